Context: an optimization exercise on an open-source flow, tuned for small area, a short achievable clock period and few clock cycles per item. The choices shown serve that exercise and are no tape-out recipe. At most, simulation tests tie the RTL to the original design; equivalence was not proved. Runs are listed by start time; runs that overlapped did not see each other's results, and the first one shown may already differ from the original design. Not every run is shown, and edits may drop behaviour that the tests do not exercise. Function not checked in run 2: the RTL went through the layout flow alone. Power figures rest on the tool's default switching activity, not on a simulated workload.

## flow/config.mk

```make
export PLATFORM = sky130hd
export DESIGN_NAME = l3cc_pll
export DESIGN_NICKNAME = l3cc_pll
export VERILOG_FILES = /design/flow/design.v
export SDC_FILE = /design/flow/constraint.sdc
export NUM_CORES = 4
export LEC_CHECK = 0
export CAP_MARGIN = 20
export CORE_MARGIN = 2
export CORE_UTILIZATION = 40
export SLEW_MARGIN = 20
```

## flow/constraint.sdc

```tcl
create_clock -name core_clock -period 5.0 [get_ports {clk}]
set_input_delay 1.0000 -clock core_clock [delete_from_list [all_inputs] [get_ports {clk}]]
set_output_delay 1.0000 -clock core_clock [all_outputs]
set_load 0.01 [all_outputs]
```

## flow/design.v

```verilog
module l3cc_pll (
    input  wire        clk,
    input  wire        rst,         
    input  wire        start,       
    input  wire [31:0] target,
    input  wire [31:0] source,
    output wire        ready,
    output reg         done,        
    output reg         err,
    output reg         prescale,
    output reg         nwarn,
    output reg         ksat,
    output wire [3:0]  n,
    output reg  [23:0] k,
    output reg  [31:0] ndiv
);
    localparam [2:0] S_IDLE = 3'd0,
                     S_DIV1 = 3'd1,    
                     S_DIV2 = 3'd2,    
                     S_FRAC = 3'd3,    
                     S_DEC  = 3'd4;    
    localparam [31:0] FIXED_SCALE = 32'd167772160;   
    reg [2:0]  state;
    reg [31:0] t_r;         
    reg [31:0] s_r;         
    reg        pre_r;       
    reg [63:0] dq;
    reg [31:0] rem;
    reg [31:0] dvs;
    reg [6:0]  cnt;         
    wire [32:0] rem_sh  = {rem, dq[63]};
    wire [32:0] rem_sub = rem_sh - {1'b0, dvs};
    wire        q_bit   = ~rem_sub[32];
    wire [31:0] rem_nxt = q_bit ? rem_sub[31:0] : rem_sh[31:0];
    wire [31:0] quo32   = dq[31:0];
    wire [31:0] s_half  = {1'b0, s_r[31:1]};
    wire [63:0] frac_dividend = {32'd0, rem} * {32'd0, FIXED_SCALE};
    wire [27:0] kpart   = dq[27:0];
    wire [24:0] kfull   = dq[24:0] + {24'd0, (rem >= 32'd5)};
    assign ready = (state == S_IDLE);
    assign n     = ndiv[3:0];
    always @(posedge clk) begin
        if (rst) begin
            state <= S_IDLE;
            done  <= 1'b0;
        end else begin
            done <= 1'b0;
            case (state)
                S_IDLE: begin
                    if (start) begin
                        t_r   <= target;
                        s_r   <= source;
                        pre_r <= 1'b0;
                        if (target == 32'd0 || source == 32'd0) begin
                            done <= 1'b1;
                            err  <= 1'b1;
                        end else begin
                            dq    <= {target, 32'd0};
                            rem   <= 32'd0;
                            dvs   <= source;
                            cnt   <= 7'd32;
                            state <= S_DIV1;
                        end
                    end
                end
                S_DIV1, S_DIV2, S_FRAC, S_DEC: begin
                    if (cnt != 7'd0) begin
                        dq  <= {dq[62:0], q_bit};
                        rem <= rem_nxt;
                        cnt <= cnt - 7'd1;
                    end else begin
                        case (state)
                            S_DIV1: begin
                                if (quo32 < 32'd6) begin
                                    if (s_half == 32'd0) begin
                                        done  <= 1'b1;
                                        err   <= 1'b1;
                                        state <= S_IDLE;
                                    end else begin
                                        pre_r <= 1'b1;
                                        dq    <= {t_r, 32'd0};
                                        rem   <= 32'd0;
                                        dvs   <= s_half;
                                        cnt   <= 7'd32;
                                        state <= S_DIV2;
                                    end
                                end else begin
                                    ndiv  <= quo32;
                                    dq    <= frac_dividend << 4;
                                    rem   <= 32'd0;
                                    cnt   <= 7'd60;
                                    state <= S_FRAC;
                                end
                            end
                            S_DIV2: begin
                                ndiv  <= quo32;
                                dq    <= frac_dividend << 4;
                                rem   <= 32'd0;
                                cnt   <= 7'd60;
                                state <= S_FRAC;
                            end
                            S_FRAC: begin
                                dq    <= {kpart, 36'd0};
                                rem   <= 32'd0;
                                dvs   <= 32'd10;
                                cnt   <= 7'd28;
                                state <= S_DEC;
                            end
                            default: begin   
                                done     <= 1'b1;
                                err      <= 1'b0;
                                prescale <= pre_r;
                                nwarn    <= (ndiv < 32'd6) || (ndiv > 32'd12);
                                if (kfull[24]) begin
                                    k    <= 24'hFFFFFF;
                                    ksat <= 1'b1;
                                end else begin
                                    k    <= kfull[23:0];
                                    ksat <= 1'b0;
                                end
                                state <= S_IDLE;
                            end
                        endcase
                    end
                end
                default: state <= S_IDLE;
            endcase
        end
    end
endmodule
```

## flow/run.sh

```bash
#!/bin/bash
# synth_recipe.tcl (not shown) runs the flow's synth.tcl, then flattens the netlist and writes it again
# the make line also repeats each setting of config.mk as NAME=value (left out here)
make -C /OpenROAD-flow-scripts/flow DESIGN_CONFIG=/design/flow/config.mk WORK_HOME=/design/flow/orfs CLKGATE_MAP_FILE= SYNTH_SCRIPT=/design/flow/synth_recipe.tcl finish
```

==> results.yml, run 1 <==
synth:
  synth_warnings: 1
  ys_ff_latch: 263
  synth-main-ff-cell: "edfxtp_1"
  async_reset_ff_frac: 0
  synth.avg_cell_area_um2: 10.7
  netlist_top_cells_area: "edfxtp_1 52%, ha_1 8.0%, nand2_1 4.4%"
  syn_inst: 1409
  yosys.area.top_type: "edfxtp_1"
  yosysUniqueCellTypes: 67
  synth_edf_count: 259
  synth.top_cell.area_share: 0.518
  mappedNetlistNets: 1574
  synth_area_mm2: 0.0150
  ys_seq_area_frac: 0.523
pwr:
  comb_power_share: 0.214
  p_leak_nw: 6.82
  seqPwrFrac: 0.441
  clock_power_share: 0.345
  ir_drop_mv: 0.254
  swShare: 0.291
  internal-power_mw: 4.34
  p_sw_mw: 1.79
  power_density_mw_per_mm2: 344
cts:
  htree_levels: 1
  cts.sinks: 263
  clock-root-buffer: "clkbuf_16"
  cts_setup_buffers: 0
  cts_buffers: 29
  clk_latency_ps: 580
  hold_buffers: 0
  path_clk_slew_ps: 70
  ctsResizeCount: 0
  cts_tree: "built"
  clockBufferDepth: 3
critical_path:
  cp_slowest_cell: "edfxtp_1"
  r2r-start: "rem[11]$_SDFFCE_PN0P_"
  critPathMaxStageDelay_ps: 480
  start_kind: "flip-flop"
  crit_chain: "nor4_1 -> nand4_1 -> nor4_1 -> nand3_1 -> ha_1 -> ha_1 -> nand3_1 -> nor3_1 -> and4_1 -> nand4_1 -> xor2_2 -> buf_4 -> o21ai_0"
  crit_start: "rem[11]$_SDFFCE_PN0P_"
  cp_data_required_time_ps: 5310
  endpoint_kind: "flip-flop"
  rr_worst_depth: 13
  path_max_fanout: 25
  cp_data_arrival_time_ps: 4070
  path_class: "reg -> reg"
final_layout:
  num_antenna_cells: 0
  fillers: 3381
  seq_area_mm2: 0.00786
  stdcell_count: 2017
  area_delta_synth_final_pct: 18.6
  fin_nets: 1691
  drive_above_1_share: 0.0607
  multi_input_area_mm2: 0.00678
routing:
  vias_per_cell: 5.75
  drt_iter0_drc: 962
  wire_per_inst_um: 19.7
  ant_nets: 0
  post-route-drc-count: 0
  dr_total_vias: 11600
  first_pass_iters: 6
  routed_wl_um: 39700
grt:
  overflow: 0
  grt_start_max_net_pins: 72
  grt_pass1_wl_um: 61500
  antenna_found_initial: 0
  grt_use_total: 0.200
  grt_pass1_vias: 10900
placement:
  dp.cells: 1963
  place_congestion: 0.866
  io_buffers: 132
  dp_hpwl_um: 29200
die:
  core_area_mm2: 0.0368
  io_pins: 133
  fp-row-count: 70
  die_y_um: 198
  start_util: 0.408
  die_x_um: 198
  die_area_mm2: 0.0391
timing:
  relSlewSlack: 0.331
  tns_ps: 0
  rsz0062_at_grt: "false"
  slew_viol_final: 0
  period_minus_slack_ps: 3760
  tightest_slew_ps: 1000
  fmax_mhz: 266
  final.setup_skew_ps: 14.0
  period_share: 0.751
  final_hold_viol_count: 0
  setup_viol: 0
min_path:
  min-delay-start: "pre_r$_DFFE_PP_"
  min_path_type: "reg -> reg"
  hold_path_depth: 0
run_status:
  outcome: "timing/DRC/antenna clean"
flow_run:
  drv_cap: 0
worst max-delay path, delay by kind of cell (launching register included):
| family | cells | cell delay, ps |
|---|---|---|
| simple gates | 8 | 1870 |
| fa+ha+maj | 2 | 580 |
| flops | 1 | 480 |
| buf+inv | 1 | 280 |
| xor+xnor | 1 | 140 |
| compound gates | 1 | 130 |
area by class of cell:
cell class	instances	area share
flip-flops and latches	263	0.441
clock buffers	33	0.0416
clock inverters	21	0.0108
multi-input cells	1034	0.381
repair buffers	150	0.0825
well taps	468	0.0329
inverters	48	0.0101
metal layers:
layer / global-route usage / vias up / wire length [µm]
li1: - / 5584 / -
met1: 0.283 / 5552 / 17800
met2: 0.326 / 404 / 18500
met3: 0.0255 / 49 / 2540
met4: 0.0510 / 0 / 803
met5: 0 / - / 0
cells by family after synthesis:
| logic type | after synthesis | share of synthesized area |
|---|---|---|
| AO/OA/AOI/OAI | 322 | 0.138 |
| XOR/XNOR | 73 | 0.0426 |
| adder cells (fa/ha/maj) | 98 | 0.0827 |
| buffers and inverters | 112 | 0.0304 |
| flip-flops | 263 | 0.523 |
| multiplexers | 24 | 0.0171 |
| AND/OR/NAND/NOR | 517 | 0.166 |
worst paths after layout:
kind                             end  slack, ps
setup / recovery  k[6]$_SDFFCE_PP1P_       1240
hold / removal    prescale$_DFFE_PP_        420
setup reg to reg  k[6]$_SDFFCE_PP1P_       1240
hold reg to reg   prescale$_DFFE_PP_        420
metrics by stage:
step           setup slack [ps]  instance area, µm²  hold slack, ps  utilization  power [mW]
2_1_floorplan              57.7               15000             400            -        3.66
3_3_place_gp                975               16900             416        0.459        4.03
3_5_place_dp               1000               16900             408        0.459        4.05
4_1_cts                    1220               17800             422        0.484        6.17
5_1_grt                    1010               17800             425        0.484        6.41
6_report                   1240               17800             421        0.484        6.13
cell usage in the layout (no fill, tap or decap), types with 5 or more instances in the layout:
master	instances
edfxtp_1	259
nand2_1	175
clkdlybuf4s50_1	132
a21oi_1	110
ha_1	96
nor2_1	88
nand3_1	66
o21ai_0	49
inv_1	47
nor4_1	46
xor2_1	36
xnor2_1	35
and3_1	34
o22ai_1	33
clkbuf_16	29
a221oi_1	25
a21o_1	25
nand4_1	22
nor3_1	22
mux2i_1	20
buf_4	17
nand2b_1	15
clkinv_2	11
o21a_1	10
nor2b_1	10
o211ai_1	10
a211oi_1	9
a31oi_1	8
o31ai_1	7
and2_1	6
or3_1	6
o21bai_1	5
clkinv_1	5
Yosys cell counts (7+ instances only):
library cell	n
a21oi_1	110
nand4_1	22
o211ai_1	10
a211oi_1	9
nand2b_1	15
nor2_1	89
a221oi_1	25
o31ai_1	7
xnor2_1	35
mux2i_1	20
nor2b_1	10
a21o_1	25
nor4_1	47
nand3_1	66
clkbuf_1	45
inv_1	47
o21ai_0	49
nand2_1	177
o21a_1	10
nor3_1	24
buf_1	10
a31oi_1	8
ha_1	96
edfxtp_1	259
xor2_1	38
and3_1	36
o22ai_1	33
sequential cells by signal (all words and copies together) (netlist names):
register and flops:
t_r 32, rem 32, nwarn 1, k 24, dq 64, pre_r 1
state 3, ndiv 32, prescale 1, dvs 32, s_r 31, ksat 1
err 1, done 1, cnt 7
power by group through the flow:
stage / logic, mW / clock network [mW] / registers (mW)
2_1_floorplan: 0.965 / 0 / 2.69
3_3_place_gp: 1.29 / 0 / 2.75
3_5_place_dp: 1.30 / 0 / 2.75
4_1_cts: 1.31 / 2.16 / 2.70
5_1_grt: 1.45 / 2.24 / 2.72
6_report: 1.31 / 2.12 / 2.70
Testbench counts, summed over its fixed seeds: cycles 235,551, items 1,600.
==> run 2: changes to the inputs <==
==> flow/design.v (replaced) <==
module l3cc_pll (
    input  wire        clk,
    input  wire        rst,         
    input  wire        start,       
    input  wire [31:0] target,
    input  wire [31:0] source,
    output wire        ready,
    output wire        done,        
    output wire        err,
    output wire        prescale,
    output wire        nwarn,
    output wire        ksat,
    output wire [3:0]  n,
    output wire [23:0] k,
    output wire [31:0] ndiv
);
    localparam integer R  = 2;             
    localparam integer DW = 31 + R;        
    localparam integer RW = DW + 1;        
    reg        busy;        
    reg        prep;        
    reg        fin;         
    reg [5:0]  cnt;         
    reg [RW-1:0] rem;       
    reg [DW-1:0] d;         
    reg [56:0]   q;         
    reg          pre_r;
    reg          err_r;
    assign ready = ~busy;
    assign done  = fin;
    wire [34:0] six_s = {1'b0, source, 2'b00} + {2'b00, source, 1'b0};
    wire        pre_in = {3'b000, target} < six_s;
    wire [31:0] t_p = rem[31:0];
    wire [31:0] s_p = d[31:0];
    function [4:0] msb32(input [31:0] x);
        integer i;
        begin
            msb32 = 5'd0;
            for (i = 0; i < 32; i = i + 1)
                if (x[i]) msb32 = i[4:0];
        end
    endfunction
    wire [31:0] seff   = pre_r ? {1'b0, s_p[31:1]} : s_p;
    wire [4:0]  mt     = msb32(t_p);
    wire [4:0]  ms     = msb32(s_p);
    wire [6:0]  kdiff  = {2'b00, mt} - {2'b00, ms} + {6'd0, pre_r};
    wire [5:0]  kraw   = kdiff[6] ? 6'd0 : kdiff[5:0];
    wire [6:0]  kpad   = {1'b0, kraw} + 7'd26;
    wire [5:0]  kq     = kraw + ((R - kpad % R) % R);
    wire [DW-1:0] d_al = {{(DW-32){1'b0}}, seff} << kq;
    wire [6:0]  nsteps = {1'b0, kq} + 7'd26;
    wire [6:0]  ncyc   = nsteps / R;
    wire        err_p  = (t_p == 32'd0) || (s_p == 32'd0) ||
                         (pre_r && s_p[31:1] == 31'd0);
    wire [RW-1:0] rs [0:R];
    wire [R-1:0]  qb;
    assign rs[0] = rem;
    genvar g;
    generate
        for (g = 0; g < R; g = g + 1) begin : stage
            wire [RW:0] diff = {1'b0, rs[g]} - {2'b00, d};
            assign qb[R-1-g] = ~diff[RW];
            wire [RW-1:0] keep = qb[R-1-g] ? diff[RW-1:0] : rs[g];
            assign rs[g+1] = {keep[RW-2:0], 1'b0};
        end
    endgenerate
    always @(posedge clk) begin
        if (rst) begin
            busy <= 1'b0;
            prep <= 1'b0;
            fin  <= 1'b0;
        end else begin
            fin <= 1'b0;
            if (!busy) begin
                if (start) begin
                    busy <= 1'b1;
                    prep <= 1'b1;
                end
            end else if (prep) begin
                prep <= 1'b0;
            end else if (cnt == 6'd0) begin
                busy <= 1'b0;
                fin  <= 1'b1;
            end
        end
    end
    always @(posedge clk) begin
        if (!busy) begin
            rem   <= {{(RW-32){1'b0}}, target};
            d     <= {{(DW-32){1'b0}}, source};
            pre_r <= pre_in;
        end else if (prep) begin
            d     <= d_al;
            q     <= 57'd0;
            cnt   <= ncyc[5:0] - 6'd1;
            err_r <= err_p;
        end else begin
            rem   <= rs[R];
            q     <= {q[56-R:0], qb};
            cnt   <= cnt - 6'd1;
        end
    end
    wire [24:0] kinc = {1'b0, q[24:1]} + {24'd0, q[0]};
    assign err      = err_r;
    assign prescale = pre_r;
    assign ndiv     = q[56:25];
    assign n        = q[28:25];
    assign nwarn    = (ndiv < 32'd6) || (ndiv > 32'd12);
    assign ksat     = kinc[24];
    assign k        = kinc[23:0] | {24{kinc[24]}};
endmodule
==> results.yml, run 2 <==
synth:
  syn_inst: 1787
  yosysUniqueCellTypes: 81
  synthAdderAreaFrac: 0.123
  synth.top_cell.area_share: 0.258
  async_reset_ff_frac: 0
  synth.avg_cell_area_um2: 8.40
  synth.top_cells.by_count: "199 x nand2_1, 141 x ha_1, 140 x a21oi_1"
  synthSimpleGateAreaFrac: 0.187
  yosys.area.top_type: "edfxtp_1"
  synth_warnings: 1
  synth_xor_area_frac: 0.0588
  synthMuxAreaShare: 0.0543
  synth_edf_count: 129
  synth-main-ff-cell: "edfxtp_1"
  synth-compound-area-share: 0.249
  netlist_top_cells_area: "edfxtp_1 26%, ha_1 12%, nand2_1 5.0%"
  synth_comb_area_leader: "compound AO/OA/AOI/OAI gates"
  synth_area_mm2: 0.0150
  ys_seq_area_frac: 0.266
  mappedNetlistNets: 1999
  yosysMostFrequentCell: "nand2_1"
  ys_ff_latch: 135
cts:
  htree_levels: 4
  clockBufferDepth: 2
  path_clk_slew_ps: 70
  cts.sinks: 135
  cts_tree: "built"
  hold_buffers: 0
  cts_buffers: 17
  clk_latency_ps: 440
  clock-root-buffer: "clkbuf_16"
final_layout:
  top_register: "q"
  mostFrequentLayoutCells: "460 x buf_4, 177 x nand2_1, 129 x edfxtp_1, 124 x nor2_1, 122 x ha_1"
  final_common_cell: "buf_4"
  largest_register_ffs: 57
  area_delta_synth_final_pct: 49.6
  fin_nets: 2565
  final_cell_area_mm2: 0.0224
  fillers: 3124
  num_antenna_cells: 0
  drive_above_1_share: 0.339
placement:
  post-place-ws_ps: -920
  io_buffers: 132
  placed_area_mm2: 0.0200
  place_congestion: 0.957
  dp_hpwl_um: 43800
grt:
  antenna_found_initial: 0
  overflow: 0
  grt_pass1_wl_um: 85200
  grt_use_total: 0.280
  grt_start_max_net_pins: 73
  grt_pass1_vias: 16000
timing:
  final.setup_skew_ps: 20.5
  period_share: 1.15
  fmax_mhz: 175
  period_minus_slack_ps: 5730
  setup_ws_ps: -730
  slew_viol_final: 0
  tightest_slew_ps: 835
  relSlewSlack: 0.443
  rsz0062_at_grt: "true"
  final_hold_viol_count: 0
  setup_viol: 73
  tns_ps: -39800
flow_run:
  drv_cap: 0
routing:
  post-route-drc-count: 0
  dr.max_layer_used: "met4"
  dr_wl_met3_um: 3750
  wire_per_inst_um: 19.9
  first_pass_iters: 8
  vias_per_cell: 5.74
  dr_total_vias: 16300
  drt_iter0_drc: 1326
  met1_length_um: 23700
  wl_met2_um: 27000
  routed_wl_um: 56300
  ant_nets: 0
die:
  die_y_um: 198
  io_pins: 133
  die_x_um: 198
  die_area_mm2: 0.0391
  core_area_mm2: 0.0368
  fp-row-count: 70
  start_util: 0.408
min_path:
  min_path_type: "reg -> reg"
critical_path:
  cp_data_arrival_time_ps: 5850
  path_max_fanout: 11
  start_kind: "flip-flop"
  cp_data_required_time_ps: 5120
  endpoint_kind: "flip-flop"
  path_class: "reg -> reg"
run_status:
  failed_checks: "negative setup slack"
  outcome: "complete, but fails checks"
run 2: area by class of cell:
| class | count | area, µm² | share of cell area |
|---|---|---|---|
| inverters | 96 | 373 | 0.0166 |
| well taps | 468 | 586 | 0.0261 |
| flip-flops and latches | 135 | 4000 | 0.178 |
| clock buffers | 17 | 425 | 0.0190 |
| clock inverters | 15 | 201 | 0.00897 |
| repair buffers | 648 | 5580 | 0.249 |
| multi-input cells | 1455 | 11300 | 0.503 |
run 2: repair_timing:
item | 4_1_cts | 5_1_grt
setup buffers | 40 | 29
endpoints found under the setup margin | 74 | 75
pin swaps | 52 | 90
gates resized for setup | 128 | 171
cloned | 4 | 2
hold endpoints to repair | 0 | 0
run 2: final timing paths:
| path | from | end | slack [ps] | cells past startpoint |
|---|---|---|---|---|
| worst max-delay path | rem[2]$_DFFE_PN_ | rem[8]$_DFFE_PN_ | -730 | 22 |
| worst min-delay path | rem[33]$_SDFFE_PN0N_ | rem[33]$_SDFFE_PN0N_ | 470 | 2 |
| worst max register to register | rem[2]$_DFFE_PN_ | rem[8]$_DFFE_PN_ | -730 | 22 |
| worst min register to register | rem[33]$_SDFFE_PN0N_ | rem[33]$_SDFFE_PN0N_ | 470 | 2 |
run 2: metrics by stage:
step	hold slack (ps)	std cells	util
after floorplan	428	1787	-
after CTS	476	2809	0.585
final	471	2834	0.610
after global routing	511	2834	0.610
after detailed placement	458	2734	0.544
after global placement	448	2734	0.544
run 2: critical path: stages (launching register included):
cell,delay [ps]
edfxtp_1,410
buf_6,150
ha_4,230
nor2b_4,130
o31ai_4,310
a211oi_2,140
o31a_1,340
a41o_1,290
a311oi_4,390
buf_12,200
mux2_4,320
ha_4,160
or4_4,520
o21ai_4,180
a211o_1,250
o21ai_4,90
a221oi_4,370
o31ai_4,120
a311o_1,330
buf_12,170
buf_8,130
nand2_1,50
a31oi_1,100
run 2: logic make-up (layout without fill, tap and decap cells):
family / Yosys count / in the layout
buf+inv: 198 / 776
xor+xnor: 99 / 99
simple gates: 591 / 592
flops: 135 / 135
fa+ha+maj: 145 / 145
compound gates: 559 / 559
mux: 60 / 60
run 2: per-layer routing:
layer / vias to the layer above / GRT usage
met1: 7711 / 0.357
li1: 7760 / -
met2: 681 / 0.487
met4: 0 / 0.0916
met5: - / 0
met3: 127 / 0.0398
Power of run 2 is not shown: default switching activity piles up to over one toggle a cycle in this logic, so the estimate is an artifact.
==> run 3: changes to the inputs <==
==> flow/design.v (replaced) <==
module l3cc_pll (
    input  wire        clk,
    input  wire        rst,         
    input  wire        start,       
    input  wire [31:0] target,
    input  wire [31:0] source,
    output wire        ready,
    output wire        done,        
    output wire        err,
    output wire        prescale,
    output wire        nwarn,
    output wire        ksat,
    output wire [3:0]  n,
    output wire [23:0] k,
    output wire [31:0] ndiv
);
    reg        busy;        
    reg        p1;
    reg        p2;
    reg        fin;         
    reg [5:0]  cnt;         
    reg [32:0] rem;         
    reg [31:0] d;           
    reg [56:0] q;           
    reg        pre_r;
    reg        err_r;
    reg [4:0]  sh_r;        
    wire       div = busy & ~p1 & ~p2;
    assign ready = ~busy;
    assign done  = fin;
    wire [31:0] t_r = rem[31:0];
    wire [33:0] op_a  = {2'b00, d};
    wire [33:0] op_b  = {1'b0, d, 1'b0};
    wire [33:0] op_c  = ~{3'b000, t_r[31:1]};
    wire [33:0] cs_s  = op_a ^ op_b ^ op_c;
    wire [33:0] cs_c  = (op_a & op_b) | (op_a & op_c) | (op_b & op_c);
    wire [34:0] cs_t  = {1'b0, cs_s} + {cs_c, 1'b0};
    wire        pre_p = cs_t[34];
    function [4:0] msb32(input [31:0] x);
        integer i, j;
        reg [31:0] above;    
        reg [31:0] lead;     
        begin
            above[31] = 1'b0;
            for (i = 30; i >= 0; i = i - 1)
                above[i] = above[i+1] | x[i+1];
            lead = x & ~above;
            for (j = 0; j < 5; j = j + 1) begin
                msb32[j] = 1'b0;
                for (i = 0; i < 32; i = i + 1)
                    if ((i >> j) & 1) msb32[j] = msb32[j] | lead[i];
            end
        end
    endfunction
    wire [5:0]  e     = {1'b0, msb32(t_r)} - {1'b0, msb32(d)};
    wire [4:0]  sh_p  = e[5] ? 5'd0 : e[4:0];
    wire        err_p = (t_r == 32'd0) || (d[31:1] == 31'd0 && (d[0] == 1'b0 || t_r[31:3] == 29'd0 && t_r[2:0] < 3'd6));
    wire [31:0] s_al  = {d[31:1], d[0] & ~pre_r} << sh_r;
    wire [33:0] diff  = {1'b0, rem} - {2'b00, d};
    wire        qb    = ~diff[33];
    wire [32:0] keep  = qb ? diff[32:0] : rem;
    always @(posedge clk) begin
        if (rst) begin
            busy <= 1'b0;
            p1   <= 1'b0;
            p2   <= 1'b0;
            fin  <= 1'b0;
        end else begin
            fin <= 1'b0;
            p1  <= 1'b0;
            p2  <= p1;
            if (!busy) begin
                if (start) begin
                    busy <= 1'b1;
                    p1   <= 1'b1;
                end
            end else if (div && cnt == 6'd0) begin
                busy <= 1'b0;
                fin  <= 1'b1;
            end
        end
    end
    always @(posedge clk) begin
        if (!busy) begin
            rem <= {1'b0, target};
            d   <= source;
        end else if (p1) begin
            pre_r <= pre_p;
            err_r <= err_p;
            sh_r  <= sh_p;
        end else if (p2) begin
            d   <= s_al;
            cnt <= {1'b0, sh_r} + {5'd0, pre_r} + 6'd25;
        end else begin
            rem <= {keep[31:0], 1'b0};
            cnt <= cnt - 6'd1;
        end
        q <= div ? {q[55:0], qb} : 57'd0;
    end
    wire [24:0] kinc = {1'b0, q[24:1]} + {24'd0, q[0]};
    assign err      = err_r;
    assign prescale = pre_r;
    assign ndiv     = q[56:25];
    assign n        = q[28:25];
    assign nwarn    = (ndiv < 32'd6) || (ndiv > 32'd12);
    assign ksat     = kinc[24];
    assign k        = kinc[23:0] | {24{kinc[24]}};
endmodule
--- a/flow/config.mk
+++ b/flow/config.mk
@@ -8,4 +8,5 @@
 export CAP_MARGIN = 20
 export CORE_MARGIN = 2
 export CORE_UTILIZATION = 40
+export SETUP_SLACK_MARGIN = 2
 export SLEW_MARGIN = 20
==> results.yml, run 3 <==
timing:
  relSlewSlack: 0.323
  tightest_slew_ps: 1010
  period_minus_slack_ps: 3350
  rsz0062_at_grt: "true"
  tns_ps: 0
  final_hold_viol_count: 0
  slew_viol_final: 0
  setup_viol: 0
  final.setup_skew_ps: 11.8
  fmax_mhz: 298
  period_share: 0.670
final_layout:
  mostFrequentLayoutCells: "133 x nand2_1, 112 x buf_4, 106 x clkdlybuf4s50_1, 90 x inv_1, 89 x nor2_1"
  fin_nets: 1725
  largest_register_ffs: 57
  seq_area_mm2: 0.00357
  final_cell_area_mm2: 0.0156
  area_delta_synth_final_pct: 32.0
  stdcell_count: 1932
  drive_above_1_share: 0.247
  multi_input_area_mm2: 0.00812
  fillers: 2622
  top_register: "q"
  final_common_cell: "nand2_1"
  num_antenna_cells: 0
routing:
  wire_per_inst_um: 18.9
  routed_wl_um: 36600
  drt_iter0_drc: 960
  post-route-drc-count: 0
  dr_total_vias: 10700
  vias_per_cell: 5.52
  first_pass_iters: 6
  ant_nets: 0
cts:
  clockBufferDepth: 2
  cts_tree: "built"
  path_clk_slew_ps: 70
  cts_buffers: 17
  clock-root-buffer: "clkbuf_16"
  clk_latency_ps: 440
  hold_buffers: 0
  htree_levels: 4
  cts.sinks: 139
critical_path:
  cp_data_arrival_time_ps: 2350
  crit_chain: "and3_4 -> and2_4 -> and3_4 -> and4_1 -> and2_4 -> nand2_4 -> or2_4 -> buf_6 -> o21ai_2 -> buf_2"
  critPathMaxStageDelay_ps: 350
  path_max_fanout: 7
  cp_data_required_time_ps: 4000
  start_kind: "flip-flop"
  endpoint_kind: "primary output"
  cp_num_buf_inv: 2
  critPathTopFamily: "simple AND/OR/NAND/NOR gates"
  cp_slowest_cell: "dfxtp_4"
  path_class: "reg -> out"
pwr:
  p_sw_mw: 2.93
  internal-power_mw: 3.87
  power_density_mw_per_mm2: 436
  swShare: 0.431
  seqPwrFrac: 0.248
  ir_drop_mv: 0.287
  comb_power_share: 0.562
  clock_power_share: 0.190
  p_leak_nw: 6.52
placement:
  io_buffers: 132
  dp.cells: 1780
  place_congestion: 0.878
  placed_area_mm2: 0.0134
  dp_hpwl_um: 24700
grt:
  antenna_found_initial: 0
  overflow: 0
  grt_use_total: 0.230
  grt_pass1_wl_um: 55800
  grt_start_max_net_pins: 59
  grt_pass1_vias: 10200
synth:
  synth.top_cell.area_share: 0.196
  synth.avg_cell_area_um2: 8.81
  synth_edf_count: 77
  mappedNetlistNets: 1530
  yosys.area.top_type: "edfxtp_1"
  yosysMostFrequentCell: "nand2_1"
  ys_seq_area_frac: 0.301
  ys_ff_latch: 139
  syn_inst: 1340
  synth_area_mm2: 0.0118
  synth.top_cells.by_count: "165 x nand2_1, 119 x inv_1, 94 x nor2_1"
  synth_warnings: 1
  netlist_top_cells_area: "edfxtp_1 20%, dfxtp_1 11%, ha_1 9.6%"
  synth-main-ff-cell: "edfxtp_1"
  yosysUniqueCellTypes: 72
  async_reset_ff_frac: 0
die:
  start_util: 0.409
  die_y_um: 176
  io_pins: 133
  core_area_mm2: 0.0289
  die_area_mm2: 0.0309
  fp-row-count: 62
  die_x_um: 176
run_status:
  outcome: "timing/DRC/antenna clean"
flow_run:
  drv_cap: 0
min_path:
  min_path_type: "reg -> reg"
-- run 3: path summary, 6_finish.rpt --
| path | start | end | depth (start not counted) | slack (ps) |
|---|---|---|---|---|
| max | q[3]$_SDFF_PN0_ | k[6] | 10 | 1650 |
| min | q[33]$_SDFF_PN0_ | q[34]$_SDFF_PN0_ | 1 | 480 |
| max reg2reg | d[31]$_DFFE_PP_ | sh_r[1]$_SDFFCE_PN0P_ | 15 | 1770 |
| min reg2reg | q[33]$_SDFF_PN0_ | q[34]$_SDFF_PN0_ | 1 | 480 |
-- run 3: cell families after synthesis --
logic type,count (synthesis),synth area share
fa+ha+maj,123,0.151
mux,53,0.0676
xor+xnor,48,0.0356
simple gates,466,0.191
compound gates,301,0.173
buf+inv,210,0.0814
flops,139,0.301
-- run 3: cell type report --
type / instances / share of cell area
timing repair buffer: 259 / 0.152
multi-input combinational: 998 / 0.521
tap: 384 / 0.0308
clock buffer: 17 / 0.0273
clock inverter: 15 / 0.00972
sequential: 139 / 0.229
inverter: 120 / 0.0306
-- run 3: power groups by stage --
stage                     registers, mW  logic [mW]  clock network (mW)
final                              1.69        3.82                1.29
after global routing               1.71        4.19                1.35
after CTS                          1.68        3.30                1.31
after detailed placement           1.73        2.79                   0
after global placement             1.73        2.77                   0
after floorplan                    1.60        2.22                   0
-- run 3: through the flow --
| stage | setup WS, ps | power (mW) | utilization | hold slack, ps |
|---|---|---|---|---|
| final | 1650 | 6.80 | 0.540 | 477 |
| after global routing | 1560 | 7.25 | 0.540 | 504 |
| after CTS | 1650 | 6.29 | 0.513 | 478 |
| after detailed placement | 1230 | 4.51 | 0.463 | 460 |
| after global placement | 1300 | 4.50 | 0.462 | 444 |
| after floorplan | 1880 | 3.82 | - | 438 |
-- run 3: repair_timing --
action | CTS | global route
setup endpoints to repair | 66 | 64
gates resized for setup | 195 | 114
setup buffers | 70 | 41
pin swaps | 33 | 51
cloned | 6 | 3
-- run 3: per-layer routing --
metal,wire length [µm],share of wire,GRT usage
met5,0,0,0
met2,16400,0.45,0.354
met1,17000,0.46,0.327
met3,2010,0.055,0.0379
met4,1160,0.032,0.0771
Testbench counts for the RTL of run 3, summed over its fixed seeds: cycles 51,749, items 1,600.
==> run 4: changes to the inputs <==
==> flow/design.v (replaced) <==
module l3cc_pll (
    input  wire        clk,
    input  wire        rst,         
    input  wire        start,       
    input  wire [31:0] target,
    input  wire [31:0] source,
    output wire        ready,
    output wire        done,        
    output wire        err,
    output wire        prescale,
    output wire        nwarn,
    output wire        ksat,
    output wire [3:0]  n,
    output wire [23:0] k,
    output wire [31:0] ndiv
);
    function [40:0] bk_carry(input [39:0] a, input [39:0] b, input cin);
        reg [39:0] g, p;
        integer i, l;
        begin
            g = a & b;
            p = a ^ b;
            for (l = 1; l < 40; l = l * 2)
                for (i = 2 * l - 1; i < 40; i = i + 2 * l) begin
                    g[i] = g[i] | (p[i] & g[i - l]);
                    p[i] = p[i] & p[i - l];
                end
            for (l = 32; l >= 1; l = l / 2)
                for (i = 3 * l - 1; i < 40; i = i + 2 * l) begin
                    g[i] = g[i] | (p[i] & g[i - l]);
                    p[i] = p[i] & p[i - l];
                end
            bk_carry = {g | (p & {40{cin}}), cin};
        end
    endfunction
    function [4:0] msb32(input [31:0] x);
        integer i, j;
        reg [31:0] above;    
        reg [31:0] lead;     
        begin
            above[31] = 1'b0;
            for (i = 30; i >= 0; i = i - 1)
                above[i] = above[i+1] | x[i+1];
            lead = x & ~above;
            for (j = 0; j < 5; j = j + 1) begin
                msb32[j] = 1'b0;
                for (i = 0; i < 32; i = i + 1)
                    if ((i >> j) & 1) msb32[j] = msb32[j] | lead[i];
            end
        end
    endfunction
    reg        busy;        
    reg        al;          
    reg        fin;         
    reg [4:0]  cnt;         
    reg [34:0] rem;         
    reg [32:0] d;           
    reg [56:0] q;           
    reg        pre_r;
    reg        err_r;
    reg [5:0]  e_r;         
    reg [4:0]  run;         
    wire       div = busy & ~al;
    assign ready = ~busy;
    assign done  = fin;
    wire [33:0] op_a  = {2'b00, source};
    wire [33:0] op_b  = {1'b0, source, 1'b0};
    wire [33:0] op_c  = ~{3'b000, target[31:1]};
    wire [33:0] cs_s  = op_a ^ op_b ^ op_c;
    wire [33:0] cs_c  = (op_a & op_b) | (op_a & op_c) | (op_b & op_c);
    wire [40:0] pre_c = bk_carry({6'd0, cs_s}, {5'd0, cs_c, 1'b0}, 1'b0);
    wire        pre_a = pre_c[34];
    wire [5:0]  e_a   = {1'b0, msb32(target)} - {1'b0, msb32(source)};
    wire        err_a = (target == 32'd0) || (source[31:1] == 31'd0 &&
                        (source[0] == 1'b0 || target[31:3] == 29'd0 && target[2:0] < 3'd6));
    wire [5:0]  e1    = e_r + 6'd1;
    wire [4:0]  h_np  = e_r[5:1] + {4'd0, e_r[0]};              
    wire [4:0]  h_p   = e1[5] ? 5'd0 : (e1[5:1] + {4'd0, e1[0]});
    wire [4:0]  sh_r  = pre_r ? h_p : h_np;
    wire [31:0] seff  = pre_r ? {1'b0, d[31:1]} : d[31:0];
    wire [32:0] s_al  = {1'b0, seff} << {sh_r, 1'b0};
    wire [39:0] r_x   = {5'd0, rem};
    wire [39:0] d1_x  = {7'd0, d};
    wire [39:0] d2_x  = {6'd0, d, 1'b0};
    wire [40:0] c1    = bk_carry(r_x, ~d1_x, 1'b1);
    wire [40:0] c2    = bk_carry(r_x, ~d2_x, 1'b1);
    wire [39:0] cs3_s = r_x ^ ~d1_x ^ ~d2_x;
    wire [39:0] cs3_k = (r_x & ~d1_x) | (r_x & ~d2_x) | (~d1_x & ~d2_x);
    wire [39:0] cs3_b = {cs3_k[38:0], 1'b1};    
    wire [40:0] c3    = bk_carry(cs3_s, cs3_b, 1'b1);
    wire        ge1   = c1[37];
    wire        ge2   = c2[37];
    wire        ge3   = ~(cs3_s[36] ^ cs3_b[36] ^ c3[36]);   
    wire [32:0] dif1  = rem[32:0] ^ ~d1_x[32:0] ^ c1[32:0];
    wire [32:0] dif2  = rem[32:0] ^ ~d2_x[32:0] ^ c2[32:0];
    wire [32:0] dif3  = cs3_s[32:0] ^ cs3_b[32:0] ^ c3[32:0];
    wire [1:0]  qd    = ge3 ? 2'd3 : ge2 ? 2'd2 : ge1 ? 2'd1 : 2'd0;
    wire [32:0] keep  = ge3 ? dif3 : ge2 ? dif2 : ge1 ? dif1 : rem[32:0];
    always @(posedge clk) begin
        if (rst) begin
            busy <= 1'b0;
            al   <= 1'b0;
            fin  <= 1'b0;
        end else begin
            fin <= 1'b0;
            al  <= 1'b0;
            if (!busy) begin
                if (start) begin
                    busy <= 1'b1;
                    al   <= 1'b1;
                end
            end else if (div && cnt == 5'd0) begin
                busy <= 1'b0;
                fin  <= 1'b1;
            end
        end
    end
    always @(posedge clk) begin
        if (!busy) begin
            rem   <= {2'b00, target, 1'b0};
            d     <= {1'b0, source};
            pre_r <= pre_a;
            err_r <= err_a;
            e_r   <= e_a;
        end else if (al) begin
            d     <= s_al;
            cnt   <= sh_r + 5'd12;
        end else begin
            rem   <= {keep, 2'b00};
            cnt   <= cnt - 5'd1;
        end
        q <= div ? {q[54:0], qd} : 57'd0;
        run <= !div ? 5'd0 : (qd == 2'd3) ? ((run[4:1] == 4'hF) ? 5'd31 : run + 5'd2) :
               {4'd0, qd[0]};
    end
    reg  [24:0] ones;
    integer     oi;
    always @* begin
        for (oi = 0; oi < 25; oi = oi + 1) ones[oi] = (run > oi);
    end
    wire        sat   = ones[24];
    assign err      = err_r;
    assign prescale = pre_r;
    assign ndiv     = q[56:25];
    assign n        = q[28:25];
    assign nwarn    = (ndiv[31:4] != 28'd0) || (ndiv[3:0] < 4'd6) || (ndiv[3:0] > 4'd12);
    assign ksat     = sat;
    assign k        = (q[24:1] ^ ones[23:0]) | {24{sat}};
endmodule
--- a/flow/config.mk
+++ b/flow/config.mk
@@ -8,5 +8,5 @@
 export CAP_MARGIN = 20
 export CORE_MARGIN = 2
 export CORE_UTILIZATION = 40
-export SETUP_SLACK_MARGIN = 2
+export SETUP_SLACK_MARGIN = 1
 export SLEW_MARGIN = 20
==> results.yml, run 4 <==
grt:
  grt_pass1_wl_um: 79300
  met2_usage: 0.431
  grt_use_met3: 0.0343
  grt_start_max_net_pins: 60
  grt_pass1_vias: 14100
  use_met1: 0.315
  antenna_found_initial: 0
  overflow: 0
  top_usage_layer: "met2"
  grt_use_total: 0.249
timing:
  setup_viol: 0
  relSlewSlack: 0.323
  tns_ps: 0
  rsz0062_at_grt: "true"
  fmax_mhz: 258
  tightest_slew_ps: 1010
  period_minus_slack_ps: 3880
  final.setup_skew_ps: 13.5
  final_hold_viol_count: 0
  slew_viol_final: 0
  period_share: 0.776
critical_path:
  cp_data_arrival_time_ps: 4090
  endpoint_kind: "flip-flop"
  start_kind: "flip-flop"
  crit_chain: "inv_2 -> fa_1 -> ha_1 -> a21oi_1 -> o21ai_1 -> a41oi_2 -> o21ai_2 -> o211ai_4 -> a21oi_2 -> o21a_2 -> or3_1 -> buf_6 -> o221ai_2 -> nor2_1"
  path_class: "reg -> reg"
  cp_slowest_cell: "edfxtp_1"
  critPathTopFamily: "compound AO/OA/AOI/OAI gates"
  cp_num_buf_inv: 2
  path_max_fanout: 17
  cp_data_required_time_ps: 5210
  critPathMaxStageDelay_ps: 480
synth:
  mappedNetlistNets: 2149
  async_reset_ff_frac: 0
  synth_warnings: 1
  synthSimpleGateAreaFrac: 0.172
  netlist_top_cells_area: "edfxtp_1 15%, ha_1 13%, dfxtp_1 8.6%"
  synth-main-ff-cell: "edfxtp_1"
  yosys.area.top_type: "edfxtp_1"
  synth.avg_cell_area_um2: 8.54
  synthMuxAreaShare: 0.0568
  synth_comb_area_leader: "adder cells"
  yosysMostFrequentCell: "ha_1"
  synth-compound-area-share: 0.198
  synth_xor_area_frac: 0.0548
  synth.top_cell.area_share: 0.146
  synth.top_cells.by_count: "168 x ha_1, 157 x inv_1, 156 x a21oi_1"
  synthAdderAreaFrac: 0.213
  synth_edf_count: 77
  ys_ff_latch: 145
  ys_seq_area_frac: 0.232
  synth_area_mm2: 0.0158
  yosysUniqueCellTypes: 85
  syn_inst: 1851
pwr:
  total_power_mw: 12.3
  seqPwrFrac: 0.156
  swShare: 0.506
  power_density_mw_per_mm2: 668
  comb_power_share: 0.733
  p_leak_nw: 7.91
  internal-power_mw: 6.09
  p_sw_mw: 6.24
  clock_power_share: 0.110
  ir_drop_mv: 0.338
final_layout:
  area_delta_synth_final_pct: 16.8
  top_register: "q"
  fillers: 3813
  mostFrequentLayoutCells: "167 x ha_1, 151 x a21oi_1, 135 x inv_1, 135 x nand2_1, 129 x clkdlybuf4s50_1"
  fin_nets: 2246
  drive_above_1_share: 0.0918
  num_antenna_cells: 0
  largest_register_ffs: 57
  final_common_cell: "ha_1"
placement:
  io_buffers: 132
  place_congestion: 0.945
  dp_hpwl_um: 40600
die:
  io_pins: 133
  core_area_mm2: 0.0388
  fp-row-count: 72
  start_util: 0.407
  die_x_um: 203
  die_area_mm2: 0.0411
  die_y_um: 203
routing:
  wire_per_inst_um: 20.9
  vias_per_cell: 5.79
  routed_wl_um: 51900
  drt_iter0_drc: 1112
  dr_total_vias: 14300
  first_pass_iters: 8
  post-route-drc-count: 0
  ant_nets: 0
cts:
  cts.sinks: 145
  hold_buffers: 0
  htree_levels: 4
  cts_tree: "built"
  cts_buffers: 17
  path_clk_slew_ps: 70
  clk_latency_ps: 460
  clockBufferDepth: 2
  clock-root-buffer: "clkbuf_16"
run_status:
  outcome: "timing/DRC/antenna clean"
min_path:
  min_path_type: "reg -> reg"
flow_run:
  drv_cap: 0
==> run 4: cell families (layout without fill, tap and decap cells) <==
logic type	Yosys count	after routing
AO/OA/AOI/OAI	482	482
XOR/XNOR	99	99
adder cells (fa/ha/maj)	231	231
buffers and inverters	263	372
flip-flops	145	145
multiplexers	82	82
AND/OR/NAND/NOR	549	550
==> run 4: cell type report <==
cell class / instances / area (µm²) / share of cell area
clock buffers: 19 / 453 / 0.0245
multi-input cells: 1444 / 11200 / 0.605
clock inverters: 13 / 139 / 0.00752
inverters: 159 / 602 / 0.0326
repair buffers: 181 / 1770 / 0.0959
well taps: 518 / 648 / 0.0351
flip-flops and latches: 145 / 3680 / 0.199
==> run 4: metal layers <==
metal  up-vias  part of all wire
met5         -                 0
met4         0             0.034
met3        88             0.057
met2       506              0.48
met1      6925              0.42
li1       6825                 -
==> run 4: final timing paths <==
| path | startpoint | to | slack (ps) | cells after the start |
|---|---|---|---|---|
| max | d[7]$_DFFE_PN_ | rem[27]$_DFFE_PP_ | 1120 | 14 |
| min | q[0]$_SDFF_PN0_ | q[2]$_SDFF_PN0_ | 440 | 1 |
| max reg2reg | d[7]$_DFFE_PN_ | rem[27]$_DFFE_PP_ | 1120 | 14 |
| min reg2reg | q[0]$_SDFF_PN0_ | q[2]$_SDFF_PN0_ | 440 | 1 |
==> run 4: power by group through the flow <==
stage          clock network, mW  logic, mW  registers [mW]
2_1_floorplan                  0       6.42            1.81
3_3_place_gp                   0       8.34            1.94
3_5_place_dp                   0       8.44            1.94
4_1_cts                     1.37       8.64            1.91
5_1_grt                     1.42       9.95            1.96
6_report                    1.36       9.04            1.93
==> run 4: timing repair <==
action	4_1_cts	5_1_grt
endpoints found under the setup margin	38	53
hold endpoints to repair	0	0
gates cloned	1	1
pin swaps	2	10
setup buffers	3	3
gates resized for setup	22	48
==> run 4: metrics by stage <==
step,worst slack (ps),instances,hold WS [ps],instance area [µm²],utilization
floorplan,1240,1851,406,15800,-
global placement,557,2439,426,17600,0.453
detailed placement,440,2439,435,17600,0.453
CTS,1010,2475,452,18300,0.471
global route,939,2479,467,18500,0.476
finish,1120,2479,443,18500,0.476
Testbench counts for the RTL of run 4, summed over its fixed seeds: cycles 26,661, items 1,600.
==> run 5: changes to the inputs <==
--- a/flow/design.v
+++ b/flow/design.v
@@ -34,14 +34,16 @@
         end
     endfunction
     function [4:0] msb32(input [31:0] x);
-        integer i, j;
-        reg [31:0] above;    
+        integer i, j, l;
+        reg [31:0] orh;      
         reg [31:0] lead;     
         begin
-            above[31] = 1'b0;
-            for (i = 30; i >= 0; i = i - 1)
-                above[i] = above[i+1] | x[i+1];
-            lead = x & ~above;
+            orh = x;
+            for (l = 1; l < 32; l = l * 2)         
+                for (i = 0; i < 32; i = i + 1)
+                    if ((i / l) % 2 == 0 && (i / l + 1) * l < 32)
+                        orh[i] = orh[i] | orh[(i / l + 1) * l];
+            lead = x & ~{1'b0, orh[31:1]};
             for (j = 0; j < 5; j = j + 1) begin
                 msb32[j] = 1'b0;
                 for (i = 0; i < 32; i = i + 1)
@@ -54,7 +56,7 @@
     reg        fin;         
     reg [4:0]  cnt;         
     reg [34:0] rem;         
-    reg [32:0] d;           
+    reg [33:0] d;           
     reg [56:0] q;           
     reg        pre_r;
     reg        err_r;
@@ -63,25 +65,24 @@
     wire       div = busy & ~al;
     assign ready = ~busy;
     assign done  = fin;
-    wire [33:0] op_a  = {2'b00, source};
-    wire [33:0] op_b  = {1'b0, source, 1'b0};
-    wire [33:0] op_c  = ~{3'b000, target[31:1]};
-    wire [33:0] cs_s  = op_a ^ op_b ^ op_c;
-    wire [33:0] cs_c  = (op_a & op_b) | (op_a & op_c) | (op_b & op_c);
-    wire [40:0] pre_c = bk_carry({6'd0, cs_s}, {5'd0, cs_c, 1'b0}, 1'b0);
-    wire        pre_a = pre_c[34];
     wire [5:0]  e_a   = {1'b0, msb32(target)} - {1'b0, msb32(source)};
     wire        err_a = (target == 32'd0) || (source[31:1] == 31'd0 &&
                         (source[0] == 1'b0 || target[31:3] == 29'd0 && target[2:0] < 3'd6));
-    wire [5:0]  e1    = e_r + 6'd1;
-    wire [4:0]  h_np  = e_r[5:1] + {4'd0, e_r[0]};              
-    wire [4:0]  h_p   = e1[5] ? 5'd0 : (e1[5:1] + {4'd0, e1[0]});
-    wire [4:0]  sh_r  = pre_r ? h_p : h_np;
-    wire [31:0] seff  = pre_r ? {1'b0, d[31:1]} : d[31:0];
-    wire [32:0] s_al  = {1'b0, seff} << {sh_r, 1'b0};
+    wire        pre_l = ~ge3;
+    wire [31:0] s_r   = d[33:2];
+    wire        e_neg = e_r[5];
+    wire [4:0]  h_np  = e_neg ? 5'd0 : (e_r[5:1] + {4'd0, e_r[0]});
+    wire        right = e_r[0] | e_neg;
+    wire [32:0] d_np  = {1'b0, s_r} << {h_np, 1'b0};
+    wire [32:0] d_clr = d_np & ~(33'd1 << {h_np, 1'b0});
+    wire [32:0] d_pre = right ? {1'b0, d_clr[32:1]} : {d_clr[31:0], 1'b0};
+    wire [32:0] s_al  = pre_l ? d_pre : d_np;
+    wire [4:0]  c_np  = h_np + 5'd12;                   
+    wire [4:0]  c_p   = h_np + {4'd0, ~right} + 5'd12;
+    wire [4:0]  c_al  = pre_l ? c_p : c_np;
     wire [39:0] r_x   = {5'd0, rem};
-    wire [39:0] d1_x  = {7'd0, d};
-    wire [39:0] d2_x  = {6'd0, d, 1'b0};
+    wire [39:0] d1_x  = {6'd0, d};
+    wire [39:0] d2_x  = {5'd0, d, 1'b0};
     wire [40:0] c1    = bk_carry(r_x, ~d1_x, 1'b1);
     wire [40:0] c2    = bk_carry(r_x, ~d2_x, 1'b1);
     wire [39:0] cs3_s = r_x ^ ~d1_x ^ ~d2_x;
@@ -118,13 +119,13 @@
     always @(posedge clk) begin
         if (!busy) begin
             rem   <= {2'b00, target, 1'b0};
-            d     <= {1'b0, source};
-            pre_r <= pre_a;
+            d     <= {source, 2'b00};
             err_r <= err_a;
             e_r   <= e_a;
         end else if (al) begin
-            d     <= s_al;
-            cnt   <= sh_r + 5'd12;
+            d     <= {1'b0, s_al};
+            pre_r <= pre_l;
+            cnt   <= c_al;
         end else begin
             rem   <= {keep, 2'b00};
             cnt   <= cnt - 5'd1;
--- a/flow/config.mk
+++ b/flow/config.mk
@@ -7,6 +7,6 @@
 export LEC_CHECK = 0
 export CAP_MARGIN = 20
 export CORE_MARGIN = 2
-export CORE_UTILIZATION = 40
+export CORE_UTILIZATION = 60
 export SETUP_SLACK_MARGIN = 1
 export SLEW_MARGIN = 20
==> results.yml, run 5 <==
synth:
  synth_area_mm2: 0.0151
  synth.top_cells.by_count: "155 x a21oi_1, 152 x nand2_1, 151 x nor2_1"
  async_reset_ff_frac: 0
  netlist_top_cells_area: "edfxtp_1 15%, ha_1 10%, dfxtp_1 9.2%"
  yosysUniqueCellTypes: 96
  ys_ff_latch: 146
  ys_seq_area_frac: 0.245
  yosys.area.top_type: "edfxtp_1"
  syn_inst: 1785
  synth_edf_count: 77
  synth_warnings: 1
  yosysMostFrequentCell: "a21oi_1"
  mappedNetlistNets: 2008
  synth.avg_cell_area_um2: 8.44
  synth.top_cell.area_share: 0.154
  synth-main-ff-cell: "edfxtp_1"
routing:
  routed_wl_um: 50200
  wire_per_inst_um: 22.5
  vias_per_cell: 6.70
  post-route-drc-count: 0
  first_pass_iters: 7
  dr_total_vias: 15000
  ant_nets: 0
  drt_iter0_drc: 2153
cts:
  clockBufferDepth: 2
  cts.sinks: 146
  htree_levels: 4
  clock-root-buffer: "clkbuf_16"
  hold_buffers: 0
  cts_tree: "built"
  cts_buffers: 17
  clk_latency_ps: 450
  path_clk_slew_ps: 80
timing:
  tightest_slew_ps: 1020
  rsz0062_at_grt: "true"
  fmax_mhz: 250
  setup_viol: 0
  final_hold_viol_count: 0
  relSlewSlack: 0.321
  final.setup_skew_ps: 17.1
  slew_viol_final: 0
  period_share: 0.800
  period_minus_slack_ps: 4000
  tns_ps: 0
die:
  die_y_um: 162
  io_pins: 133
  fp-row-count: 57
  die_area_mm2: 0.0264
  start_util: 0.616
  core_area_mm2: 0.0245
  die_x_um: 162
grt:
  overflow: 0
  grt_pass1_vias: 13900
  grt_start_max_net_pins: 61
  grt_use_total: 0.369
  grt_pass1_wl_um: 76100
  antenna_found_initial: 0
critical_path:
  path_class: "reg -> reg"
  endpoint_kind: "flip-flop"
  start_kind: "flip-flop"
  cp_data_arrival_time_ps: 4160
  path_max_fanout: 14
  cp_data_required_time_ps: 5150
final_layout:
  num_antenna_cells: 0
  top_register: "q"
  final_cell_area_mm2: 0.0178
  final_common_cell: "a21oi_1"
  area_delta_synth_final_pct: 18.2
  mostFrequentLayoutCells: "151 x a21oi_1, 150 x nand2_1, 149 x nor2_1, 128 x clkdlybuf4s50_1, 110 x ha_1"
  largest_register_ffs: 57
  drive_above_1_share: 0.127
  fin_nets: 2121
placement:
  place_congestion: 1.02
  dp_hpwl_um: 35700
  io_buffers: 132
  placed_area_mm2: 0.0164
flow_run:
  drv_cap: 0
run_status:
  outcome: "timing/DRC/antenna clean"
min_path:
  min_path_type: "reg -> reg"
pwr:
  p_leak_nw: 7.09
  ir_drop_mv: 0.633
  power_density_mw_per_mm2: 702
[run 5: changes by cell type in the layout (fill, tap and decap cells not counted), sizes merged, moves of 17 or more]
cell     previous run  this run
nor2              131       153
ha                168       122
o2bb2ai             2        19
fa                 63        34
inv               167        87
mux2i              65        30
buf                48        82
nand2             135       152
[run 5: report_power, final]
group          switching (mW)  internal (mW)  total, mW
Combinational            5.41           3.78       9.19
Clock                   0.640          0.788       1.43
Sequential              0.318           1.56       1.88
[run 5: routing by layer]
layer  up-vias  global-route usage  routed length, µm
met3       190              0.0904               5760
met2       978               0.596              22500
met1      6983               0.476              19500
met5         -                   0                  0
met4         0               0.149               2510
li1       6834                   -                  -
[run 5: critical path: stages, from the launching register on]
cell and delay (ps):
edfxtp_1 490, inv_2 160, fa_1 480, ha_4 310, nand4_1 170, a21oi_2 280
o21ai_2 120, a31oi_4 280, o211ai_2 170, a221oi_4 450, buf_12 220, nand2_2 140
buf_6 230, o22ai_1 120, a31oi_1 70
[run 5: worst paths after layout]
path | start | end | slack (ps) | cells after the start
hold reg to reg | q[0]$_SDFF_PN0_ | q[2]$_SDFF_PN0_ | 440 | 1
setup reg to reg | d[7]$_DFFE_PN_ | rem[28]$_DFFE_PN_ | 1000 | 14
hold / removal | q[0]$_SDFF_PN0_ | q[2]$_SDFF_PN0_ | 440 | 1
setup / recovery | d[7]$_DFFE_PN_ | rem[28]$_DFFE_PN_ | 1000 | 14
[run 5: metrics by stage]
stage / utilization / hold slack, ps / total power, mW / worst slack (ps) / cells
after CTS: 0.705 / 449 / 11.6 / 997 / 2197
after detailed placement: 0.672 / 417 / 9.97 / 255 / 2153
after floorplan: - / 406 / 7.97 / 1300 / 1785
final: 0.727 / 443 / 12.5 / 999 / 2235
after global placement: 0.672 / 410 / 9.84 / 401 / 2153
after global routing: 0.727 / 466 / 13.3 / 942 / 2235
[run 5: final cells by class]
class | instances | area [µm²]
Sequential cell | 146 | 3700
Inverter | 83 | 339
Clock inverter | 12 | 154
Clock buffer | 20 | 489
Multi-Input combinational cell | 1434 | 10700
Timing Repair Buffer | 216 | 2050
Tap cell | 324 | 405
Fill cell | 1929 | 6670
[run 5: logic make-up after synthesis]
group | Yosys count | share of synthesized area
fa+ha+maj | 156 | 0.147
simple gates | 563 | 0.180
mux | 53 | 0.0509
compound gates | 555 | 0.251
xor+xnor | 105 | 0.0611
flops | 146 | 0.245
buf+inv | 207 | 0.0645
[run 5: repair_timing]
action / 4_1_cts / 5_1_grt
setup buffers: 9 / 37
gates resized for setup: 35 / 53
gates cloned: 3 / 1
pin swaps: 9 / 16
endpoints found under the setup margin: 86 / 80
Testbench counts for the RTL of run 5, summed over its fixed seeds: cycles 26,661, items 1,600.
==> run 6: changes to the inputs <==
--- a/flow/design.v
+++ b/flow/design.v
@@ -63,13 +63,16 @@
     reg [5:0]  e_r;         
     reg [4:0]  run;         
     wire       div = busy & ~al;
-    assign ready = ~busy;
+    wire       last = div & (cnt == 5'd0);
+    assign ready = ~busy | last;
+    wire       acc  = start & ready;
     assign done  = fin;
     wire [5:0]  e_a   = {1'b0, msb32(target)} - {1'b0, msb32(source)};
-    wire        err_a = (target == 32'd0) || (source[31:1] == 31'd0 &&
-                        (source[0] == 1'b0 || target[31:3] == 29'd0 && target[2:0] < 3'd6));
     wire        pre_l = ~ge3;
+    wire [31:0] t_r   = rem[32:1];
     wire [31:0] s_r   = d[33:2];
+    wire        err_l = (t_r == 32'd0) || (s_r[31:1] == 31'd0 &&
+                        (s_r[0] == 1'b0 || t_r[31:3] == 29'd0 && t_r[2:0] < 3'd6));
     wire        e_neg = e_r[5];
     wire [4:0]  h_np  = e_neg ? 5'd0 : (e_r[5:1] + {4'd0, e_r[0]});
     wire        right = e_r[0] | e_neg;
@@ -103,30 +106,25 @@
             al   <= 1'b0;
             fin  <= 1'b0;
         end else begin
-            fin <= 1'b0;
-            al  <= 1'b0;
-            if (!busy) begin
-                if (start) begin
-                    busy <= 1'b1;
-                    al   <= 1'b1;
-                end
-            end else if (div && cnt == 5'd0) begin
+            fin <= last;
+            al  <= acc;
+            if (acc)
+                busy <= 1'b1;
+            else if (last)
                 busy <= 1'b0;
-                fin  <= 1'b1;
-            end
         end
     end
     always @(posedge clk) begin
-        if (!busy) begin
+        if (acc) begin
             rem   <= {2'b00, target, 1'b0};
             d     <= {source, 2'b00};
-            err_r <= err_a;
             e_r   <= e_a;
         end else if (al) begin
             d     <= {1'b0, s_al};
             pre_r <= pre_l;
+            err_r <= err_l;
             cnt   <= c_al;
-        end else begin
+        end else if (div) begin
             rem   <= {keep, 2'b00};
             cnt   <= cnt - 5'd1;
         end
==> results.yml, run 6 <==
routing:
  vias_per_cell: 6.62
  first_pass_iters: 6
  drt_iter0_drc: 1872
  post-route-drc-count: 0
  wire_per_inst_um: 22.2
  routed_wl_um: 49800
  ant_nets: 0
  dr_total_vias: 14900
critical_path:
  reg2reg_to: "rem[32]$_DFFE_PP_"
  path_max_fanout: 7
  endpoint_kind: "flip-flop"
  start_kind: "flip-flop"
  r2r-start: "rem[1]$_SDFFCE_PN0P_"
  rr_worst_depth: 14
  path_class: "reg -> reg"
  reg2reg_slack_ps: 930
  cp_data_arrival_time_ps: 4250
  cp_data_required_time_ps: 5190
synth:
  synth_edf_count: 77
  synthAdderAreaFrac: 0.150
  syn_inst: 1798
  synthMuxAreaShare: 0.0458
  mappedNetlistNets: 2021
  synth_comb_area_leader: "compound AO/OA/AOI/OAI gates"
  yosysUniqueCellTypes: 93
  synth_warnings: 1
  synth.top_cell.area_share: 0.157
  yosysMostFrequentCell: "nor2_1"
  synth.avg_cell_area_um2: 8.17
  async_reset_ff_frac: 0
  ys_ff_latch: 146
  synth.top_cells.by_count: "183 x nor2_1, 177 x nand2_1, 157 x a21oi_1"
  ys_seq_area_frac: 0.251
  synth-main-ff-cell: "edfxtp_1"
  synth_xor_area_frac: 0.0614
  synth_area_mm2: 0.0147
  netlist_top_cells_area: "edfxtp_1 16%, ha_1 10%, dfxtp_1 9.4%"
  synthSimpleGateAreaFrac: 0.207
  synth-compound-area-share: 0.223
  yosys.area.top_type: "edfxtp_1"
cts:
  path_clk_slew_ps: 70
  cts_tree: "built"
  cts.sinks: 146
  clk_latency_ps: 450
  clock-root-buffer: "clkbuf_16"
  htree_levels: 4
  cts_buffers: 17
  hold_buffers: 0
  clockBufferDepth: 2
flow_run:
  drv_cap: 0
pwr:
  p_leak_nw: 6.95
  power_density_mw_per_mm2: 692
  ir_drop_mv: 0.551
  total_power_mw: 12.0
timing:
  period_share: 0.813
  relSlewSlack: 0.344
  final.setup_skew_ps: 10.2
  slew_viol_final: 0
  period_minus_slack_ps: 4070
  fmax_mhz: 246
  setup_viol: 0
  tns_ps: 0
  rsz0062_at_grt: "true"
  final_hold_viol_count: 0
  tightest_slew_ps: 981
final_layout:
  num_antenna_cells: 0
  final_common_cell: "nor2_1"
  drive_above_1_share: 0.107
  mostFrequentLayoutCells: "180 x nor2_1, 177 x nand2_1, 156 x a21oi_1, 132 x clkdlybuf4s50_1, 113 x ha_1"
  top_register: "q"
  largest_register_ffs: 57
  area_delta_synth_final_pct: 17.6
  fillers: 1930
  fin_nets: 2132
grt:
  grt_start_max_net_pins: 61
  antenna_found_initial: 0
  grt_use_total: 0.381
  grt_pass1_vias: 14100
  overflow: 0
  grt_pass1_wl_um: 76500
run_status:
  outcome: "timing/DRC/antenna clean"
die:
  die_y_um: 160
  die_x_um: 160
  die_area_mm2: 0.0257
  start_util: 0.608
  fp-row-count: 57
  io_pins: 133
  core_area_mm2: 0.0242
min_path:
  hold_path_depth: 1
  min_path_type: "reg -> reg"
  whs_endpoint: "q[2]$_SDFF_PN0_"
  min-delay-start: "q[0]$_SDFF_PN0_"
placement:
  dp_hpwl_um: 36700
  place_congestion: 0.990
  io_buffers: 132
-- run 6: cell type report --
class	instances	area, µm²	share of cell area
repair buffers	201	1920	0.111
multi-input cells	1460	10300	0.599
inverters	83	333	0.0193
clock buffers	18	450	0.0261
flip-flops and latches	146	3690	0.214
clock inverters	14	130	0.00753
well taps	324	405	0.0235
-- run 6: cells by family (layout without fill, tap and decap cells) --
kind of cell | after synthesis | count (layout)
flip-flops | 146 | 146
multiplexers | 57 | 57
adder cells (fa/ha/maj) | 156 | 156
buffers and inverters | 193 | 316
AO/OA/AOI/OAI | 507 | 508
AND/OR/NAND/NOR | 636 | 636
XOR/XNOR | 103 | 103
-- run 6: worst max path at each step --
stage / from / to / slack (ps) / cells past startpoint
floorplan: d[20]$_DFFE_PP_ / rem[24]$_DFFE_PP_ / 1210 / 13
global placement: target[28] / e_r[5]$_DFFE_PP_ / 520 / 11
detailed placement: d[20]$_DFFE_PP_ / rem[18]$_DFFE_PP_ / 480 / 13
CTS: d[4]$_DFFE_PP_ / d[14]$_DFFE_PP_ / 1000 / 15
global route: rem[1]$_SDFFCE_PN0P_ / rem[32]$_DFFE_PP_ / 750 / 14
finish: rem[1]$_SDFFCE_PN0P_ / rem[32]$_DFFE_PP_ / 930 / 14
-- run 6: stage by stage --
| stage | setup WS, ps | utilization | cell area [µm²] | hold slack [ps] | std cells |
|---|---|---|---|---|---|
| 4_1_cts | 1000 | 0.701 | 16900 | 445 | 2225 |
| 6_report | 935 | 0.715 | 17300 | 439 | 2246 |
| 3_3_place_gp | 520 | 0.666 | 16100 | 415 | 2175 |
| 2_1_floorplan | 1210 | - | 14700 | 406 | 1798 |
| 5_1_grt | 755 | 0.715 | 17300 | 454 | 2246 |
| 3_5_place_dp | 477 | 0.666 | 16100 | 420 | 2175 |
-- run 6: timing repair --
item                                    4_1_cts  5_1_grt
resized for setup                            35       36
setup buffers                                17       21
gates cloned                                  1        0
pin swaps                                     8       11
endpoints found under the setup margin       81       75
-- run 6: per-layer routing --
metal | wire [µm] | global-route usage | up-vias
met4 | 2550 | 0.188 | 0
met5 | 0 | 0 | -
li1 | - | - | 6762
met2 | 22600 | 0.609 | 964
met1 | 19300 | 0.487 | 6936
met3 | 5390 | 0.0865 | 201
-- run 6: worst max-delay path, stage by stage, from the launching register on --
cell and delay (ps):
edfxtp_1 550, inv_1 80, ha_1 320, o21a_1 260
o221a_2 360, a311o_2 480, a21oi_4 220, buf_12 140
o21ai_4 70, o31ai_4 370, buf_4 200, nor2_4 80
buf_4 150, a221oi_1 380, a31oi_1 130
-- run 6: power breakdown --
group / leakage, nW / switching, mW / internal, mW
logic: 5.34 / 5.02 / 3.59
clock network: 0.289 / 0.635 / 0.690
registers: 1.32 / 0.388 / 1.63
total: 6.95 / 6.04 / 5.91
Testbench counts for the RTL of run 6, summed over its fixed seeds: cycles 25,069, items 1,600.
==> run 7: changes to the inputs <==
--- a/flow/design.v
+++ b/flow/design.v
@@ -56,26 +56,25 @@
     reg        fin;         
     reg [4:0]  cnt;         
     reg [34:0] rem;         
-    reg [33:0] d;           
+    reg [33:0] dn;          
     reg [56:0] q;           
     reg        pre_r;
     reg        err_r;
-    reg [5:0]  e_r;         
+    reg [6:0]  e1_r;        
     reg [4:0]  run;         
     wire       div = busy & ~al;
     wire       last = div & (cnt == 5'd0);
     assign ready = ~busy | last;
     wire       acc  = start & ready;
     assign done  = fin;
-    wire [5:0]  e_a   = {1'b0, msb32(target)} - {1'b0, msb32(source)};
+    wire [6:0]  e1_a  = {2'b00, msb32(target)} - {2'b00, msb32(source)} + 7'd1;
     wire        pre_l = ~ge3;
     wire [31:0] t_r   = rem[32:1];
-    wire [31:0] s_r   = d[33:2];
+    wire [31:0] s_r   = ~dn[33:2];
     wire        err_l = (t_r == 32'd0) || (s_r[31:1] == 31'd0 &&
                         (s_r[0] == 1'b0 || t_r[31:3] == 29'd0 && t_r[2:0] < 3'd6));
-    wire        e_neg = e_r[5];
-    wire [4:0]  h_np  = e_neg ? 5'd0 : (e_r[5:1] + {4'd0, e_r[0]});
-    wire        right = e_r[0] | e_neg;
+    wire [4:0]  h_np  = e1_r[6] ? 5'd0 : e1_r[5:1];       
+    wire        right = ~e1_r[0] | e1_r[6];              
     wire [32:0] d_np  = {1'b0, s_r} << {h_np, 1'b0};
     wire [32:0] d_clr = d_np & ~(33'd1 << {h_np, 1'b0});
     wire [32:0] d_pre = right ? {1'b0, d_clr[32:1]} : {d_clr[31:0], 1'b0};
@@ -84,19 +83,19 @@
     wire [4:0]  c_p   = h_np + {4'd0, ~right} + 5'd12;
     wire [4:0]  c_al  = pre_l ? c_p : c_np;
     wire [39:0] r_x   = {5'd0, rem};
-    wire [39:0] d1_x  = {6'd0, d};
-    wire [39:0] d2_x  = {5'd0, d, 1'b0};
-    wire [40:0] c1    = bk_carry(r_x, ~d1_x, 1'b1);
-    wire [40:0] c2    = bk_carry(r_x, ~d2_x, 1'b1);
-    wire [39:0] cs3_s = r_x ^ ~d1_x ^ ~d2_x;
-    wire [39:0] cs3_k = (r_x & ~d1_x) | (r_x & ~d2_x) | (~d1_x & ~d2_x);
+    wire [39:0] n1_x  = {6'h3F, dn};             
+    wire [39:0] n2_x  = {5'h1F, dn, 1'b1};       
+    wire [40:0] c1    = bk_carry(r_x, n1_x, 1'b1);
+    wire [40:0] c2    = bk_carry(r_x, n2_x, 1'b1);
+    wire [39:0] cs3_s = r_x ^ n1_x ^ n2_x;
+    wire [39:0] cs3_k = (r_x & n1_x) | (r_x & n2_x) | (n1_x & n2_x);
     wire [39:0] cs3_b = {cs3_k[38:0], 1'b1};    
     wire [40:0] c3    = bk_carry(cs3_s, cs3_b, 1'b1);
     wire        ge1   = c1[37];
     wire        ge2   = c2[37];
     wire        ge3   = ~(cs3_s[36] ^ cs3_b[36] ^ c3[36]);   
-    wire [32:0] dif1  = rem[32:0] ^ ~d1_x[32:0] ^ c1[32:0];
-    wire [32:0] dif2  = rem[32:0] ^ ~d2_x[32:0] ^ c2[32:0];
+    wire [32:0] dif1  = rem[32:0] ^ n1_x[32:0] ^ c1[32:0];
+    wire [32:0] dif2  = rem[32:0] ^ n2_x[32:0] ^ c2[32:0];
     wire [32:0] dif3  = cs3_s[32:0] ^ cs3_b[32:0] ^ c3[32:0];
     wire [1:0]  qd    = ge3 ? 2'd3 : ge2 ? 2'd2 : ge1 ? 2'd1 : 2'd0;
     wire [32:0] keep  = ge3 ? dif3 : ge2 ? dif2 : ge1 ? dif1 : rem[32:0];
@@ -117,10 +116,10 @@
     always @(posedge clk) begin
         if (acc) begin
             rem   <= {2'b00, target, 1'b0};
-            d     <= {source, 2'b00};
-            e_r   <= e_a;
+            dn    <= ~{source, 2'b00};
+            e1_r  <= e1_a;
         end else if (al) begin
-            d     <= {1'b0, s_al};
+            dn    <= ~{1'b0, s_al};
             pre_r <= pre_l;
             err_r <= err_l;
             cnt   <= c_al;
==> results.yml, run 7 <==
run_status:
  outcome: "timing/DRC/antenna clean"
final_layout:
  fillers: 1901
  seq_area_mm2: 0.00374
  area_delta_synth_final_pct: 20.3
  drive_above_1_share: 0.122
  largest_register_ffs: 57
  mostFrequentLayoutCells: "175 x nor2_1, 164 x nand2_1, 128 x clkdlybuf4s50_1, 120 x a21oi_1, 114 x ha_1"
  fin_nets: 2151
  final_common_cell: "nor2_1"
  multi_input_area_mm2: 0.0108
  top_register: "q"
die:
  fp-row-count: 57
  core_area_mm2: 0.0245
  die_x_um: 162
  io_pins: 133
  start_util: 0.614
  die_y_um: 162
  die_area_mm2: 0.0263
synth:
  synth.top_cells.by_count: "175 x nor2_1, 166 x nand2_1, 127 x a21oi_1"
  yosysMostFrequentCell: "nor2_1"
  synth.avg_cell_area_um2: 8.40
  synth.top_cell.area_share: 0.160
  netlist_top_cells_area: "edfxtp_1 16%, ha_1 10%, dfxtp_1 8.9%"
  synth-main-ff-cell: "edfxtp_1"
  yosysUniqueCellTypes: 88
  yosys.area.top_type: "edfxtp_1"
  ys_seq_area_frac: 0.249
  synth_warnings: 1
  synth_area_mm2: 0.0150
  mappedNetlistNets: 2011
  synth_edf_count: 80
  syn_inst: 1789
  ys_ff_latch: 147
  async_reset_ff_frac: 0
min_path:
  min_path_type: "reg -> reg"
  hold_path_depth: 1
  min-delay-start: "q[3]$_SDFF_PN0_"
  whs_endpoint: "q[5]$_SDFF_PN0_"
grt:
  use_met1: 0.481
  met2_usage: 0.612
  top_usage_layer: "met2"
  grt_pass1_wl_um: 77300
  antenna_found_initial: 1
  grt_start_max_net_pins: 65
  grt_use_met3: 0.0700
  overflow: 0
  grt_use_total: 0.379
  grt_pass1_vias: 14000
critical_path:
  crit_top_cell: "buf_12"
  critPathMaxStageDelay_ps: 540
  endpoint_kind: "flip-flop"
  crit_chain: "buf_12 -> fa_1 -> ha_4 -> nand4_1 -> nor4_2 -> buf_4 -> or3_4 -> nand3_2 -> a21bo_4 -> o21ai_4 -> buf_8 -> buf_12 -> buf_4 -> buf_12 -> mux2i_1 -> mux2i_1"
  reg2reg_slack_ps: 990
  r2r-start: "dn[10]$_DFFE_PP_"
  cp_slowest_cell: "fa_1"
  rr_worst_depth: 16
  reg2reg_to: "cnt[0]$_DFFE_PP_"
  path_class: "reg -> reg"
  path_max_fanout: 7
  start_kind: "flip-flop"
  cp_data_arrival_time_ps: 4170
  cp_data_required_time_ps: 5170
routing:
  ant_nets: 0
  drt_iter0_drc: 1542
  wire_per_inst_um: 22.6
  first_pass_iters: 7
  post-route-drc-count: 0
  dr_total_vias: 15100
  routed_wl_um: 51100
  vias_per_cell: 6.67
cts:
  cts_buffers: 17
  hold_buffers: 0
  clockBufferDepth: 2
  cts_tree: "built"
  cts.sinks: 147
  clk_latency_ps: 450
  path_clk_slew_ps: 80
  htree_levels: 4
  clock-root-buffer: "clkbuf_16"
timing:
  relSlewSlack: 0.250
  tightest_slew_ps: 1120
  fmax_mhz: 250
  slew_viol_final: 0
  final.setup_skew_ps: 13.4
  tns_ps: 0
  period_minus_slack_ps: 4010
  rsz0062_at_grt: "true"
  final_hold_viol_count: 0
  holdWs_ps: 482
  period_share: 0.801
  setup_viol: 0
placement:
  place_congestion: 1.00
  dp_hpwl_um: 36400
  io_buffers: 132
flow_run:
  drv_cap: 0
==> run 7: layout make-up <==
| cell class | count | share of cell area |
|---|---|---|
| clock inverter | 15 | 0.0103 |
| multi-input combinational | 1469 | 0.597 |
| sequential | 147 | 0.207 |
| timing repair inverter | 1 | 0.000484 |
| timing repair buffer | 242 | 0.128 |
| antenna | 1 | 0.000138 |
| tap | 324 | 0.0224 |
| clock buffer | 17 | 0.0235 |
| inverter | 51 | 0.0113 |
==> run 7: worst max path at each step <==
stage / slack (ps) / startpoint / endpoint
finish: 990 / dn[10]$_DFFE_PP_ / cnt[0]$_DFFE_PP_
global route: 920 / dn[24]$_DFFE_PP_ / rem[2]$_DFFE_PP_
CTS: 1000 / dn[13]$_DFFE_PP_ / rem[25]$_DFFE_PP_
detailed placement: 240 / source[12] / e1_r[5]$_DFFE_PP_
global placement: 330 / source[12] / e1_r[5]$_DFFE_PP_
floorplan: 1050 / source[12] / e1_r[5]$_DFFE_PP_
==> run 7: critical path: cells and delay by family, from the launching register on <==
kind            cells  cell delay [ps]
fa+ha+maj           2              860
mux                 2              310
buf+inv             6              900
simple gates        4              820
flops               1              420
compound gates      2              400
==> run 7: repair_timing <==
action,4_1_cts,5_1_grt
gates cloned,3,1
setup buffers,39,21
endpoints found under the setup margin,89,76
pin swaps,22,30
gates resized for setup,32,49
==> run 7: routing by layer <==
| layer | share of wire | wire (µm) | vias to the layer above |
|---|---|---|---|
| li1 | - | - | 6906 |
| met1 | 0.39 | 19900 | 7126 |
| met2 | 0.45 | 23100 | 919 |
| met3 | 0.10 | 5220 | 179 |
| met4 | 0.057 | 2900 | 2 |
| met5 | 0.00022 | 11 | - |
==> run 7: cells by family (layout without fill, tap and decap cells) <==
group	count (synthesis)	after routing	share of synthesized area
mux	83	83	0.0649
xor+xnor	94	94	0.0548
compound gates	483	483	0.220
flops	147	147	0.249
buf+inv	174	326	0.0554
fa+ha+maj	155	155	0.146
simple gates	653	654	0.210
other cells	0	1	0
==> run 7: metrics by stage <==
stage | area (µm²) | cells | utilization | setup WS [ps]
detailed placement | 16600 | 2170 | 0.677 | 244
CTS | 17700 | 2244 | 0.724 | 1000
global route | 18100 | 2266 | 0.739 | 916
finish | 18100 | 2267 | 0.739 | 993
floorplan | 15000 | 1789 | - | 1050
global placement | 16600 | 2170 | 0.677 | 325
Testbench counts for the RTL of run 7, summed over its fixed seeds: cycles 25,069, items 1,600.
Power of run 7 is not shown: the default activity estimate is doubtful for this run.
==> run 8: changes to the inputs <==
==> flow/flow/run.sh (new file) <==
#!/bin/bash
# The standard layout, with the port buffers made from the platform's
# smallest buffer (buf_1) instead of the default choice; the resizer still
# sizes them up where timing or slew needs it.
set -euo pipefail
export BUFFER_PORTS_ARGS="-buffer_cell sky130_fd_sc_hd__buf_1"
bash standard.sh > standard.log 2>&1
==> flow/standard.sh (new file) <==
#!/bin/bash
# synth_recipe.tcl (not shown) runs the flow's synth.tcl, then flattens the netlist and writes it again
# the make line also repeats each setting of config.mk as NAME=value (left out here)
make -C /OpenROAD-flow-scripts/flow DESIGN_CONFIG=/design/flow/config.mk WORK_HOME=/design/flow/orfs CLKGATE_MAP_FILE= SYNTH_SCRIPT=/design/flow/synth_recipe.tcl "${@:-finish}"
removed: flow/run.sh
==> results.yml, run 8 <==
die:
  start_util: 0.614
  die_area_mm2: 0.0263
  die_y_um: 162
  fp-row-count: 57
  io_pins: 133
  core_area_mm2: 0.0245
  die_x_um: 162
critical_path:
  cp_data_arrival_time_ps: 4190
  cp.depth: 13
  endpoint_kind: "flip-flop"
  crit_top_cell: "a21o_1"
  path_max_fanout: 7
  cp_slowest_cell: "fa_1"
  crit_start: "dn[25]$_DFFE_PP_"
  crit_chain: "fa_1 -> ha_4 -> a21o_1 -> a21o_1 -> a221o_1 -> or4_1 -> a21oi_2 -> a21bo_4 -> o21ai_4 -> clkinv_4 -> buf_12 -> nand2_1 -> o221a_2"
  critPathMaxStageDelay_ps: 610
  setup.worst_path.end: "rem[26]$_DFFE_PP_"
  reg2reg_slack_ps: 1000
  cp_data_required_time_ps: 5200
  start_kind: "flip-flop"
  rr_worst_depth: 13
  path_class: "reg -> reg"
  critPathTopFamily: "compound AO/OA/AOI/OAI gates"
  r2r-start: "dn[25]$_DFFE_PP_"
  reg2reg_to: "rem[26]$_DFFE_PP_"
  cp_num_buf_inv: 2
cts:
  path_clk_slew_ps: 70
  cts_buffers: 17
  clk_latency_ps: 440
  hold_buffers: 0
  clock-root-buffer: "clkbuf_16"
  clockBufferDepth: 2
  htree_levels: 4
  cts_tree: "built"
  cts.sinks: 147
final_layout:
  multi_input_area_mm2: 0.0107
  area_delta_synth_final_pct: 14.1
  seq_area_mm2: 0.00374
  fin_nets: 2149
  top_register: "q"
  largest_register_ffs: 57
  final_common_cell: "nor2_1"
  fillers: 1977
  mostFrequentLayoutCells: "174 x nor2_1, 165 x nand2_1, 132 x buf_1, 122 x a21oi_1, 116 x ha_1"
  drive_above_1_share: 0.114
timing:
  tightest_slew_ps: 977
  final.setup_skew_ps: 17.5
  period_minus_slack_ps: 4000
  period_share: 0.800
  fmax_mhz: 250
  final_hold_viol_count: 0
  relSlewSlack: 0.348
  setup_viol: 0
  tns_ps: 0
  setup_ws_ps: 1000
  slew_viol_final: 0
  rsz0062_at_grt: "true"
routing:
  ant_nets: 0
  vias_per_cell: 6.65
  drt_iter0_drc: 1830
  dr_total_vias: 15100
  first_pass_iters: 6
  routed_wl_um: 51200
  wire_per_inst_um: 22.6
  post-route-drc-count: 0
placement:
  place_congestion: 1.01
  dp_hpwl_um: 36800
  io_buffers: 132
  post-place-ws_ps: 428
synth:
  synth_warnings: 1
  mappedNetlistNets: 2011
  ys_seq_area_frac: 0.249
  yosys.area.top_type: "edfxtp_1"
  netlist_top_cells_area: "edfxtp_1 16%, ha_1 10%, dfxtp_1 8.9%"
  synth.top_cell.area_share: 0.160
  synth.top_cells.by_count: "175 x nor2_1, 166 x nand2_1, 127 x a21oi_1"
  synth_edf_count: 80
  ys_ff_latch: 147
  synth-main-ff-cell: "edfxtp_1"
  async_reset_ff_frac: 0
  yosysUniqueCellTypes: 88
  yosysMostFrequentCell: "nor2_1"
  syn_inst: 1789
  synth.avg_cell_area_um2: 8.40
  synth_area_mm2: 0.0150
grt:
  antenna_found_initial: 0
  grt_start_max_net_pins: 62
  overflow: 0
  grt_pass1_wl_um: 78200
  grt_pass1_vias: 14200
  grt_use_total: 0.383
run_status:
  outcome: "timing/DRC/antenna clean"
min_path:
  min_path_type: "reg -> reg"
flow_run:
  drv_cap: 0
run 8: cell types whose count changed in the layout (fill, tap and decap cells not counted), sizes merged:
cell and delta:
buf +131, clkdlybuf4s50 -128, dlygate4sd2 -4, clkinv -3, bufbuf +1, bufinv +1, clkbuf +1, nand3b -1
run 8: worst min-delay path by stage:
stage                          startpoint              end  slack [ps]  cells after the start
after floorplan           q[0]$_SDFF_PN0_  q[2]$_SDFF_PN0_         410                      1
after global placement    q[0]$_SDFF_PN0_  q[2]$_SDFF_PN0_         420                      1
after detailed placement  q[0]$_SDFF_PN0_  q[2]$_SDFF_PN0_         410                      1
after CTS                 q[0]$_SDFF_PN0_  q[2]$_SDFF_PN0_         420                      1
after global routing      q[0]$_SDFF_PN0_  q[2]$_SDFF_PN0_         440                      1
final                     q[0]$_SDFF_PN0_  q[2]$_SDFF_PN0_         420                      1
run 8: worst register-to-register path, stage by stage, from the launching register on:
cell      delay (ps)
edfxtp_1         450
fa_1             620
ha_4             230
a21o_1           160
a21o_1           180
a221o_1          340
or4_1            490
a21oi_2          160
a21bo_4          170
o21ai_4           90
clkinv_4         130
buf_12           130
nand2_1          260
o221a_2          350
run 8: routing by layer:
layer / vias to the layer above / GRT usage / share of wire
met2: 919 / 0.603 / 0.45
met3: 172 / 0.0963 / 0.11
li1: 6896 / - / -
met1: 7073 / 0.500 / 0.40
met4: 0 / 0.164 / 0.048
met5: - / 0 / 0
run 8: layout make-up:
| cell class | count | share of cell area |
|---|---|---|
| timing repair buffer | 242 | 0.0856 |
| clock inverter | 14 | 0.00926 |
| antenna | 1 | 0.000146 |
| clock buffer | 18 | 0.0256 |
| inverter | 51 | 0.0114 |
| multi-input combinational | 1468 | 0.626 |
| sequential | 147 | 0.218 |
| tap | 324 | 0.0236 |
run 8: through the flow:
stage / utilization / hold slack [ps] / cell area, µm² / instances
2_1_floorplan: - / 406 / 15000 / 1789
3_5_place_dp: 0.642 / 414 / 15700 / 2163
4_1_cts: 0.685 / 423 / 16700 / 2236
6_report: 0.701 / 421 / 17200 / 2265
3_3_place_gp: 0.642 / 424 / 15700 / 2163
5_1_grt: 0.701 / 439 / 17200 / 2264
run 8: kinds of logic after synthesis:
family,Yosys count,share of synthesized area
flops,147,0.249
xor+xnor,94,0.0548
compound gates,483,0.220
fa+ha+maj,155,0.146
simple gates,653,0.210
mux,83,0.0649
buf+inv,174,0.0554
run 8: timing repair:
| item | CTS | global route |
|---|---|---|
| resized for setup | 17 | 39 |
| cloned | 2 | 0 |
| pin swaps | 5 | 23 |
| setup buffers | 39 | 28 |
| setup endpoints to repair | 70 | 75 |
Power of run 8 is not shown: the default activity estimate is doubtful for this run.
==> run 9: changes to the inputs <==
--- a/flow/design.v
+++ b/flow/design.v
@@ -55,8 +55,8 @@
     reg        al;          
     reg        fin;         
     reg [4:0]  cnt;         
-    reg [34:0] rem;         
-    reg [33:0] dn;          
+    reg [36:0] rem;         
+    reg [34:0] dn;          
     reg [56:0] q;           
     reg        pre_r;
     reg        err_r;
@@ -82,23 +82,26 @@
     wire [4:0]  c_np  = h_np + 5'd12;                   
     wire [4:0]  c_p   = h_np + {4'd0, ~right} + 5'd12;
     wire [4:0]  c_al  = pre_l ? c_p : c_np;
-    wire [39:0] r_x   = {5'd0, rem};
-    wire [39:0] n1_x  = {6'h3F, dn};             
-    wire [39:0] n2_x  = {5'h1F, dn, 1'b1};       
+    wire [39:0] r_x   = {3'd0, rem};
+    wire [39:0] n1_x  = {5'h1F, dn};             
+    wire [39:0] n2_x  = {4'hF, dn, 1'b1};        
     wire [40:0] c1    = bk_carry(r_x, n1_x, 1'b1);
     wire [40:0] c2    = bk_carry(r_x, n2_x, 1'b1);
     wire [39:0] cs3_s = r_x ^ n1_x ^ n2_x;
     wire [39:0] cs3_k = (r_x & n1_x) | (r_x & n2_x) | (n1_x & n2_x);
     wire [39:0] cs3_b = {cs3_k[38:0], 1'b1};    
     wire [40:0] c3    = bk_carry(cs3_s, cs3_b, 1'b1);
-    wire        ge1   = c1[37];
-    wire        ge2   = c2[37];
-    wire        ge3   = ~(cs3_s[36] ^ cs3_b[36] ^ c3[36]);   
-    wire [32:0] dif1  = rem[32:0] ^ n1_x[32:0] ^ c1[32:0];
-    wire [32:0] dif2  = rem[32:0] ^ n2_x[32:0] ^ c2[32:0];
-    wire [32:0] dif3  = cs3_s[32:0] ^ cs3_b[32:0] ^ c3[32:0];
-    wire [1:0]  qd    = ge3 ? 2'd3 : ge2 ? 2'd2 : ge1 ? 2'd1 : 2'd0;
-    wire [32:0] keep  = ge3 ? dif3 : ge2 ? dif2 : ge1 ? dif1 : rem[32:0];
+    wire        ge1   = c1[40];
+    wire        ge2   = c2[40];
+    wire        ge3   = ~(cs3_s[39] ^ cs3_b[39] ^ c3[39]);   
+    wire [34:0] dif1  = rem[34:0] ^ n1_x[34:0] ^ c1[34:0];
+    wire [34:0] dif2  = rem[34:0] ^ n2_x[34:0] ^ c2[34:0];
+    wire [34:0] dif3  = cs3_s[34:0] ^ cs3_b[34:0] ^ c3[34:0];
+    wire        sel3  = div & ge3;
+    wire        sel2  = div & ge2;
+    wire        sel1  = div & ge1;
+    wire [1:0]  qd    = sel3 ? 2'd3 : sel2 ? 2'd2 : sel1 ? 2'd1 : 2'd0;
+    wire [34:0] keep  = sel3 ? dif3 : sel2 ? dif2 : sel1 ? dif1 : rem[34:0];
     always @(posedge clk) begin
         if (rst) begin
             busy <= 1'b0;
@@ -114,20 +117,19 @@
         end
     end
     always @(posedge clk) begin
+        rem <= acc ? {4'd0, target, 1'b0} : {keep, 2'b00};
         if (acc) begin
-            rem   <= {2'b00, target, 1'b0};
-            dn    <= ~{source, 2'b00};
+            dn    <= ~{1'b0, source, 2'b00};
             e1_r  <= e1_a;
         end else if (al) begin
-            dn    <= ~{1'b0, s_al};
+            dn    <= ~{s_al, 2'b00};
             pre_r <= pre_l;
             err_r <= err_l;
             cnt   <= c_al;
         end else if (div) begin
-            rem   <= {keep, 2'b00};
             cnt   <= cnt - 5'd1;
         end
-        q <= div ? {q[54:0], qd} : 57'd0;
+        q <= div ? {q[54:0], qd} : 57'd0;    
         run <= !div ? 5'd0 : (qd == 2'd3) ? ((run[4:1] == 4'hF) ? 5'd31 : run + 5'd2) :
                {4'd0, qd[0]};
     end
==> results.yml, run 9 <==
critical_path:
  crit_chain: "fa_1 -> ha_4 -> and3_4 -> a221o_1 -> a221o_1 -> a21oi_2 -> o21ai_2 -> or2_4 -> buf_12 -> or4_4 -> o211ai_1 -> o21ai_1"
  reg2reg_to: "dn[12]$_DFFE_PP_"
  cp_slowest_cell: "fa_1"
  critPathTopFamily: "compound AO/OA/AOI/OAI gates"
  r2r-start: "dn[13]$_DFFE_PP_"
  cp_num_buf_inv: 1
  cp_data_required_time_ps: 5170
  path_class: "reg -> reg"
  rr_worst_depth: 12
  reg2reg_slack_ps: 1050
  crit_top_cell: "a221o_1"
  endpoint_kind: "flip-flop"
  critPathMaxStageDelay_ps: 610
  path_max_fanout: 6
  start_kind: "flip-flop"
  cp_data_arrival_time_ps: 4120
grt:
  grt_use_total: 0.375
  overflow: 0
  grt_pass1_wl_um: 74900
  antenna_found_initial: 0
  grt_start_max_net_pins: 61
  grt_pass1_vias: 13700
min_path:
  min-delay-start: "q[3]$_SDFF_PN0_"
  whs_endpoint: "q[5]$_SDFF_PN0_"
  hold_path_depth: 1
  min_path_type: "reg -> reg"
timing:
  period_share: 0.790
  setup_viol: 0
  final_hold_viol_count: 0
  tns_ps: 0
  fmax_mhz: 253
  final.setup_skew_ps: 16.3
  setup_ws_ps: 1050
  relSlewSlack: 0.293
  rsz0062_at_grt: "true"
  tightest_slew_ps: 1060
  slew_viol_final: 0
  period_minus_slack_ps: 3950
final_layout:
  stdcell_count: 2234
  final_cell_area_mm2: 0.0165
  fin_nets: 2120
  top_register: "q"
  drive_above_1_share: 0.111
  largest_register_ffs: 57
  final_common_cell: "nand2_1"
  area_delta_synth_final_pct: 13.9
  mostFrequentLayoutCells: "171 x nand2_1, 149 x nor2_1, 135 x a21oi_1, 132 x buf_1, 113 x ha_1"
  num_antenna_cells: 0
cts:
  clk_latency_ps: 450
  htree_levels: 4
  clock-root-buffer: "clkbuf_16"
  clockBufferDepth: 2
  path_clk_slew_ps: 70
  cts_tree: "built"
  cts.sinks: 148
  cts_buffers: 17
  hold_buffers: 0
routing:
  dr_total_vias: 14700
  first_pass_iters: 6
  drt_iter0_drc: 1641
  routed_wl_um: 49100
  ant_nets: 0
  post-route-drc-count: 0
  wire_per_inst_um: 22.0
  vias_per_cell: 6.57
die:
  io_pins: 133
  die_x_um: 159
  start_util: 0.614
  die_area_mm2: 0.0253
  die_y_um: 159
  fp-row-count: 56
  core_area_mm2: 0.0235
placement:
  io_buffers: 132
  place_congestion: 1.02
  dp.cells: 2129
  post-place-ws_ps: 547
  dp_hpwl_um: 36400
  placed_area_mm2: 0.0151
synth:
  synth_area_mm2: 0.0144
  yosys.area.top_type: "dfxtp_1"
  synth-main-ff-cell: "dfxtp_1"
  synth_edf_count: 47
  async_reset_ff_frac: 0
  synth.top_cell.area_share: 0.140
  yosysUniqueCellTypes: 84
  synth.top_cells.by_count: "174 x nand2_1, 149 x nor2_1, 136 x a21oi_1"
  syn_inst: 1755
  synth.avg_cell_area_um2: 8.23
  mappedNetlistNets: 1973
  yosysMostFrequentCell: "nand2_1"
  ys_ff_latch: 148
  synth_warnings: 1
  netlist_top_cells_area: "dfxtp_1 14%, ha_1 10%, edfxtp_1 9.8%"
  ys_seq_area_frac: 0.238
flow_run:
  drv_cap: 0
run_status:
  outcome: "timing/DRC/antenna clean"
-- run 9: changes by cell type after synthesis, moves of 20 or more --
cell / change
dfxtp_1: +34
o21ai_0: +20
edfxtp_1: -33
mux2i_1: -34
nor2_1: -26
-- run 9: cell families (layout without fill, tap and decap cells) --
group | after synthesis | after routing | synth area share
compound gates | 506 | 506 | 0.234
fa+ha+maj | 151 | 151 | 0.148
simple gates | 632 | 633 | 0.214
xor+xnor | 97 | 97 | 0.0588
flops | 148 | 148 | 0.238
mux | 54 | 54 | 0.0518
buf+inv | 167 | 326 | 0.0563
-- run 9: area by class of cell --
type | count | area, µm²
Clock buffer | 18 | 450
Clock inverter | 14 | 155
Fill cell | 2020 | 7080
Inverter | 49 | 191
Multi-Input combinational cell | 1441 | 10400
Sequential cell | 148 | 3430
Tap cell | 319 | 399
Timing Repair Buffer | 245 | 1450
-- run 9: layer usage --
layer | vias up | part of all wire | global-route usage
met5 | - | 0 | 0
li1 | 6803 | - | -
met2 | 810 | 0.46 | 0.611
met4 | 0 | 0.050 | 0.185
met1 | 6881 | 0.39 | 0.477
met3 | 191 | 0.095 | 0.0719
-- run 9: worst max path at each step --
stage	from	end	slack [ps]	cells past startpoint
6_report	dn[13]$_DFFE_PP_	dn[12]$_DFFE_PP_	1050	12
3_5_place_dp	dn[4]$_DFFE_PP_	rem[7]$_DFF_P_	550	11
5_1_grt	dn[14]$_DFFE_PP_	dn[12]$_DFFE_PP_	930	12
2_1_floorplan	source[24]	e1_r[5]$_DFFE_PP_	1100	14
4_1_cts	dn[14]$_DFFE_PP_	dn[12]$_DFFE_PP_	1000	12
3_3_place_gp	dn[14]$_DFFE_PP_	rem[24]$_DFF_P_	660	12
-- run 9: what timing repair did --
item                                    in CTS  in global routing
setup buffers                               38                 32
pin swaps                                    6                 17
resized for setup                           16                 24
cloned                                       0                  3
endpoints found under the setup margin      60                 62
-- run 9: stage by stage --
step	hold slack, ps	util
after floorplan	406	-
after global placement	454	0.639
after detailed placement	467	0.639
after CTS	483	0.680
after global routing	491	0.699
final	481	0.699
Testbench counts for the RTL of run 9, summed over its fixed seeds: cycles 25,069, items 1,600.
Power of run 9 is not shown: the default activity estimate is doubtful for this run.
==> run 10: changes to the inputs <==
==> flow/design.v: back to that of run 6 <==
==> results.yml, run 10 <==
run_status:
  outcome: "timing/DRC/antenna clean"
synth:
  yosysMostFrequentCell: "nor2_1"
  synth_edf_count: 77
  netlist_top_cells_area: "edfxtp_1 16%, ha_1 10%, dfxtp_1 9.4%"
  synth.avg_cell_area_um2: 8.17
  mappedNetlistNets: 2021
  synth_area_mm2: 0.0147
  async_reset_ff_frac: 0
  synth.top_cells.by_count: "183 x nor2_1, 177 x nand2_1, 157 x a21oi_1"
  yosysUniqueCellTypes: 93
  synth_warnings: 1
  syn_inst: 1798
  yosys.area.top_type: "edfxtp_1"
  ys_seq_area_frac: 0.251
  synth.top_cell.area_share: 0.157
  synth-main-ff-cell: "edfxtp_1"
  ys_ff_latch: 146
critical_path:
  cp_num_buf_inv: 0
  cp_data_required_time_ps: 5200
  path_class: "reg -> reg"
  path_max_fanout: 5
  start_kind: "flip-flop"
  crit_chain: "fa_1 -> ha_1 -> a21oi_1 -> nand3_1 -> nor2_1 -> o21bai_2 -> a31o_2 -> o41a_1 -> a21bo_2 -> xnor2_1 -> nor3_1 -> a221o_1"
  cp_slowest_cell: "edfxtp_1"
  critPathMaxStageDelay_ps: 640
  endpoint_kind: "flip-flop"
  critPathTopFamily: "compound AO/OA/AOI/OAI gates"
  cp_data_arrival_time_ps: 4210
timing:
  tns_ps: 0
  final_hold_viol_count: 0
  setup_viol: 0
  period_minus_slack_ps: 4010
  slew_viol_final: 0
  period_share: 0.803
  fmax_mhz: 249
  relSlewSlack: 0.416
  rsz0062_at_grt: "true"
  final.setup_skew_ps: 12.4
  tightest_slew_ps: 868
die:
  die_area_mm2: 0.0257
  start_util: 0.608
  io_pins: 133
  fp-row-count: 57
  core_area_mm2: 0.0242
  die_y_um: 160
  die_x_um: 160
grt:
  grt_pass1_wl_um: 77200
  grt_start_max_net_pins: 61
  overflow: 0
  grt_use_total: 0.384
  grt_pass1_vias: 13900
  antenna_found_initial: 1
cts:
  hold_buffers: 0
  clock-root-buffer: "clkbuf_16"
  cts_buffers: 17
  clk_latency_ps: 440
  cts_tree: "built"
  path_clk_slew_ps: 80
  clockBufferDepth: 2
  cts.sinks: 146
  htree_levels: 4
final_layout:
  drive_above_1_share: 0.125
  area_delta_synth_final_pct: 14.9
  num_antenna_cells: 0
  largest_register_ffs: 57
  fillers: 2004
  top_register: "q"
  fin_nets: 2171
  final_common_cell: "nor2_1"
  mostFrequentLayoutCells: "181 x nor2_1, 177 x nand2_1, 155 x a21oi_1, 132 x buf_1, 115 x ha_1"
routing:
  ant_nets: 0
  routed_wl_um: 51500
  first_pass_iters: 8
  wire_per_inst_um: 22.5
  dr_total_vias: 15100
  vias_per_cell: 6.60
  post-route-drc-count: 0
  drt_iter0_drc: 1725
min_path:
  min_path_type: "reg -> reg"
placement:
  dp_hpwl_um: 37500
  place_congestion: 1.02
  io_buffers: 132
flow_run:
  drv_cap: 0
-- run 10: cell count changes after synthesis, sizes merged, moves of 21 or more --
| cell | before | now |
|---|---|---|
| dfxtp | 101 | 69 |
| nor2 | 149 | 184 |
| a21oi | 137 | 158 |
| o21ai | 86 | 112 |
| inv | 48 | 81 |
| edfxtp | 47 | 77 |
-- run 10: layout make-up --
class / instances / area [µm²] / area share
multi-input combinational: 1461 / 10400 / 0.614
sequential: 146 / 3690 / 0.219
clock inverter: 15 / 186 / 0.0110
clock buffer: 17 / 425 / 0.0252
tap: 324 / 405 / 0.0240
inverter: 83 / 328 / 0.0194
timing repair buffer: 239 / 1470 / 0.0870
-- run 10: worst register-to-register path: cells and delay by family (launching register included) --
family                   cells  cell delay (ps)
AO/OA/AOI/OAI                6             1570
XOR/XNOR                     1              190
adder cells (fa/ha/maj)      2              880
AND/OR/NAND/NOR              3              500
flip-flops                   1              640
-- run 10: cells by family after synthesis --
group,count (synthesis),synth area share
DFF,146,0.251
buffers and inverters,193,0.0614
xor gates and xnor gates,103,0.0614
muxes,57,0.0458
adders and majority gates,156,0.150
and+or+nand+nor,636,0.207
AOI/OAI and AO/OA,507,0.223
-- run 10: worst paths after layout --
kind	from	endpoint	slack, ps	depth (start not counted)
max	rem[7]$_DFFE_PP_	rem[24]$_DFFE_PP_	990	12
min	q[0]$_SDFF_PN0_	q[2]$_SDFF_PN0_	450	1
max reg2reg	rem[7]$_DFFE_PP_	rem[24]$_DFFE_PP_	990	12
min reg2reg	q[0]$_SDFF_PN0_	q[2]$_SDFF_PN0_	450	1
-- run 10: through the flow --
step / hold slack (ps) / util / setup slack [ps] / instance area (µm²) / std cells
after floorplan: 406 / - / 1210 / 14700 / 1798
after global placement: 417 / 0.634 / 542 / 15300 / 2181
after detailed placement: 440 / 0.634 / 394 / 15300 / 2181
after CTS: 458 / 0.673 / 1000 / 16300 / 2238
after global routing: 494 / 0.698 / 892 / 16900 / 2285
final: 450 / 0.698 / 986 / 16900 / 2285
-- run 10: layer usage --
metal	GRT usage	vias to the layer above	wire, µm
met2	0.618	933	23100
li1	-	6824	-
met5	0	-	13
met1	0.479	7095	19500
met3	0.0992	236	5650
met4	0.198	2	3270
-- run 10: timing repair --
item,CTS,global route
pin swaps,8,21
setup buffers,22,43
gates resized for setup,23,53
cloned,3,4
setup endpoints to repair,79,76
Testbench counts for the RTL of run 10, summed over its fixed seeds: cycles 25,069, items 1,600.
Power of run 10 is not shown: the default activity estimate is doubtful for this run.
==> run 11: changes to the inputs <==
--- a/flow/design.v
+++ b/flow/design.v
@@ -55,27 +55,26 @@
     reg        al;          
     reg        fin;         
     reg [4:0]  cnt;         
-    reg [34:0] rem;         
-    reg [33:0] d;           
+    reg [36:0] rem;         
+    reg [34:0] dn;          
     reg [56:0] q;           
     reg        pre_r;
     reg        err_r;
-    reg [5:0]  e_r;         
+    reg [6:0]  e1_r;        
     reg [4:0]  run;         
     wire       div = busy & ~al;
     wire       last = div & (cnt == 5'd0);
     assign ready = ~busy | last;
     wire       acc  = start & ready;
     assign done  = fin;
-    wire [5:0]  e_a   = {1'b0, msb32(target)} - {1'b0, msb32(source)};
+    wire [6:0]  e1_a  = {2'b00, msb32(target)} - {2'b00, msb32(source)} + 7'd1;
     wire        pre_l = ~ge3;
     wire [31:0] t_r   = rem[32:1];
-    wire [31:0] s_r   = d[33:2];
+    wire [31:0] s_r   = ~dn[33:2];
     wire        err_l = (t_r == 32'd0) || (s_r[31:1] == 31'd0 &&
                         (s_r[0] == 1'b0 || t_r[31:3] == 29'd0 && t_r[2:0] < 3'd6));
-    wire        e_neg = e_r[5];
-    wire [4:0]  h_np  = e_neg ? 5'd0 : (e_r[5:1] + {4'd0, e_r[0]});
-    wire        right = e_r[0] | e_neg;
+    wire [4:0]  h_np  = e1_r[6] ? 5'd0 : e1_r[5:1];       
+    wire        right = ~e1_r[0] | e1_r[6];              
     wire [32:0] d_np  = {1'b0, s_r} << {h_np, 1'b0};
     wire [32:0] d_clr = d_np & ~(33'd1 << {h_np, 1'b0});
     wire [32:0] d_pre = right ? {1'b0, d_clr[32:1]} : {d_clr[31:0], 1'b0};
@@ -83,23 +82,27 @@
     wire [4:0]  c_np  = h_np + 5'd12;                   
     wire [4:0]  c_p   = h_np + {4'd0, ~right} + 5'd12;
     wire [4:0]  c_al  = pre_l ? c_p : c_np;
-    wire [39:0] r_x   = {5'd0, rem};
-    wire [39:0] d1_x  = {6'd0, d};
-    wire [39:0] d2_x  = {5'd0, d, 1'b0};
-    wire [40:0] c1    = bk_carry(r_x, ~d1_x, 1'b1);
-    wire [40:0] c2    = bk_carry(r_x, ~d2_x, 1'b1);
-    wire [39:0] cs3_s = r_x ^ ~d1_x ^ ~d2_x;
-    wire [39:0] cs3_k = (r_x & ~d1_x) | (r_x & ~d2_x) | (~d1_x & ~d2_x);
+    wire [39:0] r_x   = {3'd0, rem};
+    wire [39:0] n1_x  = {5'h1F, dn};             
+    wire [39:0] n2_x  = {4'hF, dn, 1'b1};        
+    wire [40:0] c1    = bk_carry(r_x, n1_x, 1'b1);
+    wire [40:0] c2    = bk_carry(r_x, n2_x, 1'b1);
+    wire [39:0] cs3_s = r_x ^ n1_x ^ n2_x;
+    wire [39:0] cs3_k = (r_x & n1_x) | (r_x & n2_x) | (n1_x & n2_x);
     wire [39:0] cs3_b = {cs3_k[38:0], 1'b1};    
     wire [40:0] c3    = bk_carry(cs3_s, cs3_b, 1'b1);
-    wire        ge1   = c1[37];
-    wire        ge2   = c2[37];
-    wire        ge3   = ~(cs3_s[36] ^ cs3_b[36] ^ c3[36]);   
-    wire [32:0] dif1  = rem[32:0] ^ ~d1_x[32:0] ^ c1[32:0];
-    wire [32:0] dif2  = rem[32:0] ^ ~d2_x[32:0] ^ c2[32:0];
-    wire [32:0] dif3  = cs3_s[32:0] ^ cs3_b[32:0] ^ c3[32:0];
-    wire [1:0]  qd    = ge3 ? 2'd3 : ge2 ? 2'd2 : ge1 ? 2'd1 : 2'd0;
-    wire [32:0] keep  = ge3 ? dif3 : ge2 ? dif2 : ge1 ? dif1 : rem[32:0];
+    wire        ge1   = c1[40];
+    wire        ge2   = c2[40];
+    wire        ge3   = ~(cs3_s[39] ^ cs3_b[39] ^ c3[39]);   
+    wire [34:0] dif1  = rem[34:0] ^ n1_x[34:0] ^ c1[34:0];
+    wire [34:0] dif2  = rem[34:0] ^ n2_x[34:0] ^ c2[34:0];
+    wire [34:0] dif3  = cs3_s[34:0] ^ cs3_b[34:0] ^ c3[34:0];
+    wire [1:0]  qd    = !div ? 2'd0 : ge3 ? 2'd3 : ge2 ? 2'd2 : ge1 ? 2'd1 : 2'd0;
+    wire        use3  = div & ~acc & ge3;
+    wire        use2  = div & ~acc & ge2;
+    wire        use1  = div & ~acc & ge1;
+    wire [34:0] keep0 = acc ? {4'd0, target[31:1]} : rem[34:0];
+    wire [34:0] keep  = use3 ? dif3 : use2 ? dif2 : use1 ? dif1 : keep0;
     always @(posedge clk) begin
         if (rst) begin
             busy <= 1'b0;
@@ -115,20 +118,19 @@
         end
     end
     always @(posedge clk) begin
+        rem <= {keep, acc & target[0], 1'b0};
         if (acc) begin
-            rem   <= {2'b00, target, 1'b0};
-            d     <= {source, 2'b00};
-            e_r   <= e_a;
+            dn    <= ~{1'b0, source, 2'b00};
+            e1_r  <= e1_a;
         end else if (al) begin
-            d     <= {1'b0, s_al};
+            dn    <= ~{s_al, 2'b00};
             pre_r <= pre_l;
             err_r <= err_l;
             cnt   <= c_al;
         end else if (div) begin
-            rem   <= {keep, 2'b00};
             cnt   <= cnt - 5'd1;
         end
-        q <= div ? {q[54:0], qd} : 57'd0;
+        q <= div ? {q[54:0], qd} : 57'd0;    
         run <= !div ? 5'd0 : (qd == 2'd3) ? ((run[4:1] == 4'hF) ? 5'd31 : run + 5'd2) :
                {4'd0, qd[0]};
     end
==> results.yml, run 11 <==
die:
  die_x_um: 161
  core_area_mm2: 0.0242
  die_y_um: 161
  die_area_mm2: 0.0259
  io_pins: 133
  fp-row-count: 57
  start_util: 0.608
cts:
  htree_levels: 4
  clk_latency_ps: 440
  path_clk_slew_ps: 80
  cts.sinks: 148
  cts_buffers: 17
  clockBufferDepth: 2
  clock-root-buffer: "clkbuf_16"
  hold_buffers: 0
  cts_tree: "built"
final_layout:
  drive_above_1_share: 0.117
  fillers: 2113
  num_antenna_cells: 0
  area_delta_synth_final_pct: 13.2
  final_common_cell: "nand2_1"
  fin_nets: 2161
  top_register: "q"
  final_cell_area_mm2: 0.0167
  stdcell_count: 2280
  mostFrequentLayoutCells: "174 x nand2_1, 165 x nor2_1, 164 x a21oi_1, 131 x buf_1, 113 x ha_1"
  largest_register_ffs: 57
timing:
  period_minus_slack_ps: 4390
  setup_viol: 0
  fmax_mhz: 228
  rsz0062_at_grt: "true"
  tightest_slew_ps: 931
  slew_viol_final: 0
  final_hold_viol_count: 0
  period_share: 0.878
  final.setup_skew_ps: 15.1
  tns_ps: 0
  holdWs_ps: 429
  relSlewSlack: 0.379
min_path:
  min_path_type: "reg -> reg"
critical_path:
  cp_data_arrival_time_ps: 4590
  start_kind: "input port"
  cp_data_required_time_ps: 5200
  path_max_fanout: 4
  reg2reg_slack_ps: 1030
  path_class: "in -> reg"
  endpoint_kind: "flip-flop"
synth:
  synth_warnings: 1
  syn_inst: 1808
  synth.avg_cell_area_um2: 8.16
  synthMuxAreaShare: 0.0636
  synth.top_cell.area_share: 0.137
  ys_seq_area_frac: 0.233
  synth_comb_area_leader: "compound AO/OA/AOI/OAI gates"
  yosysUniqueCellTypes: 84
  synth_area_mm2: 0.0147
  yosys.area.top_type: "dfxtp_1"
  async_reset_ff_frac: 0
  synth-main-ff-cell: "dfxtp_1"
  yosysMostFrequentCell: "nand2_1"
  synthAdderAreaFrac: 0.145
  mappedNetlistNets: 2026
  synth-compound-area-share: 0.232
  synthSimpleGateAreaFrac: 0.212
  synth.top_cells.by_count: "177 x nand2_1, 169 x nor2_1, 165 x a21oi_1"
  synth_xor_area_frac: 0.0564
  ys_ff_latch: 148
  synth_edf_count: 47
  netlist_top_cells_area: "dfxtp_1 14%, ha_1 10%, edfxtp_1 9.6%"
grt:
  overflow: 0
  grt_use_total: 0.378
  antenna_found_initial: 1
  grt_start_max_net_pins: 61
  grt_pass1_wl_um: 76300
  grt_pass1_vias: 13800
routing:
  ant_nets: 0
  first_pass_iters: 6
  routed_wl_um: 50200
  vias_per_cell: 6.57
  drt_iter0_drc: 1516
  post-route-drc-count: 0
  wire_per_inst_um: 22.0
  dr_total_vias: 15000
placement:
  io_buffers: 132
  placed_area_mm2: 0.0153
  dp_hpwl_um: 36100
  dp.cells: 2176
  place_congestion: 0.991
flow_run:
  drv_cap: 0
run_status:
  outcome: "timing/DRC/antenna clean"
[run 11: logic make-up after synthesis]
logic type	Yosys count
compound gates	528
xor+xnor	95
fa+ha+maj	151
buf+inv	178
flops	148
mux	67
simple gates	641
[run 11: repair_timing]
| item | 4_1_cts | 5_1_grt |
|---|---|---|
| endpoints found under the hold margin | 0 | 0 |
| gates resized for setup | 16 | 21 |
| pin swaps | 10 | 9 |
| setup buffers | 42 | 25 |
| cloned | 1 | 4 |
| setup endpoints to repair | 56 | 38 |
[run 11: cell type report]
cell class	count	area (µm²)	area share
multi-input cells	1483	10700	0.638
flip-flops and latches	148	3430	0.206
repair buffers	238	1400	0.0840
clock buffers	19	464	0.0278
well taps	324	405	0.0243
inverters	54	208	0.0124
clock inverters	13	129	0.00772
repair inverters	1	5.00	0.000300
[run 11: final timing paths]
kind	startpoint	to	cells past startpoint
setup / recovery	source[24]	e1_r[4]$_DFFE_PP_	16
setup reg to reg	dn[10]$_DFFE_PP_	dn[34]$_SDFFCE_PP1P_	13
hold / removal	q[0]$_SDFF_PN0_	q[2]$_SDFF_PN0_	1
hold reg to reg	q[0]$_SDFF_PN0_	q[2]$_SDFF_PN0_	1
[run 11: metal layers]
metal / share of wire / GRT usage / wire length, µm
met1: 0.41 / 0.510 / 20700
met2: 0.45 / 0.605 / 22400
met3: 0.093 / 0.0529 / 4660
met4: 0.047 / 0.170 / 2380
met5: 0 / 0 / 0
[run 11: metrics by stage]
step                utilization  setup WS, ps
floorplan                     -           387
global placement          0.632           187
detailed placement        0.632           126
CTS                       0.673           671
global route              0.689           505
finish                    0.689           612
[run 11: worst max-delay path, stage by stage]
cell	delay [ps]
buf_1	80
or4_4	560
nor4b_4	250
and3_4	270
nand2_4	50
or3_4	330
or4_4	430
buf_4	150
nor2_2	100
nor4_2	70
ha_1	290
a21o_1	180
a21o_1	190
xor2_2	260
nand3_1	180
xnor2_2	170
Testbench counts for the RTL of run 11, summed over its fixed seeds: cycles 25,069, items 1,600.
Power of run 11 is not shown: the default activity estimate is doubtful for this run.
==> run 12: changes to the inputs <==
--- a/flow/config.mk
+++ b/flow/config.mk
@@ -7,6 +7,6 @@
 export LEC_CHECK = 0
 export CAP_MARGIN = 20
 export CORE_MARGIN = 2
-export CORE_UTILIZATION = 60
+export CORE_UTILIZATION = 70
 export SETUP_SLACK_MARGIN = 1
 export SLEW_MARGIN = 20
==> results.yml, run 12 <==
synth:
  synth-main-ff-cell: "dfxtp_1"
  yosysUniqueCellTypes: 84
  yosysMostFrequentCell: "nand2_1"
  synth_edf_count: 47
  async_reset_ff_frac: 0
  ys_ff_latch: 148
  yosys.area.top_type: "dfxtp_1"
  netlist_top_cells_area: "dfxtp_1 14%, ha_1 10%, edfxtp_1 9.6%"
  synth.top_cells.by_count: "177 x nand2_1, 169 x nor2_1, 165 x a21oi_1"
  synth.avg_cell_area_um2: 8.16
  synth_warnings: 1
  ys_seq_area_frac: 0.233
  synth.top_cell.area_share: 0.137
  mappedNetlistNets: 2026
  syn_inst: 1808
  synth_area_mm2: 0.0147
critical_path:
  crit_chain: "buf_6 -> or4_4 -> nor4b_4 -> and3_4 -> nand2_4 -> or3_4 -> or4_4 -> o211ai_1 -> ha_2 -> inv_2 -> fa_2 -> a21o_1 -> a21oi_2 -> xnor2_2 -> nand3_1 -> xor2_1"
  critPathTopFamily: "simple AND/OR/NAND/NOR gates"
  cp_data_arrival_time_ps: 4570
  path_max_fanout: 3
  endpoint_kind: "flip-flop"
  cp_num_buf_inv: 2
  critPathMaxStageDelay_ps: 550
  start_kind: "input port"
  cp_data_required_time_ps: 5200
  cp_slowest_cell: "or4_4"
  crit_top_cell: "or4_4"
  path_class: "in -> reg"
timing:
  fmax_mhz: 229
  relSlewSlack: 0.378
  period_share: 0.874
  rsz0062_at_grt: "true"
  slew_viol_final: 0
  setup_viol: 0
  final_hold_viol_count: 0
  period_minus_slack_ps: 4370
  tns_ps: 0
  final.setup_skew_ps: 14.3
  tightest_slew_ps: 932
  setup_ws_ps: 631
routing:
  ant_nets: 0
  dr_total_vias: 15400
  first_pass_iters: 6
  post-route-drc-count: 0
  drt_iter0_drc: 2213
  vias_per_cell: 6.93
  wire_per_inst_um: 22.2
  routed_wl_um: 49400
final_layout:
  area_delta_synth_final_pct: 12.6
  num_antenna_cells: 0
  stdcell_count: 2229
  fin_nets: 2159
  largest_register_ffs: 57
  fin_util: 0.797
  drive_above_1_share: 0.116
  mostFrequentLayoutCells: "174 x nand2_1, 166 x nor2_1, 164 x a21oi_1, 130 x buf_1, 114 x ha_1"
  final_common_cell: "nand2_1"
  top_register: "q"
cts:
  clock-root-buffer: "clkbuf_16"
  cts_buffers: 17
  cts_tree: "built"
  htree_levels: 4
  path_clk_slew_ps: 70
  cts.sinks: 148
  clk_latency_ps: 450
  clockBufferDepth: 2
min_path:
  min_path_type: "reg -> reg"
die:
  fp-row-count: 53
  start_util: 0.708
  io_pins: 133
  die_x_um: 149
  die_area_mm2: 0.0222
  core_area_mm2: 0.0208
  die_y_um: 149
grt:
  overflow: 0
  grt_use_total: 0.433
  grt_pass1_vias: 14000
  grt_pass1_wl_um: 75300
  antenna_found_initial: 1
  grt_start_max_net_pins: 59
placement:
  dp_hpwl_um: 35400
  place_congestion: 1.04
  post-place-ws_ps: 87.1
  dp.cells: 2124
  io_buffers: 132
run_status:
  outcome: "timing/DRC/antenna clean"
flow_run:
  drv_cap: 0
-- run 12: cell families (layout without fill, tap and decap cells) --
| group | after synthesis | after routing | synth area share |
|---|---|---|---|
| and+or+nand+nor | 641 | 642 | 0.212 |
| AOI/OAI and AO/OA | 528 | 528 | 0.232 |
| buffers and inverters | 178 | 323 | 0.0591 |
| adders and majority gates | 151 | 151 | 0.145 |
| DFF | 148 | 148 | 0.233 |
| xor gates and xnor gates | 95 | 95 | 0.0564 |
| muxes | 67 | 67 | 0.0636 |
-- run 12: metal layers --
| metal | part of all wire | track usage | wire length (µm) | up-vias |
|---|---|---|---|---|
| met1 | 0.37 | 0.556 | 18300 | 7118 |
| met2 | 0.45 | 0.695 | 22300 | 1173 |
| met5 | 0 | 0 | 0 | - |
| li1 | - | - | - | 6927 |
| met4 | 0.058 | 0.212 | 2850 | 0 |
| met3 | 0.12 | 0.0902 | 5970 | 223 |
-- run 12: timing repair --
action,CTS,global route
pin swaps,10,12
setup endpoints to repair,68,83
setup buffers,22,48
hold buffers,0,0
gates resized for setup,13,33
gates cloned,1,1
-- run 12: worst register-to-register path: stages, from the launching register on --
cell,delay (ps)
edfxtp_1,560
fa_1,520
ha_1,360
nand4_1,240
and4bb_2,290
o21ai_1,210
a31oi_2,180
o21ai_4,220
a31oi_4,140
buf_4,200
bufbuf_16,310
o311ai_1,330
o21ai_0,150
-- run 12: cell type report --
cell class	instances	area, µm²
inverter	54	203
fill	1466	4220
multi-input combinational	1483	10700
clock buffer	18	439
tap	275	344
clock inverter	14	159
timing repair buffer	237	1360
sequential	148	3430
-- run 12: path summary, 6_finish.rpt --
kind | startpoint | end | slack [ps] | cells past startpoint
hold reg to reg | q[0]$_SDFF_PN0_ | q[2]$_SDFF_PN0_ | 440 | 1
hold / removal | q[0]$_SDFF_PN0_ | q[2]$_SDFF_PN0_ | 440 | 1
setup / recovery | source[24] | e1_r[5]$_DFFE_PP_ | 630 | 16
setup reg to reg | dn[11]$_DFFE_PP_ | dn[3]$_DFFE_PP_ | 1040 | 12
-- run 12: stage by stage --
stage,hold slack (ps),cell area (µm²)
6_report,436,16600
5_1_grt,446,16600
4_1_cts,440,16100
3_5_place_dp,420,15200
3_3_place_gp,410,15200
2_1_floorplan,406,14800
Power of run 12 is not shown: the default activity estimate is doubtful for this run.
==> run 13: changes to the inputs <==
--- a/flow/design.v
+++ b/flow/design.v
@@ -97,12 +97,11 @@
     wire [34:0] dif1  = rem[34:0] ^ n1_x[34:0] ^ c1[34:0];
     wire [34:0] dif2  = rem[34:0] ^ n2_x[34:0] ^ c2[34:0];
     wire [34:0] dif3  = cs3_s[34:0] ^ cs3_b[34:0] ^ c3[34:0];
-    wire [1:0]  qd    = !div ? 2'd0 : ge3 ? 2'd3 : ge2 ? 2'd2 : ge1 ? 2'd1 : 2'd0;
-    wire        use3  = div & ~acc & ge3;
-    wire        use2  = div & ~acc & ge2;
-    wire        use1  = div & ~acc & ge1;
-    wire [34:0] keep0 = acc ? {4'd0, target[31:1]} : rem[34:0];
-    wire [34:0] keep  = use3 ? dif3 : use2 ? dif2 : use1 ? dif1 : keep0;
+    wire        sel3  = div & ge3;
+    wire        sel2  = div & ge2;
+    wire        sel1  = div & ge1;
+    wire [1:0]  qd    = sel3 ? 2'd3 : sel2 ? 2'd2 : sel1 ? 2'd1 : 2'd0;
+    wire [34:0] keep  = sel3 ? dif3 : sel2 ? dif2 : sel1 ? dif1 : rem[34:0];
     always @(posedge clk) begin
         if (rst) begin
             busy <= 1'b0;
@@ -118,7 +117,7 @@
         end
     end
     always @(posedge clk) begin
-        rem <= {keep, acc & target[0], 1'b0};
+        rem <= acc ? {4'd0, target, 1'b0} : {keep, 2'b00};
         if (acc) begin
             dn    <= ~{1'b0, source, 2'b00};
             e1_r  <= e1_a;
--- a/flow/config.mk
+++ b/flow/config.mk
@@ -7,6 +7,7 @@
 export LEC_CHECK = 0
 export CAP_MARGIN = 20
 export CORE_MARGIN = 2
-export CORE_UTILIZATION = 70
+export CORE_UTILIZATION = 60
+export CTS_BUF_LIST = sky130_fd_sc_hd__clkbuf_8
 export SETUP_SLACK_MARGIN = 1
 export SLEW_MARGIN = 20
==> results.yml, run 13 <==
routing:
  wire_per_inst_um: 21.7
  routed_wl_um: 48700
  ant_nets: 0
  vias_per_cell: 6.52
  dr_total_vias: 14600
  drt_iter0_drc: 1715
  first_pass_iters: 12
  post-route-drc-count: 0
synth:
  synthSimpleGateAreaFrac: 0.214
  synth.avg_cell_area_um2: 8.23
  yosysMostFrequentCell: "nand2_1"
  async_reset_ff_frac: 0
  synth_edf_count: 47
  syn_inst: 1755
  synthMuxAreaShare: 0.0518
  netlist_top_cells_area: "dfxtp_1 14%, ha_1 10%, edfxtp_1 9.8%"
  yosysUniqueCellTypes: 84
  synth-main-ff-cell: "dfxtp_1"
  synth_warnings: 1
  synth.top_cells.by_count: "174 x nand2_1, 149 x nor2_1, 136 x a21oi_1"
  synth.top_cell.area_share: 0.140
  yosys.area.top_type: "dfxtp_1"
  ys_seq_area_frac: 0.238
  synth_comb_area_leader: "compound AO/OA/AOI/OAI gates"
  mappedNetlistNets: 1973
  ys_ff_latch: 148
  synth_area_mm2: 0.0144
  synth-compound-area-share: 0.234
  synth_xor_area_frac: 0.0588
  synthAdderAreaFrac: 0.148
run_status:
  outcome: "timing/DRC/antenna clean"
grt:
  top_usage_layer: "met2"
  grt_start_max_net_pins: 61
  antenna_found_initial: 0
  met2_usage: 0.608
  grt_pass1_vias: 13500
  use_met1: 0.477
  overflow: 0
  grt_use_met3: 0.0693
  grt_pass1_wl_um: 74100
  grt_use_total: 0.370
critical_path:
  path_class: "reg -> reg"
  reg2reg_to: "dn[10]$_DFFE_PP_"
  cp_data_arrival_time_ps: 4220
  r2r-start: "dn[14]$_DFFE_PP_"
  endpoint_kind: "flip-flop"
  crit_start: "dn[14]$_DFFE_PP_"
  path_max_fanout: 18
  start_kind: "flip-flop"
  setup.worst_path.end: "dn[10]$_DFFE_PP_"
  rr_worst_depth: 13
  reg2reg_slack_ps: 990
  cp_data_required_time_ps: 5210
cts:
  clk_latency_ps: 490
  cts_buffers: 17
  path_clk_slew_ps: 110
  htree_levels: 4
  clockBufferDepth: 2
  clock-root-buffer: "clkbuf_8"
  cts_tree: "built"
  cts.sinks: 148
  hold_buffers: 0
timing:
  tightest_slew_ps: 991
  fmax_mhz: 249
  rsz0062_at_grt: "true"
  relSlewSlack: 0.338
  period_share: 0.802
  setup_ws_ps: 990
  final.setup_skew_ps: 15.6
  holdWs_ps: 485
  setup_viol: 0
  final_hold_viol_count: 0
  tns_ps: 0
  slew_viol_final: 0
  period_minus_slack_ps: 4010
placement:
  place_congestion: 1.02
  io_buffers: 132
  placed_area_mm2: 0.0151
  post-place-ws_ps: 547
  dp_hpwl_um: 36400
final_layout:
  num_antenna_cells: 0
  final_cell_area_mm2: 0.0164
  top_register: "q"
  drive_above_1_share: 0.118
  largest_register_ffs: 57
  fin_nets: 2126
  area_delta_synth_final_pct: 13.2
  mostFrequentLayoutCells: "171 x nand2_1, 148 x nor2_1, 136 x a21oi_1, 132 x buf_1"
  final_common_cell: "nand2_1"
die:
  die_y_um: 159
  die_area_mm2: 0.0253
  fp-row-count: 56
  core_area_mm2: 0.0235
  start_util: 0.614
  die_x_um: 159
  io_pins: 133
flow_run:
  drv_cap: 0
min_path:
  min_path_type: "reg -> reg"
run 13: worst min path at each step:
stage | slack (ps) | to | cells after the start | start
floorplan | 410 | q[2]$_SDFF_PN0_ | 1 | q[0]$_SDFF_PN0_
global placement | 450 | q[16]$_SDFF_PN0_ | 1 | q[14]$_SDFF_PN0_
detailed placement | 470 | q[6]$_SDFF_PN0_ | 1 | q[4]$_SDFF_PN0_
CTS | 480 | q[4]$_SDFF_PN0_ | 1 | q[2]$_SDFF_PN0_
global route | 500 | q[5]$_SDFF_PN0_ | 1 | q[3]$_SDFF_PN0_
finish | 490 | q[35]$_SDFF_PN0_ | 1 | q[33]$_SDFF_PN0_
run 13: layout make-up:
cell class,instances,area [µm²]
fill,2034,7190
clock inverter,15,185
clock buffer,17,234
sequential,148,3430
inverter,49,189
tap,319,399
multi-input combinational,1441,10400
timing repair buffer,251,1490
run 13: per-layer routing:
layer,share of wire,vias to the layer above
li1,-,6821
met1,0.40,6876
met2,0.46,757
met3,0.088,160
met4,0.047,0
met5,0,-
run 13: logic make-up (layout without fill, tap and decap cells):
| logic type | Yosys count | count (layout) |
|---|---|---|
| AOI/OAI and AO/OA | 506 | 506 |
| DFF | 148 | 148 |
| and+or+nand+nor | 632 | 633 |
| buffers and inverters | 167 | 332 |
| adders and majority gates | 151 | 151 |
| muxes | 54 | 54 |
| xor gates and xnor gates | 97 | 97 |
run 13: critical path, stage by stage (launching register included):
cell and delay [ps]:
edfxtp_1 520, fa_1 590, ha_4 220, and3_4 190, a221o_1 340, a221o_1 340, a21oi_2 210, o21ai_2 110
or2_4 310, inv_6 130, buf_8 170, a311oi_1 60, a2111oi_1 450, a21oi_1 100
run 13: metrics by stage:
stage	utilization	cells
floorplan	-	1755
global placement	0.639	2129
detailed placement	0.639	2129
CTS	0.673	2197
global route	0.695	2240
finish	0.695	2240
run 13: timing repair:
action | 4_1_cts | 5_1_grt
gates cloned | 1 | 1
pin swaps | 7 | 22
endpoints found under the setup margin | 60 | 65
endpoints found under the hold margin | 0 | 0
setup buffers | 35 | 42
resized for setup | 16 | 34
Testbench counts for the RTL of run 13, summed over its fixed seeds: cycles 25,069, items 1,600.
Power of run 13 is not shown: the default activity estimate is doubtful for this run.
==> run 14: changes to the inputs <==
--- a/flow/design.v
+++ b/flow/design.v
@@ -60,19 +60,22 @@
     reg [56:0] q;           
     reg        pre_r;
     reg        err_r;
-    reg [6:0]  e1_r;        
+    reg [4:0]  mt_r;        
+    reg [4:0]  ms_r;        
     reg [4:0]  run;         
     wire       div = busy & ~al;
     wire       last = div & (cnt == 5'd0);
     assign ready = ~busy | last;
     wire       acc  = start & ready;
     assign done  = fin;
-    wire [6:0]  e1_a  = {2'b00, msb32(target)} - {2'b00, msb32(source)} + 7'd1;
+    wire [4:0]  mt_a  = msb32(target);
+    wire [4:0]  ms_a  = msb32(source);
     wire        pre_l = ~ge3;
     wire [31:0] t_r   = rem[32:1];
     wire [31:0] s_r   = ~dn[33:2];
     wire        err_l = (t_r == 32'd0) || (s_r[31:1] == 31'd0 &&
                         (s_r[0] == 1'b0 || t_r[31:3] == 29'd0 && t_r[2:0] < 3'd6));
+    wire [6:0]  e1_r  = {2'b00, mt_r} - {2'b00, ms_r} + 7'd1;    
     wire [4:0]  h_np  = e1_r[6] ? 5'd0 : e1_r[5:1];       
     wire        right = ~e1_r[0] | e1_r[6];              
     wire [32:0] d_np  = {1'b0, s_r} << {h_np, 1'b0};
@@ -97,11 +100,12 @@
     wire [34:0] dif1  = rem[34:0] ^ n1_x[34:0] ^ c1[34:0];
     wire [34:0] dif2  = rem[34:0] ^ n2_x[34:0] ^ c2[34:0];
     wire [34:0] dif3  = cs3_s[34:0] ^ cs3_b[34:0] ^ c3[34:0];
-    wire        sel3  = div & ge3;
-    wire        sel2  = div & ge2;
-    wire        sel1  = div & ge1;
-    wire [1:0]  qd    = sel3 ? 2'd3 : sel2 ? 2'd2 : sel1 ? 2'd1 : 2'd0;
-    wire [34:0] keep  = sel3 ? dif3 : sel2 ? dif2 : sel1 ? dif1 : rem[34:0];
+    wire [1:0]  qd    = !div ? 2'd0 : ge3 ? 2'd3 : ge2 ? 2'd2 : ge1 ? 2'd1 : 2'd0;
+    wire        use3  = div & ~acc & ge3;
+    wire        use2  = div & ~acc & ge2;
+    wire        use1  = div & ~acc & ge1;
+    wire [34:0] keep0 = acc ? {4'd0, target[31:1]} : rem[34:0];
+    wire [34:0] keep  = use3 ? dif3 : use2 ? dif2 : use1 ? dif1 : keep0;
     always @(posedge clk) begin
         if (rst) begin
             busy <= 1'b0;
@@ -117,10 +121,11 @@
         end
     end
     always @(posedge clk) begin
-        rem <= acc ? {4'd0, target, 1'b0} : {keep, 2'b00};
+        rem <= {keep, acc & target[0], 1'b0};
         if (acc) begin
             dn    <= ~{1'b0, source, 2'b00};
-            e1_r  <= e1_a;
+            mt_r  <= mt_a;
+            ms_r  <= ms_a;
         end else if (al) begin
             dn    <= ~{s_al, 2'b00};
             pre_r <= pre_l;
--- a/flow/config.mk
+++ b/flow/config.mk
@@ -8,6 +8,5 @@
 export CAP_MARGIN = 20
 export CORE_MARGIN = 2
 export CORE_UTILIZATION = 60
-export CTS_BUF_LIST = sky130_fd_sc_hd__clkbuf_8
 export SETUP_SLACK_MARGIN = 1
 export SLEW_MARGIN = 20
==> results.yml, run 14 <==
critical_path:
  path_class: "reg -> reg"
  rr_worst_depth: 14
  cp_data_arrival_time_ps: 4150
  path_max_fanout: 26
  endpoint_kind: "flip-flop"
  reg2reg_slack_ps: 1020
  cp_data_required_time_ps: 5180
  start_kind: "flip-flop"
  reg2reg_to: "dn[20]$_DFFE_PP_"
  r2r-start: "dn[16]$_DFFE_PP_"
timing:
  final.setup_skew_ps: 21.8
  period_share: 0.795
  period_minus_slack_ps: 3980
  relSlewSlack: 0.320
  tns_ps: 0
  rsz0062_at_grt: "true"
  fmax_mhz: 251
  setup_viol: 0
  slew_viol_final: 0
  final_hold_viol_count: 0
  tightest_slew_ps: 1020
run_status:
  outcome: "timing/DRC/antenna clean"
synth:
  netlist_top_cells_area: "dfxtp_1 13%, edfxtp_1 9.7%, ha_1 9.5%"
  synth_edf_count: 50
  synth_comb_area_leader: "compound AO/OA/AOI/OAI gates"
  synth.top_cell.area_share: 0.131
  synth-compound-area-share: 0.275
  ys_seq_area_frac: 0.228
  synth_xor_area_frac: 0.0586
  yosysMostFrequentCell: "nand2_1"
  synthSimpleGateAreaFrac: 0.215
  synth.top_cells.by_count: "189 x nand2_1, 158 x nor2_1, 151 x a21oi_1"
  synth.avg_cell_area_um2: 7.91
  mappedNetlistNets: 2166
  synthMuxAreaShare: 0.0190
  ys_ff_latch: 151
  async_reset_ff_frac: 0
  synth_warnings: 1
  yosys.area.top_type: "dfxtp_1"
  syn_inst: 1949
  yosysUniqueCellTypes: 103
  synthAdderAreaFrac: 0.138
  synth_area_mm2: 0.0154
  synth-main-ff-cell: "dfxtp_1"
grt:
  grt_use_total: 0.403
  grt_pass1_vias: 15000
  grt_use_met3: 0.110
  use_met1: 0.538
  antenna_found_initial: 0
  grt_start_max_net_pins: 60
  met2_usage: 0.615
  top_usage_layer: "met2"
  overflow: 0
  grt_pass1_wl_um: 83800
final_layout:
  num_antenna_cells: 0
  largest_register_ffs: 57
  final_common_cell: "nand2_1"
  top_register: "q"
  final_cell_area_mm2: 0.0176
  area_delta_synth_final_pct: 14.4
  drive_above_1_share: 0.125
  fin_nets: 2300
  mostFrequentLayoutCells: "181 x nand2_1, 154 x nor2_1, 147 x a21oi_1, 132 x buf_1, 115 x ha_1"
flow_run:
  drv_cap: 0
die:
  core_area_mm2: 0.0252
  die_area_mm2: 0.0270
  fp-row-count: 58
  io_pins: 133
  die_y_um: 164
  start_util: 0.612
  die_x_um: 164
routing:
  routed_wl_um: 55600
  post-route-drc-count: 0
  vias_per_cell: 6.78
  ant_nets: 0
  first_pass_iters: 9
  wire_per_inst_um: 22.9
  drt_iter0_drc: 2233
  dr_total_vias: 16500
cts:
  cts_tree: "built"
  cts_buffers: 17
  htree_levels: 4
  clock-root-buffer: "clkbuf_16"
  clockBufferDepth: 2
  cts.sinks: 151
  path_clk_slew_ps: 80
  hold_buffers: 0
  clk_latency_ps: 450
placement:
  io_buffers: 132
  place_congestion: 1.06
  dp_hpwl_um: 40100
  placed_area_mm2: 0.0161
min_path:
  min_path_type: "reg -> reg"
  min-delay-start: "q[14]$_SDFF_PN0_"
  hold_path_depth: 1
  whs_endpoint: "q[16]$_SDFF_PN0_"
==> run 14: cell types whose count changed after synthesis, moves of 15 or more <==
cell / previous run / this run
a21oi_1: 136 / 151
a22oi_1: 12 / 27
o21ai_0: 84 / 118
buf_2: 14 / 29
o21a_1: 17 / 33
o211ai_1: 19 / 41
nand2_1: 174 / 189
nand3_1: 39 / 64
a211oi_1: 34 / 15
inv_1: 45 / 76
mux4_2: 16 / 1
==> run 14: logic make-up after synthesis <==
kind of cell,Yosys count
flip-flops,151
AND/OR/NAND/NOR,679
AO/OA/AOI/OAI,629
adder cells (fa/ha/maj),150
XOR/XNOR,99
multiplexers,27
buffers and inverters,214
==> run 14: worst max-delay path by stage <==
stage                          start                to  slack (ps)  cells past startpoint
finish              dn[16]$_DFFE_PP_  dn[20]$_DFFE_PP_        1020                     14
global placement     dn[5]$_DFFE_PP_   dn[3]$_DFFE_PP_         500                     14
detailed placement   dn[3]$_DFFE_PP_  dn[20]$_DFFE_PP_         540                     15
floorplan            dn[3]$_DFFE_PP_  dn[10]$_DFFE_PP_        1090                     16
CTS                 dn[16]$_DFFE_PP_  dn[20]$_DFFE_PP_         990                     14
global route        dn[16]$_DFFE_PP_  dn[20]$_DFFE_PP_         920                     14
==> run 14: through the flow <==
step	hold slack [ps]	instances	utilization	worst slack, ps
floorplan	406	1949	-	1090
global placement	455	2331	0.639	498
detailed placement	459	2331	0.639	540
CTS	480	2403	0.681	991
global route	499	2426	0.700	915
finish	477	2426	0.700	1020
==> run 14: final cells by class <==
cell class / instances / area (µm²)
fill: 2107 / 7540
clock inverter: 15 / 203
inverter: 82 / 315
tap: 330 / 413
sequential: 151 / 3520
clock buffer: 17 / 425
multi-input combinational: 1586 / 11300
timing repair buffer: 245 / 1460
==> run 14: layer usage <==
metal	up-vias	routed length, µm
met5	-	0
met4	0	2770
met3	232	6510
met2	1041	23800
met1	7682	22600
li1	7499	-
==> run 14: what timing repair did <==
item,in CTS,in global routing
setup buffers,39,22
gates resized for setup,26,62
pin swaps,4,11
setup endpoints to repair,71,70
gates cloned,1,1
==> run 14: critical path, cell delays in order (launching register included) <==
cell and delay [ps]:
edfxtp_1 540, buf_12 200, fa_1 480, ha_1 360, a21oi_1 150, o21ai_0 130
a221o_1 410, a22oi_2 230, o31ai_4 120, o21a_1 210, inv_2 100, buf_8 220
nand2_2 200, a211oi_2 250, a221oi_1 70
Testbench counts for the RTL of run 14, summed over its fixed seeds: cycles 25,069, items 1,600.
Power of run 14 is not shown: the default activity estimate is doubtful for this run.
==> run 15: changes to the inputs <==
--- a/flow/design.v
+++ b/flow/design.v
@@ -60,22 +60,19 @@
     reg [56:0] q;           
     reg        pre_r;
     reg        err_r;
-    reg [4:0]  mt_r;        
-    reg [4:0]  ms_r;        
+    reg [6:0]  e1_r;        
     reg [4:0]  run;         
     wire       div = busy & ~al;
     wire       last = div & (cnt == 5'd0);
     assign ready = ~busy | last;
     wire       acc  = start & ready;
     assign done  = fin;
-    wire [4:0]  mt_a  = msb32(target);
-    wire [4:0]  ms_a  = msb32(source);
+    wire [6:0]  e1_a  = {2'b00, msb32(target)} - {2'b00, msb32(source)} + 7'd1;
     wire        pre_l = ~ge3;
     wire [31:0] t_r   = rem[32:1];
     wire [31:0] s_r   = ~dn[33:2];
     wire        err_l = (t_r == 32'd0) || (s_r[31:1] == 31'd0 &&
                         (s_r[0] == 1'b0 || t_r[31:3] == 29'd0 && t_r[2:0] < 3'd6));
-    wire [6:0]  e1_r  = {2'b00, mt_r} - {2'b00, ms_r} + 7'd1;    
     wire [4:0]  h_np  = e1_r[6] ? 5'd0 : e1_r[5:1];       
     wire        right = ~e1_r[0] | e1_r[6];              
     wire [32:0] d_np  = {1'b0, s_r} << {h_np, 1'b0};
@@ -100,12 +97,11 @@
     wire [34:0] dif1  = rem[34:0] ^ n1_x[34:0] ^ c1[34:0];
     wire [34:0] dif2  = rem[34:0] ^ n2_x[34:0] ^ c2[34:0];
     wire [34:0] dif3  = cs3_s[34:0] ^ cs3_b[34:0] ^ c3[34:0];
-    wire [1:0]  qd    = !div ? 2'd0 : ge3 ? 2'd3 : ge2 ? 2'd2 : ge1 ? 2'd1 : 2'd0;
-    wire        use3  = div & ~acc & ge3;
-    wire        use2  = div & ~acc & ge2;
-    wire        use1  = div & ~acc & ge1;
-    wire [34:0] keep0 = acc ? {4'd0, target[31:1]} : rem[34:0];
-    wire [34:0] keep  = use3 ? dif3 : use2 ? dif2 : use1 ? dif1 : keep0;
+    wire        sel3  = div & ge3;
+    wire        sel2  = div & ge2;
+    wire        sel1  = div & ge1;
+    wire [1:0]  qd    = sel3 ? 2'd3 : sel2 ? 2'd2 : sel1 ? 2'd1 : 2'd0;
+    wire [34:0] keep  = sel3 ? dif3 : sel2 ? dif2 : sel1 ? dif1 : rem[34:0];
     always @(posedge clk) begin
         if (rst) begin
             busy <= 1'b0;
@@ -121,11 +117,10 @@
         end
     end
     always @(posedge clk) begin
-        rem <= {keep, acc & target[0], 1'b0};
+        rem <= acc ? {4'd0, target, 1'b0} : {keep, 2'b00};
         if (acc) begin
             dn    <= ~{1'b0, source, 2'b00};
-            mt_r  <= mt_a;
-            ms_r  <= ms_a;
+            e1_r  <= e1_a;
         end else if (al) begin
             dn    <= ~{s_al, 2'b00};
             pre_r <= pre_l;
--- a/flow/config.mk
+++ b/flow/config.mk
@@ -7,6 +7,6 @@
 export LEC_CHECK = 0
 export CAP_MARGIN = 20
 export CORE_MARGIN = 2
-export CORE_UTILIZATION = 60
+export CORE_UTILIZATION = 70
 export SETUP_SLACK_MARGIN = 1
 export SLEW_MARGIN = 20
==> results.yml, run 15 <==
final_layout:
  fin_nets: 2118
  fillers: 1290
  largest_register_ffs: 57
  top_register: "q"
  mostFrequentLayoutCells: "171 x nand2_1, 148 x nor2_1, 135 x a21oi_1, 132 x buf_1, 113 x ha_1"
  area_delta_synth_final_pct: 13.9
  num_antenna_cells: 0
  drive_above_1_share: 0.113
  fin_util: 0.813
  final_common_cell: "nand2_1"
synth:
  yosysUniqueCellTypes: 84
  yosysMostFrequentCell: "nand2_1"
  ys_ff_latch: 148
  synth_comb_area_leader: "compound AO/OA/AOI/OAI gates"
  synth-compound-area-share: 0.234
  async_reset_ff_frac: 0
  netlist_top_cells_area: "dfxtp_1 14%, ha_1 10%, edfxtp_1 9.8%"
  synth_area_mm2: 0.0144
  synth-main-ff-cell: "dfxtp_1"
  synthAdderAreaFrac: 0.148
  ys_seq_area_frac: 0.238
  synthMuxAreaShare: 0.0518
  synthSimpleGateAreaFrac: 0.214
  synth_warnings: 1
  synth.avg_cell_area_um2: 8.23
  synth.top_cells.by_count: "174 x nand2_1, 149 x nor2_1, 136 x a21oi_1"
  synth_xor_area_frac: 0.0588
  mappedNetlistNets: 1973
  syn_inst: 1755
  synth.top_cell.area_share: 0.140
  synth_edf_count: 47
  yosys.area.top_type: "dfxtp_1"
timing:
  period_share: 0.794
  fmax_mhz: 252
  tightest_slew_ps: 966
  final.setup_skew_ps: 17.1
  period_minus_slack_ps: 3970
  tns_ps: 0
  setup_viol: 0
  slew_viol_final: 0
  rsz0062_at_grt: "true"
  final_hold_viol_count: 0
  relSlewSlack: 0.356
critical_path:
  critPathMaxStageDelay_ps: 640
  start_kind: "flip-flop"
  cp_data_required_time_ps: 5200
  cp_slowest_cell: "fa_1"
  cp_num_buf_inv: 1
  cp_data_arrival_time_ps: 4170
  critPathTopFamily: "compound AO/OA/AOI/OAI gates"
  crit_chain: "fa_1 -> ha_4 -> and3_4 -> a221o_1 -> a221o_1 -> a21oi_2 -> o21ai_2 -> or2_4 -> buf_12 -> or4_4 -> o211ai_1 -> o21ai_1"
  crit_top_cell: "a221o_1"
  endpoint_kind: "flip-flop"
  path_class: "reg -> reg"
  path_max_fanout: 7
cts:
  clockBufferDepth: 2
  path_clk_slew_ps: 70
  cts.sinks: 148
  hold_buffers: 0
  clk_latency_ps: 460
  cts_buffers: 17
  clock-root-buffer: "clkbuf_16"
  htree_levels: 4
  cts_tree: "built"
placement:
  place_congestion: 1.04
  io_buffers: 132
  dp_hpwl_um: 36300
routing:
  post-route-drc-count: 0
  first_pass_iters: 7
  dr_total_vias: 15700
  ant_nets: 0
  drt_iter0_drc: 2312
  wire_per_inst_um: 24.1
  routed_wl_um: 52600
  vias_per_cell: 7.21
die:
  fp-row-count: 52
  io_pins: 133
  start_util: 0.714
  die_x_um: 148
  core_area_mm2: 0.0202
  die_area_mm2: 0.0218
  die_y_um: 148
grt:
  overflow: 0
  antenna_found_initial: 0
  grt_start_max_net_pins: 63
  grt_pass1_vias: 14300
  grt_use_total: 0.458
  grt_pass1_wl_um: 77800
run_status:
  outcome: "timing/DRC/antenna clean"
flow_run:
  drv_cap: 0
min_path:
  min_path_type: "reg -> reg"
-- run 15: cell count changes in the layout (fill, tap and decap cells not counted), sizes merged, moves of 18 or more --
cell    previous run  this run
a211oi            15        35
inv               88        53
nand2            192       174
nand3             64        39
o211ai            41        19
o21ai            127        86
-- run 15: through the flow --
step | area, µm² | setup slack [ps] | hold WS [ps] | std cells
after floorplan | 14400 | 1100 | 406 | 1755
after global placement | 14900 | 751 | 412 | 2072
after detailed placement | 14900 | 642 | 417 | 2072
after CTS | 15900 | 979 | 434 | 2147
after global routing | 16400 | 890 | 462 | 2183
final | 16400 | 1030 | 445 | 2183
-- run 15: per-layer routing --
layer	part of all wire	GRT usage	vias to the layer above
met2	0.43	0.705	1388
met5	0	0	-
met4	0.087	0.299	0
li1	-	-	6796
met3	0.14	0.122	414
met1	0.34	0.567	7135
-- run 15: path summary, 6_finish.rpt --
path	startpoint	endpoint	slack, ps	cells after the start
min	q[0]$_SDFF_PN0_	q[2]$_SDFF_PN0_	440	1
max reg2reg	dn[12]$_DFFE_PP_	dn[12]$_DFFE_PP_	1030	12
min reg2reg	q[0]$_SDFF_PN0_	q[2]$_SDFF_PN0_	440	1
max	dn[12]$_DFFE_PP_	dn[12]$_DFFE_PP_	1030	12
-- run 15: cell type report --
class                      count  area [µm²]  share of cell area
multi-input combinational   1441       10400               0.634
sequential                   148        3430               0.209
timing repair buffer         243        1450              0.0879
clock buffer                  17         425              0.0259
tap                          270         338              0.0205
clock inverter                15         188              0.0114
inverter                      49         185              0.0113
-- run 15: logic make-up (layout without fill, tap and decap cells) --
logic type / count (synthesis) / in the layout
mux: 54 / 54
compound gates: 506 / 506
simple gates: 632 / 633
buf+inv: 167 / 324
fa+ha+maj: 151 / 151
flops: 148 / 148
xor+xnor: 97 / 97
-- run 15: repair_timing --
action / in CTS / in global routing
setup buffers: 43 / 32
pin swaps: 2 / 14
gates resized for setup: 16 / 36
gates cloned: 0 / 3
endpoints found under the setup margin: 61 / 69
Testbench counts for the RTL of run 15, summed over its fixed seeds: cycles 25,069, items 1,600.
Power of run 15 is not shown: the default activity estimate is doubtful for this run.
==> run 16: changes to the inputs <==
--- a/flow/design.v
+++ b/flow/design.v
@@ -54,16 +54,15 @@
     reg        busy;        
     reg        al;          
     reg        fin;         
-    reg [4:0]  cnt;         
     reg [36:0] rem;         
     reg [34:0] dn;          
-    reg [56:0] q;           
+    reg [58:0] q;
     reg        pre_r;
     reg        err_r;
     reg [6:0]  e1_r;        
     reg [4:0]  run;         
     wire       div = busy & ~al;
-    wire       last = div & (cnt == 5'd0);
+    wire       last = div & q[56];
     assign ready = ~busy | last;
     wire       acc  = start & ready;
     assign done  = fin;
@@ -79,9 +78,8 @@
     wire [32:0] d_clr = d_np & ~(33'd1 << {h_np, 1'b0});
     wire [32:0] d_pre = right ? {1'b0, d_clr[32:1]} : {d_clr[31:0], 1'b0};
     wire [32:0] s_al  = pre_l ? d_pre : d_np;
-    wire [4:0]  c_np  = h_np + 5'd12;                   
-    wire [4:0]  c_p   = h_np + {4'd0, ~right} + 5'd12;
-    wire [4:0]  c_al  = pre_l ? c_p : c_np;
+    wire [32:0] mk_np = 33'h100000000 >> {h_np, 1'b0};
+    wire [32:0] mk_al = (pre_l & ~right) ? {2'b00, mk_np[32:2]} : mk_np;
     wire [39:0] r_x   = {3'd0, rem};
     wire [39:0] n1_x  = {5'h1F, dn};             
     wire [39:0] n2_x  = {4'hF, dn, 1'b1};        
@@ -125,11 +123,8 @@
             dn    <= ~{s_al, 2'b00};
             pre_r <= pre_l;
             err_r <= err_l;
-            cnt   <= c_al;
-        end else if (div) begin
-            cnt   <= cnt - 5'd1;
         end
-        q <= div ? {q[54:0], qd} : 57'd0;    
+        q <= div ? {q[56:0], qd} : {26'd0, mk_al};
         run <= !div ? 5'd0 : (qd == 2'd3) ? ((run[4:1] == 4'hF) ? 5'd31 : run + 5'd2) :
                {4'd0, qd[0]};
     end
--- a/flow/config.mk
+++ b/flow/config.mk
@@ -7,6 +7,6 @@
 export LEC_CHECK = 0
 export CAP_MARGIN = 20
 export CORE_MARGIN = 2
-export CORE_UTILIZATION = 70
+export CORE_UTILIZATION = 60
 export SETUP_SLACK_MARGIN = 1
 export SLEW_MARGIN = 20
==> results.yml, run 16 <==
final_layout:
  mostFrequentLayoutCells: "183 x nand2_1, 149 x a21oi_1, 148 x nor2_1, 132 x buf_1, 112 x ha_1"
  area_delta_synth_final_pct: 11.3
  fillers: 1905
  largest_register_ffs: 36
  top_register: "rem"
  final_common_cell: "nand2_1"
  drive_above_1_share: 0.0922
  num_antenna_cells: 0
  fin_nets: 2054
synth:
  async_reset_ff_frac: 0
  ys_seq_area_frac: 0.235
  synth_comb_area_leader: "compound AO/OA/AOI/OAI gates"
  synth_area_mm2: 0.0139
  synth_edf_count: 42
  synthMuxAreaShare: 0.0494
  mappedNetlistNets: 1943
  synth_warnings: 1
  synthAdderAreaFrac: 0.149
  syn_inst: 1730
  synth.top_cell.area_share: 0.145
  synth.avg_cell_area_um2: 8.06
  synth.top_cells.by_count: "187 x nand2_1, 151 x a21oi_1, 149 x nor2_1"
  yosysMostFrequentCell: "nand2_1"
  synth-compound-area-share: 0.241
  synth_xor_area_frac: 0.0609
  yosys.area.top_type: "dfxtp_1"
  synth-main-ff-cell: "dfxtp_1"
  ys_ff_latch: 143
  netlist_top_cells_area: "dfxtp_1 15%, ha_1 10%, edfxtp_1 9.0%"
  yosysUniqueCellTypes: 82
  synthSimpleGateAreaFrac: 0.210
timing:
  slew_viol_final: 0
  tns_ps: 0
  final_hold_viol_count: 0
  period_share: 0.782
  tightest_slew_ps: 1190
  setup_viol: 0
  relSlewSlack: 0.202
  fmax_mhz: 256
  rsz0062_at_grt: "false"
  holdWs_ps: 457
  final.setup_skew_ps: 15.8
  period_minus_slack_ps: 3910
die:
  die_area_mm2: 0.0245
  io_pins: 133
  start_util: 0.614
  core_area_mm2: 0.0227
  die_y_um: 156
  fp-row-count: 55
  die_x_um: 156
placement:
  io_buffers: 132
  place_congestion: 1.00
  dp_hpwl_um: 37100
cts:
  clk_latency_ps: 440
  cts_tree: "built"
  path_clk_slew_ps: 80
  cts_buffers: 17
  clockBufferDepth: 2
  htree_levels: 4
  cts.sinks: 143
  hold_buffers: 0
  clock-root-buffer: "clkbuf_16"
grt:
  grt_start_max_net_pins: 67
  overflow: 0
  grt_pass1_wl_um: 74100
  grt_pass1_vias: 13000
  antenna_found_initial: 2
  grt_use_total: 0.396
critical_path:
  cp_slowest_cell: "fa_1"
  cp_num_buf_inv: 2
  path_max_fanout: 8
  critPathMaxStageDelay_ps: 580
  cp_data_arrival_time_ps: 4230
  cp_data_required_time_ps: 5320
  crit_chain: "fa_1 -> ha_4 -> o211ai_1 -> a21oi_2 -> o211ai_4 -> a2111oi_4 -> o21ai_2 -> o21ai_4 -> inv_2 -> nor2_4 -> buf_6 -> nand3_1 -> o21ai_2 -> nor3_1"
  critPathTopFamily: "compound AO/OA/AOI/OAI gates"
  endpoint_kind: "flip-flop"
  crit_top_cell: "o21ai_2"
  start_kind: "flip-flop"
  path_class: "reg -> reg"
routing:
  wire_per_inst_um: 22.9
  drt_iter0_drc: 1770
  dr_total_vias: 14200
  routed_wl_um: 49000
  first_pass_iters: 6
  vias_per_cell: 6.65
  ant_nets: 0
  post-route-drc-count: 0
run_status:
  outcome: "timing/DRC/antenna clean"
min_path:
  min_path_type: "reg -> reg"
flow_run:
  drv_cap: 0
==> run 16: cell count changes after synthesis, sizes merged, moves of 12 or more <==
cell / delta
and3: -14
and2: -20
a21o: -15
nand2: +13
mux2i: +12
a21oi: +17
o21ai: +28
==> run 16: worst reg2reg max path: stages (launching register included) <==
cell	delay, ps
edfxtp_1	570
fa_1	580
ha_4	310
o211ai_1	120
a21oi_2	300
o211ai_4	160
a2111oi_4	400
o21ai_2	150
o21ai_4	210
inv_2	120
nor2_4	200
buf_6	200
nand3_1	230
o21ai_2	190
nor3_1	70
==> run 16: final cells by class <==
class | instances | area (µm²) | share of cell area
clock inverters | 13 | 133 | 0.00854
clock buffers | 19 | 475 | 0.0306
inverters | 41 | 154 | 0.00991
repair buffers | 208 | 1090 | 0.0704
multi-input cells | 1430 | 10000 | 0.646
well taps | 285 | 357 | 0.0230
flip-flops and latches | 143 | 3280 | 0.212
==> run 16: per-stage QoR <==
stage	util	area [µm²]	setup WS, ps	instances
after floorplan	-	13900	1340	1730
after global placement	0.639	14500	598	2069
after detailed placement	0.639	14500	570	2069
after CTS	0.671	15200	1010	2117
after global routing	0.684	15500	976	2139
final	0.684	15500	1090	2139
==> run 16: logic make-up after synthesis <==
logic type,count (synthesis)
buffers and inverters,157
adders and majority gates,146
and+or+nand+nor,614
muxes,59
AOI/OAI and AO/OA,514
xor gates and xnor gates,97
DFF,143
==> run 16: repair_timing <==
| action | 4_1_cts | 5_1_grt |
|---|---|---|
| pin swaps | 1 | 5 |
| setup buffers | 16 | 22 |
| endpoints found under the setup margin | 38 | 74 |
| gates resized for setup | 6 | 24 |
==> run 16: final timing paths <==
path	start	to	slack, ps	cells after the start
worst max-delay path	dn[2]$_DFFE_PP_	rem[5]$_DFF_P_	1090	14
worst min-delay path	q[0]$_DFF_P_	q[2]$_DFF_P_	460	1
worst max register to register	dn[2]$_DFFE_PP_	rem[5]$_DFF_P_	1090	14
worst min register to register	q[0]$_DFF_P_	q[2]$_DFF_P_	460	1
==> run 16: metal layers <==
metal	share of wire	up-vias	global-route usage
met3	0.11	154	0.0950
li1	-	6586	-
met5	0	-	0
met4	0.048	0	0.185
met2	0.43	856	0.590
met1	0.42	6622	0.542
Testbench counts for the RTL of run 16, summed over its fixed seeds: cycles 25,069, items 1,600.
Power of run 16 is not shown: the default activity estimate is doubtful for this run.
==> run 17: changes to the inputs <==
--- a/flow/config.mk
+++ b/flow/config.mk
@@ -8,5 +8,6 @@
 export CAP_MARGIN = 20
 export CORE_MARGIN = 2
 export CORE_UTILIZATION = 60
+export CTS_BUF_LIST = sky130_fd_sc_hd__clkbuf_8
 export SETUP_SLACK_MARGIN = 1
 export SLEW_MARGIN = 20
==> results.yml, run 17 <==
run_status:
  outcome: "timing/DRC/antenna clean"
timing:
  final_hold_viol_count: 0
  period_share: 0.781
  period_minus_slack_ps: 3910
  setup_viol: 0
  tightest_slew_ps: 1160
  relSlewSlack: 0.224
  tns_ps: 0
  rsz0062_at_grt: "true"
  slew_viol_final: 0
  final.setup_skew_ps: 21.6
  fmax_mhz: 256
routing:
  first_pass_iters: 6
  vias_per_cell: 6.59
  wire_per_inst_um: 22.7
  ant_nets: 0
  drt_iter0_drc: 1697
  post-route-drc-count: 0
  routed_wl_um: 48800
  dr_total_vias: 14100
grt:
  grt_use_total: 0.396
  grt_pass1_vias: 12900
  grt_start_max_net_pins: 67
  overflow: 0
  antenna_found_initial: 1
  grt_pass1_wl_um: 74000
synth:
  synth_area_mm2: 0.0139
  yosys.area.top_type: "dfxtp_1"
  synth.avg_cell_area_um2: 8.06
  synth.top_cell.area_share: 0.145
  async_reset_ff_frac: 0
  yosysMostFrequentCell: "nand2_1"
  ys_seq_area_frac: 0.235
  synth_warnings: 1
  syn_inst: 1730
  synth.top_cells.by_count: "187 x nand2_1, 151 x a21oi_1, 149 x nor2_1"
  yosysUniqueCellTypes: 82
  synth-main-ff-cell: "dfxtp_1"
  synth_edf_count: 42
  netlist_top_cells_area: "dfxtp_1 15%, ha_1 10%, edfxtp_1 9.0%"
  ys_ff_latch: 143
  mappedNetlistNets: 1943
die:
  fp-row-count: 55
  io_pins: 133
  start_util: 0.614
  die_area_mm2: 0.0245
  core_area_mm2: 0.0227
  die_x_um: 156
  die_y_um: 156
critical_path:
  critPathMaxStageDelay_ps: 530
  start_kind: "flip-flop"
  r2r-start: "dn[13]$_DFFE_PP_"
  crit_chain: "fa_1 -> ha_1 -> and4_1 -> and2_4 -> a22oi_2 -> a2111oi_4 -> o21ai_2 -> o21ai_4 -> inv_2 -> buf_6 -> a21oi_1 -> a211oi_1 -> a21oi_1"
  cp.depth: 13
  cp_data_arrival_time_ps: 4100
  reg2reg_to: "dn[17]$_DFFE_PP_"
  reg2reg_slack_ps: 1090
  cp_data_required_time_ps: 5190
  crit_top_cell: "a21oi_1"
  cp_num_buf_inv: 2
  path_class: "reg -> reg"
  rr_worst_depth: 13
  critPathTopFamily: "compound AO/OA/AOI/OAI gates"
  cp_slowest_cell: "fa_1"
  endpoint_kind: "flip-flop"
  path_max_fanout: 27
final_layout:
  fin_util: 0.678
  area_delta_synth_final_pct: 10.4
  mostFrequentLayoutCells: "183 x nand2_1, 149 x a21oi_1, 148 x nor2_1, 132 x buf_1, 111 x ha_1"
  top_register: "rem"
  final_common_cell: "nand2_1"
  drive_above_1_share: 0.0958
  fin_nets: 2059
  largest_register_ffs: 36
cts:
  clockBufferDepth: 2
  htree_levels: 4
  clk_latency_ps: 470
  cts.sinks: 143
  path_clk_slew_ps: 100
  clock-root-buffer: "clkbuf_8"
  cts_tree: "built"
  cts_buffers: 17
min_path:
  whs_endpoint: "q[6]$_DFF_P_"
  hold_path_depth: 2
  min_path_type: "reg -> reg"
  min-delay-start: "q[4]$_DFF_P_"
flow_run:
  drv_cap: 0
placement:
  dp_hpwl_um: 37100
  place_congestion: 1.00
  io_buffers: 132
-- run 17: cell types whose count changed in the layout (fill, tap and decap cells not counted), moves of 2 or more --
cell and delta:
clkbuf_16 -19, clkbuf_8 +17, buf_4 +5, bufinv_16 +2
-- run 17: layout make-up --
cell class                 instances  area (µm²)
fill                            1927        7320
inverter                          41         154
multi-input combinational       1430       10000
clock inverter                    15         193
sequential                       143        3280
tap                              285         357
timing repair buffer             213        1130
antenna                            1        2.50
clock buffer                      17         234
-- run 17: worst min-delay path, stage by stage (launching register included) --
cell     delay (ps)
dfxtp_1         330
nand2_1          60
o21ai_1          50
-- run 17: cells by family after synthesis --
group,synth area share
DFF,0.235
AOI/OAI and AO/OA,0.241
muxes,0.0494
and+or+nand+nor,0.210
xor gates and xnor gates,0.0609
buffers and inverters,0.0543
adders and majority gates,0.149
-- run 17: worst max path at each step --
| stage | slack [ps] | to | start |
|---|---|---|---|
| finish | 1090 | dn[17]$_DFFE_PP_ | dn[13]$_DFFE_PP_ |
| global route | 970 | rem[4]$_DFF_P_ | dn[5]$_DFFE_PP_ |
| CTS | 1000 | rem[5]$_DFF_P_ | dn[2]$_DFFE_PP_ |
| detailed placement | 570 | e1_r[5]$_DFFE_PP_ | target[2] |
| global placement | 600 | e1_r[5]$_DFFE_PP_ | target[2] |
| floorplan | 1340 | e1_r[5]$_DFFE_PP_ | target[2] |
-- run 17: through the flow --
step	setup slack (ps)	cells	hold slack, ps	instance area [µm²]
final	1090	2145	456	15400
after global routing	968	2144	486	15400
after CTS	1000	2119	451	15100
after detailed placement	570	2069	439	14500
after global placement	598	2069	444	14500
after floorplan	1340	1730	420	13900
-- run 17: timing repair --
action | 4_1_cts | 5_1_grt
resized for setup | 7 | 25
pin swaps | 1 | 8
hold buffers | 0 | 0
endpoints found under the setup margin | 38 | 70
setup buffers | 18 | 25
-- run 17: per-layer routing --
layer / routed length, µm / GRT usage / vias up
met3: 5320 / 0.0933 / 135
met1: 20500 / 0.546 / 6580
met2: 20900 / 0.588 / 826
met5: 0 / 0 / -
met4: 2130 / 0.180 / 0
li1: - / - / 6590
Power of run 17 is not shown: the default activity estimate is doubtful for this run.

[port drivers added, routing unchanged]
The results above use ideal ports. As a check the final layouts listed here were re-extracted and re-timed, cells and wires unchanged. Step 1 sets driving cells, clkbuf_16 on the clock port and buf_2 on the other inputs (assumed; they add their load-dependent delay and slew). Step 2 moves the port delays by t, midway between the first and last clock arrival at a register: inputs arrive t later, outputs are due t later. That takes back most of the time a late clock gives input paths. Three values: ideal, step 1, step 2; two values: the first two.
run	shift t [ns]	slack for setup (ns)	worst setup path after step 2	latest minus earliest clock arrival (ns)
run 1	0.619	1.243 / 1.243 / 0.900	input to register	0.014 / 0.014
run 2	0.478	-0.730 / -0.730 / -0.730	register to register	0.021 / 0.020
run 3	0.478	1.648 / 1.600 / 1.773	register to register	0.013 / 0.013
run 4	0.510	1.121 / 1.121 / 0.685	input to register	0.015 / 0.014
run 5	0.488	0.999 / 0.999 / 0.609	input to register	0.017 / 0.017
run 6	0.496	0.935 / 0.935 / 0.688	input to register	0.012 / 0.012
run 7	0.493	0.993 / 0.993 / 0.542	input to register	0.014 / 0.014
run 8	0.483	1.002 / 1.002 / 0.657	input to register	0.018 / 0.019
run 9	0.494	1.050 / 1.050 / 0.725	input to register	0.016 / 0.016
run 10	0.487	0.986 / 0.986 / 0.904	input to register	0.016 / 0.016
run 11	0.485	0.612 / 0.644 / 0.159	input to register	0.015 / 0.015
run 12	0.493	0.631 / 0.643 / 0.149	input to register	0.018 / 0.017
run 13	0.523	0.990 / 0.990 / 0.737	input to register	0.016 / 0.016
run 14	0.489	1.023 / 1.023 / 1.023	register to register	0.024 / 0.023
run 15	0.504	1.029 / 1.029 / 0.692	input to register	0.018 / 0.017
run 16	0.482	1.091 / 1.091 / 0.716	input to register	0.017 / 0.016
run 17	0.510	1.094 / 1.094 / 0.632	input to register	0.022 / 0.021
For run 12, which loses most, drivers alone change the setup slack by +0.012 ns; drivers and shift together by -0.482 ns.
